From an optimization exercise on the open Yosys and OpenROAD flow, aimed at small area, a short achievable clock period and few clock cycles; shortcuts taken in it are not production practice.
The RTL was checked by simulation tests, not by an equivalence proof against the original design.
Order is by start time. A run may have started before the one above it ended, and the first run may already hold edits.
Some runs may be left out. An edit can pass the tests and still lose a function that they never use.
Power is estimated from default activity; no workload was simulated.

==> flow/config.mk <==
export PLATFORM = sky130hd
export DESIGN_NAME = ev3_framer
export DESIGN_NICKNAME = ev3_framer
export VERILOG_FILES = /design/flow/design.v
export SDC_FILE = /design/flow/constraint.sdc
export NUM_CORES = 4
export LEC_CHECK = 0
export CAP_MARGIN = 20
export CORE_MARGIN = 2
export CORE_UTILIZATION = 40
export SLEW_MARGIN = 20
==> flow/constraint.sdc <==
create_clock -name core_clock -period 8.0 [get_ports {clk}]
set_input_delay 1.6000 -clock core_clock [delete_from_list [all_inputs] [get_ports {clk}]]
set_output_delay 1.6000 -clock core_clock [all_outputs]
set_load 0.01 [all_outputs]
==> flow/design.v <==
module ev3_framer #(
    parameter [31:0] MEM_SIZE   = 32'd4096,
    parameter [7:0]  SYS_BASE   = 8'h00,
    parameter [7:0]  CMD_BASE   = 8'h40,
    parameter [7:0]  INFO_BASE  = 8'h80,
    parameter [7:0]  DATA_BASE  = 8'hC0,
    parameter [2:0]  SUB_TYPE   = 3'd0,
    parameter [2:0]  SUB_MODES  = 3'd1,
    parameter [2:0]  SUB_SPEED  = 3'd2,
    parameter [2:0]  SUB_SELECT = 3'd3,
    parameter [2:0]  SUB_WRITE  = 3'd4
) (
    input  wire        clk,
    input  wire        rst,           
    input  wire        bus_we,
    input  wire [5:0]  bus_addr,
    input  wire [31:0] bus_wdata,
    output reg  [31:0] bus_rdata,     
    output wire        busy,          
    output reg         mem_req,
    output reg         mem_we,
    output reg  [11:0] mem_addr,
    output reg  [7:0]  mem_wdata,
    input  wire [7:0]  mem_rdata,
    input  wire        mem_gnt
);
    localparam [4:0] OP_SYS = 5'h00, OP_TYPE = 5'h01, OP_MODES = 5'h02,
                     OP_SPEED = 5'h03, OP_SELECT = 5'h04, OP_WRITE = 5'h05,
                     OP_NAME = 5'h06, OP_SPAN = 5'h07, OP_SYMBOL = 5'h08,
                     OP_FORMAT = 5'h09, OP_DATA = 5'h0A, OP_CSUM = 5'h0B,
                     OP_LOG2C = 5'h0C, OP_LCODE = 5'h0D, OP_PADSZ = 5'h0E,
                     OP_WPAD = 5'h0F;
    localparam [2:0] C_OK = 3'd0, C_EINVAL = 3'd1, C_EUNDEF = 3'd2,
                     C_EMEM = 3'd3, C_EOP = 3'd4;
    localparam [2:0] ST_IDLE = 3'd0, ST_CHECK = 3'd1, ST_HDR = 3'd2,
                     ST_RD = 3'd3, ST_WR = 3'd4, ST_PAD = 3'd5,
                     ST_CS = 3'd6, ST_DONE = 3'd7;
    reg [31:0] cmd_q;
    reg [2:0]  code_q;
    reg        busy_q;
    reg [31:0] result_q;
    reg [31:0] dest_q, src_q;
    reg [7:0]  len_q;
    reg [31:0] arga_q;
    reg [7:0]  argb_q;
    reg [31:0] word0_q, word1_q;
    reg        flags_q;
    reg [31:0] l_dest, l_src;
    reg [7:0]  l_len;
    reg [31:0] l_arga;
    reg [7:0]  l_a4;
    reg [31:0] l_w0, l_w1;
    reg        l_null;
    assign busy = busy_q;
    wire cmd_wr = bus_we && (bus_addr[5:2] == 4'h0) && !busy_q;
    always @(*) begin
        case (bus_addr[5:2])
            4'h0: bus_rdata = cmd_q;
            4'h1: bus_rdata = {23'd0, busy_q, 5'd0, code_q};
            4'h2: bus_rdata = result_q;
            4'h3: bus_rdata = dest_q;
            4'h4: bus_rdata = src_q;
            4'h5: bus_rdata = {24'd0, len_q};
            4'h6: bus_rdata = arga_q;
            4'h7: bus_rdata = {24'd0, argb_q};
            4'h8: bus_rdata = word0_q;
            4'h9: bus_rdata = word1_q;
            4'hA: bus_rdata = {31'd0, flags_q};
            default: bus_rdata = 32'd0;
        endcase
    end
    function [3:0] clog2_8;
        input [7:0] v;
        begin
            if      (v <= 8'd1)   clog2_8 = 4'd0;
            else if (v <= 8'd2)   clog2_8 = 4'd1;
            else if (v <= 8'd4)   clog2_8 = 4'd2;
            else if (v <= 8'd8)   clog2_8 = 4'd3;
            else if (v <= 8'd16)  clog2_8 = 4'd4;
            else if (v <= 8'd32)  clog2_8 = 4'd5;
            else if (v <= 8'd64)  clog2_8 = 4'd6;
            else if (v <= 8'd128) clog2_8 = 4'd7;
            else                  clog2_8 = 4'd8;
        end
    endfunction
    wire [4:0] op     = cmd_q[4:0];
    wire       op_bad = (cmd_q[31:5] != 27'd0) || cmd_q[4];
    wire [7:0] n      = l_len;
    wire [3:0] lg     = clog2_8(n);
    wire [8:0] pow2   = 9'd1 << lg;
    wire [8:0] padn   = pow2 - {1'b0, n};      
    wire [7:0] lc     = {1'b0, lg, 3'b000};    
    wire [2:0] a0m = l_arga[2:0];
    reg [3:0] hdr_len;
    always @(*) begin
        case (op)
            OP_SYS:    hdr_len = 4'd1;
            OP_TYPE:   hdr_len = 4'd2;
            OP_MODES:  hdr_len = 4'd3;
            OP_SPEED:  hdr_len = 4'd5;
            OP_SELECT: hdr_len = 4'd2;
            OP_WRITE:  hdr_len = 4'd1;
            OP_NAME:   hdr_len = 4'd2;
            OP_SPAN:   hdr_len = 4'd10;
            OP_SYMBOL: hdr_len = 4'd2;
            OP_FORMAT: hdr_len = 4'd6;
            OP_DATA:   hdr_len = 4'd1;
            default:   hdr_len = 4'd0;
        endcase
    end
    reg        chk_inval, chk_undef;
    reg [8:0]  nw;           
    reg [8:0]  nr;           
    reg [8:0]  npay, npad;
    reg        has_cs;
    reg [31:0] prim_val;     
    always @(*) begin
        chk_inval = 1'b0;
        chk_undef = 1'b0;
        nw        = 9'd0;
        nr        = 9'd0;
        npay      = 9'd0;
        npad      = 9'd0;
        has_cs    = 1'b1;
        prim_val  = 32'd0;
        case (op)
            OP_SYS:    begin nw = 9'd1; has_cs = 1'b0; end
            OP_TYPE:   nw = 9'd3;
            OP_MODES:  nw = 9'd4;
            OP_SPEED:  nw = 9'd6;
            OP_SELECT: nw = 9'd3;
            OP_WRITE: begin
                chk_inval = (n < 8'd1) || (n > 8'd24);
                chk_undef = l_null;
                nw   = 9'd2 + pow2;
                nr   = {1'b0, n};
                npay = {1'b0, n};
                npad = padn;
            end
            OP_NAME: begin
                chk_inval = (n < 8'd1) || (n > 8'd32) || l_null;
                nw   = 9'd3 + pow2;
                nr   = {1'b0, n};
                npay = {1'b0, n};
                npad = padn;
            end
            OP_SPAN:   nw = 9'd11;
            OP_SYMBOL: begin
                chk_inval = (n < 8'd1) || (n > 8'd8) || l_null;
                nw   = 9'd11;
                nr   = {1'b0, n};
                npay = {1'b0, n};
                npad = 9'd8 - {1'b0, n};
            end
            OP_FORMAT: nw = 9'd7;
            OP_DATA: begin
                chk_inval = (n < 8'd1) || (n > 8'd32);
                chk_undef = l_null;
                nw   = 9'd2 + pow2;
                nr   = {1'b0, n};
                npay = {1'b0, n};
                npad = padn;
            end
            OP_CSUM: begin
                chk_undef = l_null && (n != 8'd0);
                nr     = {1'b0, n};
                npay   = {1'b0, n};
                has_cs = 1'b0;
            end
            OP_LOG2C: begin
                chk_undef = (n == 8'd0);
                has_cs    = 1'b0;
                prim_val  = {28'd0, lg};
            end
            OP_LCODE: begin
                chk_undef = (n == 8'd0);
                has_cs    = 1'b0;
                prim_val  = {24'd0, lc};
            end
            OP_PADSZ: begin
                chk_undef = (n == 8'd0);
                has_cs    = 1'b0;
                prim_val  = {23'd0, padn};
            end
            OP_WPAD: begin
                chk_undef = (n == 8'd0);
                has_cs    = 1'b0;
                nw        = padn;
                npad      = padn;
                prim_val  = {23'd0, padn};
            end
            default: has_cs = 1'b0;
        endcase
    end
    wire [33:0] dest_end = {2'b00, l_dest} + {25'd0, nw};
    wire [33:0] src_end  = {2'b00, l_src}  + {25'd0, nr};
    wire mem_dest_bad = (nw != 9'd0) && (dest_end > {2'b00, MEM_SIZE});
    wire mem_src_bad  = (nr != 9'd0) && (src_end  > {2'b00, MEM_SIZE});
    wire mem_overlap  = (nw != 9'd0) && (nr != 9'd0) &&
                        ({2'b00, l_src} < dest_end) && ({2'b00, l_dest} < src_end);
    wire chk_mem = mem_dest_bad || mem_src_bad || mem_overlap;
    reg [2:0]  state;
    reg [7:0]  cur;         
    reg [7:0]  idx;         
    reg [7:0]  cnt;         
    reg [7:0]  acc;         
    reg [7:0]  data_q;      
    reg [3:0]  e_hdr;
    reg [7:0]  e_pay, e_pad;
    reg        e_cs;
    reg [2:0]  fin_code;
    reg [31:0] fin_val;
    reg [7:0] hdr_byte;
    always @(*) begin
        hdr_byte = 8'h00;
        case (op)
            OP_SYS:    hdr_byte = SYS_BASE | {5'd0, a0m};
            OP_TYPE:   hdr_byte = (cnt == 8'd0) ? (CMD_BASE | {5'd0, SUB_TYPE}) : l_arga[7:0];
            OP_MODES: begin
                case (cnt)
                    8'd0:    hdr_byte = CMD_BASE | {5'd0, SUB_MODES} | 8'h08;
                    8'd1:    hdr_byte = {5'd0, a0m};
                    default: hdr_byte = {5'd0, l_arga[10:8]};
                endcase
            end
            OP_SPEED: begin
                case (cnt)
                    8'd0:    hdr_byte = CMD_BASE | {5'd0, SUB_SPEED} | 8'h10;
                    8'd1:    hdr_byte = l_w0[7:0];
                    8'd2:    hdr_byte = l_w0[15:8];
                    8'd3:    hdr_byte = l_w0[23:16];
                    default: hdr_byte = l_w0[31:24];
                endcase
            end
            OP_SELECT: hdr_byte = (cnt == 8'd0) ? (CMD_BASE | {5'd0, SUB_SELECT}) : {5'd0, a0m};
            OP_WRITE:  hdr_byte = CMD_BASE | {5'd0, SUB_WRITE} | lc;
            OP_NAME:   hdr_byte = (cnt == 8'd0) ? (INFO_BASE | {5'd0, a0m} | lc) : 8'h00;
            OP_SPAN: begin
                case (cnt)
                    8'd0:    hdr_byte = INFO_BASE | {5'd0, a0m} | 8'h18;
                    8'd1:    hdr_byte = l_arga[15:8];
                    8'd2:    hdr_byte = l_w0[7:0];
                    8'd3:    hdr_byte = l_w0[15:8];
                    8'd4:    hdr_byte = l_w0[23:16];
                    8'd5:    hdr_byte = l_w0[31:24];
                    8'd6:    hdr_byte = l_w1[7:0];
                    8'd7:    hdr_byte = l_w1[15:8];
                    8'd8:    hdr_byte = l_w1[23:16];
                    default: hdr_byte = l_w1[31:24];
                endcase
            end
            OP_SYMBOL: hdr_byte = (cnt == 8'd0) ? (INFO_BASE | {5'd0, a0m} | 8'h18) : 8'h04;
            OP_FORMAT: begin
                case (cnt)
                    8'd0:    hdr_byte = INFO_BASE | {5'd0, a0m} | 8'h10;
                    8'd1:    hdr_byte = 8'h80;
                    8'd2:    hdr_byte = {2'd0, l_arga[13:8]};
                    8'd3:    hdr_byte = {6'd0, l_arga[17:16]};
                    8'd4:    hdr_byte = {4'd0, l_arga[27:24]};
                    default: hdr_byte = {4'd0, l_a4[3:0]};
                endcase
            end
            OP_DATA:   hdr_byte = DATA_BASE | {5'd0, a0m} | lc;
            default:   hdr_byte = 8'h00;
        endcase
    end
    wire [31:0] wr_addr = l_dest + {24'd0, cur};
    wire [31:0] rd_addr = l_src  + {24'd0, idx};
    always @(*) begin
        mem_req   = 1'b0;
        mem_we    = 1'b0;
        mem_addr  = wr_addr[11:0];
        mem_wdata = 8'h00;
        case (state)
            ST_HDR: begin mem_req = 1'b1; mem_we = 1'b1; mem_wdata = hdr_byte; end
            ST_RD:  begin mem_req = 1'b1; mem_addr = rd_addr[11:0]; end
            ST_WR:  begin mem_req = 1'b1; mem_we = 1'b1; mem_wdata = data_q; end
            ST_PAD: begin mem_req = 1'b1; mem_we = 1'b1; mem_wdata = 8'h00; end
            ST_CS:  begin mem_req = 1'b1; mem_we = 1'b1; mem_wdata = acc; end
            default: ;
        endcase
    end
    wire is_csum = (op == OP_CSUM);
    wire [2:0] after_pay = (e_pad != 8'd0) ? ST_PAD : (e_cs ? ST_CS : ST_DONE);
    always @(posedge clk) begin
        if (rst) begin
            cmd_q    <= 32'd0;
            code_q   <= C_OK;
            busy_q   <= 1'b0;
            result_q <= 32'd0;
            dest_q   <= 32'd0;
            src_q    <= 32'd0;
            len_q    <= 8'd0;
            arga_q   <= 32'd0;
            argb_q   <= 8'd0;
            word0_q  <= 32'd0;
            word1_q  <= 32'd0;
            flags_q  <= 1'b0;
            l_dest   <= 32'd0;
            l_src    <= 32'd0;
            l_len    <= 8'd0;
            l_arga   <= 32'd0;
            l_a4     <= 8'd0;
            l_w0     <= 32'd0;
            l_w1     <= 32'd0;
            l_null   <= 1'b0;
            state    <= ST_IDLE;
        end else begin
            if (bus_we) begin
                case (bus_addr[5:2])
                    4'h3: dest_q  <= bus_wdata;
                    4'h4: src_q   <= bus_wdata;
                    4'h5: len_q   <= bus_wdata[7:0];
                    4'h6: arga_q  <= bus_wdata;
                    4'h7: argb_q  <= bus_wdata[7:0];
                    4'h8: word0_q <= bus_wdata;
                    4'h9: word1_q <= bus_wdata;
                    4'hA: flags_q <= bus_wdata[0];
                    default: ;
                endcase
            end
            case (state)
                ST_IDLE: begin
                    if (cmd_wr) begin
                        cmd_q  <= bus_wdata;
                        busy_q <= 1'b1;
                        l_dest <= dest_q;
                        l_src  <= src_q;
                        l_len  <= len_q;
                        l_arga <= arga_q;
                        l_a4   <= argb_q;
                        l_w0   <= word0_q;
                        l_w1   <= word1_q;
                        l_null <= flags_q;
                        state  <= ST_CHECK;
                    end
                end
                ST_CHECK: begin
                    cur   <= 8'd0;
                    idx   <= 8'd0;
                    cnt   <= 8'd0;
                    acc   <= 8'hFF;
                    e_hdr <= hdr_len;
                    e_pay <= npay[7:0];
                    e_pad <= npad[7:0];
                    e_cs  <= has_cs;
                    if (op_bad) begin
                        fin_code <= C_EOP;
                        state    <= ST_DONE;
                    end else if (chk_inval) begin
                        fin_code <= C_EINVAL;
                        state    <= ST_DONE;
                    end else if (chk_undef) begin
                        fin_code <= C_EUNDEF;
                        state    <= ST_DONE;
                    end else if (chk_mem) begin
                        fin_code <= C_EMEM;
                        state    <= ST_DONE;
                    end else begin
                        fin_code <= C_OK;
                        case (op)
                            OP_LOG2C, OP_LCODE, OP_PADSZ: begin
                                fin_val <= prim_val;
                                state   <= ST_DONE;
                            end
                            OP_CSUM: begin
                                fin_val <= 32'd0;    
                                state   <= (n != 8'd0) ? ST_RD : ST_DONE;
                            end
                            OP_WPAD: begin
                                fin_val <= prim_val;
                                state   <= (npad != 9'd0) ? ST_PAD : ST_DONE;
                            end
                            default: begin
                                fin_val <= {23'd0, nw};
                                state   <= ST_HDR;
                            end
                        endcase
                    end
                end
                ST_HDR: begin
                    if (mem_gnt) begin
                        acc <= acc ^ hdr_byte;
                        cur <= cur + 8'd1;
                        if (cnt == {4'd0, e_hdr} - 8'd1) begin
                            cnt <= 8'd0;
                            if (e_pay != 8'd0) state <= ST_RD;
                            else               state <= after_pay;
                        end else begin
                            cnt <= cnt + 8'd1;
                        end
                    end
                end
                ST_RD: begin
                    if (mem_gnt) begin
                        idx <= idx + 8'd1;
                        if (is_csum) begin
                            acc <= acc ^ mem_rdata;
                            if (idx == e_pay - 8'd1) state <= ST_DONE;
                        end else begin
                            data_q <= mem_rdata;
                            state  <= ST_WR;
                        end
                    end
                end
                ST_WR: begin
                    if (mem_gnt) begin
                        acc <= acc ^ data_q;
                        cur <= cur + 8'd1;
                        if (idx == e_pay) state <= after_pay;
                        else              state <= ST_RD;
                    end
                end
                ST_PAD: begin
                    if (mem_gnt) begin
                        cur <= cur + 8'd1;
                        if (cnt == e_pad - 8'd1) begin
                            cnt   <= 8'd0;
                            state <= e_cs ? ST_CS : ST_DONE;
                        end else begin
                            cnt <= cnt + 8'd1;
                        end
                    end
                end
                ST_CS: begin
                    if (mem_gnt) state <= ST_DONE;
                end
                ST_DONE: begin
                    code_q <= fin_code;
                    if (fin_code != C_OK) result_q <= 32'hFFFF_FFFF;
                    else if (is_csum)     result_q <= {24'd0, acc};
                    else                  result_q <= fin_val;
                    busy_q <= 1'b0;
                    state  <= ST_IDLE;
                end
                default: state <= ST_IDLE;
            endcase
        end
    end
endmodule
==> flow/run.sh <==
#!/bin/bash
# synth_recipe.tcl (not shown) runs the flow's synth.tcl, then flattens the netlist and writes it again
# the make line also repeats each setting of config.mk as NAME=value (left out here)
make -C /OpenROAD-flow-scripts/flow DESIGN_CONFIG=/design/flow/config.mk WORK_HOME=/design/flow/orfs CLKGATE_MAP_FILE= SYNTH_SCRIPT=/design/flow/synth_recipe.tcl finish
==> results of run 1 <==
cell usage in the layout, fill, tap and decap left out, types with 20 or more instances in the layout:
cell,count
sky130_fd_sc_hd__nand2_1,888
sky130_fd_sc_hd__a21oi_1,484
sky130_fd_sc_hd__dfxtp_1,389
sky130_fd_sc_hd__nor2_1,145
sky130_fd_sc_hd__ha_1,119
sky130_fd_sc_hd__a22oi_1,112
sky130_fd_sc_hd__clkdlybuf4s50_1,101
sky130_fd_sc_hd__nand3_1,86
sky130_fd_sc_hd__buf_4,83
sky130_fd_sc_hd__xnor2_1,79
sky130_fd_sc_hd__edfxtp_1,73
sky130_fd_sc_hd__xor2_1,70
sky130_fd_sc_hd__o21ai_0,60
sky130_fd_sc_hd__inv_1,57
sky130_fd_sc_hd__clkbuf_16,54
sky130_fd_sc_hd__nand4_1,51
sky130_fd_sc_hd__nor3_1,44
sky130_fd_sc_hd__nand2b_1,29
sky130_fd_sc_hd__nor2b_1,26
sky130_fd_sc_hd__a222oi_1,25
sky130_fd_sc_hd__a21o_1,23
sky130_fd_sc_hd__nor4_1,23
sky130_fd_sc_hd__and3_1,22
sky130_fd_sc_hd__a211oi_1,20
worst paths after layout:
check / slack, ns / cells after the start / startpoint / end
worst max-delay path: 0.36 / 35 / l_len[0] / fin_val[6]
worst min register to register: 0.45 / 2 / arga_q[19] / arga_q[19]
worst min-delay path: 0.45 / 2 / arga_q[19] / arga_q[19]
worst max register to register: 0.36 / 35 / l_len[0] / fin_val[6]
layout make-up:
| cell class | instances | area (um^2) | area share |
|---|---|---|---|
| Sequential cell | 462 | 9980 | 0.327 |
| Clock buffer | 69 | 1490 | 0.0488 |
| Multi-Input combinational cell | 2660 | 15600 | 0.513 |
| Tap cell | 864 | 1080 | 0.0355 |
| Timing Repair Buffer | 187 | 1690 | 0.0554 |
| Inverter | 59 | 221 | 0.00727 |
| Clock inverter | 28 | 397 | 0.0130 |
critical path: cells and delay by family (launching register included):
| kind | cells | cell delay, ns |
|---|---|---|
| adders and majority gates | 3 | 0.90 |
| AOI/OAI and AO/OA | 17 | 2.96 |
| and+or+nand+nor | 10 | 2.50 |
| buffers and inverters | 4 | 0.58 |
| xor gates and xnor gates | 1 | 0.08 |
| DFF | 1 | 0.31 |
power breakdown:
group / switching (mW) / internal (mW)
registers: 0.106 / 2.47
clock network: 1.06 / 1.58
logic: 0.536 / 0.296
total: 1.70 / 4.34
per-layer routing:
metal | routed length, um | share of wire | global-route usage | up-vias
li1 | - | - | - | 12200
met1 | 41800 | 0.42 | 0.379 | 12200
met2 | 44700 | 0.45 | 0.448 | 1066
met3 | 7730 | 0.078 | 0.0459 | 202
met4 | 4610 | 0.047 | 0.123 | 6
met5 | 34 | 0.00034 | 0 | -
flip-flops by register name, summed over array words and instances, names as in the netlist, 10 cells and up:
signal / cells
word0_q: 32
arga_q: 32
l_arga: 22
cmd_q: 32
src_q: 32
word1_q: 32
l_w0: 32
l_dest: 32
result_q: 10
l_w1: 32
dest_q: 32
l_src: 32
kinds of logic after synthesis:
family | after synthesis
multiplexers | 15
flip-flops | 462
XOR/XNOR | 149
adder cells (fa/ha/maj) | 127
AO/OA/AOI/OAI | 942
AND/OR/NAND/NOR | 1427
buffers and inverters | 307
metrics by stage:
| stage | cell area, um^2 | TNS [ns] | total power, mW | util |
|---|---|---|---|---|
| 6_report | 30500 | 0 | 6.04 | 0.464 |
| 5_1_grt | 30500 | -0.00354 | 6.25 | 0.464 |
| 4_1_cts | 30200 | 0 | 6.06 | 0.460 |
| 3_5_place_dp | 28300 | -0.685 | 3.44 | 0.431 |
| 3_3_place_gp | 28300 | -0.135 | 3.44 | 0.431 |
| 2_1_floorplan | 26600 | 0 | 3.14 | - |
repair_timing:
action | CTS | global route
pin swaps | 1 | 14
setup buffers | 0 | 11
setup endpoints to repair | 9 | 14
gates resized for setup | 2 | 31
==> summary.md, run 1 <==
| Metric | Value |
|---|---|
| Outcome | `no timing/DRC/antenna violations` |
| Die area | `68,600 um^2` |
| Overall die height | `~260 um` |
| Area fraction in compound gates after synthesis | `0.225` |
| Count of buffers from port buffering | `102` |
| Count of unresolved DRC violations after routing | `0` |
| Layout Area Growth over Synthesis | `14.6%` |
| Endpoint type of the worst setup path | `register` |
| Ant diodes | `0` |
| Clock buffer depth | `3` |
| Worst setup slack after layout | `0.364 ns` |
| Hold/Removal Path Class | `register to register` |
| Drt via density | `between 5 and 6` |
| Count of maximum capacitance violations | `0` |
| Number of routed nets with antenna violations | `0` |
| Critical path's slowest cell | `sky130_fd_sc_hd__or4_1` |
| Share of the synthesized area in the top cell type | `0.293` |
| Effective utilization at floorplan | `0.405` |
| Initial antenna violation count | `3` |
| Post-route clock period utilization | `0.954` |
| Number of standard cells in the final layout excluding fillers | `4,329` |
| Clock tree from TritonCTS | `built` |
| Crit-path max cell delay | `0.56 ns` |
| Share of synthesized cell area in and, or, nand and nor gates | `0.238` |
| Number of synthesized flops with an enable pin | `73` |
| Wirelength per Cell | `22.8 um` |
| Most common cell in the netlist | `sky130_fd_sc_hd__nand2_1` |
| Power per Cell Area | `198 nW/um^2` |
| Clock root cell | `sky130_fd_sc_hd__clkbuf_16` |
| Clock-pin slew on the worst setup and hold paths | `roughly 0.060 ns` |
| Worst-path fanout max | `9` |
| Fraction of layout cells with a size suffix above 1 | `0.0750` |
| Number of buffers created by CTS | `between 50 and 60` |
| Ports placed on the boundary | `105` |
| Post-synthesis sequential area ratio | `0.375` |
| # rows | `94` |
| Area share of fa/ha/maj cells after synthesis | `0.0612` |
| Critical path data required time | `~8.3 ns` |
| Initial DRT Pass Iterations | `10` |
| Fraction of synthesis flops using an asynchronous set or reset pin | `0` |
| Worst slew margin relative to its limit | `0.200` |
| Worst-case setup slack after placement | `-0.0763 ns` |
| Xor-xnor portion of the synthesized cell area | `0.0491` |
| Standard cell core area | `65,700 um^2` |
| Vias in the first global route | `23,400` |
| Syn. warnings | `1` |
| Leakage component of the power | `10.3 nW` |
| Hold Buf Count CTS | `0` |
| Number of endpoints failing setup at the final stage | `0` |
| Setup clock skew after layout | `0.0415 ns` |
| Min cycle time layout | `7.64 ns` |
| IR drop worst, VDD | `209 uV` |
| Filler cell count | `6,609` |
| Post-layout net count | `3,600` |
| FF+latch count, synth | `roughly 460` |
| TritonCTS Sinks | `462` |
| Total count of max-transition violations in the final report | `0` |
| Grt ovf | `0` |
| Placed wire-length estimate after detailed placement | `71,300 um` |
| Floorplan die width | `262 um` |
| Leading post-synthesis cells by cell area | `sky130_fd_sc_hd__dfxtp_1 (29%), sky130_fd_sc_hd__nand2_1 (13%), sky130_fd_sc_hd__a21oi_1 (9.1%), sky130_fd_sc_hd__edfxtp_1 (8.2%), sky130_fd_sc_hd__ha_1 (5.7%)` |
| Global-route total usage across every layer | `0.282` |
| Primary FF master, synth | `sky130_fd_sc_hd__dfxtp_1` |
| Startpoint type of the worst setup path | `register` |
| Post-Place Cells | `4,221` |
| Count of mapped cells out of synthesis | `around 3,400` |
| Largest net degree at the start of global routing | `222` |
| Mean Syn Cell Area | `7.76 um^2` |
| Initial DRC Count | `2,813` |
| Number of library cell types mapped by synthesis | `92` |
| Total number of vias | `25,600` |
| Summed instance area of the synthesized netlist | `26,600 um^2` |
| Measured slew at the worst slew-check pin | `about 1.2 ns` |
| Most common cell type on the critical path | `sky130_fd_sc_hd__buf_4` |
| Fmax achieved | `around 0.13 GHz` |
| Final Hold Fails | `0` |
| Clock latency at the later pin of the worst-skew pair | `0.62 ns` |
| CP Class | `register to register` |
| GPL Wtd Cong | `0.988` |
| Cell taking the most area after synthesis | `sky130_fd_sc_hd__dfxtp_1` |
| Deepest level of the CTS H-tree | `2` |
| Drt total wl | `98,900 um` |
| Largest family of logic cells by synthesized area | `simple AND/OR/NAND/NOR gates` |
| Mux share of post-synthesis cell area | `0.00593` |
| Minimum hold slack | `0.455 ns` |
| Arrival time at the worst endpoint | `7.93 ns` |
| Most frequent cells after synthesis | `sky130_fd_sc_hd__nand2_1 (891), sky130_fd_sc_hd__a21oi_1 (486), sky130_fd_sc_hd__dfxtp_1 (389)` |
| Wire length of the first global-routing pass | `between 100,000 and 150,000 um` |
Testbench counts, summed over its fixed seeds: cycles 104,387.
==> run 2, diff against run 1 <==
==> flow/design.v (replaced) <==
module ev3_framer #(
    parameter [31:0] MEM_SIZE   = 32'd4096,
    parameter [7:0]  SYS_BASE   = 8'h00,
    parameter [7:0]  CMD_BASE   = 8'h40,
    parameter [7:0]  INFO_BASE  = 8'h80,
    parameter [7:0]  DATA_BASE  = 8'hC0,
    parameter [2:0]  SUB_TYPE   = 3'd0,
    parameter [2:0]  SUB_MODES  = 3'd1,
    parameter [2:0]  SUB_SPEED  = 3'd2,
    parameter [2:0]  SUB_SELECT = 3'd3,
    parameter [2:0]  SUB_WRITE  = 3'd4
) (
    input  wire        clk,
    input  wire        rst,           
    input  wire        bus_we,
    input  wire [5:0]  bus_addr,
    input  wire [31:0] bus_wdata,
    output reg  [31:0] bus_rdata,     
    output wire        busy,          
    output wire        mem_req,
    output wire        mem_we,
    output wire [11:0] mem_addr,
    output wire [7:0]  mem_wdata,
    input  wire [7:0]  mem_rdata,
    input  wire        mem_gnt
);
    localparam [3:0] OP_SYS = 4'h0, OP_TYPE = 4'h1, OP_MODES = 4'h2,
                     OP_SPEED = 4'h3, OP_SELECT = 4'h4, OP_WRITE = 4'h5,
                     OP_NAME = 4'h6, OP_SPAN = 4'h7, OP_SYMBOL = 4'h8,
                     OP_FORMAT = 4'h9, OP_DATA = 4'hA, OP_CSUM = 4'hB,
                     OP_LOG2C = 4'hC, OP_LCODE = 4'hD, OP_PADSZ = 4'hE,
                     OP_WPAD = 4'hF;
    localparam [2:0] C_OK = 3'd0, C_EINVAL = 3'd1, C_EUNDEF = 3'd2,
                     C_EMEM = 3'd3, C_EOP = 3'd4;
    reg [31:0] cmd_q;
    reg [2:0]  code_q;
    reg        busy_q;
    reg        res_fail;       
    reg [7:0]  res_val;        
    reg [31:0] dest_q, src_q;
    reg [7:0]  len_q;
    reg [31:0] arga_q;
    reg [7:0]  argb_q;
    reg [31:0] word0_q, word1_q;
    reg        flags_q;
    assign busy = busy_q;
    always @(*) begin
        case (bus_addr[5:2])
            4'h0: bus_rdata = cmd_q;
            4'h1: bus_rdata = {23'd0, busy_q, 5'd0, code_q};
            4'h2: bus_rdata = {{24{res_fail}}, res_val};
            4'h3: bus_rdata = dest_q;
            4'h4: bus_rdata = src_q;
            4'h5: bus_rdata = {24'd0, len_q};
            4'h6: bus_rdata = arga_q;
            4'h7: bus_rdata = {24'd0, argb_q};
            4'h8: bus_rdata = word0_q;
            4'h9: bus_rdata = word1_q;
            4'hA: bus_rdata = {31'd0, flags_q};
            default: bus_rdata = 32'd0;
        endcase
    end
    wire cmd_wr = bus_we && (bus_addr[5:2] == 4'h0) && !busy_q;
    wire [3:0] op  = bus_wdata[3:0];
    wire       eop = |bus_wdata[31:4];
    wire [7:0] n   = len_q;
    wire       nz  = |n;
    wire       nul = flags_q;
    wire [2:0] m   = arga_q[2:0];
    wire [7:0] nm1 = n - 8'd1;
    wire [7:0] sm;
    assign sm[7] = nm1[7];
    genvar gi;
    generate
        for (gi = 6; gi >= 0; gi = gi - 1) begin : g_smear
            assign sm[gi] = nm1[gi] | sm[gi+1];
        end
    endgenerate
    wire [3:0] lg;
    assign lg[3] = sm[7];
    assign lg[2] = sm[3] & ~sm[7];
    assign lg[1] = (sm[1] & ~sm[3]) | (sm[5] & ~sm[7]);
    assign lg[0] = (sm[0] & ~sm[1]) | (sm[2] & ~sm[3]) | (sm[4] & ~sm[5]) | (sm[6] & ~sm[7]);
    wire [7:0] pad = ~nm1 & sm;
    wire [7:0] lc  = {1'b0, lg, 3'b000};
    wire [6:0] p32 = {1'b0, sm[5:0]} + 7'd1;    
    wire le8  = (n <= 8'd8);
    wire le24 = (n <= 8'd24);
    wire le32 = (n <= 8'd32);
    reg        inval, undef;
    reg [7:0]  nw;             
    reg        rd_op;          
    reg        frame_op;
    reg        has_cs;
    reg [3:0]  hlen;
    reg [7:0]  padn;           
    reg [7:0]  imm_val;        
    always @(*) begin
        inval = 1'b0; undef = 1'b0; nw = 8'd0; rd_op = 1'b0;
        frame_op = 1'b1; has_cs = 1'b1; hlen = 4'd0; padn = 8'd0; imm_val = 8'd0;
        case (op)
            OP_SYS:    begin nw = 8'd1; hlen = 4'd1; has_cs = 1'b0; end
            OP_TYPE:   begin nw = 8'd3; hlen = 4'd2; end
            OP_MODES:  begin nw = 8'd4; hlen = 4'd3; end
            OP_SPEED:  begin nw = 8'd6; hlen = 4'd5; end
            OP_SELECT: begin nw = 8'd3; hlen = 4'd2; end
            OP_WRITE: begin
                inval = !nz || !le24; undef = nul;
                nw = {1'b0, p32} + 8'd2; rd_op = 1'b1; hlen = 4'd1; padn = pad;
            end
            OP_NAME: begin
                inval = !nz || !le32 || nul;
                nw = {1'b0, p32} + 8'd3; rd_op = 1'b1; hlen = 4'd2; padn = pad;
            end
            OP_SPAN:   begin nw = 8'd11; hlen = 4'd10; end
            OP_SYMBOL: begin
                inval = !nz || !le8 || nul;
                nw = 8'd11; rd_op = 1'b1; hlen = 4'd2; padn = 8'd8 - n;
            end
            OP_FORMAT: begin nw = 8'd7; hlen = 4'd6; end
            OP_DATA: begin
                inval = !nz || !le32; undef = nul;
                nw = {1'b0, p32} + 8'd2; rd_op = 1'b1; hlen = 4'd1; padn = pad;
            end
            OP_CSUM: begin
                undef = nul && nz; rd_op = 1'b1; frame_op = 1'b0; has_cs = 1'b0;
                imm_val = 8'hFF;
            end
            OP_LOG2C: begin undef = !nz; frame_op = 1'b0; has_cs = 1'b0; imm_val = {4'd0, lg}; end
            OP_LCODE: begin undef = !nz; frame_op = 1'b0; has_cs = 1'b0; imm_val = lc; end
            OP_PADSZ: begin undef = !nz; frame_op = 1'b0; has_cs = 1'b0; imm_val = pad; end
            default: begin    
                undef = !nz; frame_op = 1'b0; has_cs = 1'b0; imm_val = pad;
                nw = pad; padn = pad;
            end
        endcase
    end
    wire        nwz = (nw != 8'd0);
    wire        nrz = rd_op && nz;
    wire [12:0] dend = {1'b0, dest_q[11:0]} + {5'd0, nw};
    wire [12:0] send = {1'b0, src_q[11:0]} + {5'd0, n};
    wire dest_bad = nwz && ((|dest_q[31:12]) || (dend > 13'd4096));
    wire src_bad  = nrz && ((|src_q[31:12]) || (send > 13'd4096));
    wire overlap  = nwz && nrz && ({1'b0, src_q[11:0]} < dend) && ({1'b0, dest_q[11:0]} < send);
    wire emem = dest_bad || src_bad || overlap;
    wire [2:0] chk_code = eop   ? C_EOP :
                          inval ? C_EINVAL :
                          undef ? C_EUNDEF :
                          emem  ? C_EMEM : C_OK;
    wire ok  = (chk_code == C_OK);
    wire go  = ok && (frame_op || nrz || nwz);
    reg        s_hdr, s_rd, s_wr, s_pad, s_cs;
    reg        l_csum, l_cs;
    reg [3:0]  hcnt;           
    reg [7:0]  ncnt;           
    reg [7:0]  pcnt;           
    reg [11:0] waddr, raddr;
    reg [7:0]  wd;             
    reg [71:0] hsr;            
    reg [7:0]  acc;
    reg [7:0]  fin;
    assign mem_req   = busy_q;
    assign mem_we    = !s_rd;
    assign mem_addr  = s_rd ? raddr : waddr;
    assign mem_wdata = wd;
    reg [7:0]  tag;
    reg [71:0] hbytes;
    always @(*) begin
        tag = 8'h00;
        hbytes = {word1_q, word0_q, 8'h00};
        case (op)
            OP_SYS:    tag = SYS_BASE | {5'd0, m};
            OP_TYPE:   begin tag = CMD_BASE | {5'd0, SUB_TYPE};   hbytes[7:0] = arga_q[7:0]; end
            OP_MODES:  begin tag = CMD_BASE | {5'd0, SUB_MODES} | 8'h08;
                             hbytes[15:0] = {5'd0, arga_q[10:8], 5'd0, m}; end
            OP_SPEED:  begin tag = CMD_BASE | {5'd0, SUB_SPEED} | 8'h10;
                             hbytes[31:0] = word0_q; end
            OP_SELECT: begin tag = CMD_BASE | {5'd0, SUB_SELECT}; hbytes[7:0] = {5'd0, m}; end
            OP_WRITE:  tag = CMD_BASE | {5'd0, SUB_WRITE} | lc;
            OP_NAME:   tag = INFO_BASE | {5'd0, m} | lc;
            OP_SPAN:   begin tag = INFO_BASE | {5'd0, m} | 8'h18;
                             hbytes[7:0] = arga_q[15:8]; end
            OP_SYMBOL: begin tag = INFO_BASE | {5'd0, m} | 8'h18; hbytes[7:0] = 8'h04; end
            OP_FORMAT: begin tag = INFO_BASE | {5'd0, m} | 8'h10;
                             hbytes[39:0] = {4'd0, argb_q[3:0], 4'd0, arga_q[27:24],
                                             6'd0, arga_q[17:16], 2'd0, arga_q[13:8], 8'h80}; end
            OP_DATA:   tag = DATA_BASE | {5'd0, m} | lc;
            default: ;
        endcase
    end
    wire xfer = busy_q && mem_gnt;
    wire h_last = (hcnt == 4'd1);
    wire n_last = (ncnt == 8'd1);
    wire p_last = (pcnt == 8'd1);
    wire n_more = (ncnt != 8'd0);
    wire p_more = (pcnt != 8'd0);
    wire [7:0] acc_nx = acc ^ (s_rd ? mem_rdata : (s_hdr ? wd : 8'h00));
    always @(posedge clk) begin
        if (rst) begin
            cmd_q    <= 32'd0;
            code_q   <= C_OK;
            busy_q   <= 1'b0;
            res_fail <= 1'b0;
            res_val  <= 8'd0;
            dest_q   <= 32'd0;
            src_q    <= 32'd0;
            len_q    <= 8'd0;
            arga_q   <= 32'd0;
            argb_q   <= 8'd0;
            word0_q  <= 32'd0;
            word1_q  <= 32'd0;
            flags_q  <= 1'b0;
        end else begin
            if (bus_we) begin
                case (bus_addr[5:2])
                    4'h3: dest_q  <= bus_wdata;
                    4'h4: src_q   <= bus_wdata;
                    4'h5: len_q   <= bus_wdata[7:0];
                    4'h6: arga_q  <= bus_wdata;
                    4'h7: argb_q  <= bus_wdata[7:0];
                    4'h8: word0_q <= bus_wdata;
                    4'h9: word1_q <= bus_wdata;
                    4'hA: flags_q <= bus_wdata[0];
                    default: ;
                endcase
            end
            if (cmd_wr) begin
                cmd_q <= bus_wdata;
                if (go) begin
                    busy_q <= 1'b1;
                end else begin
                    code_q   <= chk_code;
                    res_fail <= !ok;
                    res_val  <= ok ? imm_val : 8'hFF;
                end
            end
            if (xfer) begin
                if ((s_cs) ||
                    (s_hdr && h_last && !n_more && !p_more && !l_cs) ||
                    (s_rd && l_csum && n_last) ||
                    (s_pad && p_last && !l_cs)) begin
                    busy_q   <= 1'b0;
                    code_q   <= C_OK;
                    res_fail <= 1'b0;
                    res_val  <= l_csum ? acc_nx : fin;
                end
            end
        end
    end
    always @(posedge clk) begin
        if (cmd_wr) begin
            s_hdr  <= frame_op;
            s_rd   <= !frame_op && nrz;
            s_wr   <= 1'b0;
            s_pad  <= !frame_op && !nrz;
            s_cs   <= 1'b0;
            l_csum <= (op == OP_CSUM);
            l_cs   <= has_cs;
            hcnt   <= hlen;
            ncnt   <= rd_op ? n : 8'd0;
            pcnt   <= padn;
            waddr  <= dest_q[11:0];
            raddr  <= src_q[11:0];
            wd     <= tag;
            hsr    <= hbytes;
            acc    <= 8'hFF;
            fin    <= frame_op ? nw : pad;
        end else if (xfer) begin
            acc <= acc_nx;
            if (s_rd) raddr <= raddr + 12'd1;
            else      waddr <= waddr + 12'd1;
            if (s_hdr) begin
                hcnt <= hcnt - 4'd1;
                hsr  <= {8'h00, hsr[71:8]};
                if (!h_last) begin
                    wd <= hsr[7:0];
                end else begin
                    s_hdr <= 1'b0;
                    if (n_more)      begin s_rd <= 1'b1; end
                    else if (p_more) begin s_pad <= 1'b1; wd <= 8'h00; end
                    else             begin s_cs <= 1'b1; wd <= acc_nx; end
                end
            end
            if (s_rd) begin
                if (l_csum) begin
                    ncnt <= ncnt - 8'd1;
                end else begin
                    wd   <= mem_rdata;
                    s_rd <= 1'b0;
                    s_wr <= 1'b1;
                end
            end
            if (s_wr) begin
                ncnt <= ncnt - 8'd1;
                s_wr <= 1'b0;
                if (!n_last)     begin s_rd <= 1'b1; end
                else if (p_more) begin s_pad <= 1'b1; wd <= 8'h00; end
                else             begin s_cs <= 1'b1; wd <= acc_nx; end
            end
            if (s_pad) begin
                pcnt <= pcnt - 8'd1;
                if (p_last) begin
                    s_pad <= 1'b0;
                    s_cs  <= 1'b1;
                    wd    <= acc_nx;
                end
            end
        end
    end
endmodule
==> run 2 against run 1 <==
Sequential share of layout area rose by 4.7 points. Sequential power down 22%. Core utilization increased by 0.41 points. Critical path depth fell by 6. Die area is 23% lower. Critical path type unchanged.
==> summary.md, run 2 <==
| Metric | Value |
|---|---|
| Outcome | `no timing/DRC/antenna violations` |
| Power per Cell Area | `185 nW/um^2` |
| Arrival time at the worst endpoint | `7.83 ns` |
| Cell taking the most area after synthesis | `sky130_fd_sc_hd__dfxtp_1` |
| Depth of the worst register-to-register path | `29` |
| Number of endpoints failing setup at the final stage | `0` |
| Fmax achieved | `0.136 GHz` |
| Worst slew margin relative to its limit | `0.259` |
| Flip-flop count of the largest register after layout | `72` |
| Effective utilization at floorplan | `0.405` |
| Startpoint type of the worst setup path | `register` |
| Clock root cell | `sky130_fd_sc_hd__clkbuf_16` |
| Worst-path fanout max | `8` |
| Register ranked first by flip-flop count | `hsr` |
| CP Class | `register to register` |
| Filler cell count | `4,940` |
| FF+latch count, synth | `369` |
| Clock-pin slew on the worst setup and hold paths | `around 0.060 ns` |
| Origin of the critical flop-to-flop path | `len_q[0]` |
| Drt via density | `just over 6` |
| Clock latency at the later pin of the worst-skew pair | `0.60 ns` |
| Unrepaired setup endpoints after global routing | `false` |
| Deepest level of the CTS H-tree | `2` |
| Endpoint type of the worst setup path | `register` |
| Number of routed nets with antenna violations | `0` |
| Floorplan die width | `roughly 230 um` |
| Min cycle time layout | `7.36 ns` |
| Most frequent cells after synthesis | `sky130_fd_sc_hd__nand2_1 (639), sky130_fd_sc_hd__a21oi_1 (289), sky130_fd_sc_hd__dfxtp_1 (232)` |
| Fraction of layout cells with a size suffix above 1 | `0.0752` |
| Count of maximum capacitance violations | `0` |
| Leading cell type in the layout, fill and taps excluded | `sky130_fd_sc_hd__nand2_1` |
| Count of unresolved DRC violations after routing | `0` |
| Initial DRC Count | `roughly 2,400` |
| Number of buffers and inverters on the critical path | `4` |
| Leading cell types in the layout, fill and taps excluded | `sky130_fd_sc_hd__nand2_1 (635), sky130_fd_sc_hd__a21oi_1 (289), sky130_fd_sc_hd__dfxtp_1 (232), sky130_fd_sc_hd__nor2_1 (145), sky130_fd_sc_hd__edfxtp_1 (137)` |
| Post-layout net count | `approximately 2,600` |
| Leading post-synthesis cells by cell area | `sky130_fd_sc_hd__dfxtp_1 (23%), sky130_fd_sc_hd__edfxtp_1 (20%), sky130_fd_sc_hd__nand2_1 (12%), sky130_fd_sc_hd__a21oi_1 (7.1%), sky130_fd_sc_hd__a22oi_1 (4.2%)` |
| TritonCTS Sinks | `between 300 and 400` |
| Critical path data required time | `about 8.5 ns` |
| IR drop worst, VDD | `146 uV` |
| Final Hold Fails | `0` |
| Most common cell in the netlist | `sky130_fd_sc_hd__nand2_1` |
| Drt total wl | `77,800 um` |
| Number of synthesized flops with an enable pin | `137` |
| Critical path's slowest cell | `sky130_fd_sc_hd__or4_1` |
| Global-route total usage across every layer | `0.290` |
| Hold Buf Count CTS | `0` |
| Share of the synthesized area in the top cell type | `0.229` |
| Syn. warnings | `1` |
| Initial antenna violation count | `4` |
| Post-synthesis sequential area ratio | `0.432` |
| Endpoint of the worst register-to-register path | `res_val[0]` |
| Hold/Removal Path Class | `register to register` |
| Fraction of synthesis flops using an asynchronous set or reset pin | `0` |
| Power, Total | `4.34 mW` |
| Number of library cell types mapped by synthesis | `85` |
| Mean Syn Cell Area | `~8.1 um^2` |
| Grt ovf | `0` |
| Post-route clock period utilization | `0.920` |
| Count of mapped cells out of synthesis | `2,497` |
| Vias in the first global route | `18,300` |
| Wirelength per Cell | `around 24 um` |
| R2r setup slk | `0.64 ns` |
| Placed wire-length estimate after detailed placement | `53,200 um` |
| Largest delay share family, worst path | `simple AND/OR/NAND/NOR gates` |
| Measured slew at the worst slew-check pin | `around 1.1 ns` |
| Primary FF master, synth | `sky130_fd_sc_hd__dfxtp_1` |
| Total count of max-transition violations in the final report | `0` |
| Setup TNS | `0 ns` |
| Setup clock skew after layout | `0.0183 ns` |
| Total number of vias | `19,600` |
| Overall die height | `between 200 and 250 um` |
| Layout Area Growth over Synthesis | `15.6%` |
| Largest net degree at the start of global routing | `120` |
| Leakage component of the power | `8.15 nW` |
| Number of buffers created by CTS | `43` |
| Wire length of the first global-routing pass | `117,000 um` |
| Worst Hold Depth | `2` |
| GPL Wtd Cong | `0.978` |
| Initial DRT Pass Iterations | `9` |
| Worst hold path endpoint | `arga_q[28]` |
| Startpoint of the most critical hold path | `arga_q[28]` |
| Count of buffers from port buffering | `102` |
| Clock tree from TritonCTS | `built` |
| Ports placed on the boundary | `105` |
| Crit-path max cell delay | `0.56 ns` |
| Summed instance area of the synthesized netlist | `between 20,000 and 25,000 um^2` |
| Standard cell core area | `50,100 um^2` |
| Clock buffer depth | `3` |
| # rows | `82` |
| Die area | `52,500 um^2` |
-- run 2: cell count changes after synthesis, moves of 33 or more --
cell and change:
sky130_fd_sc_hd__nand2_1 -252, sky130_fd_sc_hd__a21oi_1 -197, sky130_fd_sc_hd__dfxtp_1 -157, sky130_fd_sc_hd__ha_1 -74, sky130_fd_sc_hd__edfxtp_1 +64, sky130_fd_sc_hd__o21ai_0 +60, sky130_fd_sc_hd__nand3_1 -47, sky130_fd_sc_hd__clkbuf_1 -46
sky130_fd_sc_hd__xnor2_1 -45, sky130_fd_sc_hd__xor2_1 -33
-- run 2: layout make-up --
type | count | area, um^2 | area share
diodes | 2 | 5.00 | 0.000214
repair buffers | 168 | 1520 | 0.0649
well taps | 672 | 841 | 0.0359
inverters | 49 | 189 | 0.00807
multi-input cells | 1901 | 10700 | 0.458
flip-flops and latches | 369 | 8760 | 0.374
clock buffers | 60 | 1170 | 0.0500
clock inverters | 20 | 211 | 0.00903
-- run 2: worst max-delay path by stage --
stage               cells past startpoint          to  slack, ns    startpoint
CTS                                    28  res_val[0]       0.49      len_q[0]
floorplan                              24  res_val[0]       0.90  bus_wdata[2]
global placement                       25  res_val[5]       0.29  bus_wdata[0]
detailed placement                     24  res_val[4]       0.27  bus_wdata[0]
finish                                 29  res_val[0]       0.64      len_q[0]
global route                           28  res_val[0]       0.11      len_q[0]
-- run 2: cell families after synthesis --
| logic type | after synthesis | synth area share |
|---|---|---|
| buf+inv | 228 | 0.0431 |
| compound gates | 712 | 0.221 |
| xor+xnor | 71 | 0.0307 |
| mux | 43 | 0.0224 |
| simple gates | 1022 | 0.218 |
| other cells | 1 | 0.000185 |
| fa+ha+maj | 51 | 0.0321 |
| flops | 369 | 0.432 |
-- run 2: per-layer routing --
metal	global-route usage	wire length [um]
met1	0.412	33900
met2	0.430	33500
met3	0.0569	7490
met4	0.117	2920
met5	0	13
-- run 2: worst register-to-register path, delay by kind of cell, from the launching register on --
kind / cells / cell delay (ns)
fa+ha+maj: 4 / 1.26
xor+xnor: 1 / 0.16
simple gates: 11 / 2.72
flops: 1 / 0.31
compound gates: 9 / 2.42
buf+inv: 4 / 0.40
-- run 2: timing repair --
item,CTS,global route
setup buffers,0,0
endpoints found under the setup margin,0,12
gates resized for setup,0,3
-- run 2: power by group --
group / switching, mW / internal, mW
Sequential: 0.0272 / 1.97
Clock: 0.859 / 1.10
Combinational: 0.257 / 0.120
Total: 1.14 / 3.19
-- run 2: metrics by stage --
stage / setup WS, ns / hold WS, ns / area (um^2) / util / std cells
floorplan: 0.899 / 0.429 / 20300 / - / 2498
global placement: 0.292 / 0.442 / 22000 / 0.439 / 3159
detailed placement: 0.271 / 0.447 / 22000 / 0.440 / 3159
CTS: 0.490 / 0.455 / 23400 / 0.467 / 3239
global route: 0.113 / 0.469 / 23400 / 0.468 / 3241
finish: 0.637 / 0.456 / 23400 / 0.468 / 3241
Testbench counts for the RTL of run 2, summed over its fixed seeds: cycles 97,987.
==> run 3, diff against run 2 <==
--- a/flow/design.v
+++ b/flow/design.v
@@ -70,12 +70,13 @@
     wire [7:0] nm1 = n - 8'd1;
     wire [7:0] sm;
     assign sm[7] = nm1[7];
-    genvar gi;
-    generate
-        for (gi = 6; gi >= 0; gi = gi - 1) begin : g_smear
-            assign sm[gi] = nm1[gi] | sm[gi+1];
-        end
-    endgenerate
+    assign sm[6] = |nm1[7:6];
+    assign sm[5] = |nm1[7:5];
+    assign sm[4] = |nm1[7:4];
+    assign sm[3] = |nm1[7:3];
+    assign sm[2] = |nm1[7:2];
+    assign sm[1] = |nm1[7:1];
+    assign sm[0] = |nm1[7:0];
     wire [3:0] lg;
     assign lg[3] = sm[7];
     assign lg[2] = sm[3] & ~sm[7];
@@ -83,72 +84,99 @@
     assign lg[0] = (sm[0] & ~sm[1]) | (sm[2] & ~sm[3]) | (sm[4] & ~sm[5]) | (sm[6] & ~sm[7]);
     wire [7:0] pad = ~nm1 & sm;
     wire [7:0] lc  = {1'b0, lg, 3'b000};
-    wire [6:0] p32 = {1'b0, sm[5:0]} + 7'd1;    
+    wire hi0 = ~|n[7:6];
+    wire p1  = hi0 && (n[5:0] == 6'd1);
+    wire p2  = hi0 && (n[5:0] == 6'd2);
+    wire p4  = hi0 && (n[5:0] == 6'd3 || n[5:0] == 6'd4);
+    wire p8  = hi0 && (n[5:3] == 3'd0 && n[2:0] >= 3'd5 || n[5:0] == 6'd8);
+    wire p16 = hi0 && (n[5:4] == 2'd0 && n[3] && n[2:0] != 3'd0 || n[5:0] == 6'd16);
+    wire p32 = hi0 && (n[5:4] == 2'd1 && n[3:0] != 4'd0 || n[5:0] == 6'd32);
+    wire [5:0] pv = {p32, p16, p8, p4, p2, p1};
     wire le8  = (n <= 8'd8);
     wire le24 = (n <= 8'd24);
     wire le32 = (n <= 8'd32);
-    reg        inval, undef;
-    reg [7:0]  nw;             
+    wire [11:0] d   = dest_q[11:0];
+    wire [11:0] s   = src_q[11:0];
+    wire        dlo = ~|dest_q[31:12];
+    wire        slo = ~|src_q[31:12];
+    wire df1  = dlo && (d <= 12'd4095);
+    wire df3  = dlo && (d <= 12'd4093);
+    wire df4  = dlo && (d <= 12'd4092);
+    wire df6  = dlo && (d <= 12'd4090);
+    wire df7  = dlo && (d <= 12'd4089);
+    wire df11 = dlo && (d <= 12'd4085);
+    wire dfp2 = dlo && |(pv & {d <= 12'd4062, d <= 12'd4078, d <= 12'd4086,
+                               d <= 12'd4090, d <= 12'd4092, d <= 12'd4093});
+    wire dfp3 = dlo && |(pv & {d <= 12'd4061, d <= 12'd4077, d <= 12'd4085,
+                               d <= 12'd4089, d <= 12'd4091, d <= 12'd4092});
+    wire dfpd = dlo && (d[11:7] != 5'h1F || ({1'b0, d[6:0]} + pad) <= 8'd128);
+    wire sf   = slo && (s[11:8] != 4'hF || ({1'b0, s[7:0]} + {1'b0, n}) <= 9'd256);
+    wire [12:0] sd = {1'b0, s} - {1'b0, d};
+    wire [12:0] ds = {1'b0, d} - {1'b0, s};
+    wire sd_small = sd[12] || (sd[11:6] == 6'd0);        
+    wire ds_lt_n  = !ds[12] && (ds[11:6] == 6'd0) && (ds[5:0] < n[5:0]) || sd[12] == 1'b0 && ds[12];
+    wire [5:0] sdl = sd[5:0];
+    wire ov2  = ds_lt_n && (sd[12] || sd_small &&
+                |(pv & {sdl < 6'd34, sdl < 6'd18, sdl < 6'd10, sdl < 6'd6, sdl < 6'd4, sdl < 6'd3}));
+    wire ov3  = ds_lt_n && (sd[12] || sd_small &&
+                |(pv & {sdl < 6'd35, sdl < 6'd19, sdl < 6'd11, sdl < 6'd7, sdl < 6'd5, sdl < 6'd4}));
+    wire ov11 = ds_lt_n && (sd[12] || sd_small && (sdl < 6'd11));
+    reg [2:0] opc [0:15];
+    always @(*) begin
+        opc[OP_SYS]    = df1  ? C_OK : C_EMEM;
+        opc[OP_TYPE]   = df3  ? C_OK : C_EMEM;
+        opc[OP_MODES]  = df4  ? C_OK : C_EMEM;
+        opc[OP_SPEED]  = df6  ? C_OK : C_EMEM;
+        opc[OP_SELECT] = df3  ? C_OK : C_EMEM;
+        opc[OP_WRITE]  = (!nz || !le24) ? C_EINVAL : nul ? C_EUNDEF :
+                         (dfp2 && sf && !ov2) ? C_OK : C_EMEM;
+        opc[OP_NAME]   = (!nz || !le32 || nul) ? C_EINVAL :
+                         (dfp3 && sf && !ov3) ? C_OK : C_EMEM;
+        opc[OP_SPAN]   = df11 ? C_OK : C_EMEM;
+        opc[OP_SYMBOL] = (!nz || !le8 || nul) ? C_EINVAL :
+                         (df11 && sf && !ov11) ? C_OK : C_EMEM;
+        opc[OP_FORMAT] = df7  ? C_OK : C_EMEM;
+        opc[OP_DATA]   = (!nz || !le32) ? C_EINVAL : nul ? C_EUNDEF :
+                         (dfp2 && sf && !ov2) ? C_OK : C_EMEM;
+        opc[OP_CSUM]   = (nul && nz) ? C_EUNDEF : (!nz || sf) ? C_OK : C_EMEM;
+        opc[OP_LOG2C]  = nz ? C_OK : C_EUNDEF;
+        opc[OP_LCODE]  = nz ? C_OK : C_EUNDEF;
+        opc[OP_PADSZ]  = nz ? C_OK : C_EUNDEF;
+        opc[OP_WPAD]   = !nz ? C_EUNDEF : (pad == 8'd0 || dfpd) ? C_OK : C_EMEM;
+    end
     reg        rd_op;          
-    reg        frame_op;
+    reg        frame_op;       
     reg        has_cs;
-    reg [3:0]  hlen;
+    reg [3:0]  hlen;           
     reg [7:0]  padn;           
-    reg [7:0]  imm_val;        
+    reg [7:0]  fin_v;          
     always @(*) begin
-        inval = 1'b0; undef = 1'b0; nw = 8'd0; rd_op = 1'b0;
-        frame_op = 1'b1; has_cs = 1'b1; hlen = 4'd0; padn = 8'd0; imm_val = 8'd0;
+        rd_op = 1'b0; frame_op = 1'b1; has_cs = 1'b1; hlen = 4'd0; padn = 8'd0;
+        fin_v = 8'd0;
         case (op)
-            OP_SYS:    begin nw = 8'd1; hlen = 4'd1; has_cs = 1'b0; end
-            OP_TYPE:   begin nw = 8'd3; hlen = 4'd2; end
-            OP_MODES:  begin nw = 8'd4; hlen = 4'd3; end
-            OP_SPEED:  begin nw = 8'd6; hlen = 4'd5; end
-            OP_SELECT: begin nw = 8'd3; hlen = 4'd2; end
-            OP_WRITE: begin
-                inval = !nz || !le24; undef = nul;
-                nw = {1'b0, p32} + 8'd2; rd_op = 1'b1; hlen = 4'd1; padn = pad;
-            end
-            OP_NAME: begin
-                inval = !nz || !le32 || nul;
-                nw = {1'b0, p32} + 8'd3; rd_op = 1'b1; hlen = 4'd2; padn = pad;
-            end
-            OP_SPAN:   begin nw = 8'd11; hlen = 4'd10; end
-            OP_SYMBOL: begin
-                inval = !nz || !le8 || nul;
-                nw = 8'd11; rd_op = 1'b1; hlen = 4'd2; padn = 8'd8 - n;
-            end
-            OP_FORMAT: begin nw = 8'd7; hlen = 4'd6; end
-            OP_DATA: begin
-                inval = !nz || !le32; undef = nul;
-                nw = {1'b0, p32} + 8'd2; rd_op = 1'b1; hlen = 4'd1; padn = pad;
-            end
-            OP_CSUM: begin
-                undef = nul && nz; rd_op = 1'b1; frame_op = 1'b0; has_cs = 1'b0;
-                imm_val = 8'hFF;
-            end
-            OP_LOG2C: begin undef = !nz; frame_op = 1'b0; has_cs = 1'b0; imm_val = {4'd0, lg}; end
-            OP_LCODE: begin undef = !nz; frame_op = 1'b0; has_cs = 1'b0; imm_val = lc; end
-            OP_PADSZ: begin undef = !nz; frame_op = 1'b0; has_cs = 1'b0; imm_val = pad; end
-            default: begin    
-                undef = !nz; frame_op = 1'b0; has_cs = 1'b0; imm_val = pad;
-                nw = pad; padn = pad;
-            end
+            OP_SYS:    begin fin_v = 8'd1; hlen = 4'd1; has_cs = 1'b0; end
+            OP_TYPE:   begin fin_v = 8'd3; hlen = 4'd2; end
+            OP_MODES:  begin fin_v = 8'd4; hlen = 4'd3; end
+            OP_SPEED:  begin fin_v = 8'd6; hlen = 4'd5; end
+            OP_SELECT: begin fin_v = 8'd3; hlen = 4'd2; end
+            OP_WRITE:  begin fin_v = {2'd0, pv} + 8'd2; rd_op = 1'b1; hlen = 4'd1; padn = pad; end
+            OP_NAME:   begin fin_v = {2'd0, pv} + 8'd3; rd_op = 1'b1; hlen = 4'd2; padn = pad; end
+            OP_SPAN:   begin fin_v = 8'd11; hlen = 4'd10; end
+            OP_SYMBOL: begin fin_v = 8'd11; rd_op = 1'b1; hlen = 4'd2; padn = 8'd8 - n; end
+            OP_FORMAT: begin fin_v = 8'd7; hlen = 4'd6; end
+            OP_DATA:   begin fin_v = {2'd0, pv} + 8'd2; rd_op = 1'b1; hlen = 4'd1; padn = pad; end
+            OP_CSUM:   begin fin_v = 8'hFF; rd_op = 1'b1; frame_op = 1'b0; has_cs = 1'b0; end
+            OP_LOG2C:  begin fin_v = {4'd0, lg}; frame_op = 1'b0; has_cs = 1'b0; end
+            OP_LCODE:  begin fin_v = lc; frame_op = 1'b0; has_cs = 1'b0; end
+            OP_PADSZ:  begin fin_v = pad; frame_op = 1'b0; has_cs = 1'b0; end
+            default:   begin fin_v = pad; frame_op = 1'b0; has_cs = 1'b0; padn = pad; end
         endcase
     end
-    wire        nwz = (nw != 8'd0);
-    wire        nrz = rd_op && nz;
-    wire [12:0] dend = {1'b0, dest_q[11:0]} + {5'd0, nw};
-    wire [12:0] send = {1'b0, src_q[11:0]} + {5'd0, n};
-    wire dest_bad = nwz && ((|dest_q[31:12]) || (dend > 13'd4096));
-    wire src_bad  = nrz && ((|src_q[31:12]) || (send > 13'd4096));
-    wire overlap  = nwz && nrz && ({1'b0, src_q[11:0]} < dend) && ({1'b0, dest_q[11:0]} < send);
-    wire emem = dest_bad || src_bad || overlap;
-    wire [2:0] chk_code = eop   ? C_EOP :
-                          inval ? C_EINVAL :
-                          undef ? C_EUNDEF :
-                          emem  ? C_EMEM : C_OK;
+    wire [2:0] chk_code = eop ? C_EOP : opc[op];
     wire ok  = (chk_code == C_OK);
-    wire go  = ok && (frame_op || nrz || nwz);
+    wire nrz = rd_op && nz;
+    wire go  = ok && (frame_op || nrz || (padn != 8'd0));
+    wire [7:0] imm_val = fin_v;
     reg        s_hdr, s_rd, s_wr, s_pad, s_cs;
     reg        l_csum, l_cs;
     reg [3:0]  hcnt;           
@@ -248,7 +276,7 @@
         end
     end
     always @(posedge clk) begin
-        if (cmd_wr) begin
+        if (!busy_q) begin
             s_hdr  <= frame_op;
             s_rd   <= !frame_op && nrz;
             s_wr   <= 1'b0;
@@ -264,7 +292,7 @@
             wd     <= tag;
             hsr    <= hbytes;
             acc    <= 8'hFF;
-            fin    <= frame_op ? nw : pad;
+            fin    <= fin_v;
         end else if (xfer) begin
             acc <= acc_nx;
             if (s_rd) raddr <= raddr + 12'd1;
==> run 3 against run 2 <==
Synthesized area rose by 7.4%. Setup slack improved by 0.68 ns. Sequential cell count is the same. Sequential share of layout area fell by 2.0 points. Sequential power about the same. Final area up 5.6%. Cell count rose by 4.8%. First-iteration DRC count fell by 3.3%. Largest cell class unchanged.
==> summary.md, run 3 <==
| Metric | Value |
|---|---|
| Arrival time at the worst endpoint | `a little over 5 ns` |
| Worst Hold Depth | `2` |
| Power, Total | `4.43 mW` |
| Min cycle time layout | `6.68 ns` |
| Depth of the worst register-to-register path | `18` |
| Critical path data required time | `roughly 6.4 ns` |
| IR drop worst, VDD | `~140 uV` |
| Unrepaired setup endpoints after global routing | `false` |
| Initial DRT Pass Iterations | `6` |
| Effective utilization at floorplan | `0.404` |
| Outcome | `no timing/DRC/antenna violations` |
| Summed instance area of the synthesized netlist | `21,700 um^2` |
| Measured slew at the worst slew-check pin | `1.08 ns` |
| Clock tree from TritonCTS | `built` |
| Hold/Removal Path Class | `register to register` |
| Total count of max-transition violations in the final report | `0` |
| Fraction of synthesis flops using an asynchronous set or reset pin | `0` |
| Setup TNS | `0 ns` |
| Setup clock skew after layout | `between 0.02 and 0.03 ns` |
| Portion of total power attributed to sequential cells | `0.451` |
| Post-layout net count | `roughly 2,800` |
| Flip-flop count of the largest register after layout | `72` |
| Floorplan die width | `237 um` |
| Filler cell count | `5,370` |
| # rows | `85` |
| Syn. warnings | `2` |
| Count of unresolved DRC violations after routing | `0` |
| Power per Cell Area | `between 150 and 200 nW/um^2` |
| Worst-path fanout max | `24` |
| Most common cell in the netlist | `sky130_fd_sc_hd__nand2_1` |
| FF+latch count, synth | `between 300 and 400` |
| Most frequent cells after synthesis | `sky130_fd_sc_hd__nand2_1 (573), sky130_fd_sc_hd__a21oi_1 (322), sky130_fd_sc_hd__dfxtp_1 (232)` |
| CP Class | `input pin to primary output` |
| Net load switching power | `roughly 1.2 mW` |
| Endpoint type of the worst setup path | `primary output` |
| Vias in the first global route | `just over 20,000` |
| Standard cell core area | `53,800 um^2` |
| Count of maximum capacitance violations | `0` |
| Number of routed nets with antenna violations | `0` |
| Startpoint type of the worst setup path | `input pin` |
| Count of buffers from port buffering | `102` |
| Switching Fraction | `0.260` |
| Leading cell type in the layout, fill and taps excluded | `sky130_fd_sc_hd__nand2_1` |
| Number of gates given a new drive strength after cts | `0` |
| Largest net degree at the start of global routing | `~140` |
| Final instance area | `24,700 um^2` |
| Drt total wl | `83,700 um` |
| Clock buffer depth | `3` |
| Hold Buf Count CTS | `0` |
| Wire length of the first global-routing pass | `125,000 um` |
| Drt via density | `6.24` |
| Number of library cell types mapped by synthesis | `96` |
| Number of buffers created by CTS | `43` |
| Leading post-synthesis cells by cell area | `sky130_fd_sc_hd__dfxtp_1 (21%), sky130_fd_sc_hd__edfxtp_1 (19%), sky130_fd_sc_hd__nand2_1 (9.9%), sky130_fd_sc_hd__a21oi_1 (7.4%), sky130_fd_sc_hd__a22oi_1 (4.2%)` |
| Leakage component of the power | `8.77 nW` |
| Deepest level of the CTS H-tree | `2` |
| Total number of vias | `21,200` |
| Post-Place Cell Area | `23,300 um^2` |
| TritonCTS Sinks | `369` |
| Initial antenna violation count | `0` |
| Layout Area Growth over Synthesis | `13.7%` |
| Post-synthesis sequential area ratio | `0.403` |
| Initial DRC Count | `2,364` |
| GPL Wtd Cong | `between 0.9 and 1` |
| Cell taking the most area after synthesis | `sky130_fd_sc_hd__dfxtp_1` |
| Primary FF master, synth | `sky130_fd_sc_hd__dfxtp_1` |
| Clock root cell | `sky130_fd_sc_hd__clkbuf_16` |
| Final Hold Fails | `0` |
| Minimum hold slack | `around 0.46 ns` |
| Number of endpoints failing setup at the final stage | `0` |
| Grt ovf | `0` |
| Clock-pin slew on the worst setup and hold paths | `around 0.060 ns` |
| Die area | `56,300 um^2` |
| Fmax achieved | `0.150 GHz` |
| Clock latency at the later pin of the worst-skew pair | `0.58 ns` |
| Fraction of layout cells with a size suffix above 1 | `0.0768` |
| Overall die height | `about 240 um` |
| Clock share of power | `0.447` |
| Post-CTS setup-driven buffer insertion count | `0` |
| Global-route total usage across every layer | `0.290` |
| Worst slew margin relative to its limit | `0.278` |
| Share of the synthesized area in the top cell type | `0.214` |
| Combinational cell fraction of total power | `0.101` |
| Mean Syn Cell Area | `between 8 and 9 um^2` |
| Register ranked first by flip-flop count | `hsr` |
| Ports placed on the boundary | `105` |
| Post-route clock period utilization | `0.835` |
| Cell-internal power | `~3.3 mW` |
| Leading cell types in the layout, fill and taps excluded | `sky130_fd_sc_hd__nand2_1 (571), sky130_fd_sc_hd__a21oi_1 (322), sky130_fd_sc_hd__dfxtp_1 (231), sky130_fd_sc_hd__nor2_1 (146), sky130_fd_sc_hd__edfxtp_1 (137)` |
| Count of mapped cells out of synthesis | `approximately 2,700` |
| Number of synthesized flops with an enable pin | `between 100 and 150` |
| Wirelength per Cell | `24.6 um` |
| Placed wire-length estimate after detailed placement | `a little under 60,000 um` |
## run 3: cells by family after synthesis
group / count (synthesis) / share of synthesized area
xor+xnor: 66 / 0.0266
buf+inv: 260 / 0.0471
fa+ha+maj: 64 / 0.0382
mux: 82 / 0.0404
compound gates: 813 / 0.237
simple gates: 1011 / 0.208
flops: 369 / 0.403
## run 3: critical path, cell delays in order
cell	delay (ns)
sky130_fd_sc_hd__clkdlybuf4s50_1	0.70
sky130_fd_sc_hd__buf_4	0.34
sky130_fd_sc_hd__nand2b_1	0.28
sky130_fd_sc_hd__nor2_2	0.51
sky130_fd_sc_hd__buf_4	0.47
sky130_fd_sc_hd__a22oi_1	0.16
sky130_fd_sc_hd__nand2_1	0.10
sky130_fd_sc_hd__a221oi_1	0.05
sky130_fd_sc_hd__o21ai_0	0.23
sky130_fd_sc_hd__clkdlybuf4s50_1	0.63
## run 3: power by group through the flow
stage	Clock [mW]	Sequential, mW	Combinational (mW)
finish	1.98	2.00	0.449
global route	2.08	2.00	0.479
CTS	2.00	2.00	0.438
detailed placement	0	2.04	0.436
global placement	0	2.04	0.431
floorplan	0	2.02	0.272
## run 3: cell type report
type,instances,area [um^2],share of cell area
Sequential cell,369,8760,0.354
Clock inverter,11,81.3,0.00329
Clock buffer,68,1350,0.0544
Timing Repair Buffer,145,1350,0.0544
Multi-Input combinational cell,2036,12100,0.488
Inverter,68,255,0.0103
Tap cell,696,871,0.0352
Antenna cell,3,7.51,0.000304
## run 3: final timing paths
kind | from | end | slack, ns
setup reg to reg | len_q[1] | busy_q | 1.71
hold / removal | arga_q[20] | arga_q[20] | 0.46
hold reg to reg | arga_q[20] | arga_q[20] | 0.46
setup / recovery | bus_addr[3] | bus_rdata[6] | 1.32
## run 3: through the flow
| stage | util | std cells | worst slack (ns) |
|---|---|---|---|
| after floorplan | - | 2665 | 3.14 |
| after global placement | 0.432 | 3313 | 1.34 |
| after detailed placement | 0.432 | 3313 | 1.35 |
| after CTS | 0.459 | 3392 | 1.33 |
| after global routing | 0.459 | 3393 | 1.19 |
| final | 0.460 | 3396 | 1.32 |
## run 3: per-layer routing
layer  track usage  vias to the layer above  wire [um]
met3        0.0448                      223       6460
met1         0.379                    10200      34600
met2         0.466                     1082      38100
met4         0.149                        0       4570
met5             0                        -          0
li1              -                     9656          -
Testbench counts for the RTL of run 3, summed over its fixed seeds: cycles 97,987.
==> run 4, diff against run 3 <==
--- a/flow/config.mk
+++ b/flow/config.mk
@@ -8,4 +8,5 @@
 export CAP_MARGIN = 20
 export CORE_MARGIN = 2
 export CORE_UTILIZATION = 40
+export SETUP_SLACK_MARGIN = 3.6
 export SLEW_MARGIN = 20
==> run 4 against run 3 <==
Sequential share of layout area fell by 2.5 points. Critical path type unchanged. Clock power fell by 4%. Largest power group unchanged. Via count rose by 5.0%.
==> summary.md, run 4 <==
| Metric | Value |
|---|---|
| Placed wire-length estimate after detailed placement | `58,400 um` |
| Combinational cell fraction of total power | `0.120` |
| Area of the multi-input gates | `about 13,000 um^2` |
| Switching Fraction | `0.270` |
| Count of unresolved DRC violations after routing | `0` |
| Portion of total power attributed to sequential cells | `0.451` |
| Syn. warnings | `2` |
| Post-route clock period utilization | `0.602` |
| Setup TNS | `0 ns` |
| Share of the synthesized area in the top cell type | `0.214` |
| Number of standard cells in the final layout excluding fillers | `3,513` |
| GPL Wtd Cong | `roughly 0.97` |
| Deepest level of the CTS H-tree | `2` |
| Setup clock skew after layout | `0.0257 ns` |
| Ports placed on the boundary | `about 110` |
| Filler cell count | `5,019` |
| Global-route total usage across every layer | `0.306` |
| Overall die height | `237 um` |
| Register ranked first by flip-flop count | `hsr` |
| Flip-flop count of the largest register after layout | `72` |
| Drt total wl | `89,400 um` |
| Outcome | `no timing/DRC/antenna violations` |
| Cell-by-cell trace of the critical path | `buf_8, buf_12, buf_6, nor4_4, buf_6, buf_12, buf_16, a22oi_2, nand4_1, buf_2` |
| Number of endpoints failing setup at the final stage | `0` |
| Cell taking the most area after synthesis | `sky130_fd_sc_hd__dfxtp_1` |
| FF+latch count, synth | `369` |
| Floorplan die width | `roughly 240 um` |
| Worst-path fanout max | `6` |
| Number of routed nets with antenna violations | `0` |
| Post-layout net count | `2,896` |
| Wire length of the first global-routing pass | `about 130,000 um` |
| # rows | `85` |
| Most frequent cells after synthesis | `sky130_fd_sc_hd__nand2_1 (573), sky130_fd_sc_hd__a21oi_1 (322), sky130_fd_sc_hd__dfxtp_1 (232)` |
| Vias in the first global route | `20,800` |
| Fraction of layout cells with a size suffix above 1 | `0.165` |
| Arrival time at the worst endpoint | `about 3.2 ns` |
| Drt via density | `6.34` |
| Post-synthesis sequential area ratio | `0.403` |
| Wirelength per Cell | `25.4 um` |
| Primary FF master, synth | `sky130_fd_sc_hd__dfxtp_1` |
| Layout Area Growth over Synthesis | `22.9%` |
| Clock root cell | `sky130_fd_sc_hd__clkbuf_16` |
| Fraction of synthesis flops using an asynchronous set or reset pin | `0` |
| Leakage component of the power | `9.73 nW` |
| Critical path's slowest cell | `sky130_fd_sc_hd__nor4_4` |
| Final instance area | `26,700 um^2` |
| Grt ovf | `0` |
| Clock buffer depth | `3` |
| Effective utilization at floorplan | `0.404` |
| Net load switching power | `1.20 mW` |
| Summed instance area of the synthesized netlist | `21,700 um^2` |
| Hold Buf Count CTS | `0` |
| IR drop worst, VDD | `162 uV` |
| Clock share of power | `0.429` |
| Initial DRT Pass Iterations | `6` |
| Initial DRC Count | `about 2,800` |
| Fmax achieved | `0.208 GHz` |
| Critical path data required time | `approximately 6.4 ns` |
| TritonCTS Sinks | `roughly 370` |
| Crit-path max cell delay | `0.36 ns` |
| Final cell utilization of the core | `0.497` |
| Cell-internal power | `3.23 mW` |
| Number of synthesized flops with an enable pin | `between 100 and 150` |
| Power per Cell Area | `166 nW/um^2` |
| Post-Place Cell Area | `23,400 um^2` |
| Clock-pin slew on the worst setup and hold paths | `0.06 ns` |
| Number of buffers created by CTS | `41` |
| Startpoint type of the worst setup path | `input pin` |
| Measured slew at the worst slew-check pin | `1.07 ns` |
| Endpoint type of the worst setup path | `primary output` |
| Count of buffers from port buffering | `102` |
| Count of maximum capacitance violations | `0` |
| Hold/Removal Path Class | `register to register` |
| Clock tree from TritonCTS | `built` |
| Leading cell types in the layout, fill and taps excluded | `sky130_fd_sc_hd__nand2_1 (566), sky130_fd_sc_hd__a21oi_1 (314), sky130_fd_sc_hd__dfxtp_1 (222), sky130_fd_sc_hd__nor2_1 (145), sky130_fd_sc_hd__edfxtp_1 (137)` |
| Initial antenna violation count | `3` |
| Final Hold Fails | `0` |
| Leading cell type in the layout, fill and taps excluded | `sky130_fd_sc_hd__nand2_1` |
| Total number of vias | `22,300` |
| Total area of sequential cells | `approximately 8800 um^2` |
| Post-Place Cells | `3,315` |
| CP Class | `input pin to primary output` |
| Largest net degree at the start of global routing | `122` |
| Leading post-synthesis cells by cell area | `sky130_fd_sc_hd__dfxtp_1 (21%), sky130_fd_sc_hd__edfxtp_1 (19%), sky130_fd_sc_hd__nand2_1 (9.9%), sky130_fd_sc_hd__a21oi_1 (7.4%), sky130_fd_sc_hd__a22oi_1 (4.2%)` |
| Die area | `about 56,000 um^2` |
| Min cycle time layout | `4.81 ns` |
| Number of library cell types mapped by synthesis | `96` |
| Unrepaired setup endpoints after global routing | `true` |
| Standard cell core area | `between 50,000 and 60,000 um^2` |
| Mean Syn Cell Area | `8.16 um^2` |
| Count of mapped cells out of synthesis | `~2,700` |
| Clock latency at the later pin of the worst-skew pair | `around 0.59 ns` |
| Worst slew margin relative to its limit | `0.285` |
| Total count of max-transition violations in the final report | `0` |
| Most common cell in the netlist | `sky130_fd_sc_hd__nand2_1` |
## run 4: cell count changes in the layout (fill, tap and decap cells not counted), sizes merged, moves of 2 or more
cell and change:
clkinv +6, clkbuf -8, dlymetal6s2s +3, buf +152, clkdlybuf4s50 -39, inv -2
bufbuf +2
## run 4: power groups by stage
stage | registers [mW] | clock network (mW) | logic [mW]
3_3_place_gp | 2.04 | 0 | 0.436
4_1_cts | 2.00 | 1.91 | 0.498
6_report | 2.00 | 1.90 | 0.532
2_1_floorplan | 2.02 | 0 | 0.278
5_1_grt | 2.00 | 1.98 | 0.560
3_5_place_dp | 2.04 | 0 | 0.440
## run 4: layout make-up
class / instances / area share
multi-input combinational: 2037 / 0.476
sequential: 369 / 0.329
timing repair buffer: 265 / 0.102
clock buffer: 59 / 0.0443
tap: 696 / 0.0326
inverter: 68 / 0.0101
clock inverter: 17 / 0.00524
antenna: 2 / 0.000187
## run 4: cell families (layout without fill, tap and decap cells)
| group | count (synthesis) | in the layout | share of synthesized area |
|---|---|---|---|
| xor gates and xnor gates | 66 | 66 | 0.0266 |
| adders and majority gates | 64 | 64 | 0.0382 |
| other | 0 | 2 | 0 |
| AOI/OAI and AO/OA | 813 | 813 | 0.237 |
| buffers and inverters | 260 | 409 | 0.0471 |
| DFF | 369 | 369 | 0.403 |
| and+or+nand+nor | 1011 | 1012 | 0.208 |
| muxes | 82 | 82 | 0.0404 |
## run 4: repair_timing
| action | 4_1_cts | 5_1_grt |
|---|---|---|
| endpoints found under the setup margin | 45 | 45 |
| gates resized for setup | 295 | 50 |
| cloned | 11 | 1 |
| pin swaps | 79 | 32 |
| setup buffers | 85 | 22 |
## run 4: final timing paths
kind	start	endpoint	slack, ns	cells after the start
max	bus_addr[3]	bus_rdata[10]	3.19	10
min	cmd_q[8]	cmd_q[8]	0.46	2
min reg2reg	cmd_q[8]	cmd_q[8]	0.46	2
max reg2reg	len_q[5]	code_q[1]	3.37	20
## run 4: routing by layer
metal | track usage | share of wire | vias up | wire length, um
li1 | - | - | 9918 | -
met1 | 0.388 | 0.39 | 10600 | 34800
met2 | 0.496 | 0.46 | 1401 | 40700
met3 | 0.0586 | 0.096 | 290 | 8550
met4 | 0.164 | 0.060 | 2 | 5340
met5 | 0 | 0.00019 | - | 17
## run 4: worst max-delay path, delay by kind of cell
kind / cells / cell delay (ns)
and+or+nand+nor: 2 / 0.55
AOI/OAI and AO/OA: 1 / 0.08
buffers and inverters: 7 / 0.97
## run 4: stage by stage
stage | total power [mW] | setup slack [ns] | hold WS [ns]
6_report | 4.43 | 3.19 | 0.459
5_1_grt | 4.54 | 3.17 | 0.486
4_1_cts | 4.40 | 3.29 | 0.457
3_5_place_dp | 2.48 | 1.51 | 0.449
3_3_place_gp | 2.47 | 1.54 | 0.443
2_1_floorplan | 2.30 | 3.60 | 0.429
==> run 5, diff against run 4 <==
--- a/flow/design.v
+++ b/flow/design.v
@@ -82,7 +82,12 @@
     assign lg[2] = sm[3] & ~sm[7];
     assign lg[1] = (sm[1] & ~sm[3]) | (sm[5] & ~sm[7]);
     assign lg[0] = (sm[0] & ~sm[1]) | (sm[2] & ~sm[3]) | (sm[4] & ~sm[5]) | (sm[6] & ~sm[7]);
-    wire [7:0] pad = ~nm1 & sm;
+    wire [7:0] wn   = bus_wdata[7:0] - 8'd1;
+    wire [6:0] wsm  = {|wn[7:6], |wn[7:5], |wn[7:4], |wn[7:3], |wn[7:2], |wn[7:1], |wn[7:0]};
+    reg  [6:0] pad_q;
+    always @(posedge clk)
+        if (bus_we && bus_addr[5:2] == 4'h5) pad_q <= ~wn[6:0] & wsm;
+    wire [7:0] pad = {1'b0, pad_q};
     wire [7:0] lc  = {1'b0, lg, 3'b000};
     wire hi0 = ~|n[7:6];
     wire p1  = hi0 && (n[5:0] == 6'd1);
@@ -95,84 +100,98 @@
     wire le8  = (n <= 8'd8);
     wire le24 = (n <= 8'd24);
     wire le32 = (n <= 8'd32);
-    wire [11:0] d   = dest_q[11:0];
-    wire [11:0] s   = src_q[11:0];
-    wire        dlo = ~|dest_q[31:12];
-    wire        slo = ~|src_q[31:12];
-    wire df1  = dlo && (d <= 12'd4095);
-    wire df3  = dlo && (d <= 12'd4093);
-    wire df4  = dlo && (d <= 12'd4092);
-    wire df6  = dlo && (d <= 12'd4090);
-    wire df7  = dlo && (d <= 12'd4089);
-    wire df11 = dlo && (d <= 12'd4085);
-    wire dfp2 = dlo && |(pv & {d <= 12'd4062, d <= 12'd4078, d <= 12'd4086,
-                               d <= 12'd4090, d <= 12'd4092, d <= 12'd4093});
-    wire dfp3 = dlo && |(pv & {d <= 12'd4061, d <= 12'd4077, d <= 12'd4085,
-                               d <= 12'd4089, d <= 12'd4091, d <= 12'd4092});
-    wire dfpd = dlo && (d[11:7] != 5'h1F || ({1'b0, d[6:0]} + pad) <= 8'd128);
-    wire sf   = slo && (s[11:8] != 4'hF || ({1'b0, s[7:0]} + {1'b0, n}) <= 9'd256);
-    wire [12:0] sd = {1'b0, s} - {1'b0, d};
-    wire [12:0] ds = {1'b0, d} - {1'b0, s};
-    wire sd_small = sd[12] || (sd[11:6] == 6'd0);        
-    wire ds_lt_n  = !ds[12] && (ds[11:6] == 6'd0) && (ds[5:0] < n[5:0]) || sd[12] == 1'b0 && ds[12];
-    wire [5:0] sdl = sd[5:0];
-    wire ov2  = ds_lt_n && (sd[12] || sd_small &&
-                |(pv & {sdl < 6'd34, sdl < 6'd18, sdl < 6'd10, sdl < 6'd6, sdl < 6'd4, sdl < 6'd3}));
-    wire ov3  = ds_lt_n && (sd[12] || sd_small &&
-                |(pv & {sdl < 6'd35, sdl < 6'd19, sdl < 6'd11, sdl < 6'd7, sdl < 6'd5, sdl < 6'd4}));
-    wire ov11 = ds_lt_n && (sd[12] || sd_small && (sdl < 6'd11));
-    reg [2:0] opc [0:15];
-    always @(*) begin
-        opc[OP_SYS]    = df1  ? C_OK : C_EMEM;
-        opc[OP_TYPE]   = df3  ? C_OK : C_EMEM;
-        opc[OP_MODES]  = df4  ? C_OK : C_EMEM;
-        opc[OP_SPEED]  = df6  ? C_OK : C_EMEM;
-        opc[OP_SELECT] = df3  ? C_OK : C_EMEM;
-        opc[OP_WRITE]  = (!nz || !le24) ? C_EINVAL : nul ? C_EUNDEF :
-                         (dfp2 && sf && !ov2) ? C_OK : C_EMEM;
-        opc[OP_NAME]   = (!nz || !le32 || nul) ? C_EINVAL :
-                         (dfp3 && sf && !ov3) ? C_OK : C_EMEM;
-        opc[OP_SPAN]   = df11 ? C_OK : C_EMEM;
-        opc[OP_SYMBOL] = (!nz || !le8 || nul) ? C_EINVAL :
-                         (df11 && sf && !ov11) ? C_OK : C_EMEM;
-        opc[OP_FORMAT] = df7  ? C_OK : C_EMEM;
-        opc[OP_DATA]   = (!nz || !le32) ? C_EINVAL : nul ? C_EUNDEF :
-                         (dfp2 && sf && !ov2) ? C_OK : C_EMEM;
-        opc[OP_CSUM]   = (nul && nz) ? C_EUNDEF : (!nz || sf) ? C_OK : C_EMEM;
-        opc[OP_LOG2C]  = nz ? C_OK : C_EUNDEF;
-        opc[OP_LCODE]  = nz ? C_OK : C_EUNDEF;
-        opc[OP_PADSZ]  = nz ? C_OK : C_EUNDEF;
-        opc[OP_WPAD]   = !nz ? C_EUNDEF : (pad == 8'd0 || dfpd) ? C_OK : C_EMEM;
-    end
     reg        rd_op;          
     reg        frame_op;       
+    reg        pay_op;         
     reg        has_cs;
+    reg        inval, undef;
     reg [3:0]  hlen;           
     reg [7:0]  padn;           
     reg [7:0]  fin_v;          
     always @(*) begin
-        rd_op = 1'b0; frame_op = 1'b1; has_cs = 1'b1; hlen = 4'd0; padn = 8'd0;
-        fin_v = 8'd0;
+        rd_op = 1'b0; frame_op = 1'b1; pay_op = 1'b0; has_cs = 1'b1;
+        inval = 1'b0; undef = 1'b0; hlen = 4'd0; padn = 8'd0; fin_v = 8'd0;
         case (op)
             OP_SYS:    begin fin_v = 8'd1; hlen = 4'd1; has_cs = 1'b0; end
             OP_TYPE:   begin fin_v = 8'd3; hlen = 4'd2; end
             OP_MODES:  begin fin_v = 8'd4; hlen = 4'd3; end
             OP_SPEED:  begin fin_v = 8'd6; hlen = 4'd5; end
             OP_SELECT: begin fin_v = 8'd3; hlen = 4'd2; end
-            OP_WRITE:  begin fin_v = {2'd0, pv} + 8'd2; rd_op = 1'b1; hlen = 4'd1; padn = pad; end
-            OP_NAME:   begin fin_v = {2'd0, pv} + 8'd3; rd_op = 1'b1; hlen = 4'd2; padn = pad; end
+            OP_WRITE:  begin
+                inval = !nz || !le24; undef = nul;
+                fin_v = {2'd0, pv} + 8'd2; rd_op = 1'b1; pay_op = 1'b1; hlen = 4'd1; padn = pad;
+            end
+            OP_NAME:   begin
+                inval = !nz || !le32 || nul;
+                fin_v = {2'd0, pv} + 8'd3; rd_op = 1'b1; pay_op = 1'b1; hlen = 4'd2; padn = pad;
+            end
             OP_SPAN:   begin fin_v = 8'd11; hlen = 4'd10; end
-            OP_SYMBOL: begin fin_v = 8'd11; rd_op = 1'b1; hlen = 4'd2; padn = 8'd8 - n; end
+            OP_SYMBOL: begin
+                inval = !nz || !le8 || nul;
+                fin_v = 8'd11; rd_op = 1'b1; pay_op = 1'b1; hlen = 4'd2; padn = 8'd8 - n;
+            end
             OP_FORMAT: begin fin_v = 8'd7; hlen = 4'd6; end
-            OP_DATA:   begin fin_v = {2'd0, pv} + 8'd2; rd_op = 1'b1; hlen = 4'd1; padn = pad; end
-            OP_CSUM:   begin fin_v = 8'hFF; rd_op = 1'b1; frame_op = 1'b0; has_cs = 1'b0; end
-            OP_LOG2C:  begin fin_v = {4'd0, lg}; frame_op = 1'b0; has_cs = 1'b0; end
-            OP_LCODE:  begin fin_v = lc; frame_op = 1'b0; has_cs = 1'b0; end
-            OP_PADSZ:  begin fin_v = pad; frame_op = 1'b0; has_cs = 1'b0; end
-            default:   begin fin_v = pad; frame_op = 1'b0; has_cs = 1'b0; padn = pad; end
+            OP_DATA:   begin
+                inval = !nz || !le32; undef = nul;
+                fin_v = {2'd0, pv} + 8'd2; rd_op = 1'b1; pay_op = 1'b1; hlen = 4'd1; padn = pad;
+            end
+            OP_CSUM:   begin undef = nul && nz; fin_v = 8'hFF; rd_op = 1'b1; frame_op = 1'b0; has_cs = 1'b0; end
+            OP_LOG2C:  begin undef = !nz; fin_v = {4'd0, lg}; frame_op = 1'b0; has_cs = 1'b0; end
+            OP_LCODE:  begin undef = !nz; fin_v = lc; frame_op = 1'b0; has_cs = 1'b0; end
+            OP_PADSZ:  begin undef = !nz; fin_v = pad; frame_op = 1'b0; has_cs = 1'b0; end
+            default:   begin undef = !nz; fin_v = pad; frame_op = 1'b0; has_cs = 1'b0; padn = pad; end
         endcase
     end
-    wire [2:0] chk_code = eop ? C_EOP : opc[op];
+    wire [11:0] d   = dest_q[11:0];
+    wire [11:0] s   = src_q[11:0];
+    wire        dlo = ~|dest_q[31:12];
+    wire        slo = ~|src_q[31:12];
+    wire        dtop = (d[11:7] == 5'h1F);             
+    wire [6:0]  x   = d[6:0];
+    wire [7:0]  xp2 = {1'b0, x} + {2'd0, pv} + 8'd2;   
+    wire [7:0]  xpd = {1'b0, x} + pad;                 
+    wire df3  = dlo && (!dtop || x <= 7'd125);
+    wire df4  = dlo && (!dtop || x <= 7'd124);
+    wire df6  = dlo && (!dtop || x <= 7'd122);
+    wire df7  = dlo && (!dtop || x <= 7'd121);
+    wire df11 = dlo && (!dtop || x <= 7'd117);
+    wire dfp2 = dlo && (!dtop || xp2 <= 8'd128);
+    wire dfp3 = dlo && (!dtop || xp2 <= 8'd127);
+    wire dfpd = dlo && (!dtop || xpd <= 8'd128);
+    wire sf   = slo && (s[11:8] != 4'hF || ({1'b0, s[7:0]} + {1'b0, n}) <= 9'd256);
+    wire [12:0] sd = {1'b0, s} - {1'b0, d};
+    wire [6:0]  sdp = sd[6:0] - {1'b0, pv};            
+    wire ds_lt_n = !sd[12] || (sd[11:6] == 6'h3F && ~sd[5:0] < nm1[5:0]);
+    wire sd_neg  = sd[12];
+    wire sd_lo   = (sd[11:6] == 6'd0);
+    wire lt2p = sdp[6] || sdp[5:0] < 6'd2;             
+    wire lt3p = sdp[6] || sdp[5:0] < 6'd3;             
+    wire ov2  = ds_lt_n && (sd_neg || sd_lo && lt2p);
+    wire ov3  = ds_lt_n && (sd_neg || sd_lo && lt3p);
+    wire ov11 = ds_lt_n && (sd_neg || sd_lo && sd[5:0] < 6'd11);
+    reg emem;
+    always @(*) begin
+        case (op)
+            OP_SYS:    emem = !dlo;
+            OP_TYPE:   emem = !df3;
+            OP_MODES:  emem = !df4;
+            OP_SPEED:  emem = !df6;
+            OP_SELECT: emem = !df3;
+            OP_WRITE:  emem = !dfp2 || !sf || ov2;
+            OP_NAME:   emem = !dfp3 || !sf || ov3;
+            OP_SPAN:   emem = !df11;
+            OP_SYMBOL: emem = !df11 || !sf || ov11;
+            OP_FORMAT: emem = !df7;
+            OP_DATA:   emem = !dfp2 || !sf || ov2;
+            OP_CSUM:   emem = nz && !sf;
+            OP_WPAD:   emem = (pad != 8'd0) && !dfpd;
+            default:   emem = 1'b0;
+        endcase
+    end
+    wire [2:0] chk_code = eop   ? C_EOP :
+                          inval ? C_EINVAL :
+                          undef ? C_EUNDEF :
+                          emem  ? C_EMEM : C_OK;
     wire ok  = (chk_code == C_OK);
     wire nrz = rd_op && nz;
     wire go  = ok && (frame_op || nrz || (padn != 8'd0));
@@ -225,35 +244,12 @@
     wire [7:0] acc_nx = acc ^ (s_rd ? mem_rdata : (s_hdr ? wd : 8'h00));
     always @(posedge clk) begin
         if (rst) begin
-            cmd_q    <= 32'd0;
             code_q   <= C_OK;
             busy_q   <= 1'b0;
             res_fail <= 1'b0;
             res_val  <= 8'd0;
-            dest_q   <= 32'd0;
-            src_q    <= 32'd0;
-            len_q    <= 8'd0;
-            arga_q   <= 32'd0;
-            argb_q   <= 8'd0;
-            word0_q  <= 32'd0;
-            word1_q  <= 32'd0;
-            flags_q  <= 1'b0;
         end else begin
-            if (bus_we) begin
-                case (bus_addr[5:2])
-                    4'h3: dest_q  <= bus_wdata;
-                    4'h4: src_q   <= bus_wdata;
-                    4'h5: len_q   <= bus_wdata[7:0];
-                    4'h6: arga_q  <= bus_wdata;
-                    4'h7: argb_q  <= bus_wdata[7:0];
-                    4'h8: word0_q <= bus_wdata;
-                    4'h9: word1_q <= bus_wdata;
-                    4'hA: flags_q <= bus_wdata[0];
-                    default: ;
-                endcase
-            end
             if (cmd_wr) begin
-                cmd_q <= bus_wdata;
                 if (go) begin
                     busy_q <= 1'b1;
                 end else begin
@@ -275,6 +271,19 @@
             end
         end
     end
+    wire [31:0] hw = rst ? 32'd0 : bus_wdata;
+    wire [3:0]  wa = bus_addr[5:2];
+    always @(posedge clk) begin
+        if (rst || cmd_wr)               cmd_q   <= hw;
+        if (rst || bus_we && wa == 4'h3) dest_q  <= hw;
+        if (rst || bus_we && wa == 4'h4) src_q   <= hw;
+        if (rst || bus_we && wa == 4'h5) len_q   <= hw[7:0];
+        if (rst || bus_we && wa == 4'h6) arga_q  <= hw;
+        if (rst || bus_we && wa == 4'h7) argb_q  <= hw[7:0];
+        if (rst || bus_we && wa == 4'h8) word0_q <= hw;
+        if (rst || bus_we && wa == 4'h9) word1_q <= hw;
+        if (rst || bus_we && wa == 4'hA) flags_q <= hw[0];
+    end
     always @(posedge clk) begin
         if (!busy_q) begin
             s_hdr  <= frame_op;
--- a/flow/config.mk
+++ b/flow/config.mk
@@ -8,5 +8,8 @@
 export CAP_MARGIN = 20
 export CORE_MARGIN = 2
 export CORE_UTILIZATION = 40
-export SETUP_SLACK_MARGIN = 3.6
+export CTS_BUF_LIST = sky130_fd_sc_hd__clkbuf_8
+export CTS_CLUSTER_DIAMETER = 100
+export CTS_CLUSTER_SIZE = 12
+export SETUP_SLACK_MARGIN = 3.5
 export SLEW_MARGIN = 20
==> run 5 against run 4 <==
Sequential power increased by 23%. Largest power group unchanged. Final area decreased by 9.0%. Maximum frequency decreased by 0.96%. Clock power decreased by 39%. Still clean on timing, DRC and antenna. Cell count decreased by 23%. Setup slack got worse by 0.046 ns. Die area decreased by 6.8%. Synthesized area decreased by 6.9%. Core utilization decreased by 1.1 points. Worst hold slack improved by 0.034 ns.
==> summary.md, run 5 <==
| Metric | Value |
|---|---|
| Outcome | `no timing/DRC/antenna violations` |
| Fraction of layout cells with a size suffix above 1 | `0.189` |
| Vias in the first global route | `about 16,000` |
| Post-route clock period utilization | `0.607` |
| Wirelength per Cell | `26.4 um` |
| Fmax achieved | `0.206 GHz` |
| Count of maximum capacitance violations | `0` |
| Met1 demand-to-capacity share in global routing | `0.379` |
| Leading cell types in the layout, fill and taps excluded | `sky130_fd_sc_hd__edfxtp_1 (353), sky130_fd_sc_hd__nor2_1 (135), sky130_fd_sc_hd__nand2_1 (124), sky130_fd_sc_hd__buf_4 (101)` |
| Die area | `52,400 um^2` |
| Crit-path max cell delay | `around 0.64 ns` |
| Leading post-synthesis cells by cell area | `sky130_fd_sc_hd__edfxtp_1 (52%), sky130_fd_sc_hd__a22oi_1 (4.7%), sky130_fd_sc_hd__ha_1 (4.6%), sky130_fd_sc_hd__nor2_1 (2.6%), sky130_fd_sc_hd__o21ai_0 (2.5%)` |
| Setup TNS | `0 ns` |
| R2r setup slk | `~3.7 ns` |
| # rows | `82` |
| Leading cell type in the layout, fill and taps excluded | `sky130_fd_sc_hd__edfxtp_1` |
| Deepest level of the CTS H-tree | `2` |
| Busiest layer in global routing | `met2` |
| Count of mapped cells out of synthesis | `1,831` |
| Post-layout net count | `~2,100` |
| Initial antenna violation count | `0` |
| Initial DRC Count | `about 1,900` |
| Hold Buf Count CTS | `0` |
| Number of library cell types mapped by synthesis | `72` |
| Power, Total | `approximately 4.5 mW` |
| Worst slew margin relative to its limit | `0.265` |
| Drt via density | `6.25` |
| Number of synthesized flops with an enable pin | `353` |
| Arrival time at the worst endpoint | `3.26 ns` |
| Number of routed nets with antenna violations | `0` |
| Critical path data required time | `6.40 ns` |
| Most frequent cells after synthesis | `sky130_fd_sc_hd__edfxtp_1 (353), sky130_fd_sc_hd__nor2_1 (141), sky130_fd_sc_hd__nand2_1 (129)` |
| Syn. warnings | `1` |
| Most common cell type on the critical path | `sky130_fd_sc_hd__buf_12` |
| Largest delay share family, worst path | `compound AO/OA/AOI/OAI gates` |
| Number of endpoints failing setup at the final stage | `0` |
| Share of the synthesized area in the top cell type | `0.523` |
| Total number of vias | `about 17,000` |
| Number of buffers created by CTS | `38` |
| TritonCTS Sinks | `~380` |
| Wire length of the first global-routing pass | `just over 100,000 um` |
| Power per Cell Area | `186 nW/um^2` |
| Floorplan die width | `229 um` |
| Unrepaired setup endpoints after global routing | `true` |
| Cell-by-cell trace of the critical path | `buf_12, inv_8, nand2_8, nor3_4, buf_12, a222oi_1, nand3_1, a221o_1, buf_2` |
| GPL Wtd Cong | `0.900` |
| Hold/Removal Path Class | `register to register` |
| Ports placed on the boundary | `105` |
| Startpoint type of the worst setup path | `input pin` |
| Measured slew at the worst slew-check pin | `1.10 ns` |
| Grt ovf | `0` |
| Primary FF master, synth | `sky130_fd_sc_hd__edfxtp_1` |
| Ant diodes | `0` |
| Standard cell core area | `50,100 um^2` |
| Worst-path fanout max | `5` |
| Largest net degree at the start of global routing | `88` |
| Placed wire-length estimate after detailed placement | `roughly 48,000 um` |
| Clock latency at the later pin of the worst-skew pair | `0.65 ns` |
| Startpoint of the most critical hold path | `s_cs` |
| Global-route total usage across every layer | `0.261` |
| Summed instance area of the synthesized netlist | `20,300 um^2` |
| Total count of max-transition violations in the final report | `0` |
| Layout Area Growth over Synthesis | `20.1%` |
| Drt total wl | `around 71,000 um` |
| Count of unresolved DRC violations after routing | `0` |
| Post-synthesis sequential area ratio | `0.546` |
| Initial DRT Pass Iterations | `6` |
| Worst Hold Depth | `2` |
| Min cycle time layout | `4.86 ns` |
| GR met3 Demand/Resource | `0.0469` |
| Clock tree from TritonCTS | `built` |
| Critical path's slowest cell | `sky130_fd_sc_hd__a222oi_1` |
| Endpoint type of the worst setup path | `primary output` |
| Grt met2 use | `0.394` |
| Mean Syn Cell Area | `11.1 um^2` |
| Overall die height | `between 200 and 250 um` |
| Worst hold path endpoint | `s_cs` |
| CP Class | `input pin to primary output` |
| FF+latch count, synth | `376` |
| Effective utilization at floorplan | `0.405` |
| Number of buffers and inverters on the critical path | `4` |
| IR drop worst, VDD | `between 150 and 200 uV` |
| Origin of the critical flop-to-flop path | `len_q[3]` |
| Flip-flop count of the largest register after layout | `a little over 70` |
| Leakage component of the power | `8.85 nW` |
| Clock buffer depth | `3` |
| Endpoint of the worst register-to-register path | `res_val[1]` |
| Setup clock skew after layout | `0.0409 ns` |
| Register ranked first by flip-flop count | `hsr` |
| Cell taking the most area after synthesis | `sky130_fd_sc_hd__edfxtp_1` |
| Final Hold Fails | `0` |
| Count of buffers from port buffering | `102` |
| Clock root cell | `sky130_fd_sc_hd__clkbuf_8` |
| Depth of the worst register-to-register path | `16` |
| Most common cell in the netlist | `sky130_fd_sc_hd__edfxtp_1` |
| Fraction of synthesis flops using an asynchronous set or reset pin | `0` |
| Clock-pin slew on the worst setup and hold paths | `around 0.08 ns` |
## run 5: cell types whose count changed after synthesis, moves of 15 or more
cell                       before  now
sky130_fd_sc_hd__nor3_1        47   32
sky130_fd_sc_hd__edfxtp_1     137  353
sky130_fd_sc_hd__a21oi_1      322   98
sky130_fd_sc_hd__o21ai_0      139  100
sky130_fd_sc_hd__clkbuf_1     156   89
sky130_fd_sc_hd__nor2b_1       23   51
sky130_fd_sc_hd__nand2_1      573  129
sky130_fd_sc_hd__mux2i_1       35   16
sky130_fd_sc_hd__dfxtp_1      232   23
## run 5: cell families (layout without fill, tap and decap cells)
kind of cell / Yosys count / count (layout) / synth area share
and+or+nand+nor: 556 / 556 / 0.137
AOI/OAI and AO/OA: 530 / 530 / 0.177
DFF: 376 / 376 / 0.546
buffers and inverters: 172 / 371 / 0.0326
adders and majority gates: 79 / 79 / 0.0507
xor gates and xnor gates: 64 / 64 / 0.0277
muxes: 54 / 54 / 0.0290
## run 5: report_power, final
part	total, mW	internal (mW)	switching [mW]
clock network	1.15	0.446	0.702
registers	2.47	2.33	0.143
logic	0.900	0.376	0.525
## run 5: timing repair
item | CTS | global route
setup buffers | 59 | 54
pin swaps | 33 | 41
gates cloned | 5 | 2
resized for setup | 249 | 89
endpoints found under the setup margin | 78 | 44
## run 5: how the worst max path moves through the flow
stage,startpoint,end,slack [ns],cells past startpoint
final,bus_addr[4],bus_rdata[3],3.14,9
after global routing,bus_addr[4],bus_rdata[3],3.10,9
after CTS,bus_addr[4],bus_rdata[3],3.19,9
after detailed placement,bus_addr[5],bus_rdata[7],1.64,8
after global placement,bus_addr[5],bus_rdata[7],1.64,8
after floorplan,bus_addr[3],bus_rdata[14],3.50,6
## run 5: area by class of cell
class	count	area, um^2
Fill cell	4601	25700
Sequential cell	376	11100
Multi-Input combinational cell	1283	9090
Timing Repair Buffer	250	2450
Tap cell	672	841
Clock buffer	38	523
Inverter	69	267
Clock inverter	14	88.8
## run 5: metal layers
layer	wire length [um]	part of all wire
met5	0	0
met1	30200	0.42
met4	2540	0.036
met2	31300	0.44
met3	7210	0.10
## run 5: worst register-to-register path: stages (launching register included)
cell and delay, ns:
sky130_fd_sc_hd__edfxtp_1 0.77, sky130_fd_sc_hd__inv_1 0.24, sky130_fd_sc_hd__nor3_1 0.28, sky130_fd_sc_hd__a41oi_1 0.10
sky130_fd_sc_hd__or3_1 0.44, sky130_fd_sc_hd__ha_1 0.34, sky130_fd_sc_hd__o21a_1 0.10, sky130_fd_sc_hd__o31a_1 0.12
sky130_fd_sc_hd__o21ai_0 0.21, sky130_fd_sc_hd__a21boi_0 0.15, sky130_fd_sc_hd__o21ai_0 0.21, sky130_fd_sc_hd__a31oi_1 0.16
sky130_fd_sc_hd__a311oi_2 0.41, sky130_fd_sc_hd__nand4_1 0.14, sky130_fd_sc_hd__buf_4 0.19, sky130_fd_sc_hd__a211o_1 0.25
sky130_fd_sc_hd__o31a_1 0.10
## run 5: per-stage QoR
step	hold slack (ns)	std cells	worst slack (ns)	util	area, um^2
after global placement	0.456	2530	1.64	0.439	22000
final	0.493	2702	3.14	0.486	24300
after CTS	0.495	2646	3.19	0.469	23500
after global routing	0.536	2702	3.10	0.486	24300
after floorplan	0.441	1831	3.50	-	20300
after detailed placement	0.476	2530	1.64	0.439	22000
Testbench counts for the RTL of run 5, summed over its fixed seeds: cycles 97,987.
==> run 6, diff against run 5 <==
--- a/flow/config.mk
+++ b/flow/config.mk
@@ -7,9 +7,10 @@
 export LEC_CHECK = 0
 export CAP_MARGIN = 20
 export CORE_MARGIN = 2
-export CORE_UTILIZATION = 40
+export CORE_UTILIZATION = 65
 export CTS_BUF_LIST = sky130_fd_sc_hd__clkbuf_8
 export CTS_CLUSTER_DIAMETER = 100
 export CTS_CLUSTER_SIZE = 12
+export PLACE_DENSITY = 0.8
 export SETUP_SLACK_MARGIN = 3.5
 export SLEW_MARGIN = 20
==> run 6 against run 5 <==
Still clean on timing, DRC and antenna. Clock skew decreased by 0.0023 ns. Synthesized cell count unchanged. Via count up 2.5%. Global-route usage increased by 15 points. Sequential share of layout area grew 1.4 points. Sequential power is essentially flat. Sequential cell count unchanged. Non-clock buffer count shrank 34. Setup slack improved by 0.12 ns. Clock power about the same. Maximum frequency grew 2.4%. Combinational power down 1%. Largest power group unchanged.
==> summary.md, run 6 <==
| Metric | Value |
|---|---|
| Endpoint of the worst register-to-register path | `res_val[1]` |
| Fraction of synthesis flops using an asynchronous set or reset pin | `0` |
| Largest delay share family, worst path | `compound AO/OA/AOI/OAI gates` |
| Initial antenna violation count | `3` |
| Count of buffers from port buffering | `between 100 and 150` |
| Leakage component of the power | `8.68 nW` |
| Total number of vias | `between 15,000 and 20,000` |
| Leading cell types in the layout, fill and taps excluded | `sky130_fd_sc_hd__edfxtp_1 (353), sky130_fd_sc_hd__nor2_1 (135), sky130_fd_sc_hd__nand2_1 (125), sky130_fd_sc_hd__a22oi_1 (109)` |
| Clock tree from TritonCTS | `built` |
| Standard cell core area | `30,700 um^2` |
| Effective utilization at floorplan | `0.660` |
| Total area of sequential cells | `around 11,000 um^2` |
| Worst slew margin relative to its limit | `0.289` |
| Hold Buf Count CTS | `0` |
| Initial DRC Count | `approximately 3,100` |
| Final Hold Fails | `0` |
| Primary FF master, synth | `sky130_fd_sc_hd__edfxtp_1` |
| Crit-path max cell delay | `roughly 0.43 ns` |
| Number of synthesized flops with an enable pin | `about 350` |
| Total count of max-transition violations in the final report | `0` |
| Clock-pin slew on the worst setup and hold paths | `0.08 ns` |
| Worst setup path endpoint | `bus_rdata[3]` |
| Origin of the critical flop-to-flop path | `len_q[0]` |
| Register ranked first by flip-flop count | `hsr` |
| Endpoint type of the worst setup path | `primary output` |
| # rows | `64` |
| Depth of the worst register-to-register path | `18` |
| Arrival time at the worst endpoint | `3.14 ns` |
| Startpoint type of the worst setup path | `input pin` |
| Cell taking the most area after synthesis | `sky130_fd_sc_hd__edfxtp_1` |
| Critical path's slowest cell | `sky130_fd_sc_hd__a222oi_1` |
| CP Class | `input pin to primary output` |
| GPL Wtd Cong | `1.00` |
| Outcome | `no timing/DRC/antenna violations` |
| Post-layout net count | `2,112` |
| Overall die height | `181 um` |
| Largest net degree at the start of global routing | `slightly below 90` |
| Wirelength per Cell | `approximately 29 um` |
| Setup crit start | `bus_addr[5]` |
| Post-route clock period utilization | `0.593` |
| Number of library cell types mapped by synthesis | `72` |
| Measured slew at the worst slew-check pin | `1.07 ns` |
| Initial DRT Pass Iterations | `9` |
| Share of the synthesized area in the top cell type | `0.523` |
| Count of mapped cells out of synthesis | `between 1,500 and 2,000` |
| TritonCTS Sinks | `376` |
| Global-route total usage across every layer | `0.406` |
| Min cycle time layout | `~4.7 ns` |
| Clock buffer depth | `3` |
| Count of unresolved DRC violations after routing | `0` |
| Deepest level of the CTS H-tree | `2` |
| Count of maximum capacitance violations | `0` |
| Unrepaired setup endpoints after global routing | `true` |
| IR drop worst, VDD | `144 uV` |
| Mean Syn Cell Area | `11.1 um^2` |
| Leading post-synthesis cells by cell area | `sky130_fd_sc_hd__edfxtp_1 (52%), sky130_fd_sc_hd__a22oi_1 (4.7%), sky130_fd_sc_hd__ha_1 (4.6%), sky130_fd_sc_hd__nor2_1 (2.6%), sky130_fd_sc_hd__o21ai_0 (2.5%)` |
| Post-synthesis sequential area ratio | `0.546` |
| Cell-by-cell trace of the critical path | `buf_12, nand2b_4, nor2_4, buf_12, a222oi_1, nand3_2, a221o_1, buf_2` |
| Post-Place Cells | `2,250` |
| Drt via density | `a little over 7` |
| Clock root cell | `sky130_fd_sc_hd__clkbuf_8` |
| Most common cell type on the critical path | `sky130_fd_sc_hd__buf_12` |
| Flip-flop count of the largest register after layout | `72` |
| Setup clock skew after layout | `0.0386 ns` |
| Most frequent cells after synthesis | `sky130_fd_sc_hd__edfxtp_1 (353), sky130_fd_sc_hd__nor2_1 (141), sky130_fd_sc_hd__nand2_1 (129)` |
| Number of buffers created by CTS | `37` |
| Fmax achieved | `approximately 0.21 GHz` |
| Drt total wl | `68,900 um` |
| Most common cell in the netlist | `sky130_fd_sc_hd__edfxtp_1` |
| Ports placed on the boundary | `105` |
| Number of routed nets with antenna violations | `0` |
| Fraction of layout cells with a size suffix above 1 | `0.165` |
| Vias in the first global route | `16,000` |
| Path length in cells of the critical path | `8` |
| Power, Total | `between 4 and 5 mW` |
| Setup TNS | `0 ns` |
| Syn. warnings | `1` |
| Number of standard cells in the final layout excluding fillers | `2,401` |
| Summed instance area of the synthesized netlist | `20,300 um^2` |
| Hold/Removal Path Class | `register to register` |
| Number of buffers and inverters on the critical path | `3` |
| Critical path data required time | `6.40 ns` |
| FF+latch count, synth | `376` |
| Leading cell type in the layout, fill and taps excluded | `sky130_fd_sc_hd__edfxtp_1` |
| Floorplan die width | `181 um` |
| Layout Area Growth over Synthesis | `16.4%` |
| Filler cell count | `1,969` |
| Grt ovf | `0` |
| Worst-path fanout max | `5` |
| Clock latency at the later pin of the worst-skew pair | `0.58 ns` |
| Wire length of the first global-routing pass | `about 99,000 um` |
| Power per Cell Area | `191 nW/um^2` |
| Die area | `about 33,000 um^2` |
| Placed wire-length estimate after detailed placement | `45,500 um` |
| Area of the multi-input gates | `between 9000 and 10,000 um^2` |
| Number of endpoints failing setup at the final stage | `0` |
| R2r setup slk | `about 3.6 ns` |
[run 6: through the flow]
stage / setup WS, ns / utilization / cell area (um^2) / hold slack [ns]
floorplan: 3.50 / - / 20300 / 0.441
global placement: 1.64 / 0.704 / 21600 / 0.453
detailed placement: 1.67 / 0.704 / 21600 / 0.498
CTS: 3.24 / 0.750 / 23000 / 0.521
global route: 3.23 / 0.769 / 23600 / 0.539
finish: 3.26 / 0.769 / 23600 / 0.525
[run 6: logic make-up after synthesis]
logic type,count (synthesis),synth area share
AO/OA/AOI/OAI,530,0.177
XOR/XNOR,64,0.0277
adder cells (fa/ha/maj),79,0.0507
buffers and inverters,172,0.0326
flip-flops,376,0.546
multiplexers,54,0.0290
AND/OR/NAND/NOR,556,0.137
[run 6: worst min-delay path by stage]
stage	start	endpoint	slack, ns	cells past startpoint
after floorplan	s_cs	s_cs	0.44	2
after global placement	s_cs	s_cs	0.45	2
after detailed placement	code_q[1]	code_q[1]	0.50	1
after CTS	hsr[41]	hsr[33]	0.52	2
after global routing	code_q[1]	code_q[1]	0.54	1
final	acc[5]	acc[5]	0.53	2
[run 6: area by class of cell]
cell class / instances / share of cell area
sequential: 376 / 0.469
clock buffer: 38 / 0.0222
timing repair buffer: 216 / 0.0898
clock inverter: 21 / 0.00409
antenna: 2 / 0.000212
tap: 396 / 0.0210
inverter: 69 / 0.0113
multi-input combinational: 1283 / 0.382
[run 6: tightest hold or removal path: cells and delay by family, from the launching register on]
family / cells / cell delay (ns)
DFF: 1 / 0.32
and+or+nand+nor: 1 / 0.09
AOI/OAI and AO/OA: 1 / 0.07
[run 6: repair_timing]
item / CTS / global route
gates cloned: 4 / 3
pin swaps: 25 / 49
endpoints found under the setup margin: 77 / 44
setup buffers: 45 / 38
gates resized for setup: 236 / 80
[run 6: per-layer routing]
metal	wire length [um]	GRT usage	vias up
met5	52	0	-
met4	3670	0.151	2
met3	11300	0.134	310
met2	28500	0.582	1539
met1	25400	0.578	8105
li1	-	-	7339
[run 6: where the power goes]
part	total (mW)	internal (mW)	switching (mW)
combinational	0.890	0.370	0.520
sequential	2.49	2.33	0.157
clock	1.12	0.445	0.675
==> run 7, diff against run 6 <==
==> flow/flow/run.sh (new file) <==
#!/bin/bash
# The standard layout (standard.sh), with two changes:
# - the port buffers that buffer_ports inserts are plain buf_1 cells
#   instead of the delay cells it picks by default (the resizer still
#   upsizes them where timing needs it);
# - synthesis also leaves out a few slow multi-input AOI/OAI cells (added
#   to the platform's don't-use list), which otherwise sit on the register
#   read mux with no larger size for the resizer to use.
# Each tool's full output stays in the ORFS logs under orfs/logs; the make
# output goes to standard.log.
set -euo pipefail
export BUFFER_PORTS_ARGS="-buffer_cell sky130_fd_sc_hd__buf_1"
DU="sky130_fd_sc_hd__lpflow_bleeder_1 sky130_fd_sc_hd__lpflow_clkbufkapwr_1 sky130_fd_sc_hd__lpflow_clkbufkapwr_16 sky130_fd_sc_hd__lpflow_clkbufkapwr_2 sky130_fd_sc_hd__lpflow_clkbufkapwr_4 sky130_fd_sc_hd__lpflow_clkbufkapwr_8 sky130_fd_sc_hd__lpflow_clkinvkapwr_1 sky130_fd_sc_hd__lpflow_clkinvkapwr_16 sky130_fd_sc_hd__lpflow_clkinvkapwr_2 sky130_fd_sc_hd__lpflow_clkinvkapwr_4 sky130_fd_sc_hd__lpflow_clkinvkapwr_8 sky130_fd_sc_hd__lpflow_decapkapwr_12 sky130_fd_sc_hd__lpflow_decapkapwr_3 sky130_fd_sc_hd__lpflow_decapkapwr_4 sky130_fd_sc_hd__lpflow_decapkapwr_6 sky130_fd_sc_hd__lpflow_decapkapwr_8 sky130_fd_sc_hd__lpflow_inputiso0n_1 sky130_fd_sc_hd__lpflow_inputiso0p_1 sky130_fd_sc_hd__lpflow_inputiso1n_1 sky130_fd_sc_hd__lpflow_inputiso1p_1 sky130_fd_sc_hd__lpflow_inputisolatch_1 sky130_fd_sc_hd__lpflow_isobufsrc_1 sky130_fd_sc_hd__lpflow_isobufsrc_16 sky130_fd_sc_hd__lpflow_isobufsrc_2 sky130_fd_sc_hd__lpflow_isobufsrc_4 sky130_fd_sc_hd__lpflow_isobufsrc_8 sky130_fd_sc_hd__lpflow_isobufsrckapwr_16 sky130_fd_sc_hd__lpflow_lsbuf_lh_hl_isowell_tap_1 sky130_fd_sc_hd__lpflow_lsbuf_lh_hl_isowell_tap_2 sky130_fd_sc_hd__lpflow_lsbuf_lh_hl_isowell_tap_4 sky130_fd_sc_hd__lpflow_lsbuf_lh_isowell_4 sky130_fd_sc_hd__lpflow_lsbuf_lh_isowell_tap_1 sky130_fd_sc_hd__lpflow_lsbuf_lh_isowell_tap_2 sky130_fd_sc_hd__lpflow_lsbuf_lh_isowell_tap_4 sky130_fd_sc_hd__probe_p_8 sky130_fd_sc_hd__probec_p_8  sky130_fd_sc_hd__a222oi_1 sky130_fd_sc_hd__a2111oi_0 sky130_fd_sc_hd__o2111ai_1 sky130_fd_sc_hd__a2111o_1 sky130_fd_sc_hd__o2111a_1"
bash standard.sh DONT_USE_CELLS="$DU" finish > standard.log 2>&1
==> flow/standard.sh (new file) <==
#!/bin/bash
# synth_recipe.tcl (not shown) runs the flow's synth.tcl, then flattens the netlist and writes it again
# the make line also repeats each setting of config.mk as NAME=value (left out here)
make -C /OpenROAD-flow-scripts/flow DESIGN_CONFIG=/design/flow/config.mk WORK_HOME=/design/flow/orfs CLKGATE_MAP_FILE= SYNTH_SCRIPT=/design/flow/synth_recipe.tcl "${@:-finish}"
removed: flow/run.sh
==> run 7 against run 6 <==
Still clean. Synthesized area up 0.12%. Sequential share of layout area up 1.4 points. Non-clock buffer count down 13. Core utilization down 2.2 points. Sequential cell count unchanged. Largest power group unchanged.
==> summary.md, run 7 <==
| Metric | Value |
|---|---|
| Outcome | `no timing/DRC/antenna violations` |
| Total area of sequential cells | `11,100 um^2` |
| Count of unresolved DRC violations after routing | `0` |
| Die area | `32,600 um^2` |
| Filler cell count | `2,093` |
| Leakage component of the power | `between 8 and 9 nW` |
| Clock share of power | `0.253` |
| Worst-path fanout max | `7` |
| Flip-flop count of the largest register after layout | `72` |
| Hold/Removal Path Class | `register to register` |
| Final Hold Fails | `0` |
| Drt via density | `7.23` |
| Effective utilization at floorplan | `0.661` |
| Placed wire-length estimate after detailed placement | `45,100 um` |
| Portion of total power attributed to sequential cells | `0.558` |
| Share of the synthesized area in the top cell type | `0.523` |
| Wire length of the first global-routing pass | `a little under 100,000 um` |
| Count of maximum capacitance violations | `0` |
| IR drop worst, VDD | `177 uV` |
| Grt ovf | `0` |
| Count of buffers from port buffering | `102` |
| GPL Wtd Cong | `1.02` |
| Clock tree from TritonCTS | `built` |
| Initial antenna violation count | `0` |
| Clock root cell | `sky130_fd_sc_hd__clkbuf_8` |
| TritonCTS Sinks | `376` |
| Global-route total usage across every layer | `0.406` |
| FF+latch count, synth | `376` |
| Vias in the first global route | `15,900` |
| Overall die height | `181 um` |
| Number of endpoints failing setup at the final stage | `0` |
| Ports placed on the boundary | `105` |
| Deepest level of the CTS H-tree | `2` |
| Fmax achieved | `0.215 GHz` |
| Min cycle time layout | `4.65 ns` |
| Leading post-synthesis cells by cell area | `sky130_fd_sc_hd__edfxtp_1 (52%), sky130_fd_sc_hd__a22oi_1 (4.7%), sky130_fd_sc_hd__ha_1 (4.6%), sky130_fd_sc_hd__o21ai_0 (2.6%), sky130_fd_sc_hd__nor2_1 (2.6%)` |
| Leading cell types in the layout, fill and taps excluded | `sky130_fd_sc_hd__edfxtp_1 (353), sky130_fd_sc_hd__nor2_1 (134), sky130_fd_sc_hd__nand2_1 (134), sky130_fd_sc_hd__a22oi_1 (125), sky130_fd_sc_hd__a21oi_1 (102)` |
| Fraction of synthesis flops using an asynchronous set or reset pin | `0` |
| Number of library cell types mapped by synthesis | `75` |
| Number of routed nets with antenna violations | `0` |
| Clock latency at the later pin of the worst-skew pair | `roughly 0.64 ns` |
| Layout Area Growth over Synthesis | `12.9%` |
| Switching Fraction | `0.302` |
| Total count of max-transition violations in the final report | `0` |
| Power, Total | `4.45 mW` |
| Number of synthesized flops with an enable pin | `~350` |
| Net load switching power | `1.34 mW` |
| Standard cell core area | `30,700 um^2` |
| Largest net degree at the start of global routing | `between 80 and 90` |
| Floorplan die width | `181 um` |
| Cell taking the most area after synthesis | `sky130_fd_sc_hd__edfxtp_1` |
| Fraction of layout cells with a size suffix above 1 | `0.144` |
| Most frequent cells after synthesis | `sky130_fd_sc_hd__edfxtp_1 (353), sky130_fd_sc_hd__nor2_1 (142), sky130_fd_sc_hd__nand2_1 (139)` |
| Critical path data required time | `approximately 6.4 ns` |
| Measured slew at the worst slew-check pin | `between 1 and 1.5 ns` |
| Mean Syn Cell Area | `11.0 um^2` |
| Unrepaired setup endpoints after global routing | `true` |
| Syn. warnings | `1` |
| Post-route clock period utilization | `0.581` |
| # rows | `64` |
| Register ranked first by flip-flop count | `hsr` |
| R2r setup slk | `3.60 ns` |
| Summed instance area of the synthesized netlist | `20,300 um^2` |
| Drt total wl | `just under 70,000 um` |
| Post-synthesis sequential area ratio | `0.545` |
| Combinational cell fraction of total power | `0.189` |
| Most common cell in the netlist | `sky130_fd_sc_hd__edfxtp_1` |
| Startpoint type of the worst setup path | `input pin` |
| Count of mapped cells out of synthesis | `1,843` |
| Worst slew margin relative to its limit | `0.238` |
| Initial DRC Count | `between 2,000 and 3,000` |
| Primary FF master, synth | `sky130_fd_sc_hd__edfxtp_1` |
| Endpoint type of the worst setup path | `primary output` |
| Cell-internal power | `a little over 3 mW` |
| CP Class | `input pin to primary output` |
| Clock-pin slew on the worst setup and hold paths | `0.09 ns` |
| Clock buffer depth | `3` |
| Power per Cell Area | `194 nW/um^2` |
| Arrival time at the worst endpoint | `just over 3 ns` |
| Area of the multi-input gates | `between 8000 and 9000 um^2` |
| Wirelength per Cell | `28.5 um` |
| Number of buffers created by CTS | `37` |
| Setup TNS | `0 ns` |
| Post-layout net count | `2,111` |
| Setup clock skew after layout | `0.0878 ns` |
| Initial DRT Pass Iterations | `7` |
| Total number of vias | `17,300` |
| Leading cell type in the layout, fill and taps excluded | `sky130_fd_sc_hd__edfxtp_1` |
[run 7: changes by cell type after synthesis, sizes merged, moves of 6 or more]
cell / change
nand3: -8
nand4: +6
o21ai: +7
inv: -6
nand2: +10
a222oi: -9
[run 7: cells by family (layout without fill, tap and decap cells)]
kind of cell / count (synthesis) / in the layout / synth area share
AOI/OAI and AO/OA: 528 / 528 / 0.174
xor gates and xnor gates: 64 / 64 / 0.0276
adders and majority gates: 79 / 79 / 0.0506
buffers and inverters: 167 / 321 / 0.0317
DFF: 376 / 376 / 0.545
muxes: 56 / 56 / 0.0300
other: 0 / 1 / 0
and+or+nand+nor: 573 / 574 / 0.141
[run 7: worst max-delay path, stage by stage]
cell and delay [ns]:
sky130_fd_sc_hd__buf_12 0.10, sky130_fd_sc_hd__nand2b_4 0.17, sky130_fd_sc_hd__buf_4 0.13, sky130_fd_sc_hd__nor2_4 0.05, sky130_fd_sc_hd__buf_4 0.14, sky130_fd_sc_hd__a221oi_1 0.41, sky130_fd_sc_hd__nand4_1 0.25, sky130_fd_sc_hd__buf_1 0.19
[run 7: final cells by class]
| type | count | area share |
|---|---|---|
| antenna | 1 | 0.000109 |
| clock inverter | 17 | 0.00355 |
| sequential | 376 | 0.483 |
| timing repair buffer | 203 | 0.0661 |
| multi-input combinational | 1301 | 0.392 |
| tap | 396 | 0.0216 |
| inverter | 63 | 0.0104 |
| clock buffer | 38 | 0.0228 |
[run 7: power by group through the flow]
stage	combinational (mW)	clock (mW)	sequential, mW
after floorplan	0.528	0	2.44
after global placement	0.696	0	2.52
after detailed placement	0.718	0	2.53
after CTS	0.776	1.10	2.47
after global routing	0.906	1.19	2.49
final	0.841	1.13	2.48
[run 7: path summary, 6_finish.rpt]
check | start | to | depth (start not counted)
hold reg to reg | code_q[2] | code_q[2] | 1
setup / recovery | bus_addr[5] | bus_rdata[1] | 8
setup reg to reg | len_q[3] | res_val[5] | 16
hold / removal | code_q[2] | code_q[2] | 1
[run 7: routing by layer]
| metal | share of wire | track usage |
|---|---|---|
| met1 | 0.37 | 0.579 |
| met2 | 0.43 | 0.587 |
| met3 | 0.16 | 0.114 |
| met4 | 0.049 | 0.169 |
| met5 | 0 | 0 |
[run 7: timing repair]
item / in CTS / in global routing
pin swaps: 18 / 19
hold buffers: 0 / 0
setup buffers: 46 / 29
endpoints found under the setup margin: 46 / 46
gates cloned: 4 / 0
gates resized for setup: 88 / 55
[run 7: through the flow]
| stage | util | instances | worst slack, ns | cell area, um^2 | hold WS (ns) |
|---|---|---|---|---|---|
| global placement | 0.684 | 2259 | 1.94 | 21000 | 0.449 |
| finish | 0.747 | 2395 | 3.35 | 22900 | 0.488 |
| global route | 0.746 | 2394 | 3.37 | 22900 | 0.508 |
| floorplan | - | 1843 | 3.50 | 20300 | 0.441 |
| detailed placement | 0.684 | 2259 | 2.22 | 21000 | 0.460 |
| CTS | 0.732 | 2364 | 3.47 | 22500 | 0.485 |
==> run 8, diff against run 7 <==
--- a/flow/design.v
+++ b/flow/design.v
@@ -148,17 +148,17 @@
     wire        slo = ~|src_q[31:12];
     wire        dtop = (d[11:7] == 5'h1F);             
     wire [6:0]  x   = d[6:0];
-    wire [7:0]  xp2 = {1'b0, x} + {2'd0, pv} + 8'd2;   
     wire [7:0]  xpd = {1'b0, x} + pad;                 
     wire df3  = dlo && (!dtop || x <= 7'd125);
     wire df4  = dlo && (!dtop || x <= 7'd124);
     wire df6  = dlo && (!dtop || x <= 7'd122);
     wire df7  = dlo && (!dtop || x <= 7'd121);
     wire df11 = dlo && (!dtop || x <= 7'd117);
-    wire dfp2 = dlo && (!dtop || xp2 <= 8'd128);
-    wire dfp3 = dlo && (!dtop || xp2 <= 8'd127);
+    wire [6:0]  lim2 = 7'd126 - {1'b0, pv};            
+    wire dfp2 = dlo && (!dtop || x <= lim2);
+    wire dfp3 = dlo && (!dtop || x < lim2);
     wire dfpd = dlo && (!dtop || xpd <= 8'd128);
-    wire sf   = slo && (s[11:8] != 4'hF || ({1'b0, s[7:0]} + {1'b0, n}) <= 9'd256);
+    wire sf   = slo && (s[11:8] != 4'hF || !nz || nm1 <= ~s[7:0]);
     wire [12:0] sd = {1'b0, s} - {1'b0, d};
     wire [6:0]  sdp = sd[6:0] - {1'b0, pv};            
     wire ds_lt_n = !sd[12] || (sd[11:6] == 6'h3F && ~sd[5:0] < nm1[5:0]);
--- a/flow/config.mk
+++ b/flow/config.mk
@@ -9,8 +9,8 @@
 export CORE_MARGIN = 2
 export CORE_UTILIZATION = 65
 export CTS_BUF_LIST = sky130_fd_sc_hd__clkbuf_8
-export CTS_CLUSTER_DIAMETER = 100
-export CTS_CLUSTER_SIZE = 12
+export CTS_CLUSTER_DIAMETER = 80
+export CTS_CLUSTER_SIZE = 10
 export PLACE_DENSITY = 0.8
 export SETUP_SLACK_MARGIN = 3.5
 export SLEW_MARGIN = 20
==> run 8 against run 7 <==
First-iteration DRC count decreased by 5.4%. Synthesized area decreased by 0.99%. Die area decreased by 0.97%. Critical path depth increased by 1. Combinational power decreased by 5.1%. Sequential power about the same. Total power increased by 0.54%. Wire length decreased by 3.3%. Non-clock buffer count decreased by 6. Register-to-register slack about the same.
==> summary.md, run 8 <==
| Metric | Value |
|---|---|
| Number of synthesized flops with an enable pin | `353` |
| Xor-xnor portion of the synthesized cell area | `0.0305` |
| Layout Area Growth over Synthesis | `12.9%` |
| Measured slew at the worst slew-check pin | `1.08 ns` |
| # rows | `64` |
| Post-synthesis sequential area ratio | `0.551` |
| Ports placed on the boundary | `105` |
| Critical path data required time | `6.40 ns` |
| Fmax achieved | `~0.22 GHz` |
| Register ranked first by flip-flop count | `hsr` |
| Largest net degree at the start of global routing | `77` |
| Number of library cell types mapped by synthesis | `88` |
| Setup clock skew after layout | `0.0369 ns` |
| IR drop worst, VDD | `154 uV` |
| Most frequent cells after synthesis | `sky130_fd_sc_hd__edfxtp_1 (353), sky130_fd_sc_hd__nand2_1 (158), sky130_fd_sc_hd__nor2_1 (136)` |
| Final Hold Fails | `0` |
| Clock-pin slew on the worst setup and hold paths | `0.07 ns` |
| Largest family of logic cells by synthesized area | `compound AO/OA/AOI/OAI gates` |
| Effective utilization at floorplan | `0.658` |
| Outcome | `no timing/DRC/antenna violations` |
| Wirelength per Cell | `28.0 um` |
| Worst setup slack after layout | `roughly 3.4 ns` |
| GPL Wtd Cong | `just over 1` |
| Syn. warnings | `1` |
| Die area | `between 30,000 and 40,000 um^2` |
| Mux share of post-synthesis cell area | `0.0274` |
| Arrival time at the worst endpoint | `2.99 ns` |
| Min cycle time layout | `4.59 ns` |
| Leading cell type in the layout, fill and taps excluded | `sky130_fd_sc_hd__edfxtp_1` |
| Drt total wl | `between 60,000 and 70,000 um` |
| Mean Syn Cell Area | `between 10 and 15 um^2` |
| Number of buffers created by CTS | `43` |
| Area share of fa/ha/maj cells after synthesis | `0.0465` |
| Count of buffers from port buffering | `102` |
| Count of maximum capacitance violations | `0` |
| Busiest layer in global routing | `met2` |
| Worst-path fanout max | `17` |
| Initial antenna violation count | `2` |
| Leading post-synthesis cells by cell area | `sky130_fd_sc_hd__edfxtp_1 (53%), sky130_fd_sc_hd__ha_1 (4.3%), sky130_fd_sc_hd__a22oi_1 (4.2%), sky130_fd_sc_hd__nand2_1 (3.0%), sky130_fd_sc_hd__o21ai_0 (2.6%)` |
| Leakage component of the power | `8.23 nW` |
| Share of the synthesized area in the top cell type | `0.528` |
| Standard cell core area | `approximately 31,000 um^2` |
| Number of endpoints failing setup at the final stage | `0` |
| Cell-by-cell trace of the critical path | `buf_12, inv_4, nand2_4, nor3_4, buf_4, buf_8, a221oi_2, nand4_1, buf_2` |
| Most common cell in the netlist | `sky130_fd_sc_hd__edfxtp_1` |
| Deepest level of the CTS H-tree | `2` |
| Fraction of layout cells with a size suffix above 1 | `0.150` |
| TritonCTS Sinks | `376` |
| Grt met2 use | `0.595` |
| Global-route total usage across every layer | `0.398` |
| Crit-path max cell delay | `0.25 ns` |
| Total number of vias | `16,900` |
| Unrepaired setup endpoints after global routing | `true` |
| Overall die height | `180 um` |
| Summed instance area of the synthesized netlist | `20,100 um^2` |
| FF+latch count, synth | `376` |
| Clock buffer depth | `3` |
| Power per Cell Area | `197 nW/um^2` |
| Grt ovf | `0` |
| GR met3 Demand/Resource | `0.0908` |
| Placed wire-length estimate after detailed placement | `43,800 um` |
| Drt via density | `7.17` |
| Startpoint of the most critical hold path | `acc[3]` |
| Vias in the first global route | `between 15,000 and 20,000` |
| Total count of max-transition violations in the final report | `0` |
| Clock latency at the later pin of the worst-skew pair | `0.62 ns` |
| Origin of the critical flop-to-flop path | `len_q[7]` |
| Clock root cell | `sky130_fd_sc_hd__clkbuf_8` |
| CP Class | `input pin to primary output` |
| Fraction of synthesis flops using an asynchronous set or reset pin | `0` |
| Leading cell types in the layout, fill and taps excluded | `sky130_fd_sc_hd__edfxtp_1 (353), sky130_fd_sc_hd__nand2_1 (151), sky130_fd_sc_hd__nor2_1 (128), sky130_fd_sc_hd__a22oi_1 (112), sky130_fd_sc_hd__a21oi_1 (100)` |
| Wire length of the first global-routing pass | `97,600 um` |
| Hold/Removal Path Class | `register to register` |
| Count of mapped cells out of synthesis | `1,802` |
| Cell taking the most area after synthesis | `sky130_fd_sc_hd__edfxtp_1` |
| Floorplan die width | `180 um` |
| Met1 demand-to-capacity share in global routing | `0.549` |
| Setup TNS | `0 ns` |
| Initial DRT Pass Iterations | `10` |
| Startpoint type of the worst setup path | `input pin` |
| Clock tree from TritonCTS | `built` |
| Endpoint type of the worst setup path | `primary output` |
| Primary FF master, synth | `sky130_fd_sc_hd__edfxtp_1` |
| Number of routed nets with antenna violations | `0` |
| Setup crit start | `bus_addr[5]` |
| Post-route clock period utilization | `0.574` |
| Critical path's slowest cell | `sky130_fd_sc_hd__nand4_1` |
| Flip-flop count of the largest register after layout | `72` |
| Share of synthesized cell area in and, or, nand and nor gates | `0.138` |
| Worst-case setup slack after placement | `2.25 ns` |
| Post-layout net count | `slightly above 2,000` |
| Count of unresolved DRC violations after routing | `0` |
| Area fraction in compound gates after synthesis | `0.175` |
| Initial DRC Count | `2,821` |
| Worst slew margin relative to its limit | `0.275` |
-- run 8: worst max-delay path, delay by kind of cell --
family,cells,cell delay (ns)
buffers and inverters,5,0.73
and+or+nand+nor,3,0.44
AOI/OAI and AO/OA,1,0.23
-- run 8: repair_timing --
| action | in CTS | in global routing |
|---|---|---|
| gates resized for setup | 87 | 48 |
| pin swaps | 19 | 18 |
| endpoints found under the hold margin | 0 | 0 |
| endpoints found under the setup margin | 45 | 45 |
| gates cloned | 2 | 1 |
| hold buffers | 0 | 0 |
| setup buffers | 33 | 32 |
-- run 8: cells by family (layout without fill, tap and decap cells) --
logic type | count (synthesis) | after routing
AND/OR/NAND/NOR | 558 | 558
AO/OA/AOI/OAI | 514 | 514
flip-flops | 376 | 376
buffers and inverters | 160 | 319
adder cells (fa/ha/maj) | 73 | 73
XOR/XNOR | 70 | 70
multiplexers | 50 | 50
other | 1 | 3
-- run 8: path summary, 6_finish.rpt --
| path | endpoint | slack (ns) | depth (start not counted) |
|---|---|---|---|
| setup / recovery | bus_rdata[3] | 3.41 | 9 |
| hold / removal | acc[3] | 0.50 | 2 |
| setup reg to reg | res_val[6] | 3.59 | 18 |
| hold reg to reg | acc[3] | 0.50 | 2 |
-- run 8: power by group --
group          internal, mW  leakage (nW)  switching (mW)
clock                 0.500         0.407           0.698
sequential             2.33          3.80           0.145
combinational         0.306          4.02           0.491
total                  3.14          8.23            1.34
-- run 8: final cells by class --
cell class                 count  area [um^2]
antenna                        2         5.00
clock buffer                  43          592
clock inverter                18         96.3
fill                        2078         7840
inverter                      61          236
multi-input combinational   1266         8740
sequential                   376        11100
tap                          396          495
timing repair buffer         197         1430
-- run 8: metal layers --
metal,routed length (um),up-vias,share of wire
li1,-,7196,-
met1,23800,7931,0.36
met2,28700,1523,0.43
met3,9470,263,0.14
met4,4100,0,0.062
met5,0,-,0
-- run 8: stage by stage --
step / power [mW] / instance area [um^2] / std cells / util / hold WS [ns]
2_1_floorplan: 2.95 / 20100 / 1802 / - / 0.439
3_3_place_gp: 3.18 / 20800 / 2227 / 0.683 / 0.482
3_5_place_dp: 3.21 / 20800 / 2228 / 0.683 / 0.486
4_1_cts: 4.40 / 22200 / 2324 / 0.729 / 0.508
5_1_grt: 4.60 / 22700 / 2358 / 0.743 / 0.527
6_report: 4.47 / 22700 / 2359 / 0.743 / 0.502
Testbench counts for the RTL of run 8, summed over its fixed seeds: cycles 97,987.
==> run 9, diff against run 8 <==
--- a/flow/design.v
+++ b/flow/design.v
@@ -209,7 +209,7 @@
     assign mem_req   = busy_q;
     assign mem_we    = !s_rd;
     assign mem_addr  = s_rd ? raddr : waddr;
-    assign mem_wdata = wd;
+    assign mem_wdata = s_cs ? acc : (s_pad ? 8'h00 : wd);
     reg [7:0]  tag;
     reg [71:0] hbytes;
     always @(*) begin
@@ -314,8 +314,8 @@
                 end else begin
                     s_hdr <= 1'b0;
                     if (n_more)      begin s_rd <= 1'b1; end
-                    else if (p_more) begin s_pad <= 1'b1; wd <= 8'h00; end
-                    else             begin s_cs <= 1'b1; wd <= acc_nx; end
+                    else if (p_more) begin s_pad <= 1'b1; end
+                    else             begin s_cs <= 1'b1; end
                 end
             end
             if (s_rd) begin
@@ -331,15 +331,14 @@
                 ncnt <= ncnt - 8'd1;
                 s_wr <= 1'b0;
                 if (!n_last)     begin s_rd <= 1'b1; end
-                else if (p_more) begin s_pad <= 1'b1; wd <= 8'h00; end
-                else             begin s_cs <= 1'b1; wd <= acc_nx; end
+                else if (p_more) begin s_pad <= 1'b1; end
+                else             begin s_cs <= 1'b1; end
             end
             if (s_pad) begin
                 pcnt <= pcnt - 8'd1;
                 if (p_last) begin
                     s_pad <= 1'b0;
                     s_cs  <= 1'b1;
-                    wd    <= acc_nx;
                 end
             end
         end
==> run 9 against run 8 <==
Still clean. Sequential share of layout area about the same. Total power is essentially flat. Register-to-register slack got worse by 0.07 ns. Die area fell by 0.65%. Largest power group unchanged.
==> summary.md, run 9 <==
| Metric | Value |
|---|---|
| Number of buffers created by CTS | `43` |
| Count of maximum capacitance violations | `0` |
| Fraction of synthesis flops using an asynchronous set or reset pin | `0` |
| Primary FF master, synth | `sky130_fd_sc_hd__edfxtp_1` |
| Layout Area Growth over Synthesis | `13.7%` |
| Leading cell type in the layout, fill and taps excluded | `sky130_fd_sc_hd__edfxtp_1` |
| Setup clock skew after layout | `0.0353 ns` |
| Xor-xnor portion of the synthesized cell area | `0.0299` |
| Post-Place Cell Area | `20,800 um^2` |
| Mux share of post-synthesis cell area | `0.0294` |
| Initial DRT Pass Iterations | `6` |
| Die area | `~32,000 um^2` |
| Final Hold Fails | `0` |
| Share of the synthesized area in the top cell type | `0.532` |
| FF+latch count, synth | `376` |
| Origin of the critical flop-to-flop path | `len_q[1]` |
| Ant diodes | `0` |
| Clock root cell | `sky130_fd_sc_hd__clkbuf_8` |
| Setup TNS | `0 ns` |
| Post-layout net count | `2,059` |
| Ports placed on the boundary | `105` |
| TritonCTS Sinks | `376` |
| Measured slew at the worst slew-check pin | `around 1.1 ns` |
| IR drop worst, VDD | `182 uV` |
| Count of buffers from port buffering | `102` |
| Deepest level of the CTS H-tree | `2` |
| Number of library cell types mapped by synthesis | `73` |
| Number of endpoints failing setup at the final stage | `0` |
| Fmax achieved | `0.214 GHz` |
| Post-synthesis sequential area ratio | `0.555` |
| Count of mapped cells out of synthesis | `1,789` |
| Overall die height | `179 um` |
| Area fraction in compound gates after synthesis | `0.173` |
| Startpoint type of the worst setup path | `input pin` |
| Post-route clock period utilization | `0.583` |
| Drt total wl | `66,000 um` |
| Setup crit start | `bus_addr[5]` |
| Area share of fa/ha/maj cells after synthesis | `0.0468` |
| Number of synthesized flops with an enable pin | `353` |
| Post-Place Cells | `2,215` |
| Depth of the worst register-to-register path | `15` |
| Worst setup path endpoint | `bus_rdata[2]` |
| Power per Cell Area | `between 150 and 200 nW/um^2` |
| Fraction of layout cells with a size suffix above 1 | `0.158` |
| Wirelength per Cell | `28.1 um` |
| Wire length of the first global-routing pass | `95,600 um` |
| Vias in the first global route | `15,600` |
| Final instance area | `22,700 um^2` |
| Floorplan die width | `between 150 and 200 um` |
| CP Class | `input pin to primary output` |
| Count of unresolved DRC violations after routing | `0` |
| Min cycle time layout | `4.66 ns` |
| Largest family of logic cells by synthesized area | `compound AO/OA/AOI/OAI gates` |
| Summed instance area of the synthesized netlist | `19,900 um^2` |
| Total number of vias | `16,700` |
| Number of routed nets with antenna violations | `0` |
| Total count of max-transition violations in the final report | `0` |
| GPL Wtd Cong | `1.04` |
| # rows | `64` |
| Flip-flop count of the largest register after layout | `72` |
| Grt ovf | `0` |
| Clock latency at the later pin of the worst-skew pair | `0.62 ns` |
| Clock buffer depth | `3` |
| Worst-path fanout max | `6` |
| Clock tree from TritonCTS | `built` |
| Number of standard cells in the final layout excluding fillers | `around 2,300` |
| Arrival time at the worst endpoint | `3.06 ns` |
| Clock-pin slew on the worst setup and hold paths | `0.08 ns` |
| Cell taking the most area after synthesis | `sky130_fd_sc_hd__edfxtp_1` |
| Most frequent cells after synthesis | `sky130_fd_sc_hd__edfxtp_1 (353), sky130_fd_sc_hd__nand2_1 (153), sky130_fd_sc_hd__a22oi_1 (116)` |
| Endpoint type of the worst setup path | `primary output` |
| Unrepaired setup endpoints after global routing | `true` |
| Syn. warnings | `1` |
| Effective utilization at floorplan | `0.655` |
| Leakage component of the power | `around 8.4 nW` |
| Share of synthesized cell area in and, or, nand and nor gates | `0.136` |
| Global-route total usage across every layer | `0.406` |
| Most common cell in the netlist | `sky130_fd_sc_hd__edfxtp_1` |
| Worst slew margin relative to its limit | `0.264` |
| Endpoint of the worst register-to-register path | `res_val[5]` |
| Standard cell core area | `30,400 um^2` |
| Leading post-synthesis cells by cell area | `sky130_fd_sc_hd__edfxtp_1 (53%), sky130_fd_sc_hd__a22oi_1 (4.4%), sky130_fd_sc_hd__ha_1 (4.3%), sky130_fd_sc_hd__nand2_1 (2.9%), sky130_fd_sc_hd__o21ai_0 (2.8%)` |
| Leading cell types in the layout, fill and taps excluded | `sky130_fd_sc_hd__edfxtp_1 (353), sky130_fd_sc_hd__nand2_1 (147), sky130_fd_sc_hd__a22oi_1 (109), sky130_fd_sc_hd__nor2_1 (108), sky130_fd_sc_hd__o21ai_0 (105)` |
| Mean Syn Cell Area | `about 11 um^2` |
| R2r setup slk | `3.52 ns` |
| Initial antenna violation count | `0` |
| Critical path data required time | `6.40 ns` |
| Largest net degree at the start of global routing | `89` |
| Outcome | `no timing/DRC/antenna violations` |
| Drt via density | `7.11` |
| Hold/Removal Path Class | `register to register` |
| Worst Hold Depth | `1` |
| Initial DRC Count | `2,322` |
| Placed wire-length estimate after detailed placement | `43,400 um` |
| Register ranked first by flip-flop count | `hsr` |
run 9: cell types whose count changed after synthesis, moves of 6 or more:
cell                       delta
sky130_fd_sc_hd__nor2_1      -21
sky130_fd_sc_hd__a22o_1      +13
sky130_fd_sc_hd__nor3_1       +9
sky130_fd_sc_hd__a221oi_1     -7
sky130_fd_sc_hd__o21ai_0      +7
sky130_fd_sc_hd__xor2_1       -7
sky130_fd_sc_hd__mux2i_1      +6
sky130_fd_sc_hd__nand3b_1     +6
sky130_fd_sc_hd__o221ai_1     -6
sky130_fd_sc_hd__o22ai_1      +6
run 9: kinds of logic after synthesis:
family | Yosys count
and+or+nand+nor | 545
AOI/OAI and AO/OA | 514
DFF | 376
buffers and inverters | 158
adders and majority gates | 73
xor gates and xnor gates | 68
muxes | 54
other | 1
run 9: per-layer routing:
layer	vias up	wire, um	track usage
li1	7143	-	-
met1	8001	23800	0.543
met2	1254	30300	0.641
met3	285	7530	0.0696
met4	0	4330	0.212
met5	-	0	0
run 9: worst max-delay path, cell delays in order:
cell and delay (ns):
sky130_fd_sc_hd__buf_12 0.12, sky130_fd_sc_hd__buf_6 0.11, sky130_fd_sc_hd__nor4_4 0.35, sky130_fd_sc_hd__buf_4 0.22
sky130_fd_sc_hd__buf_8 0.15, sky130_fd_sc_hd__a221oi_4 0.07, sky130_fd_sc_hd__o211ai_1 0.21, sky130_fd_sc_hd__buf_2 0.22
run 9: final cells by class:
type	instances	area, um^2
fill	2086	7760
timing repair buffer	203	1470
sequential	376	11100
tap	396	495
clock inverter	17	118
multi-input combinational	1256	8720
clock buffer	43	592
inverter	57	214
run 9: power breakdown:
group          internal (mW)  total (mW)  switching (mW)
Sequential              2.33        2.46           0.136
Clock                  0.531        1.21           0.682
Combinational          0.310       0.795           0.485
run 9: how the worst min path moves through the flow:
stage,start,to,slack (ns)
after detailed placement,code_q[0],code_q[0],0.49
after floorplan,code_q[1],code_q[1],0.46
after CTS,code_q[0],code_q[0],0.51
after global placement,code_q[0],code_q[0],0.49
after global routing,code_q[1],code_q[1],0.55
final,code_q[1],code_q[1],0.53
run 9: per-stage QoR:
stage	hold WS (ns)	total power, mW	utilization	setup WS [ns]
floorplan	0.459	2.92	-	3.50
global placement	0.491	3.16	0.682	2.22
detailed placement	0.490	3.18	0.682	2.14
CTS	0.507	4.40	0.728	3.46
global route	0.548	4.61	0.745	3.30
finish	0.526	4.47	0.745	3.34
run 9: what timing repair did:
action	CTS	global route
resized for setup	83	70
setup buffers	39	29
pin swaps	16	23
endpoints found under the setup margin	45	44
hold buffers	0	0
gates cloned	2	3
Testbench counts for the RTL of run 9, summed over its fixed seeds: cycles 97,987.

what the ideal ports hide:
The flow's constraints put no driver on any port. The routed layouts listed below were extracted and timed again, unchanged, in two steps.
Step 1: set_driving_cell puts a clkbuf_16 on clk and a buf_2 on each other input, an assumption about the parent block.
Step 2 adds t to the input delays and takes it off the output delays; t is the mean of the earliest and latest rising clock arrival at the registers after step 1. Input paths then give back, and output paths get back, about the clock's delay inside the block.
Three values: ideal ports, drivers, drivers and shift; two values: the first two.
run	t, ns	slack for setup (ns)	worst register clock-pin slew, ns
run 1	0.655	0.364 / 0.364 / 0.364	0.07 / 0.07
run 2	0.645	0.637 / 0.637 / 0.146	0.06 / 0.06
run 3	0.626	1.318 / 1.278 / 1.278	0.06 / 0.06
run 4	0.630	3.187 / 3.148 / 2.753	0.07 / 0.07
run 5	0.683	3.141 / 3.080 / 3.010	0.09 / 0.09
run 6	0.617	3.256 / 3.196 / 2.919	0.10 / 0.10
run 7	0.648	3.355 / 3.231 / 2.976	0.11 / 0.11
run 8	0.647	3.407 / 3.290 / 2.908	0.09 / 0.09
run 9	0.647	3.337 / 3.291 / 2.854	0.10 / 0.10
After both steps setup and hold are still met in every run listed. The setup slack of run 8, which loses most, moves by -0.117 ns with the drivers and by -0.499 ns with both steps.
